Context: an optimization exercise on an open-source flow, tuned for small area, a short achievable clock period and few clock cycles per item. The choices shown serve that exercise and are no tape-out recipe.
RTL that was checked went through simulation tests only; none was proved equivalent to the original.
Runs are listed by start time; runs that overlapped did not see each other's results, and the first one shown may already differ from the original design.
The series may have gaps, and a smaller design here may also do less where the tests do not look.
No functional check of the RTL was part of runs 13 and 19.
Power is estimated from default activity; no workload was simulated.

### flow/design.v
module huf_decode (
    input  wire        clk,
    input  wire        rst,
    input  wire        start,
    input  wire [15:0] tree_base,
    input  wire [15:0] tree_len,
    input  wire [15:0] blob_base,
    input  wire [15:0] blob_len,
    input  wire [19:0] start_bit,
    input  wire [15:0] nsym,
    output wire        ready,
    output wire        mem_req,
    output wire [15:0] mem_addr,
    input  wire        mem_gnt,
    input  wire        mem_rvalid,
    input  wire [15:0] mem_rdata,
    output wire        out_valid,
    output wire [7:0]  out_data,
    input  wire        out_ready,
    output wire        done,
    output wire [1:0]  done_err,
    output wire [19:0] done_info
);
    localparam [1:0] ERR_NONE       = 2'd0;
    localparam [1:0] ERR_BITSTREAM  = 2'd1;
    localparam [1:0] ERR_TREE_INDEX = 2'd2;
    localparam [3:0] S_IDLE    = 4'd0;
    localparam [3:0] S_FETCH   = 4'd1;    
    localparam [3:0] S_STEP    = 4'd2;    
    localparam [3:0] S_CHILD   = 4'd3;    
    localparam [3:0] S_LEAF    = 4'd4;    
    localparam [3:0] S_PAYLOAD = 4'd5;    
    localparam [3:0] S_MREQ    = 4'd6;    
    localparam [3:0] S_MRSP    = 4'd7;    
    localparam [3:0] S_DONE    = 4'd8;
    reg [3:0]  state;
    reg [3:0]  ret_state;      
    reg [15:0] r_tree_base, r_tree_len, r_blob_base, r_blob_len;
    reg [19:0] p;              
    reg [18:0] tp;             
    reg [15:0] remaining;      
    reg [15:0] word;           
    reg [15:0] word_idx;       
    reg        word_ok;
    reg [15:0] rdata;          
    reg [15:0] addr;
    reg [1:0]  err;
    reg [19:0] info;
    wire [15:0] w        = p[19:4];
    wire [16:0] w_end    = {w, 1'b0} + 17'd2;             
    wire        w_oob    = w_end > {1'b0, r_blob_len};
    wire        cur_bit  = word[p[3:0]];
    wire [19:0] o        = {1'b0, tp} + {18'd0, cur_bit, 1'b0};
    wire        o_oob    = (o + 20'd2) > {4'd0, r_tree_len};
    wire [18:0] tp_child = {rdata, 2'b00} + {2'b00, rdata, 1'b0};   
    wire        c_oob    = ({1'b0, tp_child} + 20'd2) > {4'd0, r_tree_len};
    wire        pl_oob   = ({1'b0, tp} + 20'd3) > {4'd0, r_tree_len};
    always @(posedge clk) begin
        if (rst) begin
            state <= S_IDLE;
            ret_state <= S_IDLE;
            word_ok <= 1'b0;
        end else begin
            case (state)
                S_IDLE: begin
                    if (start) begin
                        r_tree_base <= tree_base;
                        r_tree_len  <= tree_len;
                        r_blob_base <= blob_base;
                        r_blob_len  <= blob_len;
                        p           <= start_bit;
                        tp          <= 19'd0;
                        remaining   <= nsym;
                        word_ok     <= 1'b0;
                        if (nsym == 16'd0) begin
                            err   <= ERR_NONE;
                            info  <= start_bit;
                            state <= S_DONE;
                        end else begin
                            state <= S_FETCH;
                        end
                    end
                end
                S_FETCH: begin
                    if (w_oob) begin
                        err   <= ERR_BITSTREAM;
                        info  <= p;
                        state <= S_DONE;
                    end else if (word_ok && word_idx == w) begin
                        state <= S_STEP;
                    end else begin
                        addr      <= r_blob_base + {w[14:0], 1'b0};
                        ret_state <= S_FETCH;
                        word_idx  <= w;
                        state     <= S_MREQ;
                    end
                end
                S_STEP: begin
                    p <= p + 20'd1;
                    if (o_oob) begin
                        err   <= ERR_TREE_INDEX;
                        info  <= o;
                        state <= S_DONE;
                    end else begin
                        addr      <= r_tree_base + o[15:0];
                        ret_state <= S_CHILD;
                        state     <= S_MREQ;
                    end
                end
                S_CHILD: begin
                    tp <= tp_child;
                    if (c_oob) begin
                        err   <= ERR_TREE_INDEX;
                        info  <= {1'b0, tp_child};
                        state <= S_DONE;
                    end else begin
                        addr      <= r_tree_base + tp_child[15:0];
                        ret_state <= S_LEAF;
                        state     <= S_MREQ;
                    end
                end
                S_LEAF: begin
                    if (rdata != 16'd0) begin
                        state <= S_FETCH;             
                    end else if (pl_oob) begin
                        err   <= ERR_TREE_INDEX;
                        info  <= {1'b0, tp} + 20'd2;
                        state <= S_DONE;
                    end else begin
                        addr      <= r_tree_base + tp[15:0] + 16'd2;
                        ret_state <= S_PAYLOAD;
                        state     <= S_MREQ;
                    end
                end
                S_PAYLOAD: begin
                    if (out_ready) begin
                        tp        <= 19'd0;
                        remaining <= remaining - 16'd1;
                        if (remaining == 16'd1) begin
                            err   <= ERR_NONE;
                            info  <= p;
                            state <= S_DONE;
                        end else begin
                            state <= S_FETCH;
                        end
                    end
                end
                S_MREQ: begin
                    if (mem_gnt)
                        state <= S_MRSP;
                end
                S_MRSP: begin
                    if (mem_rvalid) begin
                        rdata <= mem_rdata;
                        if (ret_state == S_FETCH) begin
                            word    <= mem_rdata;
                            word_ok <= 1'b1;
                        end
                        state <= ret_state;
                    end
                end
                S_DONE: begin
                    state <= S_IDLE;
                end
                default: state <= S_IDLE;
            endcase
        end
    end
    assign ready     = (state == S_IDLE);
    assign mem_req   = (state == S_MREQ);
    assign mem_addr  = addr;
    assign out_valid = (state == S_PAYLOAD);
    assign out_data  = rdata[7:0];
    assign done      = (state == S_DONE);
    assign done_err  = err;
    assign done_info = info;
endmodule
### flow/run.sh
#!/bin/bash
# synth_recipe.tcl (not shown) runs the flow's synth.tcl, then flattens the netlist and writes it again
# the make line also repeats each setting of config.mk as NAME=value (left out here)
make -C /OpenROAD-flow-scripts/flow DESIGN_CONFIG=/design/flow/config.mk WORK_HOME=/design/flow/orfs CLKGATE_MAP_FILE= SYNTH_SCRIPT=/design/flow/synth_recipe.tcl finish
### flow/config.mk
export PLATFORM = sky130hd
export DESIGN_NAME = huf_decode
export DESIGN_NICKNAME = huf_decode
export VERILOG_FILES = /design/flow/design.v
export SDC_FILE = /design/flow/constraint.sdc
export NUM_CORES = 4
export LEC_CHECK = 0
export CAP_MARGIN = 20
export CORE_MARGIN = 2
export CORE_UTILIZATION = 40
export SLEW_MARGIN = 20
### flow/constraint.sdc
create_clock -name core_clock -period 6.5 [get_ports {clk}]
set_input_delay 1.3000 -clock core_clock [delete_from_list [all_inputs] [get_ports {clk}]]
set_output_delay 1.3000 -clock core_clock [all_outputs]
set_load 0.01 [all_outputs]
==> results.json, run 1 <==
{
  "grt.total_usage_pct": 23.9,
  "route.vias.total": 12413,
  "area_growth_pct": 21.3,
  "cts_sinks": 212,
  "finalSetupTns_ns": 0,
  "postSynthCellCount": 1514,
  "via_per_inst": 5.63,
  "ys_seq_elements": 212,
  "start_util_pct": 40.4,
  "irDropWorstVdd_v": 0.000211,
  "cts_root_buf": "clkbuf_16",
  "cp-start-kind": "flop",
  "numCtsBuffers": 26,
  "reg2reg_slack_ns": 0.43,
  "crit_path_end": "info[9]",
  "hpwl_um": 36500,
  "min_path_type": "flop to flop",
  "antenna_left": 0,
  "power.leakage_nw": 6.92,
  "async_flop_share_pct": 0,
  "tightest_slew_ns": 1.08,
  "cts_tree": "done",
  "cpMaxStageDelayCell": "mux4_2",
  "cp_slowest_stage_delay_ns": 0.56,
  "critical_path_class": "flop to flop",
  "syn_area_mm2": 0.0151,
  "slew_headroom_pct": 27.7,
  "worstPathArrival_ns": 6.34,
  "fin_crit_sh_pct": 93.4,
  "rsz0062_at_grt": "false",
  "final.fill_count": 3487,
  "worst_setup_path_end_kind": "flop",
  "seq_area_frac_synth_pct": 41.5,
  "clk_latency_ns": 0.55,
  "outcome": "no timing/DRC/antenna violations",
  "fin_skew_ns": 0.0102,
  "drive_gt1_share_pct": 6.55,
  "die_y_um": 199,
  "crit_fanout": 22,
  "final_util_pct": 48.9,
  "ios": 172,
  "synth_fp_nets": 1789,
  "hold_viol_final": 0,
  "synth_top_cell_area_share_pct": 40.5,
  "synthFlopType": "edfxtp_1",
  "gr-total-overflow": 0,
  "yosysTopAreaCell": "edfxtp_1",
  "min_period_ns": 6.07,
  "report.final.setup_viol": 0,
  "wirelength_um": 47400,
  "cp_num_cells": 21,
  "drt_first_iter_violations": 958,
  "rows": 71,
  "path_buf_inv": 2,
  "drv_cap": 0,
  "power.density_mw_per_mm2": 333,
  "io_buffers": 171,
  "max_freq_ghz": 0.165,
  "num_antenna_cells": 0,
  "crit_chain": "mux4_2, mux4_2, ha_2, ha_1, or2_0, o32ai_1, o221ai_1, nor4_1, buf_4, nand3_1, xor2_1, ha_1, a21oi_1, o21ai_0, a2111oi_2, a21oi_1, or3_1, nor2_1, a221oi_2, and3_1, buf_4",
  "critPathTopFamily": "simple AND/OR/NAND/NOR gates",
  "syn_avg_cell_area_um2": 9.99,
  "cts_max_level": 1,
  "clock_path_buffers": 3,
  "synth_edf_count": 204,
  "finalHoldWorstSlack_ns": 0.530,
  "drc_errors": 0,
  "antenna_found_initial": 0,
  "synth.distinct_cells": 84,
  "avgRoutedWirePerCell_um": 21.5,
  "fin_nets": 1950,
  "worst-r2r-cell-count": 21,
  "critPathRequiredTime_ns": 6.77,
  "grt_max_degree": 42,
  "place_congestion": 0.899,
  "worst_hold_path.num_cells": 2,
  "timing.rr.start": "p[0]",
  "startpoint": "p[0]",
  "grt_pass1_wl_um": 70700,
  "ys.warnings.count": 1,
  "r2r_end": "info[9]",
  "grt_pass1_vias": 12012,
  "die_x_um": 199,
  "finalMaxSlewViolations": 0,
  "clkTransAtPathRegs_ns": 0.06,
  "yosys-top-cells-area": "edfxtp_1, ha_1, xnor2_1, xor2_1, nor2_1",
  "core_area_mm2": 0.0375,
  "die-area_mm2": 0.0394,
  "firstDrtPassIters": 5
}
-- cell usage after synthesis, types with 7 or more instances --
master / n
nor2b_1: 12
inv_1: 87
edfxtp_1: 204
mux2i_1: 13
nand3_1: 49
buf_4: 11
o21a_1: 12
a22oi_1: 8
dfxtp_1: 8
and4_1: 7
a21oi_1: 68
o211ai_1: 8
nand4_1: 32
nor2_1: 134
buf_2: 7
ha_1: 149
nor3_1: 32
and2_1: 12
clkbuf_1: 43
nor4_1: 22
a211oi_1: 10
nand3b_1: 8
o22a_1: 8
o21ai_0: 84
o221ai_1: 7
a2111oi_0: 9
and3_1: 8
a221oi_1: 13
xnor2_1: 100
xor2_1: 64
or3_1: 9
or2_2: 11
a31oi_1: 11
nand2_1: 121
a21o_1: 14
nand2b_1: 15
-- sequential cells by signal (all words and copies together), names as in the netlist --
name and cells:
err 2, word 16, ret_state 3, r_blob_base 16, tp 18, word_ok 1, rdata 16, remaining 16
p 20, info 20, word_idx 16, r_tree_base 16, state 4, r_blob_len 16, addr 16, r_tree_len 16
-- how the worst min path moves through the flow --
stage	from	end	slack, ns
floorplan	p[18]	word_idx[14]	0.42
global placement	ret_state[2]	ret_state[2]	0.51
detailed placement	r_blob_base[0]	addr[0]	0.51
CTS	ret_state[2]	ret_state[2]	0.52
global route	r_blob_base[0]	addr[0]	0.56
finish	ret_state[2]	ret_state[2]	0.53
-- per-stage QoR --
stage          setup slack [ns]  instances  area (µm²)  power, W
2_1_floorplan             0.320       1514       15100   0.00369
3_3_place_gp              0.237       2157       17400   0.00454
3_5_place_dp              0.249       2157       17400   0.00458
4_1_cts                   0.179       2205       18300   0.00613
5_1_grt                  0.0247       2206       18300   0.00649
6_report                  0.428       2206       18300   0.00611
-- worst register-to-register path, cell delays in order, from the launching register on --
cell       delay [ns]
edfxtp_1         0.51
mux4_2           0.54
mux4_2           0.56
ha_2             0.28
ha_1             0.24
or2_0            0.20
o32ai_1          0.28
o221ai_1         0.24
nor4_1           0.31
buf_4            0.18
nand3_1          0.09
xor2_1           0.18
ha_1             0.29
a21oi_1          0.14
o21ai_0          0.16
a2111oi_2        0.30
a21oi_1          0.16
or3_1            0.33
nor2_1           0.24
a221oi_2         0.08
and3_1           0.23
buf_4            0.24
-- final cells by class --
type,instances,area (µm²),area share (%)
Multi-Input combinational cell,1149,8270,45.1
Clock buffer,30,687,3.74
Clock inverter,18,201,1.10
Inverter,87,327,1.78
Sequential cell,212,6290,34.3
Timing Repair Buffer,199,1930,10.5
Tap cell,511,639,3.48
-- power by group --
| part | internal [W] | total, W | switching, W |
|---|---|---|---|
| Combinational | 0.00105 | 0.00247 | 0.00141 |
| Sequential | 0.00185 | 0.00213 | 0.000271 |
| Clock | 0.000918 | 0.00152 | 0.000598 |
| Total | 0.00383 | 0.00611 | 0.00228 |
-- cell usage in the layout, fill, tap and decap left out, types with 9 or more instances in the layout --
cell type        synthesis  final
a211oi_1                10     10
a21o_1                  14     14
a21oi_1                 68     67
a221oi_1                13     13
a31oi_1                 11     11
and2_1                  12     12
buf_4                   11     27
clkbuf_16                0     27
clkdlybuf4s50_1          0    171
edfxtp_1               204    204
ha_1                   149    148
inv_1                   87     87
mux2i_1                 13     12
nand2_1                121    121
nand2b_1                15     14
nand3_1                 49     49
nand4_1                 32     32
nor2_1                 134    133
nor2b_1                 12     12
nor3_1                  32     32
nor4_1                  22     20
o21a_1                  12     12
o21ai_0                 84     84
or2_2                   11     11
or3_1                    9      9
xnor2_1                100     99
xor2_1                  64     64
-- logic make-up after synthesis --
logic type      synth area share, %
fa+ha+maj                      12.8
flops                          41.5
buf+inv                        4.13
mux                            1.60
simple gates                   16.5
compound gates                 13.9
xor+xnor                       9.49
-- per-layer routing --
layer | global-route usage (%) | wire (µm) | up-vias
li1 | - | - | 5934
met1 | 31.7 | 20700 | 6006
met2 | 40.8 | 22600 | 410
met3 | 3.17 | 2750 | 63
met4 | 6.72 | 1370 | 0
met5 | 0 | 0 | -
-- what timing repair did --
action / in CTS / in global routing
setup buffers: 0 / 1
resized for setup: 0 / 5
hold buffers: 0 / 0
endpoints found under the setup margin: 0 / 40
Testbench counts, summed over its fixed seeds: cycles 241,933, items 5,993.
==> inputs of run 2 (changes only) <==
==> flow/design.v (replaced) <==
module huf_decode (
    input  wire        clk,
    input  wire        rst,
    input  wire        start,
    input  wire [15:0] tree_base,
    input  wire [15:0] tree_len,
    input  wire [15:0] blob_base,
    input  wire [15:0] blob_len,
    input  wire [19:0] start_bit,
    input  wire [15:0] nsym,
    output wire        ready,
    output wire        mem_req,
    output wire [15:0] mem_addr,
    input  wire        mem_gnt,
    input  wire        mem_rvalid,
    input  wire [15:0] mem_rdata,
    output wire        out_valid,
    output wire [7:0]  out_data,
    input  wire        out_ready,
    output wire        done,
    output wire [1:0]  done_err,
    output wire [19:0] done_info
);
    localparam [1:0] ERR_NONE       = 2'd0;
    localparam [1:0] ERR_BITSTREAM  = 2'd1;
    localparam [1:0] ERR_TREE_INDEX = 2'd2;
    localparam [2:0] S_IDLE = 3'd0;    
    localparam [2:0] S_INIT = 3'd1;    
    localparam [2:0] S_RUN  = 3'd2;    
    localparam [2:0] S_NEXT = 3'd3;    
    localparam [2:0] S_MISS = 3'd4;    
    localparam [2:0] S_WOUT = 3'd5;    
    localparam [2:0] S_INFO = 3'd6;    
    localparam [2:0] S_FIN  = 3'd7;    
    localparam [1:0] RK_LVL  = 2'd0;   
    localparam [1:0] RK_ONE  = 2'd1;   
    localparam [1:0] RK_INIT = 2'd2;   
    reg [2:0]  state;
    reg [15:0] tb_r, tl_r, bb_r;
    reg [14:0] bh_r;           
    reg [19:0] p;              
    reg [15:0] rem;            
    reg [15:0] cw, nw;         
    reg        nw_v, blob_pend;
    reg [15:0] ra0, ra1;       
    reg [2:0]  rf0, rf1;       
    reg [15:0] xreg;           
    reg [2:0]  fl;             
    reg        rc;             
    reg        rb;             
    reg        rcv;            
    reg        spec;           
    reg        pay_pend;       
    reg [1:0]  iph;
    reg        req_v;
    reg [15:0] req_a;
    reg [1:0]  rk;
    reg        rstep, rord;
    reg [1:0]  icnt;
    reg [4:0]  outst, skip;
    reg        out_v;
    reg [7:0]  out_d;
    reg [1:0]  err_r;
    reg [19:0] info_r;
    wire acc    = req_v & mem_gnt;
    wire slot   = ~req_v | mem_gnt;
    wire [4:0] outst_n = outst + {4'd0, acc} - {4'd0, mem_rvalid};
    wire take   = mem_rvalid & (skip == 5'd0);
    wire [31:0] bw     = {nw, cw} >> p[3:0];
    wire        bp     = bw[0];
    wire        bp1    = bw[1];
    wire        lastb  = &p[3:0];
    wire        known1 = ~lastb | nw_v;
    wire        oobp   = p[19:4] >= {1'b0, bh_r};
    wire        rootoob = bp ? (tl_r[15:2] == 14'd0) : (tl_r[15:1] == 15'd0);
    wire [19:0] p_inc  = p + 20'd1;
    wire [15:0] ra_s   = bp ? ra1 : ra0;
    wire [14:0] ra_s1  = ra_s[15:1] + 15'd1;
    wire [15:0] ra_req = bp1 ? {ra_s1, ra_s[0]} : ra_s;
    wire [14:0] rq_pm  = rord ? (req_a[15:1] - 15'd1) : (req_a[15:1] + 15'd1);
    wire [15:0] req2a  = {rq_pm, req_a[0]};
    wire        use_x  = (state == S_MISS) | (state == S_INFO);
    wire [15:0] xin    = use_x ? xreg : mem_rdata;
    wire        dpb    = (state == S_INFO) ? rb : ((state == S_INIT) ? 1'b0 : bp1);
    wire [15:0] dp     = tb_r + {xin[13:0], 2'b00} + {xin[14:0], 1'b0} + {14'd0, dpb, 1'b0};
    wire        bcin   = ~((state == S_INIT) & (icnt == 2'd1));
    wire [14:0] ba15   = bb_r[15:1] + p[18:4] + {14'd0, bcin};
    wire [15:0] blob_a = {ba15, bb_r[0]};
    wire [18:0] tp     = {1'b0, xreg, 2'b00} + {2'b00, xreg, 1'b0};
    wire [19:0] dd     = {4'd0, tl_r} - {1'b0, tp};
    wire        f2c    = dd[19] | (dd[18:1] == 18'd0);
    wire        f4c    = dd[19] | (dd[18:2] == 17'd0);
    wire        f3c    = dd[19] | ((dd[18:2] == 17'd0) & ~(dd[1] & dd[0]));
    wire [17:0] tph    = tp[18:1] + 18'd1;
    wire [19:0] infoc  = f2c ? {1'b0, tp} : {1'b0, tph, 1'b0};
    wire [2:0]  cfl    = rc ? (rb ? rf1 : rf0) : fl;
    wire ev   = (state == S_RUN) & take & ~pay_pend & ~blob_pend;
    wire evF  = ev & ~rcv;
    wire evS  = ev & rcv;
    wire rz   = (mem_rdata == 16'd0);
    wire oslot = ~out_v | out_ready;
    wire root_ok = ~oobp & ~rootoob & known1 & (nw_v | blob_pend);
    wire fl_hold = (state == S_RUN) & rcv & bp;
    wire commit  = evS & bp & ~cfl[0] & ~rz & ~oobp & ~cfl[2] & spec;
    wire fl_en   = (state != S_IDLE) & (state != S_FIN) & (~fl_hold | commit);
    assign done = (state == S_FIN) & oslot;
    always @(posedge clk) begin
        if (rst) begin
            state     <= S_IDLE;
            req_v     <= 1'b0;
            out_v     <= 1'b0;
            outst     <= 5'd0;
            skip      <= 5'd0;
            nw_v      <= 1'b0;
            blob_pend <= 1'b0;
            spec      <= 1'b0;
            pay_pend  <= 1'b0;
            rcv       <= 1'b0;
        end else begin
            outst <= outst_n;
            if (mem_rvalid && skip != 5'd0)
                skip <= skip - 5'd1;
            if (out_v && out_ready)
                out_v <= 1'b0;
            if (acc) begin
                if (rk == RK_LVL && !rstep) begin
                    req_a <= req2a;
                    rstep <= 1'b1;
                end else if (rk == RK_INIT && icnt != 2'd3) begin
                    icnt  <= icnt + 2'd1;
                    req_a <= (icnt == 2'd0) ? req2a : blob_a;
                end else begin
                    req_v <= 1'b0;
                end
            end
            if (fl_en) begin
                fl     <= {f4c, f3c, f2c};
                info_r <= infoc;
            end
            if (take && pay_pend) begin
                out_v    <= 1'b1;
                out_d    <= mem_rdata[7:0];
                pay_pend <= 1'b0;
            end else if (take && blob_pend) begin
                nw        <= mem_rdata;
                nw_v      <= 1'b1;
                blob_pend <= 1'b0;
            end
            case (state)
                S_IDLE: begin
                    if (start) begin
                        tb_r <= tree_base;
                        tl_r <= tree_len;
                        bb_r <= blob_base;
                        bh_r <= blob_len[15:1];
                        p    <= start_bit;
                        rem  <= nsym;
                        nw_v <= 1'b0;
                        blob_pend <= 1'b0;
                        spec <= 1'b0;
                        pay_pend <= 1'b0;
                        rcv  <= 1'b0;
                        if (nsym == 16'd0) begin
                            err_r  <= ERR_NONE;
                            info_r <= start_bit;
                            state  <= S_FIN;
                        end else begin
                            req_v <= 1'b1;
                            req_a <= tree_base;
                            rk    <= RK_INIT;
                            icnt  <= 2'd0;
                            rord  <= 1'b0;
                            iph   <= 2'd0;
                            state <= S_INIT;
                        end
                    end
                end
                S_INIT: begin
                    if (take) begin
                        iph <= iph + 2'd1;
                        case (iph)
                            2'd0: begin
                                xreg <= mem_rdata;
                                ra0  <= dp;
                            end
                            2'd1: begin
                                rf0  <= {f4c, f3c, f2c};
                                xreg <= mem_rdata;
                                ra1  <= dp;
                            end
                            2'd2: begin
                                rf1  <= {f4c, f3c, f2c};
                                cw   <= mem_rdata;
                            end
                            default: begin
                                nw    <= mem_rdata;
                                nw_v  <= 1'b1;
                                state <= S_NEXT;
                            end
                        endcase
                    end
                end
                S_NEXT: begin
                    if (oobp) begin
                        err_r  <= ERR_BITSTREAM;
                        info_r <= p;
                        state  <= S_FIN;
                        req_v  <= 1'b0;
                        skip   <= outst_n;
                        blob_pend <= 1'b0;
                    end else if (rootoob) begin
                        err_r  <= ERR_TREE_INDEX;
                        info_r <= {18'd0, bp, 1'b0};
                        state  <= S_FIN;
                        req_v  <= 1'b0;
                        skip   <= outst_n;
                        blob_pend <= 1'b0;
                    end else if (!nw_v && !blob_pend) begin
                        if (slot) begin
                            req_v     <= 1'b1;
                            req_a     <= blob_a;
                            rk        <= RK_ONE;
                            blob_pend <= 1'b1;
                        end
                    end else if (known1 && slot) begin
                        p <= p_inc;
                        if (lastb) begin
                            cw   <= nw;
                            nw_v <= 1'b0;
                        end
                        rb    <= bp;
                        rc    <= 1'b1;
                        rcv   <= 1'b0;
                        spec  <= 1'b0;
                        req_v <= 1'b1;
                        req_a <= ra_req;
                        rk    <= RK_LVL;
                        rstep <= 1'b0;
                        rord  <= bp1;
                        state <= S_RUN;
                    end
                end
                S_MISS: begin
                    if (known1 && slot) begin
                        p <= p_inc;
                        if (lastb) begin
                            cw   <= nw;
                            nw_v <= 1'b0;
                        end
                        rc    <= 1'b0;
                        rcv   <= 1'b0;
                        spec  <= 1'b0;
                        req_v <= 1'b1;
                        req_a <= dp;
                        rk    <= RK_LVL;
                        rstep <= 1'b0;
                        rord  <= bp1;
                        state <= S_RUN;
                    end else if (!nw_v && !blob_pend && slot) begin
                        req_v     <= 1'b1;
                        req_a     <= blob_a;
                        rk        <= RK_ONE;
                        blob_pend <= 1'b1;
                    end
                end
                S_WOUT: begin
                    if (oslot) begin
                        out_v <= 1'b1;
                        out_d <= xreg[7:0];
                        rem   <= rem - 16'd1;
                        if (rem == 16'd1) begin
                            err_r  <= ERR_NONE;
                            info_r <= p;
                            state  <= S_FIN;
                        end else begin
                            state <= S_NEXT;
                        end
                    end
                end
                S_INFO: begin
                    case (iph)
                        2'd0: begin
                            if (slot) begin
                                req_v <= 1'b1;
                                req_a <= dp;            
                                rk    <= RK_ONE;
                                iph   <= 2'd1;
                            end
                        end
                        2'd1: begin
                            if (take) begin
                                xreg <= mem_rdata;
                                iph  <= 2'd2;
                            end
                        end
                        default: begin
                            err_r <= ERR_TREE_INDEX;
                            state <= S_FIN;
                        end
                    endcase
                end
                S_FIN: begin
                    if (oslot)
                        state <= S_IDLE;
                end
                default: begin  
                    if (evF && !bp) begin
                        if (cfl[0] || (rz && cfl[1])) begin
                            if (rc) begin
                                state <= S_INFO; iph <= 2'd0; xreg <= 16'd0;
                            end else begin
                                err_r <= ERR_TREE_INDEX; state <= S_FIN;
                            end
                            req_v <= 1'b0; skip <= outst_n;
                        end else if (!rz) begin
                            if (oobp) begin
                                err_r  <= ERR_BITSTREAM;
                                info_r <= p;
                                state  <= S_FIN;
                                req_v  <= 1'b0;
                                skip   <= outst_n;
                            end else if (known1) begin
                                p <= p_inc;
                                if (lastb) begin
                                    cw   <= nw;
                                    nw_v <= 1'b0;
                                end
                                xreg  <= mem_rdata;
                                rc    <= 1'b0;
                                req_v <= 1'b1;
                                req_a <= dp;
                                rk    <= RK_LVL;
                                rstep <= 1'b0;
                                rord  <= bp1;
                                skip  <= outst_n;
                            end else begin
                                xreg  <= mem_rdata;
                                req_v <= 1'b0;
                                skip  <= outst_n;
                                state <= S_MISS;
                            end
                        end else if (rem != 16'd1 && root_ok && slot && oslot) begin
                            pay_pend <= 1'b1;
                            rem   <= rem - 16'd1;
                            p     <= p_inc;
                            if (lastb) begin
                                cw   <= nw;
                                nw_v <= 1'b0;
                            end
                            rb    <= bp;
                            rc    <= 1'b1;
                            req_v <= 1'b1;
                            req_a <= ra_req;
                            rk    <= RK_LVL;
                            rstep <= 1'b0;
                            rord  <= bp1;
                        end else begin
                            rcv <= 1'b1;
                        end
                    end else if (evF) begin
                        xreg <= mem_rdata;
                        rcv  <= 1'b1;
                        if (known1 && slot) begin
                            req_v <= 1'b1;
                            req_a <= dp;
                            rk    <= RK_LVL;
                            rstep <= 1'b0;
                            rord  <= bp1;
                            spec  <= 1'b1;
                        end
                    end else if (evS && bp && (cfl[0] || (!rz && !oobp && cfl[2]) || (rz && cfl[1]))) begin
                        if (rc) begin
                            state <= S_INFO; iph <= 2'd0; xreg <= 16'd0;
                        end else begin
                            err_r <= ERR_TREE_INDEX; state <= S_FIN;
                        end
                        req_v <= 1'b0; skip <= outst_n; spec <= 1'b0; rcv <= 1'b0;
                    end else if (evS && bp && !rz) begin
                        rcv  <= 1'b0;
                        spec <= 1'b0;
                        if (oobp) begin
                            err_r  <= ERR_BITSTREAM;
                            info_r <= p;
                            state  <= S_FIN;
                            req_v  <= 1'b0;
                            skip   <= outst_n;
                        end else if (spec) begin
                            p <= p_inc;
                            if (lastb) begin
                                cw   <= nw;
                                nw_v <= 1'b0;
                            end
                            rc <= 1'b0;
                        end else begin
                            req_v <= 1'b0;
                            skip  <= outst_n;
                            state <= S_MISS;
                        end
                    end else if (evS) begin
                        rcv  <= 1'b0;
                        spec <= 1'b0;
                        skip <= outst_n;
                        if (oslot) begin
                            out_v <= 1'b1;
                            out_d <= bp ? xreg[7:0] : mem_rdata[7:0];
                            rem   <= rem - 16'd1;
                            if (rem == 16'd1) begin
                                err_r  <= ERR_NONE;
                                info_r <= p;
                                state  <= S_FIN;
                                req_v  <= 1'b0;
                            end else if (root_ok) begin
                                p <= p_inc;
                                if (lastb) begin
                                    cw   <= nw;
                                    nw_v <= 1'b0;
                                end
                                rb    <= bp;
                                rc    <= 1'b1;
                                req_v <= 1'b1;
                                req_a <= ra_req;
                                rk    <= RK_LVL;
                                rstep <= 1'b0;
                                rord  <= bp1;
                            end else begin
                                req_v <= 1'b0;
                                state <= S_NEXT;
                            end
                        end else begin
                            if (!bp) xreg <= mem_rdata;
                            req_v <= 1'b0;
                            state <= S_WOUT;
                        end
                    end
                end
            endcase
        end
    end
    assign ready     = (state == S_IDLE);
    assign mem_req   = req_v;
    assign mem_addr  = req_a;
    assign out_valid = out_v;
    assign out_data  = out_d;
    assign done_err  = err_r;
    assign done_info = info_r;
endmodule
==> results.json, run 2 <==
{
  "avgRoutedWirePerCell_um": 26.5,
  "layout_commonest_cell": "nand2_1",
  "cp-start-kind": "flop",
  "worstPathArrival_ns": 6.17,
  "seq_area_frac_synth_pct": 35.3,
  "cts_hold_buf": 0,
  "fin_skew_ns": 0.0217,
  "place_congestion": 0.988,
  "placed_area_mm2": 0.0247,
  "irDropWorstVdd_v": 0.000200,
  "critPathRequiredTime_ns": 6.81,
  "die_y_um": 238,
  "yosysMostFrequentCell": "nand2_1",
  "die-area_mm2": 0.0566,
  "cts_max_level": 2,
  "critical_path_class": "flop to flop",
  "slew_headroom_pct": 22.9,
  "post_cts_buffers": 0,
  "finalMaxSlewViolations": 0,
  "total_power_w": 0.0116,
  "clk_latency_ns": 0.57,
  "max_freq_ghz": 0.171,
  "grt_pass1_wl_um": 136000,
  "clock_path_buffers": 3,
  "synth_edf_count": 244,
  "crit_path_end": "info_r[3]",
  "syn_area_mm2": 0.0219,
  "timing.rr.start": "xreg[1]",
  "synth_top_cell_area_share_pct": 33.5,
  "rows": 85,
  "cts_root_buf": "clkbuf_16",
  "fin_crit_sh_pct": 90.2,
  "ios": 172,
  "final_util_pct": 47.8,
  "power.leakage_nw": 9.65,
  "core_area_mm2": 0.0539,
  "tightest_slew_ns": 1.16,
  "ys.warnings.count": 1,
  "yosys-top-cells-area": "edfxtp_1, nand2_1, ha_1, o21ai_0, a21oi_1",
  "rsz0062_at_grt": "false",
  "internal_power_w": 0.00607,
  "layout_common_cells": "nand2_1, edfxtp_1, nor2_1",
  "route.vias.total": 22063,
  "postSynthCellCount": 2565,
  "final.fill_count": 5196,
  "cts_resized": 0,
  "combPwrFrac_pct": 57.3,
  "hpwl_um": 69700,
  "worst_setup_path_end_kind": "flop",
  "fin_area_mm2": 0.0258,
  "grt_max_degree": 67,
  "die_x_um": 238,
  "yosysTopAreaCell": "edfxtp_1",
  "report.final.setup_viol": 0,
  "netSwitchingFraction_pct": 47.5,
  "grt.total_usage_pct": 31.9,
  "grt_pass1_vias": 21445,
  "synth_common_cells": "nand2_1, edfxtp_1, nor2_1",
  "seq_power_share_pct": 25.9,
  "synthFlopType": "edfxtp_1",
  "fin_nets": 2973,
  "gr-total-overflow": 0,
  "area_growth_pct": 17.9,
  "reg2reg_slack_ns": 0.64,
  "cts_sinks": 264,
  "firstDrtPassIters": 8,
  "drive_gt1_share_pct": 8.04,
  "clock_power_share_pct": 16.8,
  "async_flop_share_pct": 0,
  "worst_hold_path.num_cells": 0,
  "outcome": "no timing/DRC/antenna violations",
  "min_path_type": "flop to flop",
  "via_per_inst": 6.38,
  "top_regs": "info_r x20, p x20",
  "wirelength_um": 91700,
  "drv_cap": 0,
  "finalSetupTns_ns": 0,
  "fin_cells": 3457,
  "antenna_left": 0,
  "clkTransAtPathRegs_ns": 0.06,
  "drt_first_iter_violations": 2303,
  "syn_avg_cell_area_um2": 8.53,
  "place_inst": 3392,
  "switchingPower_w": 0.00549,
  "ys_seq_elements": 264,
  "hold_viol_final": 0,
  "synth_fp_nets": 2805,
  "antenna_found_initial": 2,
  "drc_errors": 0,
  "r2r_end": "info_r[3]",
  "min_period_ns": 5.86,
  "startpoint": "xreg[1]",
  "crit_fanout": 5,
  "worst-r2r-cell-count": 22,
  "io_buffers": 170,
  "synth.distinct_cells": 107,
  "cts_tree": "done",
  "numCtsBuffers": 35,
  "power.density_mw_per_mm2": 448,
  "start_util_pct": 40.6
}
run 2: cell type report:
class	instances	area [µm²]	share of cell area [%]
Clock buffer	39	912	3.54
Tap cell	696	871	3.38
Timing Repair Buffer	258	2390	9.26
Sequential cell	264	7730	30.0
Clock inverter	25	208	0.805
Antenna cell	1	2.50	0.00970
Multi-Input combinational cell	2068	13300	51.5
Inverter	106	398	1.54
run 2: power groups by stage:
stage          combinational, W  clock, W  sequential (W)
2_1_floorplan           0.00420         0         0.00285
6_report                0.00662   0.00195         0.00299
3_3_place_gp            0.00635         0         0.00301
5_1_grt                 0.00715   0.00204         0.00303
3_5_place_dp            0.00646         0         0.00301
4_1_cts                 0.00650   0.00198         0.00298
run 2: how the worst min path moves through the flow:
| stage | start | to | slack (ns) |
|---|---|---|---|
| after CTS | tb_r[0] | ra0[0] | 0.53 |
| after global placement | tb_r[0] | ra0[0] | 0.52 |
| after floorplan | tb_r[0] | ra0[0] | 0.47 |
| final | tb_r[0] | ra0[0] | 0.54 |
| after global routing | tb_r[0] | ra0[0] | 0.55 |
| after detailed placement | nw[15] | cw[15] | 0.53 |
run 2: stage by stage:
| stage | hold WS (ns) | setup slack (ns) |
|---|---|---|
| after global placement | 0.518 | 0.444 |
| after global routing | 0.549 | 0.237 |
| after CTS | 0.534 | 0.627 |
| final | 0.536 | 0.640 |
| after detailed placement | 0.531 | 0.433 |
| after floorplan | 0.469 | 1.18 |
run 2: cells by family after synthesis:
family,after synthesis,synth area share [%]
adders and majority gates,122,7.65
muxes,89,4.77
DFF,264,35.3
buffers and inverters,233,4.18
and+or+nand+nor,930,19.1
xor gates and xnor gates,120,4.87
AOI/OAI and AO/OA,807,24.1
run 2: metal layers:
layer	global-route usage, %	vias up	routed length (µm)
li1	-	9937	-
met1	39.2	10696	35900
met2	53.5	1169	43300
met3	6.10	261	7570
met4	15.8	0	4910
met5	0	-	0
run 2: worst max-delay path: stages (launching register included):
cell	delay, ns
edfxtp_1	0.45
ha_1	0.23
inv_1	0.06
fa_1	0.39
and2b_1	0.27
o21ai_0	0.09
nand2_1	0.09
xnor2_1	0.12
buf_4	0.17
inv_1	0.07
ha_1	0.31
a21oi_1	0.28
maj3_1	0.26
a2111oi_2	0.09
o31ai_1	0.68
nor3_2	0.15
o311ai_1	0.29
nor4b_2	0.37
nand3_1	0.22
nor3b_1	0.19
or3b_1	0.42
a222oi_1	0.29
a21oi_1	0.12
Testbench counts for the RTL of run 2, summed over its fixed seeds: cycles 63,181, items 5,993.
==> inputs of run 3 (changes only) <==
--- a/flow/config.mk
+++ b/flow/config.mk
@@ -5,7 +5,9 @@
 export SDC_FILE = /design/flow/constraint.sdc
 export NUM_CORES = 4
 export LEC_CHECK = 0
+export ABC_CLOCK_PERIOD_IN_PS = 3000
 export CAP_MARGIN = 20
 export CORE_MARGIN = 2
 export CORE_UTILIZATION = 40
+export SETUP_SLACK_MARGIN = 3.0
 export SLEW_MARGIN = 20
==> results.json, run 3 <==
{
  "placed_area_mm2": 0.0250,
  "hold_viol_final": 0,
  "ys_seq_elements": 264,
  "cts_max_level": 2,
  "drive_gt1_share_pct": 25.0,
  "clock_path_buffers": 3,
  "hpwl_um": 69900,
  "die_y_um": 238,
  "layout_common_cells": "nand2_1, edfxtp_1, nor2_1",
  "min_period_ns": 5.21,
  "yosys-top-cells-area": "edfxtp_1, nand2_1, ha_1, o21ai_0, a21oi_1",
  "cts_tree": "done",
  "grt_max_degree": 78,
  "fin_crit_sh_pct": 80.2,
  "syn_area_mm2": 0.0219,
  "avgRoutedWirePerCell_um": 27.2,
  "fin_skew_ns": 0.0268,
  "synth_edf_count": 244,
  "power.density_mw_per_mm2": 450,
  "seq_area_frac_synth_pct": 35.3,
  "worst_setup_path_end_kind": "flop",
  "clk_latency_ns": 0.58,
  "irDropWorstVdd_v": 0.000243,
  "clkTransAtPathRegs_ns": 0.06,
  "final.fill_count": 4799,
  "async_flop_share_pct": 0,
  "finalHoldWorstSlack_ns": 0.547,
  "cp-start-kind": "flop",
  "drv_cap": 0,
  "rows": 85,
  "synth.distinct_cells": 107,
  "yosysTopAreaCell": "edfxtp_1",
  "via_per_inst": 6.43,
  "fin_nets": 3168,
  "worstPathArrival_ns": 5.52,
  "critical_path_class": "flop to flop",
  "cts_root_buf": "clkbuf_16",
  "place_congestion": 1.00,
  "gr-total-overflow": 0,
  "route.vias.total": 23449,
  "synth_fp_nets": 2805,
  "numCtsBuffers": 35,
  "area_growth_pct": 38.9,
  "setup_slack_ns": 1.29,
  "num_antenna_cells": 0,
  "firstDrtPassIters": 6,
  "postSynthCellCount": 2565,
  "grt_pass1_wl_um": 143000,
  "core_area_mm2": 0.0539,
  "outcome": "no timing/DRC/antenna violations",
  "critPathRequiredTime_ns": 6.81,
  "wirelength_um": 99200,
  "synth_common_cells": "nand2_1, edfxtp_1, nor2_1",
  "finalSetupTns_ns": 0,
  "cts_sinks": 264,
  "min_path_type": "flop to flop",
  "grt.total_usage_pct": 33.8,
  "start_util_pct": 40.6,
  "die-area_mm2": 0.0566,
  "crit_fanout": 4,
  "max_freq_ghz": 0.192,
  "io_buffers": 170,
  "yosysMostFrequentCell": "nand2_1",
  "report.final.setup_viol": 0,
  "grt_pass1_vias": 22496,
  "synthFlopType": "edfxtp_1",
  "die_x_um": 238,
  "dp_slack_ns": 0.461,
  "fin_area_mm2": 0.0304,
  "syn_avg_cell_area_um2": 8.53,
  "drc_errors": 0,
  "power.leakage_nw": 11.4,
  "top_regs": "info_r x20, p x20",
  "ios": 172,
  "tightest_slew_ns": 1.15,
  "slew_headroom_pct": 23.3,
  "layout_commonest_cell": "nand2_1",
  "synth_top_cell_area_share_pct": 33.5,
  "drt_first_iter_violations": 2529,
  "antenna_left": 0,
  "rsz0062_at_grt": "true",
  "finalMaxSlewViolations": 0,
  "ys.warnings.count": 1,
  "final_util_pct": 56.4,
  "antenna_found_initial": 0
}
-- run 3: area by class of cell --
type                            instances  area, µm²  area share [%]
Clock buffer                           46        917            3.02
Inverter                              106        419            1.38
Timing Repair inverter                  1       3.75          0.0124
Timing Repair Buffer                  449       4540            14.9
Tap cell                              696        871            2.87
Clock inverter                         15        138           0.453
Multi-Input combinational cell       2071      15800            51.9
Sequential cell                       264       7730            25.4
-- run 3: worst paths after layout --
path | start | to | slack, ns | cells past startpoint
setup / recovery | xreg[1] | info_r[3] | 1.29 | 23
hold / removal | nw[7] | cw[7] | 0.55 | 2
setup reg to reg | xreg[1] | info_r[3] | 1.29 | 23
hold reg to reg | nw[7] | cw[7] | 0.55 | 2
-- run 3: cells by family after synthesis --
kind of cell    after synthesis  synth area share, %
compound gates              807                 24.1
xor+xnor                    120                 4.87
fa+ha+maj                   122                 7.65
buf+inv                     233                 4.18
flops                       264                 35.3
mux                          89                 4.77
simple gates                930                 19.1
-- run 3: per-layer routing --
metal  vias to the layer above  wire length [µm]  track usage, %
li1                      10344                 -               -
met1                     11394             38000            41.3
met2                      1331             46700            56.5
met3                       380              8090            5.85
met4                         0              6440            19.0
met5                         -                 0               0
-- run 3: critical path, stage by stage (launching register included) --
cell and delay [ns]:
edfxtp_1 0.49, ha_4 0.18, inv_2 0.04, fa_2 0.43, and2b_2 0.27, o21ai_2 0.06, nand2_2 0.11, xnor2_4 0.15
inv_2 0.08, ha_4 0.28, o21a_1 0.11, o31a_1 0.27, o31ai_4 0.12, buf_4 0.16, a32oi_1 0.20, nor2_1 0.09
a311oi_1 0.26, nand4_1 0.19, nor4b_4 0.33, nand3_2 0.13, nor3b_1 0.16, or3b_4 0.41, a222oi_1 0.29, a21oi_1 0.12
-- run 3: per-stage QoR --
| step | std cells | power [W] |
|---|---|---|
| finish | 3648 | 0.0137 |
| global route | 3648 | 0.0143 |
| CTS | 3596 | 0.0130 |
| detailed placement | 3369 | 0.00963 |
| global placement | 3369 | 0.00953 |
| floorplan | 2565 | 0.00728 |
-- run 3: repair_timing --
action                                  CTS  global route
hold buffers                              0             0
endpoints found under the setup margin  215           202
gates cloned                             10             5
resized for setup                       416           135
pin swaps                               131            71
setup buffers                           156            47
-- run 3: power breakdown --
| part | leakage [nW] | total (W) | internal [W] | switching, W |
|---|---|---|---|---|
| Clock | 0.510 | 0.00186 | 0.00104 | 0.000818 |
| Sequential | 2.44 | 0.00300 | 0.00252 | 0.000481 |
| Combinational | 8.41 | 0.00882 | 0.00369 | 0.00512 |
==> inputs of run 4 (changes only) <==
--- a/flow/config.mk
+++ b/flow/config.mk
@@ -5,9 +5,9 @@
 export SDC_FILE = /design/flow/constraint.sdc
 export NUM_CORES = 4
 export LEC_CHECK = 0
-export ABC_CLOCK_PERIOD_IN_PS = 3000
+export ABC_CLOCK_PERIOD_IN_PS = 4000
 export CAP_MARGIN = 20
 export CORE_MARGIN = 2
 export CORE_UTILIZATION = 40
-export SETUP_SLACK_MARGIN = 3.0
+export SETUP_SLACK_MARGIN = 2.0
 export SLEW_MARGIN = 20
==> results.json, run 4 <==
{
  "critPathTopFamily": "compound AO/OA/AOI/OAI gates",
  "critPathRequiredTime_ns": 6.79,
  "numCtsBuffers": 36,
  "avgRoutedWirePerCell_um": 26.4,
  "grt_max_degree": 67,
  "finalHoldWorstSlack_ns": 0.547,
  "slew_headroom_pct": 19.2,
  "yosys-top-cells-area": "edfxtp_1, nand2_1, ha_1, o21ai_0, a21oi_1",
  "firstDrtPassIters": 8,
  "io_buffers": 170,
  "die_x_um": 238,
  "via_per_inst": 6.33,
  "min_path_type": "flop to flop",
  "synth_common_cells": "nand2_1, edfxtp_1, nor2_1",
  "power.density_mw_per_mm2": 453,
  "fin_skew_ns": 0.0264,
  "worstHoldStart": "nw[12]",
  "report.final.setup_viol": 0,
  "outcome": "no timing/DRC/antenna violations",
  "cpMaxStageDelayCell": "edfxtp_1",
  "clkTransAtPathRegs_ns": 0.06,
  "gr-total-overflow": 0,
  "rows": 85,
  "synth.distinct_cells": 107,
  "place_inst": 3391,
  "crit_fanout": 5,
  "antenna_found_initial": 1,
  "power.leakage_nw": 10.4,
  "cp-start-kind": "flop",
  "max_freq_ghz": 0.192,
  "layout_common_cells": "nand2_1, edfxtp_1, nor2_1",
  "finalMaxSlewViolations": 0,
  "worst_setup_path_end_kind": "flop",
  "cp_slowest_stage_delay_ns": 0.44,
  "drc_errors": 0,
  "worstPathArrival_ns": 5.51,
  "cts_max_level": 2,
  "ys_seq_elements": 264,
  "top_regs": "info_r x20, p x20",
  "tightest_slew_ns": 1.21,
  "route.vias.total": 22405,
  "final.fill_count": 4987,
  "startpoint": "xreg[1]",
  "drive_gt1_share_pct": 16.7,
  "yosysTopAreaCell": "edfxtp_1",
  "finalSetupTns_ns": 0,
  "min_period_ns": 5.21,
  "antenna_left": 0,
  "place_congestion": 0.968,
  "cts_tree": "done",
  "path_buf_inv": 3,
  "fin_cells": 3537,
  "synth_edf_count": 244,
  "cts_hold_buf": 0,
  "synth_top_cell_area_share_pct": 33.5,
  "async_flop_share_pct": 0,
  "cts_root_buf": "clkbuf_16",
  "yosysMostFrequentCell": "nand2_1",
  "grt.total_usage_pct": 32.4,
  "wirelength_um": 93500,
  "clock_path_buffers": 3,
  "drv_cap": 0,
  "ios": 172,
  "synth_fp_nets": 2805,
  "grt_pass1_vias": 22084,
  "die-area_mm2": 0.0566,
  "hold_viol_final": 0,
  "die_y_um": 238,
  "start_util_pct": 40.6,
  "rsz0062_at_grt": "true",
  "synthFlopType": "edfxtp_1",
  "crit_chain": "ha_4, inv_2, fa_2, and2b_2, o21ai_2, nand2_2, xnor2_4, inv_2, ha_4, a21oi_4, maj3_2, a2111oi_4, buf_4, o31ai_4, nor3_4, a21oi_1, a31oi_4, nand2_1, mux2_4, or3b_4, a222oi_1, a21oi_1",
  "grt_pass1_wl_um": 138000,
  "ys.warnings.count": 1,
  "fin_nets": 3053,
  "cts_sinks": 264,
  "postSynthCellCount": 2565,
  "syn_avg_cell_area_um2": 8.53,
  "fin_crit_sh_pct": 80.2,
  "clk_latency_ns": 0.57,
  "layout_commonest_cell": "nand2_1",
  "critical_path_class": "flop to flop",
  "seq_area_frac_synth_pct": 35.3,
  "syn_area_mm2": 0.0219,
  "hpwl_um": 68900,
  "core_area_mm2": 0.0539,
  "area_growth_pct": 26.9,
  "drt_first_iter_violations": 2373,
  "timing.rr.start": "xreg[1]",
  "irDropWorstVdd_v": 0.000219
}
[run 4: routing by layer]
layer / track usage, % / wire, µm / up-vias
li1: - / - / 10094
met1: 39.1 / 36000 / 10863
met2: 54.2 / 44000 / 1133
met3: 5.92 / 7490 / 315
met4: 18.5 / 6010 / 0
met5: 0 / 0 / -
[run 4: power by group]
part / switching [W] / internal [W] / total [W]
clock: 0.000823 / 0.00126 / 0.00208
sequential: 0.000473 / 0.00252 / 0.00299
combinational: 0.00454 / 0.00296 / 0.00750
[run 4: kinds of logic after synthesis]
logic type,after synthesis,synth area share [%]
flops,264,35.3
xor+xnor,120,4.87
fa+ha+maj,122,7.65
compound gates,807,24.1
buf+inv,233,4.18
simple gates,930,19.1
mux,89,4.77
[run 4: worst min-delay path, stage by stage (launching register included)]
cell and delay, ns:
edfxtp_1 0.34, nand2_1 0.05, nand2_1 0.06
[run 4: final timing paths]
| kind | to | slack (ns) | cells after the start |
|---|---|---|---|
| setup / recovery | info_r[3] | 1.29 | 22 |
| hold / removal | cw[12] | 0.55 | 2 |
| setup reg to reg | info_r[3] | 1.29 | 22 |
| hold reg to reg | cw[12] | 0.55 | 2 |
[run 4: layout make-up]
type / instances / area, µm² / share of cell area [%]
diodes: 1 / 2.50 / 0.00901
clock buffers: 44 / 962 / 3.47
multi-input cells: 2068 / 14500 / 52.1
flip-flops and latches: 264 / 7730 / 27.8
clock inverters: 21 / 246 / 0.888
inverters: 106 / 413 / 1.49
well taps: 696 / 871 / 3.14
repair buffers: 337 / 3080 / 11.1
[run 4: per-stage QoR]
stage	setup WS, ns	utilization [%]	total power, W	area (µm²)
CTS	1.32	50.3	0.0120	27100
floorplan	1.59	-	0.00713	22100
global placement	0.481	46.0	0.00937	24800
finish	1.29	51.5	0.0126	27800
detailed placement	0.442	46.0	0.00949	24800
global route	1.08	51.5	0.0132	27800
[run 4: repair_timing]
| action | CTS | global route |
|---|---|---|
| cloned | 1 | 0 |
| pin swaps | 63 | 49 |
| setup buffers | 50 | 29 |
| resized for setup | 136 | 87 |
| hold endpoints to repair | 0 | 0 |
| endpoints found under the setup margin | 125 | 111 |
==> inputs of run 5 (changes only) <==
==> flow/design.v (replaced) <==
module huf_decode (
    input  wire        clk,
    input  wire        rst,
    input  wire        start,
    input  wire [15:0] tree_base,
    input  wire [15:0] tree_len,
    input  wire [15:0] blob_base,
    input  wire [15:0] blob_len,
    input  wire [19:0] start_bit,
    input  wire [15:0] nsym,
    output wire        ready,
    output wire        mem_req,
    output wire [15:0] mem_addr,
    input  wire        mem_gnt,
    input  wire        mem_rvalid,
    input  wire [15:0] mem_rdata,
    output wire        out_valid,
    output wire [7:0]  out_data,
    input  wire        out_ready,
    output wire        done,
    output wire [1:0]  done_err,
    output wire [19:0] done_info
);
    localparam [1:0] ERR_NONE       = 2'd0;
    localparam [1:0] ERR_BITSTREAM  = 2'd1;
    localparam [1:0] ERR_TREE_INDEX = 2'd2;
    localparam [3:0] S_IDLE = 4'd0;    
    localparam [3:0] S_INIT = 4'd1;    
    localparam [3:0] S_RUN  = 4'd2;    
    localparam [3:0] S_NEXT = 4'd3;    
    localparam [3:0] S_MISS = 4'd4;    
    localparam [3:0] S_WOUT = 4'd5;    
    localparam [3:0] S_INFO = 4'd6;    
    localparam [3:0] S_EI   = 4'd7;    
    localparam [3:0] S_RE   = 4'd8;    
    localparam [3:0] S_FIN  = 4'd9;    
    localparam [1:0] RK_LVL  = 2'd0;   
    localparam [1:0] RK_ONE  = 2'd1;   
    localparam [1:0] RK_INIT = 2'd2;   
    reg [3:0]  state;
    reg [15:0] tb_r, tl_r, bb_r;
    reg [14:0] bh_r;           
    reg [19:0] p;              
    reg [15:0] rem;            
    reg [15:0] cw, nw;         
    reg        nw_v, blob_pend;
    reg [15:0] ra0, ra1;       
    reg [2:0]  rf0, rf1;       
    reg [15:0] xreg;           
    reg [2:0]  fl;             
    reg        rc;             
    reg        rb;             
    reg        rcv;            
    reg        spec;           
    reg        pay_pend;       
    reg [1:0]  iph;
    reg        req_v;
    reg [15:0] req_a;
    reg        fsel;
    reg [1:0]  rk;
    reg        rstep;
    reg [1:0]  icnt;
    reg [3:0]  outst, skip;
    reg        out_v;
    reg [7:0]  out_d;
    reg [1:0]  err_r;
    wire st_idle = (state == S_IDLE);
    wire st_init = (state == S_INIT);
    wire st_run  = (state == S_RUN);
    wire st_next = (state == S_NEXT);
    wire st_miss = (state == S_MISS);
    wire st_wout = (state == S_WOUT);
    wire st_info = (state == S_INFO);
    wire st_ei   = (state == S_EI);
    wire st_re   = (state == S_RE);
    wire st_fin  = (state == S_FIN);
    wire acc    = req_v & mem_gnt;
    wire slot   = ~req_v | mem_gnt;
    wire [3:0] outst_n = outst + {3'd0, acc} - {3'd0, mem_rvalid};
    wire take   = mem_rvalid & (skip == 4'd0);
    wire [31:0] bw     = {nw, cw} >> p[3:0];
    wire        bp     = bw[0];
    wire        bp1    = bw[1];
    wire        lastb  = &p[3:0];
    wire        known1 = ~lastb | nw_v;
    wire        oobp   = p[19:4] >= {1'b0, bh_r};
    wire        rootoob = (tl_r[15:2] == 14'd0) & (bp | ~tl_r[1]);
    wire [19:0] p_inc  = p + 20'd1;
    wire [15:0] xin    = st_miss ? xreg : mem_rdata;
    wire [15:0] dp     = tb_r + {xin[13:0], 2'b00} + {xin[14:0], 1'b0};
    wire [14:0] ba15   = bb_r[15:1] + p[18:4];
    wire [15:0] ba     = {ba15, bb_r[0]};
    wire [15:0] ra_s   = bp ? ra1 : ra0;
    wire [18:0] tp     = {1'b0, xreg, 2'b00} + {2'b00, xreg, 1'b0};
    wire [19:0] dd     = {4'd0, tl_r} - {1'b0, tp};
    wire        f2c    = dd[19] | (dd[18:1] == 18'd0);
    wire        f4c    = dd[19] | (dd[18:2] == 17'd0);
    wire        f3c    = dd[19] | ((dd[18:2] == 17'd0) & ~(dd[1] & dd[0]));
    wire [17:0] tph    = tp[18:1] + {17'd0, ~fl[0]};
    wire [19:0] infoc  = {1'b0, tph, 1'b0};
    wire [2:0]  cfl    = rc ? (rb ? rf1 : rf0) : fl;
    wire ev   = st_run & take & ~pay_pend & ~blob_pend;
    wire evF0 = ev & ~rcv & ~bp;      
    wire evF1 = ev & ~rcv &  bp;      
    wire evS0 = ev &  rcv & ~bp;      
    wire evS1 = ev &  rcv &  bp;      
    wire rz   = (mem_rdata == 16'd0);
    wire oslot = ~out_v | out_ready;
    wire root_ok = ~oobp & ~rootoob & known1 & (nw_v | blob_pend);
    wire te_F0 = evF0 & (cfl[0] | (rz & cfl[1]));
    wire te_F1 = evF1 & cfl[0];
    wire te_S1 = evS1 & (rz ? cfl[1] : (~oobp & cfl[2]));
    wire te    = te_F0 | te_F1 | te_S1;
    wire f0_int  = evF0 & ~te_F0 & ~rz;
    wire f0_oob  = f0_int & oobp;
    wire f0_go   = f0_int & ~oobp & known1;
    wire f0_miss = f0_int & ~oobp & ~known1;
    wire f0_leaf  = evF0 & ~te_F0 & rz;
    wire f0_early = f0_leaf & (rem != 16'd1) & root_ok & slot & oslot;
    wire f1_ok    = evF1 & ~te_F1;
    wire f1_keep  = f1_ok & ~cfl[2];          
    wire f1_spec  = f1_keep & known1 & slot;
    wire s1_leaf  = evS1 & ~te_S1 & rz;
    wire s1_lpay  = s1_leaf & ~cfl[2];        
    wire s1_lre   = s1_leaf &  cfl[2];        
    wire s1_int   = evS1 & ~te_S1 & ~rz;
    wire s1_oob   = s1_int & oobp;
    wire s1_commit = s1_int & ~oobp & spec;
    wire s1_miss  = s1_int & ~oobp & ~spec;
    wire re_ev    = st_re & (iph == 2'd1) & take;
    wire lc_rd  = evS0 | re_ev;
    wire lc_x   = s1_lpay | (st_wout & oslot);
    wire lc     = lc_rd | lc_x;
    wire lc_emit = lc & oslot;
    wire lc_last = lc_emit & (rem == 16'd1);
    wire lc_root = lc_emit & ~lc_last & root_ok;
    wire lc_next = lc_emit & ~lc_last & ~root_ok;
    wire lc_wait = lc & ~oslot;
    wire n_oob   = st_next & oobp;
    wire n_roob  = st_next & ~oobp & rootoob;
    wire n_blob  = st_next & ~oobp & ~rootoob & ~nw_v & ~blob_pend & slot;
    wire n_go    = st_next & ~oobp & ~rootoob & (nw_v | blob_pend) & known1 & slot;
    wire m_go    = st_miss & known1 & slot;
    wire m_blob  = st_miss & ~known1 & ~nw_v & ~blob_pend & slot;
    wire i_ld    = st_info & (iph == 2'd0) & slot;
    wire re_ld   = st_re & (iph == 2'd0) & slot;
    wire accept  = st_idle & start;
    wire acc_go  = accept & (nsym != 16'd0);
    wire rootgo  = f0_early | lc_root | n_go;
    wire dpgo    = f0_go | f1_spec | m_go;
    wire blobld  = n_blob | m_blob;
    wire consume = f0_go | f0_early | lc_root | n_go | m_go | s1_commit;
    wire err1    = f0_oob | s1_oob | n_oob;
    wire abandon = te | f0_int | lc | s1_oob | s1_miss | s1_lre;
    wire cancel  = te | f0_oob | f0_miss | s1_oob | s1_miss | lc_wait | lc_next | lc_last | n_oob | n_roob;
    wire go_fin  = err1 | n_roob | lc_last | (st_ei);
    wire init_ba = acc & (rk == RK_INIT) & (icnt == 2'd1);
    wire ld_any  = acc_go | rootgo | dpgo | blobld | i_ld | re_ld;
    wire adv_end = (rk == RK_ONE) | ((rk == RK_LVL) & rstep) | ((rk == RK_INIT) & (icnt == 2'd3));
    wire adv_tog = acc & (((rk == RK_LVL) & ~rstep) | ((rk == RK_INIT) & (icnt != 2'd3)));
    wire fl_hold = st_run & rcv & bp;
    wire fl_en   = ~fl_hold | s1_commit;
    assign done = st_fin & oslot;
    always @(posedge clk) begin
        if (rst) begin
            req_v <= 1'b0;
        end else begin
            if (ld_any)
                req_v <= 1'b1;
            else if (cancel | (acc & adv_end))
                req_v <= 1'b0;
        end
    end
    always @(posedge clk) begin
        if (acc_go | rootgo | dpgo | blobld | i_ld | init_ba)
            req_a <= ({16{accept}} & tree_base)
                   | ({16{rootgo}} & ra_s)
                   | ({16{dpgo}}   & dp)
                   | ({16{blobld | init_ba}} & ba)
                   | ({16{i_ld}}   & tb_r);
        if (accept)
            fsel <= 1'b0;
        else if (rootgo | dpgo)
            fsel <= bp1;
        else if (blobld | re_ld)
            fsel <= 1'b1;
        else if (i_ld)
            fsel <= rb;
        else if (adv_tog)
            fsel <= ~fsel;
        if (rootgo | dpgo)
            rstep <= 1'b0;
        else if (acc & (rk == RK_LVL))
            rstep <= 1'b1;
        if (accept)
            rk <= RK_INIT;
        else if (rootgo | dpgo)
            rk <= RK_LVL;
        else if (blobld | i_ld | re_ld)
            rk <= RK_ONE;
        if (accept)
            icnt <= 2'd0;
        else if (acc & (rk == RK_INIT))
            icnt <= icnt + 2'd1;
    end
    wire [14:0] ra_hi = req_a[15:1] + 15'd1;
    assign mem_addr = fsel ? {ra_hi, req_a[0]} : req_a;
    assign mem_req  = req_v;
    always @(posedge clk) begin
        if (rst) begin
            outst <= 4'd0;
            skip  <= 4'd0;
        end else begin
            outst <= outst_n;
            if (abandon | go_fin)
                skip <= outst_n;
            else if (mem_rvalid && skip != 4'd0)
                skip <= skip - 4'd1;
        end
    end
    always @(posedge clk) begin
        if (accept) begin
            tb_r <= tree_base;
            tl_r <= tree_len;
            bb_r <= blob_base;
            bh_r <= blob_len[15:1];
        end
        if (accept)
            rem <= nsym;
        else if (f0_early | lc_emit)
            rem <= rem - 16'd1;
        if (accept | consume | st_ei | n_roob)
            p <= ({20{accept}} & start_bit)
               | ({20{consume}} & p_inc)
               | ({20{st_ei}} & infoc)
               | {18'd0, n_roob & bp, 1'b0};
        if ((st_init & take & (iph == 2'd2)) | (consume & lastb))
            cw <= st_init ? mem_rdata : nw;
        if ((st_init & take & (iph == 2'd3)) | (take & blob_pend & ~pay_pend))
            nw <= mem_rdata;
        if (ev | st_init | st_info | re_ev)
            ;
        if (f0_int | f1_keep | (st_init & take & ~iph[1]) | (st_info & take & (iph == 2'd1)) | (lc_wait & lc_rd))
            xreg <= mem_rdata;
        if (fl_en)
            fl <= {f4c, f3c, f2c};
        if (st_init & take & (iph == 2'd0))
            ra0 <= dp;
        if (st_init & take & (iph == 2'd1))
            ra1 <= dp;
        if (st_init & take & (iph == 2'd1))
            rf0 <= {f4c, f3c, f2c};
        if (st_init & take & (iph == 2'd2))
            rf1 <= {f4c, f3c, f2c};
        if (rootgo)
            rb <= bp;
        if (lc_emit | (take & pay_pend))
            out_d <= (lc_x & ~(take & pay_pend)) ? xreg[7:0] : mem_rdata[7:0];
        if (err1)
            err_r <= ERR_BITSTREAM;
        else if (n_roob | st_ei)
            err_r <= ERR_TREE_INDEX;
        else if (accept | lc_last)
            err_r <= ERR_NONE;
    end
    always @(posedge clk) begin
        if (rst) begin
            state     <= S_IDLE;
            out_v     <= 1'b0;
            nw_v      <= 1'b0;
            blob_pend <= 1'b0;
            spec      <= 1'b0;
            pay_pend  <= 1'b0;
            rcv       <= 1'b0;
        end else begin
            if (lc_emit | (take & pay_pend))
                out_v <= 1'b1;
            else if (out_ready)
                out_v <= 1'b0;
            if (accept)
                pay_pend <= 1'b0;
            else if (f0_early)
                pay_pend <= 1'b1;
            else if (take & pay_pend)
                pay_pend <= 1'b0;
            if (accept | te | err1 | n_roob)
                blob_pend <= 1'b0;
            else if (blobld)
                blob_pend <= 1'b1;
            else if (take & blob_pend & ~pay_pend)
                blob_pend <= 1'b0;
            if (accept)
                nw_v <= 1'b0;
            else if ((st_init & take & (iph == 2'd3)) | (take & blob_pend & ~pay_pend))
                nw_v <= 1'b1;
            else if (consume & lastb)
                nw_v <= 1'b0;
            if (f1_spec)
                spec <= 1'b1;
            else if (accept | evS1 | rootgo | dpgo)
                spec <= 1'b0;
            if (evF1 & ~te_F1 | (f0_leaf & ~f0_early))
                rcv <= 1'b1;
            else if (accept | rootgo | f0_go | m_go | evS0 | evS1 | te)
                rcv <= 1'b0;
            if (rootgo)
                rc <= 1'b1;
            else if (f0_go | m_go | s1_commit)
                rc <= 1'b0;
            case (state)
                S_IDLE: begin
                    if (start) begin
                        iph   <= 2'd0;
                        state <= (nsym == 16'd0) ? S_FIN : S_INIT;
                    end
                end
                S_INIT: begin
                    if (take) begin
                        iph <= iph + 2'd1;
                        if (iph == 2'd3)
                            state <= S_NEXT;
                    end
                end
                S_NEXT: begin
                    if (n_oob | n_roob)
                        state <= S_FIN;
                    else if (n_go)
                        state <= S_RUN;
                end
                S_MISS: begin
                    if (m_go)
                        state <= S_RUN;
                end
                S_INFO: begin
                    if (i_ld)
                        iph <= 2'd1;
                    else if (take & (iph == 2'd1))
                        iph <= 2'd2;
                    else if (iph == 2'd2)
                        state <= S_EI;
                end
                S_EI: begin
                    state <= S_FIN;
                end
                S_FIN: begin
                    if (oslot)
                        state <= S_IDLE;
                end
                default: begin   
                    if (re_ld)
                        iph <= 2'd1;
                    if (te) begin
                        state <= rc ? S_INFO : S_EI;
                        iph   <= 2'd0;
                    end else if (err1 | lc_last) begin
                        state <= S_FIN;
                    end else if (f0_miss | s1_miss) begin
                        state <= S_MISS;
                    end else if (s1_lre) begin
                        state <= S_RE;
                        iph   <= 2'd0;
                    end else if (lc_wait) begin
                        state <= S_WOUT;
                    end else if (lc_next) begin
                        state <= S_NEXT;
                    end else if (lc_root) begin
                        state <= S_RUN;
                    end
                end
            endcase
        end
    end
    assign ready     = st_idle;
    assign out_valid = out_v;
    assign out_data  = out_d;
    assign done_err  = err_r;
    assign done_info = p;
endmodule
--- a/flow/config.mk
+++ b/flow/config.mk
@@ -5,7 +5,6 @@
 export SDC_FILE = /design/flow/constraint.sdc
 export NUM_CORES = 4
 export LEC_CHECK = 0
-export ABC_CLOCK_PERIOD_IN_PS = 4000
 export CAP_MARGIN = 20
 export CORE_MARGIN = 2
 export CORE_UTILIZATION = 40
==> results.json, run 5 <==
{
  "outcome": "no timing/DRC/antenna violations",
  "io_buffers": 170,
  "finalMaxSlewViolations": 0,
  "min_period_ns": 4.40,
  "max_freq_ghz": 0.228,
  "core_area_mm2": 0.0377,
  "synth_fp_nets": 1664,
  "rsz0062_at_grt": "true",
  "async_flop_share_pct": 0,
  "ys.warnings.count": 1,
  "drive_gt1_share_pct": 12.0,
  "ys_seq_elements": 243,
  "die_x_um": 200,
  "hold_viol_final": 0,
  "yosysMostFrequentCell": "edfxtp_1",
  "syn_area_mm2": 0.0153,
  "netSwitchingFraction_pct": 39.4,
  "critPathRequiredTime_ns": 6.82,
  "yosys-top-cells-area": "edfxtp_1, ha_1, nand2_1, xnor2_1, dfxtp_1",
  "critical_path_class": "primary input to flop",
  "power.density_mw_per_mm2": 457,
  "drv_cap": 0,
  "grt_pass1_wl_um": 67600,
  "cp-start-kind": "primary input",
  "grt_max_degree": 87,
  "top_register": "p",
  "via_per_inst": 5.56,
  "placed_area_mm2": 0.0176,
  "ios": 172,
  "report.final.setup_viol": 0,
  "slew_headroom_pct": 28.9,
  "setup_slack_ns": 2.10,
  "yosysTopAreaCell": "edfxtp_1",
  "clkTransAtPathRegs_ns": 0.06,
  "fin_area_mm2": 0.0191,
  "start_util_pct": 40.6,
  "worstPathArrival_ns": 4.72,
  "fin_nets": 1861,
  "largest_reg_flops": 20,
  "firstDrtPassIters": 7,
  "cts_max_level": 1,
  "num_antenna_cells": 0,
  "numCtsBuffers": 29,
  "synth_edf_count": 216,
  "cts_hold_buf": 0,
  "hpwl_um": 32900,
  "layout_commonest_cell": "edfxtp_1",
  "area_growth_pct": 25.0,
  "worst_setup_path_end_kind": "flop",
  "drt_first_iter_violations": 959,
  "antenna_found_initial": 3,
  "synth_common_cells": "edfxtp_1, nand2_1, ha_1",
  "clock_path_buffers": 3,
  "internal_power_w": 0.00530,
  "power.leakage_nw": 7.11,
  "avgRoutedWirePerCell_um": 20.4,
  "grt_pass1_vias": 11754,
  "synth.distinct_cells": 94,
  "clk_latency_ns": 0.57,
  "cts_root_buf": "clkbuf_16",
  "wirelength_um": 44000,
  "postSynthCellCount": 1431,
  "synthFlopType": "edfxtp_1",
  "rows": 71,
  "tightest_slew_ns": 1.07,
  "cts_sinks": 243,
  "seq_power_share_pct": 31.8,
  "fin_skew_ns": 0.0179,
  "synth_top_cell_area_share_pct": 42.4,
  "route.vias.total": 12007,
  "antenna_left": 0,
  "syn_avg_cell_area_um2": 10.7,
  "drc_errors": 0,
  "gr-total-overflow": 0,
  "crit_fanout": 6,
  "dp_slack_ns": 1.03,
  "place_congestion": 0.901,
  "fin_crit_sh_pct": 67.6,
  "layout_common_cells": "edfxtp_1, nand2_1, clkdlybuf4s50_1",
  "cts_tree": "done",
  "finalSetupTns_ns": 0,
  "seq_area_frac_synth_pct": 45.9,
  "min_path_type": "flop to flop",
  "grt.total_usage_pct": 22.2,
  "die-area_mm2": 0.0399,
  "combPwrFrac_pct": 46.5,
  "clock_power_share_pct": 21.7,
  "die_y_um": 200,
  "irDropWorstVdd_v": 0.000295,
  "switchingPower_w": 0.00345
}
==> run 5: power groups by stage <==
stage | Clock (W) | Combinational, W | Sequential [W]
2_1_floorplan | 0 | 0.00272 | 0.00263
3_3_place_gp | 0 | 0.00379 | 0.00281
3_5_place_dp | 0 | 0.00384 | 0.00281
4_1_cts | 0.00194 | 0.00398 | 0.00278
5_1_grt | 0.00199 | 0.00452 | 0.00283
6_report | 0.00190 | 0.00407 | 0.00278
==> run 5: cell families after synthesis <==
kind of cell	Yosys count	share of synthesized area (%)
and+or+nand+nor	505	16.3
AOI/OAI and AO/OA	293	13.8
DFF	243	45.9
buffers and inverters	116	3.18
xor gates and xnor gates	114	6.61
adders and majority gates	111	9.96
muxes	49	4.18
==> run 5: path summary, 6_finish.rpt <==
| path | from | to | slack (ns) | cells past startpoint |
|---|---|---|---|---|
| hold / removal | err_r[1] | err_r[1] | 0.49 | 2 |
| setup / recovery | mem_rdata[3] | req_a[14] | 2.10 | 13 |
| hold reg to reg | err_r[1] | err_r[1] | 0.49 | 2 |
| setup reg to reg | state[0] | req_a[14] | 2.14 | 18 |
==> run 5: critical path, cell delays in order <==
cell and delay [ns]:
clkdlybuf4s50_1 0.53, mux2_2 0.40, fa_1 0.47, ha_1 0.35
nor2b_1 0.15, o21ai_1 0.18, a21boi_1 0.12, o211ai_1 0.26
a21oi_2 0.10, nor4_1 0.23, o21bai_1 0.10, xor2_1 0.18
a221o_1 0.33
==> run 5: timing repair <==
item | CTS | global route
pin swaps | 6 | 10
endpoints found under the setup margin | 95 | 51
gates resized for setup | 37 | 27
endpoints found under the hold margin | 0 | 0
setup buffers | 8 | 14
==> run 5: area by class of cell <==
cell class / instances / area (µm²)
fill: 3492 / 18500
multi-input combinational: 1072 / 8050
sequential: 243 / 7030
timing repair buffer: 207 / 2010
clock buffer: 34 / 774
tap: 511 / 639
clock inverter: 19 / 344
inverter: 75 / 284
==> run 5: metal layers <==
| metal | GRT usage, % | vias up | part of all wire [%] |
|---|---|---|---|
| li1 | - | 5739 | - |
| met1 | 31.0 | 5798 | 44 |
| met2 | 36.5 | 405 | 47 |
| met3 | 3.27 | 59 | 6.6 |
| met4 | 5.10 | 6 | 2.0 |
| met5 | 0 | - | 0.10 |
==> run 5: stage by stage <==
| step | instances | utilization, % | hold slack, ns | power, W |
|---|---|---|---|---|
| 2_1_floorplan | 1431 | - | 0.438 | 0.00535 |
| 3_3_place_gp | 2086 | 46.7 | 0.469 | 0.00660 |
| 3_5_place_dp | 2086 | 46.7 | 0.479 | 0.00665 |
| 4_1_cts | 2147 | 50.2 | 0.488 | 0.00870 |
| 5_1_grt | 2161 | 50.8 | 0.506 | 0.00935 |
| 6_report | 2161 | 50.8 | 0.491 | 0.00875 |
Testbench counts for the RTL of run 5, summed over its fixed seeds: cycles 63,181, items 5,993.
==> inputs of run 6 (changes only) <==
--- a/flow/design.v
+++ b/flow/design.v
@@ -34,6 +34,7 @@
     localparam [3:0] S_EI   = 4'd7;    
     localparam [3:0] S_RE   = 4'd8;    
     localparam [3:0] S_FIN  = 4'd9;    
+    localparam [3:0] S_EI2  = 4'd10;   
     localparam [1:0] RK_LVL  = 2'd0;   
     localparam [1:0] RK_ONE  = 2'd1;   
     localparam [1:0] RK_INIT = 2'd2;   
@@ -52,6 +53,7 @@
     reg        rb;             
     reg        rcv;            
     reg        spec;           
+    reg        rspec;          
     reg        pay_pend;       
     reg [1:0]  iph;
     reg        req_v;
@@ -74,13 +76,14 @@
     wire st_ei   = (state == S_EI);
     wire st_re   = (state == S_RE);
     wire st_fin  = (state == S_FIN);
+    wire st_ei2  = (state == S_EI2);
     wire acc    = req_v & mem_gnt;
     wire slot   = ~req_v | mem_gnt;
     wire [3:0] outst_n = outst + {3'd0, acc} - {3'd0, mem_rvalid};
     wire take   = mem_rvalid & (skip == 4'd0);
-    wire [31:0] bw     = {nw, cw} >> p[3:0];
-    wire        bp     = bw[0];
-    wire        bp1    = bw[1];
+    wire [15:0] cwn    = {nw[0], cw[15:1]};
+    wire        bp     = cw[p[3:0]];
+    wire        bp1    = cwn[p[3:0]];
     wire        lastb  = &p[3:0];
     wire        known1 = ~lastb | nw_v;
     wire        oobp   = p[19:4] >= {1'b0, bh_r};
@@ -96,8 +99,6 @@
     wire        f2c    = dd[19] | (dd[18:1] == 18'd0);
     wire        f4c    = dd[19] | (dd[18:2] == 17'd0);
     wire        f3c    = dd[19] | ((dd[18:2] == 17'd0) & ~(dd[1] & dd[0]));
-    wire [17:0] tph    = tp[18:1] + {17'd0, ~fl[0]};
-    wire [19:0] infoc  = {1'b0, tph, 1'b0};
     wire [2:0]  cfl    = rc ? (rb ? rf1 : rf0) : fl;
     wire ev   = st_run & take & ~pay_pend & ~blob_pend;
     wire evF0 = ev & ~rcv & ~bp;      
@@ -117,16 +118,20 @@
     wire f0_miss = f0_int & ~oobp & ~known1;
     wire f0_leaf  = evF0 & ~te_F0 & rz;
     wire f0_early = f0_leaf & (rem != 16'd1) & root_ok & slot & oslot;
+    wire f0_eblob = f0_leaf & (rem != 16'd1) & ~oobp & ~rootoob & ~nw_v & ~blob_pend & slot & oslot;
     wire f1_ok    = evF1 & ~te_F1;
     wire f1_keep  = f1_ok & ~cfl[2];          
-    wire f1_spec  = f1_keep & known1 & slot;
+    wire pl       = mem_rdata > {2'b00, tl_r[15:2]};    
+    wire f1_spec  = f1_keep & ~pl & known1 & slot;
+    wire f1_rspec = f1_keep & pl & (rem != 16'd1) & root_ok & slot & oslot;
     wire s1_leaf  = evS1 & ~te_S1 & rz;
-    wire s1_lpay  = s1_leaf & ~cfl[2];        
+    wire s1_lpay  = s1_leaf & ~cfl[2] & ~rspec;   
+    wire s1_rkeep = s1_leaf & rspec;              
     wire s1_lre   = s1_leaf &  cfl[2];        
     wire s1_int   = evS1 & ~te_S1 & ~rz;
     wire s1_oob   = s1_int & oobp;
     wire s1_commit = s1_int & ~oobp & spec;
-    wire s1_miss  = s1_int & ~oobp & ~spec;
+    wire s1_miss  = s1_int & ~oobp & ~spec;      
     wire re_ev    = st_re & (iph == 2'd1) & take;
     wire lc_rd  = evS0 | re_ev;
     wire lc_x   = s1_lpay | (st_wout & oslot);
@@ -134,7 +139,8 @@
     wire lc_emit = lc & oslot;
     wire lc_last = lc_emit & (rem == 16'd1);
     wire lc_root = lc_emit & ~lc_last & root_ok;
-    wire lc_next = lc_emit & ~lc_last & ~root_ok;
+    wire lc_blob = lc_emit & ~lc_last & ~oobp & ~rootoob & ~nw_v & ~blob_pend;
+    wire lc_next = lc_emit & ~lc_last & ~root_ok & ~lc_blob;
     wire lc_wait = lc & ~oslot;
     wire n_oob   = st_next & oobp;
     wire n_roob  = st_next & ~oobp & rootoob;
@@ -146,16 +152,18 @@
     wire re_ld   = st_re & (iph == 2'd0) & slot;
     wire accept  = st_idle & start;
     wire acc_go  = accept & (nsym != 16'd0);
-    wire rootgo  = f0_early | lc_root | n_go;
+    wire rootgo  = f0_early | lc_root | n_go;          
+    wire rootld  = rootgo | f1_rspec;                   
+    wire rootcm  = rootgo | s1_rkeep;                   
     wire dpgo    = f0_go | f1_spec | m_go;
-    wire blobld  = n_blob | m_blob;
-    wire consume = f0_go | f0_early | lc_root | n_go | m_go | s1_commit;
+    wire blobld  = n_blob | m_blob | f0_eblob | lc_blob;
+    wire consume = f0_go | rootcm | m_go | s1_commit;
     wire err1    = f0_oob | s1_oob | n_oob;
     wire abandon = te | f0_int | lc | s1_oob | s1_miss | s1_lre;
     wire cancel  = te | f0_oob | f0_miss | s1_oob | s1_miss | lc_wait | lc_next | lc_last | n_oob | n_roob;
-    wire go_fin  = err1 | n_roob | lc_last | (st_ei);
+    wire go_fin  = err1 | n_roob | lc_last | st_ei;
     wire init_ba = acc & (rk == RK_INIT) & (icnt == 2'd1);
-    wire ld_any  = acc_go | rootgo | dpgo | blobld | i_ld | re_ld;
+    wire ld_any  = acc_go | rootld | dpgo | blobld | i_ld | re_ld;
     wire adv_end = (rk == RK_ONE) | ((rk == RK_LVL) & rstep) | ((rk == RK_INIT) & (icnt == 2'd3));
     wire adv_tog = acc & (((rk == RK_LVL) & ~rstep) | ((rk == RK_INIT) & (icnt != 2'd3)));
     wire fl_hold = st_run & rcv & bp;
@@ -172,15 +180,15 @@
         end
     end
     always @(posedge clk) begin
-        if (acc_go | rootgo | dpgo | blobld | i_ld | init_ba)
+        if (acc_go | rootld | dpgo | blobld | i_ld | init_ba)
             req_a <= ({16{accept}} & tree_base)
-                   | ({16{rootgo}} & ra_s)
+                   | ({16{rootld}} & ra_s)
                    | ({16{dpgo}}   & dp)
                    | ({16{blobld | init_ba}} & ba)
                    | ({16{i_ld}}   & tb_r);
         if (accept)
             fsel <= 1'b0;
-        else if (rootgo | dpgo)
+        else if (rootld | dpgo)
             fsel <= bp1;
         else if (blobld | re_ld)
             fsel <= 1'b1;
@@ -188,13 +196,13 @@
             fsel <= rb;
         else if (adv_tog)
             fsel <= ~fsel;
-        if (rootgo | dpgo)
+        if (rootld | dpgo)
             rstep <= 1'b0;
         else if (acc & (rk == RK_LVL))
             rstep <= 1'b1;
         if (accept)
             rk <= RK_INIT;
-        else if (rootgo | dpgo)
+        else if (rootld | dpgo)
             rk <= RK_LVL;
         else if (blobld | i_ld | re_ld)
             rk <= RK_ONE;
@@ -227,12 +235,12 @@
         end
         if (accept)
             rem <= nsym;
-        else if (f0_early | lc_emit)
+        else if (f0_early | f0_eblob | lc_emit | s1_rkeep)
             rem <= rem - 16'd1;
-        if (accept | consume | st_ei | n_roob)
+        if (accept | consume | st_ei | st_ei2 | n_roob)
             p <= ({20{accept}} & start_bit)
-               | ({20{consume}} & p_inc)
-               | ({20{st_ei}} & infoc)
+               | ({20{consume | st_ei2}} & p_inc)
+               | ({20{st_ei}} & {1'b0, tp})
                | {18'd0, n_roob & bp, 1'b0};
         if ((st_init & take & (iph == 2'd2)) | (consume & lastb))
             cw <= st_init ? mem_rdata : nw;
@@ -252,13 +260,13 @@
             rf0 <= {f4c, f3c, f2c};
         if (st_init & take & (iph == 2'd2))
             rf1 <= {f4c, f3c, f2c};
-        if (rootgo)
+        if (rootcm)
             rb <= bp;
-        if (lc_emit | (take & pay_pend))
-            out_d <= (lc_x & ~(take & pay_pend)) ? xreg[7:0] : mem_rdata[7:0];
+        if (lc_emit | s1_rkeep | (take & pay_pend))
+            out_d <= ((lc_x | s1_rkeep) & ~(take & pay_pend)) ? xreg[7:0] : mem_rdata[7:0];
         if (err1)
             err_r <= ERR_BITSTREAM;
-        else if (n_roob | st_ei)
+        else if (n_roob | st_ei | st_ei2)
             err_r <= ERR_TREE_INDEX;
         else if (accept | lc_last)
             err_r <= ERR_NONE;
@@ -270,16 +278,17 @@
             nw_v      <= 1'b0;
             blob_pend <= 1'b0;
             spec      <= 1'b0;
+            rspec     <= 1'b0;
             pay_pend  <= 1'b0;
             rcv       <= 1'b0;
         end else begin
-            if (lc_emit | (take & pay_pend))
+            if (lc_emit | s1_rkeep | (take & pay_pend))
                 out_v <= 1'b1;
             else if (out_ready)
                 out_v <= 1'b0;
             if (accept)
                 pay_pend <= 1'b0;
-            else if (f0_early)
+            else if (f0_early | f0_eblob)
                 pay_pend <= 1'b1;
             else if (take & pay_pend)
                 pay_pend <= 1'b0;
@@ -299,11 +308,15 @@
                 spec <= 1'b1;
             else if (accept | evS1 | rootgo | dpgo)
                 spec <= 1'b0;
-            if (evF1 & ~te_F1 | (f0_leaf & ~f0_early))
+            if (f1_rspec)
+                rspec <= 1'b1;
+            else if (accept | evS1)
+                rspec <= 1'b0;
+            if ((evF1 & ~te_F1) | (f0_leaf & ~f0_early & ~f0_eblob))
                 rcv <= 1'b1;
             else if (accept | rootgo | f0_go | m_go | evS0 | evS1 | te)
                 rcv <= 1'b0;
-            if (rootgo)
+            if (rootcm)
                 rc <= 1'b1;
             else if (f0_go | m_go | s1_commit)
                 rc <= 1'b0;
@@ -340,7 +353,13 @@
                         state <= S_EI;
                 end
                 S_EI: begin
-                    state <= S_FIN;
+                    state <= fl[0] ? S_FIN : S_EI2;
+                    iph   <= 2'd0;
+                end
+                S_EI2: begin
+                    iph <= iph + 2'd1;
+                    if (iph[0])
+                        state <= S_FIN;
                 end
                 S_FIN: begin
                     if (oslot)
@@ -361,7 +380,7 @@
                         iph   <= 2'd0;
                     end else if (lc_wait) begin
                         state <= S_WOUT;
-                    end else if (lc_next) begin
+                    end else if (lc_next | lc_blob | f0_eblob) begin
                         state <= S_NEXT;
                     end else if (lc_root) begin
                         state <= S_RUN;
==> results.json, run 6 <==
{
  "postSynthCellCount": 1525,
  "syn_area_mm2": 0.0156,
  "synth_common_cells": "nand2_1, edfxtp_1, nor2_1",
  "grt_pass1_wl_um": 71800,
  "fin_nets": 1970,
  "switchingPower_w": 0.00331,
  "synthFlopType": "edfxtp_1",
  "via_per_inst": 5.62,
  "netSwitchingFraction_pct": 40.6,
  "wl_met2_um": 22400,
  "wl_met1_um": 20500,
  "async_flop_share_pct": 0,
  "clock_path_buffers": 3,
  "numCtsBuffers": 29,
  "timing.rr.start": "xreg[2]",
  "min_period_ns": 4.39,
  "layout_commonest_cell": "nand2_1",
  "irDropWorstVdd_v": 0.000229,
  "start_util_pct": 40.4,
  "critPathTopFamily": "buffers and inverters",
  "hold_viol_final": 0,
  "worst_setup_path_end_kind": "flop",
  "worstPathArrival_ns": 4.69,
  "core_area_mm2": 0.0386,
  "die_y_um": 202,
  "worstHoldStart": "err_r[1]",
  "die-area_mm2": 0.0407,
  "largest_reg_flops": 20,
  "dr_wl_met3_um": 3000,
  "finalSetupTns_ns": 0,
  "wirelength_um": 47100,
  "antenna_left": 0,
  "yosysTopAreaCell": "edfxtp_1",
  "place_congestion": 0.935,
  "fin_skew_ns": 0.0119,
  "cts_sinks": 244,
  "worst-r2r-cell-count": 16,
  "cp_num_cells": 17,
  "critical_path_class": "primary input to flop",
  "crit_fanout": 7,
  "route.vias.total": 12737,
  "clkTransAtPathRegs_ns": 0.06,
  "ys_seq_elements": 244,
  "slew_headroom_pct": 32.1,
  "area_growth_pct": 23.4,
  "crit_chain": "clkdlybuf4s50_1, mux2_2, fa_1, ha_1, nor2_1, nor2_1, a31oi_2, buf_4, buf_4, buf_4, buf_4, buf_4, buf_4, buf_4, xnor2_1, a22oi_1, nand2_1",
  "startpoint": "mem_rdata[7]",
  "gr-total-overflow": 0,
  "report.final.setup_viol": 0,
  "yosys-top-cells-area": "edfxtp_1, ha_1, nand2_1, dfxtp_1, xnor2_1",
  "routed.top_layer": "met4",
  "cpMaxStageDelayCell": "clkdlybuf4s50_1",
  "ys.warnings.count": 1,
  "io_buffers": 170,
  "internal_power_w": 0.00484,
  "die_x_um": 202,
  "firstDrtPassIters": 7,
  "syn_avg_cell_area_um2": 10.3,
  "seq_area_frac_synth_pct": 45.1,
  "critPathRequiredTime_ns": 6.80,
  "combPwrFrac_pct": 47.8,
  "cts_root_buf": "clkbuf_16",
  "cp_slowest_stage_delay_ns": 0.59,
  "drt_first_iter_violations": 1030,
  "antenna_found_initial": 0,
  "final.fill_count": 3563,
  "min_path_type": "flop to flop",
  "clk_latency_ns": 0.55,
  "path_common_cell": "buf_4",
  "top_register": "p",
  "yosysMostFrequentCell": "nand2_1",
  "layout_common_cells": "nand2_1, edfxtp_1, clkdlybuf4s50_1",
  "clock_power_share_pct": 18.8,
  "drive_gt1_share_pct": 11.0,
  "max_freq_ghz": 0.228,
  "synth.distinct_cells": 92,
  "synth_edf_count": 216,
  "synth_top_cell_area_share_pct": 41.5,
  "grt_pass1_vias": 12257,
  "tightest_slew_ns": 1.02,
  "hpwl_um": 35500,
  "cts_hold_buf": 0,
  "cts_max_level": 1,
  "rows": 72,
  "final_util_pct": 49.9,
  "synth_fp_nets": 1770,
  "power.density_mw_per_mm2": 423,
  "outcome": "no timing/DRC/antenna violations",
  "grt_max_degree": 50,
  "rsz0062_at_grt": "false",
  "path_buf_inv": 8,
  "avgRoutedWirePerCell_um": 20.8,
  "finalMaxSlewViolations": 0,
  "ios": 172,
  "cp-start-kind": "primary input",
  "seq_power_share_pct": 33.3,
  "cts_tree": "done",
  "num_antenna_cells": 0,
  "fin_crit_sh_pct": 67.5,
  "grt.total_usage_pct": 22.8,
  "drc_errors": 0,
  "power.leakage_nw": 7.32,
  "worst_hold_path.num_cells": 2,
  "drv_cap": 0
}
[run 6: worst reg2reg max path, cell delays in order (launching register included)]
cell and delay, ns:
edfxtp_1 0.52, ha_1 0.36, a211oi_2 0.18, nor2_1 0.10, o41ai_2 0.27, buf_4 0.17
o21ai_2 0.08, o41ai_4 0.27, buf_4 0.21, xor2_4 0.19, ha_2 0.34, a221oi_1 0.33
o2111ai_1 0.14, nor3_1 0.22, nand4_1 0.11, or3_4 0.46, o21ai_2 0.20
[run 6: cell families (layout without fill, tap and decap cells)]
| group | count (synthesis) | after routing | synth area share, % |
|---|---|---|---|
| AND/OR/NAND/NOR | 562 | 562 | 17.1 |
| adder cells (fa/ha/maj) | 123 | 123 | 10.7 |
| AO/OA/AOI/OAI | 332 | 332 | 15.2 |
| buffers and inverters | 122 | 344 | 3.19 |
| XOR/XNOR | 92 | 92 | 5.15 |
| multiplexers | 50 | 50 | 3.57 |
| flip-flops | 244 | 244 | 45.1 |
[run 6: final cells by class]
class	instances	area [µm²]	area share, %
flip-flops and latches	244	7050	36.6
well taps	518	648	3.36
clock inverters	12	91.3	0.474
repair buffers	217	2090	10.8
inverters	74	284	1.47
clock buffers	41	801	4.15
multi-input cells	1159	8320	43.2
[run 6: metrics by stage]
stage	instances	setup slack, ns	total power (W)	area (µm²)	hold slack, ns
floorplan	1525	2.01	0.00510	15700	0.438
global placement	2185	0.734	0.00636	17900	0.449
detailed placement	2185	0.684	0.00643	17900	0.452
CTS	2254	1.98	0.00810	19000	0.460
global route	2265	1.96	0.00871	19300	0.480
finish	2265	2.11	0.00815	19300	0.455
[run 6: final timing paths]
kind | endpoint | slack [ns]
setup / recovery | req_a[10] | 2.11
setup reg to reg | rf0[1] | 2.18
hold reg to reg | err_r[1] | 0.46
hold / removal | err_r[1] | 0.46
[run 6: timing repair]
item,in CTS,in global routing
setup endpoints to repair,81,66
setup buffers,16,11
gates resized for setup,31,34
pin swaps,7,13
gates cloned,0,0
[run 6: power groups by stage]
stage	logic (W)	registers [W]	clock network, W
floorplan	0.00253	0.00257	0
global placement	0.00362	0.00274	0
detailed placement	0.00368	0.00275	0
CTS	0.00381	0.00272	0.00156
global route	0.00431	0.00278	0.00162
finish	0.00390	0.00272	0.00154
[run 6: per-layer routing]
metal,global-route usage [%],vias up
met5,0,-
met4,6.72,0
met3,3.97,63
met2,37.9,416
met1,30.5,6145
li1,-,6113
Testbench counts for the RTL of run 6, summed over its fixed seeds: cycles 58,656, items 5,993.
==> inputs of run 7 (changes only) <==
--- a/flow/config.mk
+++ b/flow/config.mk
@@ -8,5 +8,5 @@
 export CAP_MARGIN = 20
 export CORE_MARGIN = 2
 export CORE_UTILIZATION = 40
-export SETUP_SLACK_MARGIN = 2.0
+export SETUP_SLACK_MARGIN = 2.6
 export SLEW_MARGIN = 20
==> results.json, run 7 <==
{
  "finalMaxSlewViolations": 0,
  "syn_area_mm2": 0.0156,
  "max_freq_ghz": 0.238,
  "layout_commonest_cell": "nand2_1",
  "cp-start-kind": "primary input",
  "antenna_found_initial": 0,
  "cts_sinks": 244,
  "drc_errors": 0,
  "drive_gt1_share_pct": 17.8,
  "tightest_slew_ns": 1.04,
  "synthFlopType": "edfxtp_1",
  "ios": 172,
  "power.density_mw_per_mm2": 425,
  "fin_crit_sh_pct": 64.7,
  "die_x_um": 202,
  "fin_nets": 2024,
  "syn_avg_cell_area_um2": 10.3,
  "start_util_pct": 40.4,
  "reg2reg_slack_ns": 2.35,
  "hold_viol_final": 0,
  "outcome": "no timing/DRC/antenna violations",
  "seq_area_frac_synth_pct": 45.1,
  "core_area_mm2": 0.0386,
  "timing.rr.start": "state[3]",
  "num_antenna_cells": 0,
  "yosys-top-cells-area": "edfxtp_1, ha_1, nand2_1, dfxtp_1, xnor2_1",
  "synth_common_cells": "nand2_1, edfxtp_1, nor2_1",
  "r2r_end": "req_a[10]",
  "route.vias.total": 13111,
  "async_flop_share_pct": 0,
  "power.leakage_nw": 7.71,
  "cts_tree": "done",
  "layout_common_cells": "nand2_1, edfxtp_1, clkdlybuf4s50_1",
  "cts_max_level": 1,
  "grt_pass1_vias": 12750,
  "ys_seq_elements": 244,
  "fin_cells": 2318,
  "crit_path_end": "req_a[10]",
  "path_buf_inv": 11,
  "gr-total-overflow": 0,
  "cp_slowest_stage_delay_ns": 0.49,
  "io_buffers": 170,
  "postSynthCellCount": 1525,
  "crit_fanout": 3,
  "numCtsBuffers": 28,
  "yosysMostFrequentCell": "nand2_1",
  "min_path_type": "flop to flop",
  "fin_area_mm2": 0.0202,
  "synth_edf_count": 216,
  "cpMaxStageDelayCell": "fa_1",
  "place_congestion": 0.899,
  "synth.distinct_cells": 92,
  "synth_top_cell_area_share_pct": 41.5,
  "antenna_left": 0,
  "worstPathArrival_ns": 4.50,
  "die_y_um": 202,
  "report.final.setup_viol": 0,
  "rsz0062_at_grt": "true",
  "die-area_mm2": 0.0407,
  "ys.warnings.count": 1,
  "final_util_pct": 52.4,
  "via_per_inst": 5.66,
  "drt_first_iter_violations": 1102,
  "critPathTopFamily": "compound AO/OA/AOI/OAI gates",
  "min_period_ns": 4.21,
  "fin_skew_ns": 0.0177,
  "slew_headroom_pct": 30.4,
  "worst_setup_path_end_kind": "flop",
  "total_power_w": 0.00861,
  "yosysTopAreaCell": "edfxtp_1",
  "cts_hold_buf": 0,
  "clkTransAtPathRegs_ns": 0.06,
  "synth_fp_nets": 1770,
  "grt_max_degree": 53,
  "finalSetupTns_ns": 0,
  "final.fill_count": 3414,
  "rows": 72,
  "hpwl_um": 35000,
  "clock_path_buffers": 3,
  "critical_path_class": "primary input to flop",
  "grt_pass1_wl_um": 72900,
  "drv_cap": 0,
  "area_growth_pct": 29.5,
  "firstDrtPassIters": 6,
  "clk_latency_ns": 0.57,
  "placed_area_mm2": 0.0180,
  "crit_chain": "buf_12, inv_12, o21ai_4, inv_2, fa_1, inv_2, ha_4, fa_2, a21o_1, a21oi_2, o21ai_2, a31oi_2, buf_4, buf_4, buf_4, buf_4, buf_4, buf_4, buf_6, xnor2_4, a22oi_1, nand2_1",
  "critPathRequiredTime_ns": 6.79,
  "irDropWorstVdd_v": 0.000267,
  "top_register": "p",
  "place_inst": 2181,
  "avgRoutedWirePerCell_um": 20.8,
  "cts_root_buf": "clkbuf_16",
  "largest_reg_flops": 20,
  "path_common_cell": "buf_4",
  "startpoint": "mem_rdata[0]",
  "cp_num_cells": 22,
  "wirelength_um": 48300,
  "worst-r2r-cell-count": 21,
  "grt.total_usage_pct": 23.1
}
[run 7: report_power, final]
part	switching, W	total [W]	leakage (nW)	internal (W)
clock network	0.000660	0.00151	0.422	0.000848
logic	0.00241	0.00441	5.05	0.00199
registers	0.000403	0.00269	2.23	0.00229
total	0.00348	0.00861	7.71	0.00513
[run 7: tightest hold or removal path: cells and delay by family (launching register included)]
kind / cells / cell delay (ns)
flops: 1 / 0.33
compound gates: 1 / 0.06
simple gates: 1 / 0.06
[run 7: metrics by stage]
| step | worst slack, ns | hold slack [ns] |
|---|---|---|
| floorplan | 2.31 | 0.438 |
| global placement | 1.07 | 0.467 |
| detailed placement | 1.08 | 0.474 |
| CTS | 2.30 | 0.485 |
| global route | 2.20 | 0.504 |
| finish | 2.29 | 0.484 |
[run 7: layer usage]
layer / global-route usage, % / wire length [µm] / up-vias
met5: 0 / 0 / -
met4: 7.51 / 1450 / 0
met3: 3.22 / 3260 / 80
met2: 38.3 / 22800 / 485
met1: 31.2 / 20800 / 6338
li1: - / - / 6208
[run 7: cell type report]
cell class / count / area, µm² / share of cell area [%]
clock buffer: 34 / 744 / 3.68
sequential: 244 / 7060 / 34.9
timing repair buffer: 271 / 2550 / 12.6
multi-input combinational: 1160 / 8830 / 43.7
inverter: 74 / 297 / 1.47
tap: 518 / 648 / 3.20
clock inverter: 17 / 109 / 0.538
[run 7: worst min-delay path by stage]
stage | slack [ns] | startpoint | cells past startpoint | end
after floorplan | 0.44 | tb_r[0] | 0 | ra0[0]
after global placement | 0.47 | rstep | 1 | rstep
after detailed placement | 0.47 | tb_r[0] | 0 | ra1[0]
after CTS | 0.48 | err_r[1] | 2 | err_r[1]
after global routing | 0.50 | err_r[1] | 2 | err_r[1]
final | 0.48 | err_r[1] | 2 | err_r[1]
[run 7: logic make-up (layout without fill, tap and decap cells)]
kind of cell	Yosys count	in the layout	share of synthesized area, %
adder cells (fa/ha/maj)	123	123	10.7
buffers and inverters	122	396	3.19
AO/OA/AOI/OAI	332	332	15.2
flip-flops	244	244	45.1
multiplexers	50	50	3.57
XOR/XNOR	92	92	5.15
AND/OR/NAND/NOR	562	563	17.1
[run 7: repair_timing]
item	CTS	global route
gates cloned	0	2
gates resized for setup	134	63
endpoints found under the setup margin	167	139
pin swaps	45	33
setup buffers	69	15
endpoints found under the hold margin	0	0
==> inputs of run 8 (changes only) <==
--- a/flow/design.v
+++ b/flow/design.v
@@ -39,7 +39,12 @@
     localparam [1:0] RK_ONE  = 2'd1;   
     localparam [1:0] RK_INIT = 2'd2;   
     reg [3:0]  state;
-    reg [15:0] tb_r, tl_r, bb_r;
+    reg [15:0] tb_r, bb_r;
+    reg [15:0] tq;             
+    reg [2:0]  tr;             
+    reg        dact;           
+    reg [1:0]  dcnt;
+    reg        rf1p;           
     reg [14:0] bh_r;           
     reg [19:0] p;              
     reg [15:0] rem;            
@@ -87,18 +92,34 @@
     wire        lastb  = &p[3:0];
     wire        known1 = ~lastb | nw_v;
     wire        oobp   = p[19:4] >= {1'b0, bh_r};
-    wire        rootoob = (tl_r[15:2] == 14'd0) & (bp | ~tl_r[1]);
+    wire        tq0    = (tq == 16'd0);
+    wire        rootoob = tq0 & (bp ? (tr < 3'd4) : (tr < 3'd2));    
     wire [19:0] p_inc  = p + 20'd1;
-    wire [15:0] xin    = st_miss ? xreg : mem_rdata;
-    wire [15:0] dp     = tb_r + {xin[13:0], 2'b00} + {xin[14:0], 1'b0};
-    wire [14:0] ba15   = bb_r[15:1] + p[18:4];
-    wire [15:0] ba     = {ba15, bb_r[0]};
-    wire [15:0] ra_s   = bp ? ra1 : ra0;
+    wire [15:0] dp     = tb_r + {mem_rdata[13:0], 2'b00} + {mem_rdata[14:0], 1'b0};
     wire [18:0] tp     = {1'b0, xreg, 2'b00} + {2'b00, xreg, 1'b0};
-    wire [19:0] dd     = {4'd0, tl_r} - {1'b0, tp};
-    wire        f2c    = dd[19] | (dd[18:1] == 18'd0);
-    wire        f4c    = dd[19] | (dd[18:2] == 17'd0);
-    wire        f3c    = dd[19] | ((dd[18:2] == 17'd0) & ~(dd[1] & dd[0]));
+    wire        bsel   = st_miss & known1;
+    wire [15:0] bop    = bsel ? tb_r : bb_r;
+    wire [14:0] ba15   = bop[15:1] + (bsel ? tp[15:1] : p[18:4]);
+    wire [15:0] ba     = {ba15, bop[0]};
+    wire [15:0] ra_s   = bp ? ra1 : ra0;
+    wire        xgt    = xreg > tq;
+    wire        xeq    = xreg == tq;
+    wire        f2c    = xgt | (xeq & (tr < 3'd2));
+    wire        f3c    = xgt | (xeq & (tr < 3'd3));
+    wire        f4c    = xgt | (xeq & (tr < 3'd4));
+    reg  [2:0]  dr;
+    reg  [3:0]  dq;
+    reg  [3:0]  dt;
+    integer     di;
+    always @(*) begin
+        dr = tr;
+        dq = 4'd0;
+        for (di = 3; di >= 0; di = di - 1) begin
+            dt = {dr, tq[12 + di]};
+            dq[di] = (dt >= 4'd6);
+            dr = (dt >= 4'd6) ? (dt[2:0] - 3'd6) : dt[2:0];
+        end
+    end
     wire [2:0]  cfl    = rc ? (rb ? rf1 : rf0) : fl;
     wire ev   = st_run & take & ~pay_pend & ~blob_pend;
     wire evF0 = ev & ~rcv & ~bp;      
@@ -121,7 +142,11 @@
     wire f0_eblob = f0_leaf & (rem != 16'd1) & ~oobp & ~rootoob & ~nw_v & ~blob_pend & slot & oslot;
     wire f1_ok    = evF1 & ~te_F1;
     wire f1_keep  = f1_ok & ~cfl[2];          
-    wire pl       = mem_rdata > {2'b00, tl_r[15:2]};    
+    wire [15:0] tqm = tq | {1'b0, tq[15:1]} | {2'b0, tq[15:2]} | {3'b0, tq[15:3]}
+                    | {4'b0, tq[15:4]} | {5'b0, tq[15:5]} | {6'b0, tq[15:6]} | {7'b0, tq[15:7]}
+                    | {8'b0, tq[15:8]} | {9'b0, tq[15:9]} | {10'b0, tq[15:10]} | {11'b0, tq[15:11]}
+                    | {12'b0, tq[15:12]} | {13'b0, tq[15:13]} | {14'b0, tq[15:14]} | {15'b0, tq[15]};
+    wire pl       = |(mem_rdata & ~tqm);    
     wire f1_spec  = f1_keep & ~pl & known1 & slot;
     wire f1_rspec = f1_keep & pl & (rem != 16'd1) & root_ok & slot & oslot;
     wire s1_leaf  = evS1 & ~te_S1 & rz;
@@ -155,15 +180,17 @@
     wire rootgo  = f0_early | lc_root | n_go;          
     wire rootld  = rootgo | f1_rspec;                   
     wire rootcm  = rootgo | s1_rkeep;                   
-    wire dpgo    = f0_go | f1_spec | m_go;
+    wire dpgo    = f0_go | f1_spec;
     wire blobld  = n_blob | m_blob | f0_eblob | lc_blob;
+    wire missgo  = m_go;
     wire consume = f0_go | rootcm | m_go | s1_commit;
     wire err1    = f0_oob | s1_oob | n_oob;
     wire abandon = te | f0_int | lc | s1_oob | s1_miss | s1_lre;
     wire cancel  = te | f0_oob | f0_miss | s1_oob | s1_miss | lc_wait | lc_next | lc_last | n_oob | n_roob;
     wire go_fin  = err1 | n_roob | lc_last | st_ei;
-    wire init_ba = acc & (rk == RK_INIT) & (icnt == 2'd1);
-    wire ld_any  = acc_go | rootld | dpgo | blobld | i_ld | re_ld;
+    wire init_ba = acc & (rk == RK_INIT) & (icnt == 2'd0);
+    wire init_tb = acc & (rk == RK_INIT) & (icnt == 2'd2);
+    wire ld_any  = acc_go | rootld | dpgo | blobld | missgo | i_ld | re_ld;
     wire adv_end = (rk == RK_ONE) | ((rk == RK_LVL) & rstep) | ((rk == RK_INIT) & (icnt == 2'd3));
     wire adv_tog = acc & (((rk == RK_LVL) & ~rstep) | ((rk == RK_INIT) & (icnt != 2'd3)));
     wire fl_hold = st_run & rcv & bp;
@@ -180,29 +207,33 @@
         end
     end
     always @(posedge clk) begin
-        if (acc_go | rootld | dpgo | blobld | i_ld | init_ba)
+        if (acc_go | rootld | dpgo | blobld | missgo | i_ld | init_ba | init_tb)
             req_a <= ({16{accept}} & tree_base)
                    | ({16{rootld}} & ra_s)
                    | ({16{dpgo}}   & dp)
-                   | ({16{blobld | init_ba}} & ba)
-                   | ({16{i_ld}}   & tb_r);
+                   | ({16{blobld | missgo | init_ba}} & ba)
+                   | ({16{i_ld | init_tb}} & tb_r);
         if (accept)
             fsel <= 1'b0;
-        else if (rootld | dpgo)
+        else if (rootld | dpgo | missgo)
             fsel <= bp1;
         else if (blobld | re_ld)
             fsel <= 1'b1;
         else if (i_ld)
             fsel <= rb;
+        else if (init_ba)
+            fsel <= 1'b0;
+        else if (init_tb)
+            fsel <= 1'b1;
         else if (adv_tog)
             fsel <= ~fsel;
-        if (rootld | dpgo)
+        if (rootld | dpgo | missgo)
             rstep <= 1'b0;
         else if (acc & (rk == RK_LVL))
             rstep <= 1'b1;
         if (accept)
             rk <= RK_INIT;
-        else if (rootld | dpgo)
+        else if (rootld | dpgo | missgo)
             rk <= RK_LVL;
         else if (blobld | i_ld | re_ld)
             rk <= RK_ONE;
@@ -229,11 +260,22 @@
     always @(posedge clk) begin
         if (accept) begin
             tb_r <= tree_base;
-            tl_r <= tree_len;
             bb_r <= blob_base;
             bh_r <= blob_len[15:1];
         end
         if (accept)
+            tq <= tree_len;
+        else if (dact)
+            tq <= {tq[11:0], dq};
+        if (accept)
+            tr <= 3'd0;
+        else if (dact)
+            tr <= dr;
+        if (accept)
+            dcnt <= 2'd0;
+        else if (dact)
+            dcnt <= dcnt + 2'd1;
+        if (accept)
             rem <= nsym;
         else if (f0_early | f0_eblob | lc_emit | s1_rkeep)
             rem <= rem - 16'd1;
@@ -242,23 +284,23 @@
                | ({20{consume | st_ei2}} & p_inc)
                | ({20{st_ei}} & {1'b0, tp})
                | {18'd0, n_roob & bp, 1'b0};
-        if ((st_init & take & (iph == 2'd2)) | (consume & lastb))
+        if ((st_init & take & (iph == 2'd1)) | (consume & lastb))
             cw <= st_init ? mem_rdata : nw;
-        if ((st_init & take & (iph == 2'd3)) | (take & blob_pend & ~pay_pend))
+        if ((st_init & take & (iph == 2'd2)) | (take & blob_pend & ~pay_pend))
             nw <= mem_rdata;
         if (ev | st_init | st_info | re_ev)
             ;
-        if (f0_int | f1_keep | (st_init & take & ~iph[1]) | (st_info & take & (iph == 2'd1)) | (lc_wait & lc_rd))
+        if (f0_int | f1_keep | (st_init & take & (iph == 2'd0 || iph == 2'd3)) | (st_info & take & (iph == 2'd1)) | (lc_wait & lc_rd))
             xreg <= mem_rdata;
         if (fl_en)
             fl <= {f4c, f3c, f2c};
         if (st_init & take & (iph == 2'd0))
             ra0 <= dp;
-        if (st_init & take & (iph == 2'd1))
+        if (st_init & take & (iph == 2'd3))
             ra1 <= dp;
-        if (st_init & take & (iph == 2'd1))
+        if (st_init & take & (iph == 2'd3))
             rf0 <= {f4c, f3c, f2c};
-        if (st_init & take & (iph == 2'd2))
+        if (rf1p)
             rf1 <= {f4c, f3c, f2c};
         if (rootcm)
             rb <= bp;
@@ -280,8 +322,15 @@
             spec      <= 1'b0;
             rspec     <= 1'b0;
             pay_pend  <= 1'b0;
+            dact      <= 1'b0;
+            rf1p      <= 1'b0;
             rcv       <= 1'b0;
         end else begin
+            if (accept)
+                dact <= 1'b1;
+            else if (dcnt == 2'd3)
+                dact <= 1'b0;
+            rf1p <= st_init & take & (iph == 2'd3);
             if (lc_emit | s1_rkeep | (take & pay_pend))
                 out_v <= 1'b1;
             else if (out_ready)
@@ -300,7 +349,7 @@
                 blob_pend <= 1'b0;
             if (accept)
                 nw_v <= 1'b0;
-            else if ((st_init & take & (iph == 2'd3)) | (take & blob_pend & ~pay_pend))
+            else if ((st_init & take & (iph == 2'd2)) | (take & blob_pend & ~pay_pend))
                 nw_v <= 1'b1;
             else if (consume & lastb)
                 nw_v <= 1'b0;
--- a/flow/config.mk
+++ b/flow/config.mk
@@ -8,5 +8,5 @@
 export CAP_MARGIN = 20
 export CORE_MARGIN = 2
 export CORE_UTILIZATION = 40
-export SETUP_SLACK_MARGIN = 2.6
+export SETUP_SLACK_MARGIN = 2.0
 export SLEW_MARGIN = 20
==> results.json, run 8 <==
{
  "via_per_inst": 5.63,
  "fin_crit_sh_pct": 68.5,
  "drv_cap": 0,
  "avgRoutedWirePerCell_um": 21.6,
  "cts_tree": "done",
  "cts_sinks": 251,
  "drc_errors": 0,
  "critPathRequiredTime_ns": 6.81,
  "rows": 72,
  "async_flop_share_pct": 0,
  "gr-total-overflow": 0,
  "dp_slack_ns": 1.26,
  "synthFlopType": "edfxtp_1",
  "antenna_found_initial": 0,
  "worstPathArrival_ns": 4.77,
  "cts_max_level": 1,
  "hold_viol_final": 0,
  "layout_common_cells": "edfxtp_1, clkdlybuf4s50_1, nand2_1",
  "clock_path_buffers": 3,
  "finalMaxSlewViolations": 0,
  "grt.total_usage_pct": 23.3,
  "place_congestion": 0.929,
  "route.vias.total": 12517,
  "drt_first_iter_violations": 1008,
  "min_path_type": "flop to flop",
  "io_buffers": 170,
  "power.density_mw_per_mm2": 397,
  "synth_top_cell_area_share_pct": 41.6,
  "min_period_ns": 4.46,
  "clk_latency_ns": 0.58,
  "cpMaxStageDelayCell": "edfxtp_1",
  "numCtsBuffers": 29,
  "start_util_pct": 40.4,
  "tightest_slew_ns": 1.08,
  "grt_pass1_wl_um": 73400,
  "critical_path_class": "flop to flop",
  "synth.distinct_cells": 81,
  "yosysMostFrequentCell": "edfxtp_1",
  "rsz0062_at_grt": "true",
  "irDropWorstVdd_v": 0.000235,
  "clkTransAtPathRegs_ns": 0.06,
  "num_antenna_cells": 0,
  "core_area_mm2": 0.0386,
  "report.final.setup_viol": 0,
  "synth_fp_nets": 1730,
  "wirelength_um": 48000,
  "ys.warnings.count": 1,
  "yosysTopAreaCell": "edfxtp_1",
  "hpwl_um": 35600,
  "ys_seq_elements": 251,
  "max_freq_ghz": 0.224,
  "slew_headroom_pct": 27.8,
  "largest_reg_flops": 20,
  "synth_edf_count": 216,
  "die_y_um": 201,
  "path_common_cell": "a31oi_4",
  "synth_common_cells": "edfxtp_1, nand2_1, o21ai_0",
  "syn_avg_cell_area_um2": 10.5,
  "power.leakage_nw": 7.27,
  "die-area_mm2": 0.0406,
  "seq_area_frac_synth_pct": 46.1,
  "crit_chain": "ha_2, fa_2, a21o_1, a21oi_2, nor2b_2, or4_4, a31oi_4, xnor2_2, mux2_4, ha_4, nand3_1, a2111o_1, a31oi_4, o21ai_2, nand2b_1, a31oi_1, xnor2_1, o211ai_1",
  "cp-start-kind": "flop",
  "die_x_um": 201,
  "cp_slowest_stage_delay_ns": 0.52,
  "drive_gt1_share_pct": 10.7,
  "antenna_left": 0,
  "syn_area_mm2": 0.0156,
  "postSynthCellCount": 1491,
  "ios": 172,
  "grt_pass1_vias": 12397,
  "area_growth_pct": 23.5,
  "finalSetupTns_ns": 0,
  "layout_commonest_cell": "edfxtp_1",
  "fin_skew_ns": 0.0280,
  "cts_root_buf": "clkbuf_16",
  "outcome": "no timing/DRC/antenna violations",
  "top_register": "p",
  "firstDrtPassIters": 6,
  "grt_max_degree": 67,
  "crit_fanout": 3,
  "setup_slack_ns": 2.04,
  "worst_setup_path_end_kind": "flop",
  "fin_nets": 1926,
  "yosys-top-cells-area": "edfxtp_1, ha_1, dfxtp_1, o21ai_0, nand2_1"
}
[run 8: cell count changes after synthesis, sizes merged, moves of 13 or more]
cell / change
a21oi: +15
o21ai: +37
nor2: -14
a31oi: +16
inv: +18
nand3: +16
a222oi: -13
nand2: -91
[run 8: repair_timing]
item	4_1_cts	5_1_grt
cloned	1	0
hold buffers	0	0
pin swaps	3	11
endpoints found under the setup margin	90	79
setup buffers	8	16
resized for setup	16	31
[run 8: cells by family (layout without fill, tap and decap cells)]
family | count (synthesis) | in the layout | synth area share, %
adders and majority gates | 117 | 117 | 10.2
AOI/OAI and AO/OA | 368 | 368 | 15.2
buffers and inverters | 149 | 362 | 3.72
xor gates and xnor gates | 94 | 94 | 5.37
and+or+nand+nor | 443 | 443 | 13.9
muxes | 69 | 70 | 5.50
DFF | 251 | 251 | 46.1
[run 8: report_power, final]
part	internal, W	switching, W
registers	0.00237	0.000400
clock network	0.000852	0.000669
logic	0.00142	0.00194
[run 8: layout make-up]
| cell class | count | area [µm²] |
|---|---|---|
| clock buffer | 34 | 744 |
| clock inverter | 15 | 113 |
| fill | 3607 | 19300 |
| inverter | 92 | 348 |
| multi-input combinational | 1092 | 8080 |
| sequential | 251 | 7190 |
| tap | 518 | 648 |
| timing repair buffer | 221 | 2140 |
[run 8: path summary, 6_finish.rpt]
path,from,endpoint,slack [ns],cells past startpoint
worst min-delay path,err_r[0],err_r[0],0.47,2
worst min register to register,err_r[0],err_r[0],0.47,2
worst max-delay path,xreg[1],req_a[15],2.04,18
worst max register to register,xreg[1],req_a[15],2.04,18
[run 8: metal layers]
layer / part of all wire [%] / global-route usage, % / routed length [µm] / vias up
met1: 45 / 31.8 / 21600 / 6134
li1: - / - / - / 5952
met3: 4.8 / 2.64 / 2280 / 77
met5: 0 / 0 / 0 / -
met2: 48 / 39.1 / 22800 / 354
met4: 2.6 / 6.80 / 1250 / 0
[run 8: critical path: cells and delay by family (launching register included)]
kind	cells	cell delay, ns
compound gates	8	1.48
flops	1	0.52
xor+xnor	2	0.28
mux	1	0.32
simple gates	4	0.70
fa+ha+maj	3	0.89
[run 8: metrics by stage]
step | instance area [µm²] | cells | hold slack, ns | power [W] | util [%]
floorplan | 15600 | 1491 | 0.452 | 0.00484 | -
CTS | 19000 | 2207 | 0.482 | 0.00760 | 49.3
global route | 19300 | 2223 | 0.521 | 0.00815 | 50.0
global placement | 18000 | 2149 | 0.449 | 0.00592 | 46.6
finish | 19300 | 2223 | 0.469 | 0.00765 | 50.0
detailed placement | 18000 | 2149 | 0.473 | 0.00599 | 46.6
Testbench counts for the RTL of run 8, summed over its fixed seeds: cycles 58,654, items 5,993.
==> inputs of run 9 (changes only) <==
==> flow/design.v: back to that of run 6 <==
==> flow/flow/run.sh (new file) <==
#!/bin/bash
cp standard.sh standard.sh.log 2>/dev/null
export BUFFER_PORTS_ARGS="-buffer_cell sky130_fd_sc_hd__buf_1"
bash standard.sh > flow_standard.log 2>&1
status=$?
exit $status
==> flow/standard.sh (new file) <==
#!/bin/bash
# synth_recipe.tcl (not shown) runs the flow's synth.tcl, then flattens the netlist and writes it again
# the make line also repeats each setting of config.mk as NAME=value (left out here)
make -C /OpenROAD-flow-scripts/flow DESIGN_CONFIG=/design/flow/config.mk WORK_HOME=/design/flow/orfs CLKGATE_MAP_FILE= SYNTH_SCRIPT=/design/flow/synth_recipe.tcl "${@:-finish}"
removed: flow/run.sh
==> results.json, run 9 <==
{
  "numCtsBuffers": 29,
  "critPathRequiredTime_ns": 6.90,
  "irDropWorstVdd_v": 0.000259,
  "worst_setup_path_end_kind": "flop",
  "drc_errors": 0,
  "grt_pass1_vias": 12393,
  "synth_fp_nets": 1770,
  "regArea_mm2": 0.00705,
  "final.fill_count": 3578,
  "syn_avg_cell_area_um2": 10.3,
  "die_y_um": 202,
  "hold_viol_final": 0,
  "seq_area_frac_synth_pct": 45.1,
  "grt_max_degree": 57,
  "ys_seq_elements": 244,
  "placed_area_mm2": 0.0169,
  "route.vias.total": 12738,
  "ys.warnings.count": 1,
  "start_util_pct": 40.4,
  "yosysTopAreaCell": "edfxtp_1",
  "top_register": "p",
  "finalSetupTns_ns": 0,
  "via_per_inst": 5.62,
  "drv_cap": 0,
  "rsz0062_at_grt": "false",
  "die_x_um": 202,
  "outcome": "no timing/DRC/antenna violations",
  "worstPathArrival_ns": 4.78,
  "place_congestion": 0.910,
  "postSynthCellCount": 1525,
  "fin_skew_ns": 0.0151,
  "antenna_found_initial": 0,
  "clkTransAtPathRegs_ns": 0.06,
  "cts_sinks": 244,
  "fin_nets": 1973,
  "antenna_left": 0,
  "synth_top_cell_area_share_pct": 41.5,
  "hpwl_um": 34700,
  "worst_hold_path.num_cells": 2,
  "finalMaxSlewViolations": 0,
  "grt.total_usage_pct": 22.3,
  "fin_area_mm2": 0.0183,
  "largest_reg_flops": 20,
  "worst-r2r-cell-count": 17,
  "dp_slack_ns": 0.983,
  "drt_first_iter_violations": 1026,
  "io_buffers": 170,
  "rows": 72,
  "cts_hold_buf": 0,
  "synth_common_cells": "nand2_1, edfxtp_1, nor2_1",
  "power.leakage_nw": 6.87,
  "critical_path_class": "flop to flop",
  "min_path_type": "flop to flop",
  "avgRoutedWirePerCell_um": 20.3,
  "synth_edf_count": 216,
  "fin_crit_sh_pct": 67.3,
  "clk_latency_ns": 0.57,
  "area_growth_pct": 16.8,
  "yosys-top-cells-area": "edfxtp_1, ha_1, nand2_1, dfxtp_1, xnor2_1",
  "cp-start-kind": "flop",
  "grt_pass1_wl_um": 70700,
  "gr-total-overflow": 0,
  "clock_path_buffers": 3,
  "layout_commonest_cell": "nand2_1",
  "core_area_mm2": 0.0386,
  "drive_gt1_share_pct": 11.1,
  "multi_input_area_mm2": 0.00829,
  "synthFlopType": "edfxtp_1",
  "slew_headroom_pct": 37.1,
  "cts_root_buf": "clkbuf_16",
  "firstDrtPassIters": 6,
  "wirelength_um": 46100,
  "yosysMostFrequentCell": "nand2_1",
  "report.final.setup_viol": 0,
  "die-area_mm2": 0.0407,
  "layout_common_cells": "nand2_1, edfxtp_1, buf_1",
  "cts_tree": "done",
  "tightest_slew_ns": 0.944,
  "async_flop_share_pct": 0,
  "syn_area_mm2": 0.0156,
  "max_freq_ghz": 0.229,
  "num_antenna_cells": 0,
  "setup_slack_ns": 2.13,
  "power.density_mw_per_mm2": 435,
  "crit_fanout": 5,
  "cts_max_level": 1,
  "synth.distinct_cells": 92,
  "ios": 172,
  "min_period_ns": 4.37
}
## run 9: cell count changes after synthesis, moves of 7 or more
| cell | delta |
|---|---|
| nand2_1 | +91 |
| o21ai_0 | -40 |
| inv_1 | -18 |
| nand3_1 | -17 |
| a31oi_1 | -15 |
| a21oi_1 | -14 |
| nor2_1 | +14 |
| a222oi_1 | +13 |
| a22o_1 | -8 |
| mux4_2 | -8 |
| and3_1 | +7 |
| dfxtp_1 | -7 |
| mux2_2 | -7 |
## run 9: path summary, 6_finish.rpt
kind	startpoint	to	slack (ns)
min	err_r[1]	err_r[1]	0.47
min reg2reg	err_r[1]	err_r[1]	0.47
max	xreg[1]	fl[0]	2.13
max reg2reg	xreg[1]	fl[0]	2.13
## run 9: power by group
part           leakage, nW  switching, W  internal (W)
sequential            2.23      0.000408       0.00229
clock                0.454      0.000690      0.000913
combinational         4.18       0.00222       0.00143
## run 9: layer usage
layer | part of all wire [%] | global-route usage (%) | vias up
met4 | 3.7 | 9.14 | 0
met3 | 6.3 | 4.02 | 95
met5 | 0 | 0 | -
met1 | 44 | 29.6 | 6122
li1 | - | - | 6106
met2 | 46 | 36.1 | 415
## run 9: repair_timing
item                       in CTS  in global routing
gates cloned                    0                  1
pin swaps                       6                 12
resized for setup              14                 30
setup endpoints to repair      30                 96
setup buffers                  13                 11
## run 9: kinds of logic (layout without fill, tap and decap cells)
kind of cell             after synthesis  in the layout  synth area share, %
buffers and inverters                122            347                 3.19
AND/OR/NAND/NOR                      562            562                 17.1
flip-flops                           244            244                 45.1
AO/OA/AOI/OAI                        332            332                 15.2
multiplexers                          50             50                 3.57
XOR/XNOR                              92             92                 5.15
adder cells (fa/ha/maj)              123            123                 10.7
## run 9: final cells by class
cell class | count | area share, %
clock buffer | 35 | 4.10
clock inverter | 18 | 0.993
inverter | 74 | 1.53
multi-input combinational | 1159 | 45.4
sequential | 244 | 38.6
tap | 518 | 3.55
timing repair buffer | 220 | 5.86
## run 9: critical path: stages, from the launching register on
cell,delay (ns)
edfxtp_1,0.54
ha_4,0.30
a211oi_2,0.17
nor2_1,0.10
o41ai_2,0.41
o21ai_2,0.13
o41ai_2,0.28
buf_4,0.18
o21ai_0,0.11
xnor2_1,0.14
buf_4,0.15
ha_1,0.34
a221oi_2,0.26
o2111ai_1,0.14
nor3_1,0.20
nand4_1,0.10
or3_4,0.45
o21ai_2,0.19
## run 9: per-stage QoR
step | cells | util [%] | hold slack, ns | total power (W)
2_1_floorplan | 1525 | - | 0.438 | 0.00510
3_3_place_gp | 2190 | 43.8 | 0.458 | 0.00612
3_5_place_dp | 2190 | 43.8 | 0.462 | 0.00618
4_1_cts | 2256 | 46.6 | 0.470 | 0.00787
5_1_grt | 2268 | 47.3 | 0.498 | 0.00850
6_report | 2268 | 47.3 | 0.471 | 0.00795
Testbench counts for the RTL of run 9, summed over its fixed seeds: cycles 58,656, items 5,993.
==> inputs of run 10 (changes only) <==
--- a/flow/config.mk
+++ b/flow/config.mk
@@ -8,5 +8,5 @@
 export CAP_MARGIN = 20
 export CORE_MARGIN = 2
 export CORE_UTILIZATION = 40
-export SETUP_SLACK_MARGIN = 2.0
+export SETUP_SLACK_MARGIN = 2.5
 export SLEW_MARGIN = 20
==> results.json, run 10 <==
{
  "drc_errors": 0,
  "grt_pass1_wl_um": 70900,
  "layout_common_cells": "nand2_1, edfxtp_1, buf_1",
  "firstDrtPassIters": 9,
  "antenna_found_initial": 2,
  "synth_comb_area_leader": "simple AND/OR/NAND/NOR gates",
  "min_period_ns": 4.24,
  "async_flop_share_pct": 0,
  "die_y_um": 202,
  "dr_wl_met3_um": 3100,
  "place_inst": 2181,
  "yosysMostFrequentCell": "nand2_1",
  "start_util_pct": 40.4,
  "ys_seq_elements": 244,
  "synth_fp_nets": 1770,
  "power.density_mw_per_mm2": 430,
  "core_area_mm2": 0.0386,
  "critPathRequiredTime_ns": 6.79,
  "tightest_slew_ns": 1.04,
  "rsz0062_at_grt": "true",
  "outcome": "no timing/DRC/antenna violations",
  "wl_met2_um": 22200,
  "power.leakage_nw": 7.00,
  "fin_crit_sh_pct": 65.2,
  "largest_reg_flops": 20,
  "die-area_mm2": 0.0407,
  "synth_compound_gate_area_share_pct": 15.2,
  "netSwitchingFraction_pct": 41.9,
  "antenna_left": 0,
  "yosysTopAreaCell": "edfxtp_1",
  "layout_commonest_cell": "nand2_1",
  "seq_power_share_pct": 33.2,
  "postSynthCellCount": 1525,
  "synthAdderAreaFrac_pct": 10.7,
  "fin_skew_ns": 0.0270,
  "combPwrFrac_pct": 48.3,
  "rows": 72,
  "worst_setup_path_end_kind": "flop",
  "grt_max_degree": 49,
  "cp-start-kind": "flop",
  "drive_gt1_share_pct": 15.2,
  "report.final.setup_viol": 0,
  "cts_max_level": 1,
  "route.vias.total": 12893,
  "gr-total-overflow": 0,
  "cpMaxStageDelayCell": "fa_1",
  "crit_chain": "nand2b_4, nor3_4, buf_4, mux2_4, fa_1, fa_2, a21o_1, a21oi_2, o21ai_2, a31oi_2, nor2b_1, o21a_1, o41ai_2, xor2_1, o221ai_1",
  "fin_cells": 2282,
  "fin_nets": 1987,
  "synth_common_cells": "nand2_1, edfxtp_1, nor2_1",
  "synth_top_cell_area_share_pct": 41.5,
  "hold_viol_final": 0,
  "yosys-top-cells-area": "edfxtp_1, ha_1, nand2_1, dfxtp_1, xnor2_1",
  "cts_sinks": 244,
  "critical_path_class": "flop to flop",
  "wl_met1_um": 20200,
  "clk_latency_ns": 0.57,
  "wirelength_um": 46800,
  "max_freq_ghz": 0.236,
  "drt_first_iter_violations": 1004,
  "grt.total_usage_pct": 22.4,
  "cts_root_buf": "clkbuf_16",
  "hpwl_um": 34400,
  "synth_mux_area_share_pct": 3.57,
  "cp_slowest_stage_delay_ns": 0.51,
  "total_power_w": 0.00809,
  "clock_power_share_pct": 18.5,
  "seq_area_frac_synth_pct": 45.1,
  "worstPathArrival_ns": 4.53,
  "numCtsBuffers": 28,
  "slew_headroom_pct": 30.9,
  "synthFlopType": "edfxtp_1",
  "internal_power_w": 0.00470,
  "syn_avg_cell_area_um2": 10.3,
  "path_buf_inv": 1,
  "crit_fanout": 6,
  "grt_pass1_vias": 12233,
  "synthSimpleGateAreaFrac_pct": 17.1,
  "cts_hold_buf": 0,
  "clock_path_buffers": 3,
  "top_register": "p",
  "synth_edf_count": 216,
  "cts_tree": "done",
  "critPathTopFamily": "compound AO/OA/AOI/OAI gates",
  "drv_cap": 0,
  "finalSetupTns_ns": 0,
  "irDropWorstVdd_v": 0.000250,
  "syn_area_mm2": 0.0156,
  "via_per_inst": 5.65,
  "area_growth_pct": 20.2,
  "routed.top_layer": "met4",
  "die_x_um": 202,
  "place_congestion": 0.931,
  "min_path_type": "flop to flop",
  "synth-xor-area-share_pct": 5.15,
  "io_buffers": 170,
  "avgRoutedWirePerCell_um": 20.5,
  "synth.distinct_cells": 92,
  "finalMaxSlewViolations": 0,
  "clkTransAtPathRegs_ns": 0.06,
  "ios": 172,
  "switchingPower_w": 0.00339,
  "ys.warnings.count": 1
}
run 10: cell types whose count changed in the layout (fill, tap and decap cells not counted), sizes merged:
cell	previous run	this run
and2	10	11
buf	217	233
bufinv	2	1
clkbuf	38	33
clkinv	9	16
diode	0	1
inv	79	74
run 10: metal layers:
layer / global-route usage (%) / vias up
met4: 7.30 / 0
met5: 0 / -
li1: - / 6142
met2: 36.7 / 475
met3: 3.24 / 74
met1: 30.5 / 6202
run 10: final timing paths:
path,start,to,slack (ns),depth (start not counted)
setup / recovery,state[3],req_a[14],2.26,15
hold / removal,err_r[1],err_r[1],0.49,2
setup reg to reg,state[3],req_a[14],2.26,15
hold reg to reg,err_r[1],err_r[1],0.49,2
run 10: cell type report:
cell class	count	area, µm²
fillers	3541	19900
inverters	74	297
diodes	1	2.50
clock inverters	19	144
well taps	518	648
multi-input cells	1160	8770
clock buffers	32	716
flip-flops and latches	244	7060
repair buffers	234	1160
run 10: cell families (layout without fill, tap and decap cells):
family                   Yosys count  after routing
flip-flops                       244            244
AO/OA/AOI/OAI                    332            332
other                              0              1
adder cells (fa/ha/maj)          123            123
XOR/XNOR                          92             92
multiplexers                      50             50
buffers and inverters            122            359
AND/OR/NAND/NOR                  562            563
run 10: timing repair:
action                     CTS  global route
cloned                       0             1
setup endpoints to repair  129           139
resized for setup           62            62
setup buffers               33            15
pin swaps                   25            40
run 10: tightest hold or removal path: stages, from the launching register on:
cell,delay (ns)
dfxtp_1,0.33
nand2_1,0.06
a21oi_1,0.06
run 10: power groups by stage:
stage / Clock (W) / Sequential [W] / Combinational, W
2_1_floorplan: 0 / 0.00257 / 0.00257
3_3_place_gp: 0 / 0.00274 / 0.00339
3_5_place_dp: 0 / 0.00274 / 0.00346
4_1_cts: 0.00153 / 0.00268 / 0.00370
5_1_grt: 0.00159 / 0.00274 / 0.00430
6_report: 0.00149 / 0.00269 / 0.00391
run 10: per-stage QoR:
stage                     worst slack (ns)  utilization, %  hold slack [ns]  cell area, µm²
after floorplan                       2.31               -            0.438           15800
after global placement                1.35            43.9            0.469           17000
after detailed placement              1.32            43.9            0.463           17000
after CTS                             2.23            47.5            0.498           18300
after global routing                  2.06            48.6            0.504           18800
final                                 2.26            48.6            0.491           18800
==> inputs of run 11 (changes only) <==
--- a/flow/config.mk
+++ b/flow/config.mk
@@ -8,5 +8,5 @@
 export CAP_MARGIN = 20
 export CORE_MARGIN = 2
 export CORE_UTILIZATION = 40
-export SETUP_SLACK_MARGIN = 2.5
+export SETUP_SLACK_MARGIN = 1.5
 export SLEW_MARGIN = 20
==> results.json, run 11 <==
{
  "io_buffers": 170,
  "die-area_mm2": 0.0407,
  "reg2reg_slack_ns": 1.74,
  "largest_reg_flops": 20,
  "die_y_um": 202,
  "rows": 72,
  "grtUsageMet2_pct": 36.8,
  "synth_top_cell_area_share_pct": 41.5,
  "grt.total_usage_pct": 22.5,
  "start_util_pct": 40.4,
  "drive_gt1_share_pct": 8.52,
  "drv_cap": 0,
  "finalSetupTns_ns": 0,
  "ys_seq_elements": 244,
  "min_period_ns": 4.76,
  "critPathRequiredTime_ns": 6.82,
  "syn_area_mm2": 0.0156,
  "avgRoutedWirePerCell_um": 20.6,
  "postSynthCellCount": 1525,
  "worst-r2r-cell-count": 9,
  "crit_path_end": "p[17]",
  "ios": 172,
  "worst_setup_path_end_kind": "flop",
  "synth_common_cells": "nand2_1, edfxtp_1, nor2_1",
  "top_register": "p",
  "numCtsBuffers": 30,
  "grt_pass1_wl_um": 70800,
  "antenna_left": 0,
  "dp_slack_ns": 0.902,
  "layout_commonest_cell": "nand2_1",
  "area_growth_pct": 14.6,
  "startpoint": "p[1]",
  "yosysTopAreaCell": "edfxtp_1",
  "cts_max_level": 1,
  "power.density_mw_per_mm2": 440,
  "power.leakage_nw": 6.70,
  "synth_fp_nets": 1770,
  "timing.rr.start": "p[1]",
  "ys.warnings.count": 1,
  "synth_edf_count": 216,
  "met3_usage_pct": 3.50,
  "core_area_mm2": 0.0386,
  "clock_path_buffers": 3,
  "yosys-top-cells-area": "edfxtp_1, ha_1, nand2_1, dfxtp_1, xnor2_1",
  "layout_common_cells": "nand2_1, edfxtp_1, buf_1",
  "fin_skew_ns": 0.0209,
  "antenna_found_initial": 0,
  "grt.busiest_layer": "met2",
  "grtUsageMet1_pct": 30.6,
  "fin_crit_sh_pct": 73.2,
  "critical_path_class": "flop to flop",
  "die_x_um": 202,
  "r2r_end": "p[17]",
  "fin_nets": 1946,
  "route.vias.total": 12645,
  "seq_area_frac_synth_pct": 45.1,
  "synthFlopType": "edfxtp_1",
  "total_power_w": 0.00789,
  "worstPathArrival_ns": 5.07,
  "place_congestion": 0.922,
  "via_per_inst": 5.64,
  "num_antenna_cells": 0,
  "tightest_slew_ns": 1.02,
  "hold_viol_final": 0,
  "rsz0062_at_grt": "false",
  "max_freq_ghz": 0.210,
  "finalMaxSlewViolations": 0,
  "slew_headroom_pct": 32.1,
  "drt_first_iter_violations": 1147,
  "outcome": "no timing/DRC/antenna violations",
  "hpwl_um": 34900,
  "cts_tree": "done",
  "setup_slack_ns": 1.74,
  "min_path_type": "flop to flop",
  "cts_root_buf": "clkbuf_16",
  "drc_errors": 0,
  "clk_latency_ns": 0.58,
  "async_flop_share_pct": 0,
  "report.final.setup_viol": 0,
  "yosysMostFrequentCell": "nand2_1",
  "grt_max_degree": 65,
  "wirelength_um": 46100,
  "clkTransAtPathRegs_ns": 0.06,
  "cp-start-kind": "flop",
  "syn_avg_cell_area_um2": 10.3,
  "irDropWorstVdd_v": 0.000258,
  "cts_sinks": 244,
  "firstDrtPassIters": 5,
  "crit_fanout": 16,
  "grt_pass1_vias": 12301,
  "gr-total-overflow": 0,
  "synth.distinct_cells": 92
}
run 11: cell counts after synthesis:
Identical to the previous run, type by type.
run 11: critical path, cell delays in order, from the launching register on:
cell and delay [ns]:
edfxtp_1 0.88, mux2i_1 0.25, mux4_2 0.57, and2_1 0.23, o311ai_2 0.48, a21o_1 0.30, a311oi_2 0.15, nor4_2 0.73
nand3_1 0.52, buf_4 0.38
run 11: metrics by stage:
| step | util [%] | hold slack, ns | cell area, µm² | cells |
|---|---|---|---|---|
| finish | 46.4 | 0.477 | 17900 | 2243 |
| global route | 46.4 | 0.522 | 17900 | 2243 |
| CTS | 46.2 | 0.484 | 17900 | 2240 |
| detailed placement | 43.6 | 0.475 | 16900 | 2184 |
| global placement | 43.6 | 0.469 | 16900 | 2184 |
| floorplan | - | 0.438 | 15600 | 1525 |
run 11: area by class of cell:
| class | count | area, µm² |
|---|---|---|
| clock buffer | 33 | 762 |
| tap | 518 | 648 |
| sequential | 244 | 7050 |
| timing repair buffer | 192 | 803 |
| multi-input combinational | 1159 | 8160 |
| fill | 3703 | 20700 |
| clock inverter | 23 | 224 |
| inverter | 74 | 280 |
run 11: kinds of logic (layout without fill, tap and decap cells):
| logic type | Yosys count | in the layout | share of synthesized area, % |
|---|---|---|---|
| DFF | 244 | 244 | 45.1 |
| xor gates and xnor gates | 92 | 92 | 5.15 |
| muxes | 50 | 50 | 3.57 |
| and+or+nand+nor | 562 | 562 | 17.1 |
| adders and majority gates | 123 | 123 | 10.7 |
| buffers and inverters | 122 | 322 | 3.19 |
| AOI/OAI and AO/OA | 332 | 332 | 15.2 |
run 11: per-layer routing:
metal | wire [µm] | vias up
met5 | 0 | -
met4 | 1500 | 0
met3 | 3080 | 75
met2 | 21400 | 421
met1 | 20100 | 6095
li1 | - | 6054
run 11: worst min-delay path by stage:
stage,from,endpoint,slack [ns],cells after the start
global placement,rstep,rstep,0.47,1
CTS,err_r[1],err_r[1],0.48,2
floorplan,tb_r[0],ra0[0],0.44,0
finish,err_r[1],err_r[1],0.48,2
global route,tb_r[0],ra0[0],0.52,0
detailed placement,err_r[1],err_r[1],0.48,2
run 11: where the power goes:
| part | switching (W) | leakage (nW) | internal (W) |
|---|---|---|---|
| clock | 0.000709 | 0.462 | 0.000970 |
| combinational | 0.00217 | 4.01 | 0.00134 |
| sequential | 0.000415 | 2.23 | 0.00229 |
run 11: what timing repair did:
action / in CTS / in global routing
setup buffers: 0 / 3
resized for setup: 3 / 10
pin swaps: 0 / 4
endpoints found under the setup margin: 3 / 29
hold buffers: 0 / 0
==> inputs of run 12 (changes only) <==
--- a/flow/design.v
+++ b/flow/design.v
@@ -39,7 +39,13 @@
     localparam [1:0] RK_ONE  = 2'd1;   
     localparam [1:0] RK_INIT = 2'd2;   
     reg [3:0]  state;
-    reg [15:0] tb_r, tl_r, bb_r;
+    reg [15:0] tb_r, bb_r;
+    reg [15:0] tq;             
+    reg [1:0]  tqx;            
+    reg [2:0]  tr;             
+    reg        dact;           
+    reg [1:0]  dcnt;
+    reg        rf1p;           
     reg [14:0] bh_r;           
     reg [19:0] p;              
     reg [15:0] rem;            
@@ -87,18 +93,36 @@
     wire        lastb  = &p[3:0];
     wire        known1 = ~lastb | nw_v;
     wire        oobp   = p[19:4] >= {1'b0, bh_r};
-    wire        rootoob = (tl_r[15:2] == 14'd0) & (bp | ~tl_r[1]);
+    wire        tq0    = (tq == 16'd0);
+    wire        rootoob = tq0 & (bp ? (tr < 3'd4) : (tr < 3'd2));    
     wire [19:0] p_inc  = p + 20'd1;
-    wire [15:0] xin    = st_miss ? xreg : mem_rdata;
-    wire [15:0] dp     = tb_r + {xin[13:0], 2'b00} + {xin[14:0], 1'b0};
-    wire [14:0] ba15   = bb_r[15:1] + p[18:4];
-    wire [15:0] ba     = {ba15, bb_r[0]};
-    wire [15:0] ra_s   = bp ? ra1 : ra0;
+    wire [15:0] dp     = tb_r + {mem_rdata[13:0], 2'b00} + {mem_rdata[14:0], 1'b0};
     wire [18:0] tp     = {1'b0, xreg, 2'b00} + {2'b00, xreg, 1'b0};
-    wire [19:0] dd     = {4'd0, tl_r} - {1'b0, tp};
-    wire        f2c    = dd[19] | (dd[18:1] == 18'd0);
-    wire        f4c    = dd[19] | (dd[18:2] == 17'd0);
-    wire        f3c    = dd[19] | ((dd[18:2] == 17'd0) & ~(dd[1] & dd[0]));
+    wire        bsel   = st_miss & (iph == 2'd1);
+    wire [15:0] bop    = bsel ? tb_r : bb_r;
+    wire [14:0] ba15   = bop[15:1] + (bsel ? req_a[15:1] : p[18:4]);
+    wire [15:0] ba     = {ba15, bop[0]};
+    wire [15:0] ra_s   = bp ? ra1 : ra0;
+    wire        xgt    = xreg > tq;
+    wire        xeq    = xreg == tq;
+    wire        f2c    = xgt | (xeq & (tr < 3'd2));
+    wire        f3c    = xgt | (xeq & (tr < 3'd3));
+    wire        f4c    = xgt | (xeq & (tr < 3'd4));
+    reg  [2:0]  dr;
+    reg  [5:0]  dq;
+    reg  [3:0]  dt;
+    reg  [5:0]  dn;
+    integer     di;
+    always @(*) begin
+        dr = tr;
+        dq = 6'd0;
+        dn = {tqx, tq[15:12]};
+        for (di = 5; di >= 0; di = di - 1) begin
+            dt = {dr, dn[di]};
+            dq[di] = (dt >= 4'd6);
+            dr = (dt >= 4'd6) ? (dt[2:0] - 3'd6) : dt[2:0];
+        end
+    end
     wire [2:0]  cfl    = rc ? (rb ? rf1 : rf0) : fl;
     wire ev   = st_run & take & ~pay_pend & ~blob_pend;
     wire evF0 = ev & ~rcv & ~bp;      
@@ -121,7 +145,11 @@
     wire f0_eblob = f0_leaf & (rem != 16'd1) & ~oobp & ~rootoob & ~nw_v & ~blob_pend & slot & oslot;
     wire f1_ok    = evF1 & ~te_F1;
     wire f1_keep  = f1_ok & ~cfl[2];          
-    wire pl       = mem_rdata > {2'b00, tl_r[15:2]};    
+    wire [15:0] tqm = tq | {1'b0, tq[15:1]} | {2'b0, tq[15:2]} | {3'b0, tq[15:3]}
+                    | {4'b0, tq[15:4]} | {5'b0, tq[15:5]} | {6'b0, tq[15:6]} | {7'b0, tq[15:7]}
+                    | {8'b0, tq[15:8]} | {9'b0, tq[15:9]} | {10'b0, tq[15:10]} | {11'b0, tq[15:11]}
+                    | {12'b0, tq[15:12]} | {13'b0, tq[15:13]} | {14'b0, tq[15:14]} | {15'b0, tq[15]};
+    wire pl       = |(mem_rdata & ~tqm);    
     wire f1_spec  = f1_keep & ~pl & known1 & slot;
     wire f1_rspec = f1_keep & pl & (rem != 16'd1) & root_ok & slot & oslot;
     wire s1_leaf  = evS1 & ~te_S1 & rz;
@@ -146,24 +174,29 @@
     wire n_roob  = st_next & ~oobp & rootoob;
     wire n_blob  = st_next & ~oobp & ~rootoob & ~nw_v & ~blob_pend & slot;
     wire n_go    = st_next & ~oobp & ~rootoob & (nw_v | blob_pend) & known1 & slot;
-    wire m_go    = st_miss & known1 & slot;
-    wire m_blob  = st_miss & ~known1 & ~nw_v & ~blob_pend & slot;
+    wire m_tp    = st_miss & (iph == 2'd0) & known1 & slot;
+    wire m_go    = st_miss & (iph == 2'd1);
+    wire m_blob  = st_miss & (iph == 2'd0) & ~known1 & ~nw_v & ~blob_pend & slot;
     wire i_ld    = st_info & (iph == 2'd0) & slot;
     wire re_ld   = st_re & (iph == 2'd0) & slot;
+    wire init_go = st_init & take & (iph == 2'd2) & ~oobp & ~rootoob & ~lastb & slot;
     wire accept  = st_idle & start;
     wire acc_go  = accept & (nsym != 16'd0);
-    wire rootgo  = f0_early | lc_root | n_go;          
+    wire rootgo  = f0_early | lc_root | n_go | (init_go & ~bp);    
     wire rootld  = rootgo | f1_rspec;                   
-    wire rootcm  = rootgo | s1_rkeep;                   
-    wire dpgo    = f0_go | f1_spec | m_go;
+    wire rootcm  = rootgo | s1_rkeep | (init_go & bp);  
+    wire dpgo    = f0_go | f1_spec | (init_go & bp);
     wire blobld  = n_blob | m_blob | f0_eblob | lc_blob;
+    wire missgo  = m_go;
     wire consume = f0_go | rootcm | m_go | s1_commit;
     wire err1    = f0_oob | s1_oob | n_oob;
     wire abandon = te | f0_int | lc | s1_oob | s1_miss | s1_lre;
     wire cancel  = te | f0_oob | f0_miss | s1_oob | s1_miss | lc_wait | lc_next | lc_last | n_oob | n_roob;
     wire go_fin  = err1 | n_roob | lc_last | st_ei;
-    wire init_ba = acc & (rk == RK_INIT) & (icnt == 2'd1);
-    wire ld_any  = acc_go | rootld | dpgo | blobld | i_ld | re_ld;
+    wire init_ba = acc & (rk == RK_INIT) & (icnt == 2'd0);
+    wire init_tb = acc & (rk == RK_INIT) & (icnt == 2'd1);
+    wire init_b2 = acc & (rk == RK_INIT) & (icnt == 2'd2);
+    wire ld_any  = acc_go | rootld | dpgo | blobld | missgo | i_ld | re_ld;
     wire adv_end = (rk == RK_ONE) | ((rk == RK_LVL) & rstep) | ((rk == RK_INIT) & (icnt == 2'd3));
     wire adv_tog = acc & (((rk == RK_LVL) & ~rstep) | ((rk == RK_INIT) & (icnt != 2'd3)));
     wire fl_hold = st_run & rcv & bp;
@@ -180,29 +213,34 @@
         end
     end
     always @(posedge clk) begin
-        if (acc_go | rootld | dpgo | blobld | i_ld | init_ba)
+        if (acc_go | rootld | dpgo | blobld | missgo | m_tp | i_ld | init_ba | init_tb | init_b2)
             req_a <= ({16{accept}} & tree_base)
+                   | ({16{m_tp}}   & tp[15:0])
                    | ({16{rootld}} & ra_s)
                    | ({16{dpgo}}   & dp)
-                   | ({16{blobld | init_ba}} & ba)
-                   | ({16{i_ld}}   & tb_r);
+                   | ({16{blobld | missgo | init_ba | init_b2}} & ba)
+                   | ({16{i_ld | init_tb}} & tb_r);
         if (accept)
             fsel <= 1'b0;
-        else if (rootld | dpgo)
+        else if (rootld | dpgo | missgo)
             fsel <= bp1;
         else if (blobld | re_ld)
             fsel <= 1'b1;
         else if (i_ld)
             fsel <= rb;
+        else if (init_ba)
+            fsel <= 1'b0;
+        else if (init_tb | init_b2)
+            fsel <= 1'b1;
         else if (adv_tog)
             fsel <= ~fsel;
-        if (rootld | dpgo)
+        if (rootld | dpgo | missgo)
             rstep <= 1'b0;
         else if (acc & (rk == RK_LVL))
             rstep <= 1'b1;
         if (accept)
             rk <= RK_INIT;
-        else if (rootld | dpgo)
+        else if (rootld | dpgo | missgo)
             rk <= RK_LVL;
         else if (blobld | i_ld | re_ld)
             rk <= RK_ONE;
@@ -229,11 +267,22 @@
     always @(posedge clk) begin
         if (accept) begin
             tb_r <= tree_base;
-            tl_r <= tree_len;
             bb_r <= blob_base;
             bh_r <= blob_len[15:1];
         end
         if (accept)
+            {tqx, tq} <= {2'b00, tree_len};
+        else if (dact)
+            {tqx, tq} <= {tq[11:0], dq};
+        if (accept)
+            tr <= 3'd0;
+        else if (dact)
+            tr <= dr;
+        if (accept)
+            dcnt <= 2'd0;
+        else if (dact)
+            dcnt <= dcnt + 2'd1;
+        if (accept)
             rem <= nsym;
         else if (f0_early | f0_eblob | lc_emit | s1_rkeep)
             rem <= rem - 16'd1;
@@ -242,23 +291,23 @@
                | ({20{consume | st_ei2}} & p_inc)
                | ({20{st_ei}} & {1'b0, tp})
                | {18'd0, n_roob & bp, 1'b0};
-        if ((st_init & take & (iph == 2'd2)) | (consume & lastb))
+        if ((st_init & take & (iph == 2'd1)) | (consume & lastb))
             cw <= st_init ? mem_rdata : nw;
         if ((st_init & take & (iph == 2'd3)) | (take & blob_pend & ~pay_pend))
             nw <= mem_rdata;
         if (ev | st_init | st_info | re_ev)
             ;
-        if (f0_int | f1_keep | (st_init & take & ~iph[1]) | (st_info & take & (iph == 2'd1)) | (lc_wait & lc_rd))
+        if (f0_int | f1_keep | (st_init & take & (iph == 2'd0 || iph == 2'd2)) | (st_info & take & (iph == 2'd1)) | (lc_wait & lc_rd))
             xreg <= mem_rdata;
         if (fl_en)
             fl <= {f4c, f3c, f2c};
         if (st_init & take & (iph == 2'd0))
             ra0 <= dp;
-        if (st_init & take & (iph == 2'd1))
+        if (st_init & take & (iph == 2'd2))
             ra1 <= dp;
-        if (st_init & take & (iph == 2'd1))
-            rf0 <= {f4c, f3c, f2c};
         if (st_init & take & (iph == 2'd2))
+            rf0 <= {f4c, f3c, f2c};
+        if (rf1p)
             rf1 <= {f4c, f3c, f2c};
         if (rootcm)
             rb <= bp;
@@ -280,8 +329,15 @@
             spec      <= 1'b0;
             rspec     <= 1'b0;
             pay_pend  <= 1'b0;
+            dact      <= 1'b0;
+            rf1p      <= 1'b0;
             rcv       <= 1'b0;
         end else begin
+            if (accept)
+                dact <= 1'b1;
+            else if (dcnt == 2'd2)
+                dact <= 1'b0;
+            rf1p <= st_init & take & (iph == 2'd2);
             if (lc_emit | s1_rkeep | (take & pay_pend))
                 out_v <= 1'b1;
             else if (out_ready)
@@ -294,7 +350,7 @@
                 pay_pend <= 1'b0;
             if (accept | te | err1 | n_roob)
                 blob_pend <= 1'b0;
-            else if (blobld)
+            else if (blobld | init_go)
                 blob_pend <= 1'b1;
             else if (take & blob_pend & ~pay_pend)
                 blob_pend <= 1'b0;
@@ -330,7 +386,9 @@
                 S_INIT: begin
                     if (take) begin
                         iph <= iph + 2'd1;
-                        if (iph == 2'd3)
+                        if (init_go)
+                            state <= S_RUN;
+                        else if (iph == 2'd3)
                             state <= S_NEXT;
                     end
                 end
@@ -341,6 +399,8 @@
                         state <= S_RUN;
                 end
                 S_MISS: begin
+                    if (m_tp)
+                        iph <= 2'd1;
                     if (m_go)
                         state <= S_RUN;
                 end
@@ -375,6 +435,7 @@
                         state <= S_FIN;
                     end else if (f0_miss | s1_miss) begin
                         state <= S_MISS;
+                        iph   <= 2'd0;
                     end else if (s1_lre) begin
                         state <= S_RE;
                         iph   <= 2'd0;
==> flow/flow/run.sh (replaced) <==
#!/bin/bash
# The standard layout (standard.sh), with plain buf_1 cells as the port
# buffers instead of ORFS's default port buffer cell. Every port still gets
# a buffer; everything else is the standard flow. The make output goes to
# flow_standard.log; ORFS keeps each step's log under orfs/logs.
export BUFFER_PORTS_ARGS="-buffer_cell sky130_fd_sc_hd__buf_1"
bash standard.sh > flow_standard.log 2>&1
--- a/flow/config.mk
+++ b/flow/config.mk
@@ -8,5 +8,5 @@
 export CAP_MARGIN = 20
 export CORE_MARGIN = 2
 export CORE_UTILIZATION = 40
-export SETUP_SLACK_MARGIN = 1.5
+export SETUP_SLACK_MARGIN = 2.5
 export SLEW_MARGIN = 20
==> results.json, run 12 <==
{
  "outcome": "no timing/DRC/antenna violations",
  "start_util_pct": 40.4,
  "synth_fp_nets": 1903,
  "die_x_um": 207,
  "cpMaxStageDelayCell": "fa_1",
  "ys.warnings.count": 1,
  "gr-total-overflow": 0,
  "setup_slack_ns": 2.42,
  "io_buffers": 170,
  "antenna_left": 0,
  "die_y_um": 207,
  "path_buf_inv": 2,
  "drv_cap": 0,
  "slew_headroom_pct": 27.2,
  "cts_tree": "done",
  "tightest_slew_ns": 1.09,
  "ys_seq_elements": 253,
  "rows": 74,
  "core_area_mm2": 0.0406,
  "hold_viol_final": 0,
  "synth.distinct_cells": 90,
  "critPathRequiredTime_ns": 6.81,
  "ios": 172,
  "clk_latency_ns": 0.60,
  "fin_crit_sh_pct": 62.8,
  "drive_gt1_share_pct": 10.1,
  "yosysTopAreaCell": "edfxtp_1",
  "postSynthCellCount": 1663,
  "power.leakage_nw": 7.12,
  "path_common_cell": "o21a_1",
  "dp_slack_ns": 1.36,
  "synth_common_cells": "nand2_1, edfxtp_1, nor2_1",
  "min_path_type": "flop to flop",
  "cp-start-kind": "primary input",
  "fin_nets": 2086,
  "async_flop_share_pct": 0,
  "wirelength_um": 53200,
  "cts_root_buf": "clkbuf_16",
  "cp_slowest_stage_delay_ns": 0.57,
  "irDropWorstVdd_v": 0.000211,
  "finalSetupTns_ns": 0,
  "antenna_found_initial": 2,
  "layout_commonest_cell": "nand2_1",
  "drt_first_iter_violations": 1337,
  "cts_sinks": 253,
  "cts_max_level": 1,
  "critical_path_class": "primary input to flop",
  "largest_reg_flops": 20,
  "avgRoutedWirePerCell_um": 22.1,
  "grt_pass1_vias": 13288,
  "seq_area_frac_synth_pct": 44.0,
  "cts_hold_buf": 0,
  "finalMaxSlewViolations": 0,
  "synthFlopType": "edfxtp_1",
  "firstDrtPassIters": 6,
  "critPathTopFamily": "compound AO/OA/AOI/OAI gates",
  "synth_edf_count": 216,
  "clkTransAtPathRegs_ns": 0.07,
  "die-area_mm2": 0.0427,
  "rsz0062_at_grt": "true",
  "syn_area_mm2": 0.0164,
  "max_freq_ghz": 0.245,
  "syn_avg_cell_area_um2": 9.87,
  "report.final.setup_viol": 0,
  "place_congestion": 0.966,
  "grt.total_usage_pct": 24.6,
  "via_per_inst": 5.81,
  "crit_chain": "buf_1, buf_4, fa_1, ha_4, nor2b_2, o31a_1, o211ai_1, a21boi_1, o21a_1, o21a_1, o41ai_2, xor2_1, o221ai_1",
  "yosysMostFrequentCell": "nand2_1",
  "fin_skew_ns": 0.0222,
  "power.density_mw_per_mm2": 447,
  "grt_pass1_wl_um": 79300,
  "top_register": "p",
  "drc_errors": 0,
  "worst_setup_path_end_kind": "flop",
  "hpwl_um": 39700,
  "yosys-top-cells-area": "edfxtp_1, ha_1, nand2_1, dfxtp_1, o21ai_0",
  "worstPathArrival_ns": 4.39,
  "layout_common_cells": "nand2_1, edfxtp_1, buf_1",
  "synth_top_cell_area_share_pct": 39.5,
  "min_period_ns": 4.08,
  "final.fill_count": 3882,
  "clock_path_buffers": 3,
  "placed_area_mm2": 0.0177,
  "route.vias.total": 13964,
  "grt_max_degree": 65,
  "fin_area_mm2": 0.0190,
  "crit_fanout": 7,
  "numCtsBuffers": 29,
  "area_growth_pct": 16.0
}
[run 12: logic make-up after synthesis]
kind of cell	count (synthesis)	synth area share, %
flops	253	44.0
buf+inv	157	3.73
fa+ha+maj	118	9.77
mux	46	3.64
compound gates	406	16.7
simple gates	590	17.2
xor+xnor	93	4.96
[run 12: timing repair]
action	4_1_cts	5_1_grt
pin swaps	2	13
setup endpoints to repair	115	96
endpoints found under the hold margin	0	0
resized for setup	34	24
setup buffers	11	8
[run 12: path summary, 6_finish.rpt]
kind                startpoint         to  slack [ns]  cells past startpoint
setup / recovery  mem_rdata[2]  req_a[14]        2.42                     13
setup reg to reg      state[3]   req_a[2]        2.48                     11
hold reg to reg        tb_r[0]     ra0[0]        0.50                      0
hold / removal         tb_r[0]     ra0[0]        0.50                      0
[run 12: per-stage QoR]
step | utilization (%) | instances | hold slack, ns | total power (W)
finish | 46.8 | 2403 | 0.499 | 0.00850
global route | 46.8 | 2403 | 0.504 | 0.00906
CTS | 46.4 | 2393 | 0.491 | 0.00841
detailed placement | 43.6 | 2328 | 0.477 | 0.00660
global placement | 43.6 | 2328 | 0.472 | 0.00654
floorplan | - | 1663 | 0.445 | 0.00544
[run 12: final cells by class]
cell class / count / area, µm² / share of cell area (%)
diodes: 2 / 5.00 / 0.0263
well taps: 532 / 666 / 3.50
inverters: 94 / 360 / 1.89
multi-input cells: 1253 / 8800 / 46.2
flip-flops and latches: 253 / 7240 / 38.0
clock inverters: 15 / 176 / 0.927
clock buffers: 39 / 773 / 4.06
repair buffers: 215 / 1020 / 5.35
[run 12: report_power, final]
group / internal, W / switching (W) / total [W]
clock: 0.000959 / 0.000708 / 0.00167
sequential: 0.00242 / 0.000546 / 0.00296
combinational: 0.00152 / 0.00235 / 0.00387
[run 12: per-layer routing]
metal,global-route usage [%],up-vias,part of all wire (%)
met5,0,-,0
met4,7.42,0,3.1
met3,4.11,101,7.6
met2,38.7,556,45
met1,34.6,6775,44
li1,-,6532,-
Testbench counts for the RTL of run 12, summed over its fixed seeds: cycles 58,292, items 5,993.
==> inputs of run 13 (changes only) <==
--- a/flow/design.v
+++ b/flow/design.v
@@ -51,6 +51,10 @@
     reg [15:0] rem;            
     reg [15:0] cw, nw;         
     reg        nw_v, blob_pend;
+    reg        bsl;            
+    reg        bwait;          
+    reg        bq;             
+    reg        w1p;            
     reg [15:0] ra0, ra1;       
     reg [2:0]  rf0, rf1;       
     reg [15:0] xreg;           
@@ -100,7 +104,8 @@
     wire [18:0] tp     = {1'b0, xreg, 2'b00} + {2'b00, xreg, 1'b0};
     wire        bsel   = st_miss & (iph == 2'd1);
     wire [15:0] bop    = bsel ? tb_r : bb_r;
-    wire [14:0] ba15   = bop[15:1] + (bsel ? req_a[15:1] : p[18:4]);
+    wire        bcin   = ~st_init & ~bsel;      
+    wire [14:0] ba15   = bop[15:1] + (bsel ? req_a[15:1] : p[18:4]) + {14'd0, bcin};
     wire [15:0] ba     = {ba15, bop[0]};
     wire [15:0] ra_s   = bp ? ra1 : ra0;
     wire        xgt    = xreg > tq;
@@ -124,14 +129,16 @@
         end
     end
     wire [2:0]  cfl    = rc ? (rb ? rf1 : rf0) : fl;
-    wire ev   = st_run & take & ~pay_pend & ~blob_pend;
+    wire ev   = st_run & take & ~pay_pend & (~blob_pend | bwait);
+    wire btake = take & blob_pend & ~bwait & ~pay_pend;
     wire evF0 = ev & ~rcv & ~bp;      
     wire evF1 = ev & ~rcv &  bp;      
     wire evS0 = ev &  rcv & ~bp;      
     wire evS1 = ev &  rcv &  bp;      
     wire rz   = (mem_rdata == 16'd0);
     wire oslot = ~out_v | out_ready;
-    wire root_ok = ~oobp & ~rootoob & known1 & (nw_v | blob_pend);
+    wire need_w  = ~nw_v & ~blob_pend & (&p[3:2]);
+    wire root_ok = ~oobp & ~rootoob & known1 & ~need_w;
     wire te_F0 = evF0 & (cfl[0] | (rz & cfl[1]));
     wire te_F1 = evF1 & cfl[0];
     wire te_S1 = evS1 & (rz ? cfl[1] : (~oobp & cfl[2]));
@@ -141,8 +148,10 @@
     wire f0_go   = f0_int & ~oobp & known1;
     wire f0_miss = f0_int & ~oobp & ~known1;
     wire f0_leaf  = evF0 & ~te_F0 & rz;
-    wire f0_early = f0_leaf & (rem != 16'd1) & root_ok & slot & oslot;
-    wire f0_eblob = f0_leaf & (rem != 16'd1) & ~oobp & ~rootoob & ~nw_v & ~blob_pend & slot & oslot;
+    wire f0_early = f0_leaf & ~bsl & (rem != 16'd1) & root_ok & slot & oslot;
+    wire f0_eblob = f0_leaf & ~bsl & (rem != 16'd1) & ~oobp & ~rootoob & need_w & slot & oslot;
+    wire f0_w1    = f0_leaf & bsl;               
+    wire w1ld     = (f0_w1 | w1p) & slot;
     wire f1_ok    = evF1 & ~te_F1;
     wire f1_keep  = f1_ok & ~cfl[2];          
     wire [15:0] tqm = tq | {1'b0, tq[15:1]} | {2'b0, tq[15:2]} | {3'b0, tq[15:3]}
@@ -167,13 +176,13 @@
     wire lc_emit = lc & oslot;
     wire lc_last = lc_emit & (rem == 16'd1);
     wire lc_root = lc_emit & ~lc_last & root_ok;
-    wire lc_blob = lc_emit & ~lc_last & ~oobp & ~rootoob & ~nw_v & ~blob_pend;
+    wire lc_blob = lc_emit & ~lc_last & ~oobp & ~rootoob & need_w;
     wire lc_next = lc_emit & ~lc_last & ~root_ok & ~lc_blob;
     wire lc_wait = lc & ~oslot;
     wire n_oob   = st_next & oobp;
     wire n_roob  = st_next & ~oobp & rootoob;
-    wire n_blob  = st_next & ~oobp & ~rootoob & ~nw_v & ~blob_pend & slot;
-    wire n_go    = st_next & ~oobp & ~rootoob & (nw_v | blob_pend) & known1 & slot;
+    wire n_blob  = st_next & ~oobp & ~rootoob & need_w & slot;
+    wire n_go    = st_next & ~oobp & ~rootoob & ~need_w & known1 & slot;
     wire m_tp    = st_miss & (iph == 2'd0) & known1 & slot;
     wire m_go    = st_miss & (iph == 2'd1);
     wire m_blob  = st_miss & (iph == 2'd0) & ~known1 & ~nw_v & ~blob_pend & slot;
@@ -190,13 +199,17 @@
     wire missgo  = m_go;
     wire consume = f0_go | rootcm | m_go | s1_commit;
     wire err1    = f0_oob | s1_oob | n_oob;
-    wire abandon = te | f0_int | lc | s1_oob | s1_miss | s1_lre;
+    wire abandon = te | (f0_int & ~bsl) | f0_oob | lc | s1_oob | s1_miss | s1_lre;
+    wire bkeep   = f0_int & bsl & ~oobp;
+    wire bdrop   = bkeep & bq & ~mem_gnt;
+    wire nsload  = f0_go | f0_early | lc_root | n_go | m_go;
+    wire want_b  = nsload & ~bp1 & ~nw_v & ~blob_pend;
     wire cancel  = te | f0_oob | f0_miss | s1_oob | s1_miss | lc_wait | lc_next | lc_last | n_oob | n_roob;
     wire go_fin  = err1 | n_roob | lc_last | st_ei;
     wire init_ba = acc & (rk == RK_INIT) & (icnt == 2'd0);
     wire init_tb = acc & (rk == RK_INIT) & (icnt == 2'd1);
     wire init_b2 = acc & (rk == RK_INIT) & (icnt == 2'd2);
-    wire ld_any  = acc_go | rootld | dpgo | blobld | missgo | i_ld | re_ld;
+    wire ld_any  = acc_go | rootld | dpgo | blobld | missgo | i_ld | re_ld | w1ld;
     wire adv_end = (rk == RK_ONE) | ((rk == RK_LVL) & rstep) | ((rk == RK_INIT) & (icnt == 2'd3));
     wire adv_tog = acc & (((rk == RK_LVL) & ~rstep) | ((rk == RK_INIT) & (icnt != 2'd3)));
     wire fl_hold = st_run & rcv & bp;
@@ -224,8 +237,10 @@
             fsel <= 1'b0;
         else if (rootld | dpgo | missgo)
             fsel <= bp1;
-        else if (blobld | re_ld)
+        else if (re_ld | w1ld)
             fsel <= 1'b1;
+        else if (blobld)
+            fsel <= 1'b0;
         else if (i_ld)
             fsel <= rb;
         else if (init_ba)
@@ -242,7 +257,7 @@
             rk <= RK_INIT;
         else if (rootld | dpgo | missgo)
             rk <= RK_LVL;
-        else if (blobld | i_ld | re_ld)
+        else if (blobld | i_ld | re_ld | w1ld)
             rk <= RK_ONE;
         if (accept)
             icnt <= 2'd0;
@@ -250,7 +265,7 @@
             icnt <= icnt + 2'd1;
     end
     wire [14:0] ra_hi = req_a[15:1] + 15'd1;
-    assign mem_addr = fsel ? {ra_hi, req_a[0]} : req_a;
+    assign mem_addr = bq ? ba : (fsel ? {ra_hi, req_a[0]} : req_a);
     assign mem_req  = req_v;
     always @(posedge clk) begin
         if (rst) begin
@@ -293,7 +308,7 @@
                | {18'd0, n_roob & bp, 1'b0};
         if ((st_init & take & (iph == 2'd1)) | (consume & lastb))
             cw <= st_init ? mem_rdata : nw;
-        if ((st_init & take & (iph == 2'd3)) | (take & blob_pend & ~pay_pend))
+        if ((st_init & take & (iph == 2'd3)) | btake)
             nw <= mem_rdata;
         if (ev | st_init | st_info | re_ev)
             ;
@@ -350,13 +365,27 @@
                 pay_pend <= 1'b0;
             if (accept | te | err1 | n_roob)
                 blob_pend <= 1'b0;
-            else if (blobld | init_go)
+            else if (blobld | init_go | want_b)
                 blob_pend <= 1'b1;
-            else if (take & blob_pend & ~pay_pend)
+            else if (btake | bdrop)
                 blob_pend <= 1'b0;
+            if (accept | ld_any | cancel | acc)
+                bq <= ~accept & ~ld_any & ~cancel & acc & (rk == RK_LVL) & ~rstep & bsl;
+            if (accept | ld_any)
+                bsl <= ~accept & want_b;
+            else if (evF0 | evF1)
+                bsl <= 1'b0;
+            if (accept | ld_any)
+                bwait <= ~accept & want_b;
+            else if (evF0 | evF1)
+                bwait <= 1'b0;
+            if (accept | w1ld | te | err1)
+                w1p <= 1'b0;
+            else if (f0_w1)
+                w1p <= 1'b1;
             if (accept)
                 nw_v <= 1'b0;
-            else if ((st_init & take & (iph == 2'd3)) | (take & blob_pend & ~pay_pend))
+            else if ((st_init & take & (iph == 2'd3)) | btake)
                 nw_v <= 1'b1;
             else if (consume & lastb)
                 nw_v <= 1'b0;
--- a/flow/config.mk
+++ b/flow/config.mk
@@ -7,6 +7,7 @@
 export LEC_CHECK = 0
 export CAP_MARGIN = 20
 export CORE_MARGIN = 2
-export CORE_UTILIZATION = 40
+export CORE_UTILIZATION = 60
+export CTS_BUF_LIST = sky130_fd_sc_hd__clkbuf_8
 export SETUP_SLACK_MARGIN = 2.5
 export SLEW_MARGIN = 20
==> results.json, run 13 <==
{
  "min_path_type": "flop to flop",
  "routed.top_layer": "met5",
  "fin_skew_ns": 0.0285,
  "synth_edf_count": 219,
  "finalHoldWorstSlack_ns": 0.462,
  "cts_sinks": 256,
  "numCtsBuffers": 45,
  "netSwitchingFraction_pct": 43.5,
  "clock_power_share_pct": 16.4,
  "layout_common_cells": "edfxtp_1, nand2_1, buf_1",
  "synth.distinct_cells": 88,
  "clk_latency_ns": 0.59,
  "grt_pass1_vias": 13968,
  "max_freq_ghz": 0.189,
  "power.leakage_nw": 7.56,
  "ys.warnings.count": 1,
  "cp-start-kind": "flop",
  "wirelength_um": 53500,
  "cts_hold_buf": 0,
  "power.density_mw_per_mm2": 465,
  "grt_pass1_wl_um": 79300,
  "hold_viol_final": 0,
  "die_x_um": 172,
  "clock_path_buffers": 3,
  "die-area_mm2": 0.0296,
  "clkTransAtPathRegs_ns": 0.05,
  "synth_common_cells": "edfxtp_1, nand2_1, nor2_1",
  "cts_tree": "done",
  "tightest_slew_ns": 1.11,
  "cts_max_level": 2,
  "postSynthCellCount": 1689,
  "ios": 172,
  "num_antenna_cells": 0,
  "path_buf_inv": 3,
  "via_per_inst": 6.48,
  "final_util_pct": 71.9,
  "syn_avg_cell_area_um2": 10.0,
  "finalMaxSlewViolations": 0,
  "area_growth_pct": 18.0,
  "worst_setup_path_end_kind": "output port",
  "combPwrFrac_pct": 51.7,
  "fin_area_mm2": 0.0200,
  "gr-total-overflow": 0,
  "irDropWorstVdd_v": 0.000276,
  "wl_met1_um": 22000,
  "top_register": "p",
  "hpwl_um": 38200,
  "seq_area_frac_synth_pct": 43.2,
  "start_util_pct": 61.0,
  "finalSetupTns_ns": 0,
  "largest_reg_flops": 20,
  "io_buffers": 170,
  "slew_headroom_pct": 26.2,
  "grt.total_usage_pct": 35.5,
  "path_common_cell": "fa_2",
  "fin_crit_sh_pct": 81.3,
  "route.vias.total": 15114,
  "synth_top_cell_area_share_pct": 38.8,
  "internal_power_w": 0.00525,
  "critPathRequiredTime_ns": 5.20,
  "crit_fanout": 6,
  "drt_first_iter_violations": 1926,
  "place_congestion": 0.996,
  "reg2reg_slack_ns": 2.68,
  "layout_commonest_cell": "edfxtp_1",
  "wl_met2_um": 23300,
  "synth_fp_nets": 1929,
  "min_period_ns": 5.29,
  "antenna_left": 0,
  "yosysMostFrequentCell": "edfxtp_1",
  "rows": 61,
  "grt_max_degree": 93,
  "ys_seq_elements": 256,
  "rsz0062_at_grt": "true",
  "core_area_mm2": 0.0278,
  "crit_chain": "buf_8, nand2b_4, nor2_4, buf_12, nand2_8, mux2i_2, fa_2, fa_2, nor2b_2, o31a_1, o211ai_1, a31oi_1, and2_1, o21ai_1, nand2b_1, xnor2_2, a21oi_2, buf_2",
  "report.final.setup_viol": 0,
  "die_y_um": 172,
  "syn_area_mm2": 0.0169,
  "synthFlopType": "edfxtp_1",
  "critical_path_class": "flop to output port",
  "worstPathArrival_ns": 3.99,
  "drv_cap": 0,
  "dr_wl_met3_um": 6470,
  "critPathTopFamily": "compound AO/OA/AOI/OAI gates",
  "yosys-top-cells-area": "edfxtp_1, ha_1, dfxtp_1, nand2_1, o21ai_0",
  "yosysTopAreaCell": "edfxtp_1",
  "fin_nets": 2160,
  "cts_root_buf": "clkbuf_8",
  "outcome": "no timing/DRC/antenna violations",
  "seq_power_share_pct": 31.9,
  "firstDrtPassIters": 8,
  "drc_errors": 0,
  "async_flop_share_pct": 0,
  "cpMaxStageDelayCell": "fa_2",
  "switchingPower_w": 0.00405,
  "placed_area_mm2": 0.0182,
  "antenna_found_initial": 1,
  "drive_gt1_share_pct": 16.5,
  "avgRoutedWirePerCell_um": 22.9,
  "cp_slowest_stage_delay_ns": 0.40
}
## run 13: cell count changes after synthesis, sizes merged, moves of 11 or more
cell	change
o21ai	+11
a211o	+11
nand2	-78
nand4	+11
mux2	+25
a21oi	+17
## run 13: layout make-up
| class | instances | area, µm² |
|---|---|---|
| clock buffers | 52 | 716 |
| clock inverters | 30 | 196 |
| fillers | 2102 | 7790 |
| inverters | 89 | 383 |
| multi-input cells | 1278 | 9520 |
| flip-flops and latches | 256 | 7330 |
| well taps | 378 | 473 |
| repair buffers | 250 | 1370 |
## run 13: cell families (layout without fill, tap and decap cells)
family | count (synthesis) | after routing | synth area share (%)
and+or+nand+nor | 546 | 548 | 16.1
AOI/OAI and AO/OA | 447 | 447 | 17.5
DFF | 256 | 256 | 43.2
buffers and inverters | 157 | 421 | 3.60
adders and majority gates | 118 | 118 | 9.51
xor gates and xnor gates | 91 | 91 | 4.71
muxes | 74 | 74 | 5.37
## run 13: path summary, 6_finish.rpt
path         startpoint      endpoint  cells after the start
max            state[0]  mem_addr[15]                     18
min            err_r[0]      err_r[0]                      2
max reg2reg        p[0]      req_a[9]                     13
min reg2reg    err_r[0]      err_r[0]                      2
## run 13: routing by layer
| metal | global-route usage (%) | up-vias |
|---|---|---|
| met5 | 0 | - |
| met4 | 11.9 | 2 |
| met3 | 8.95 | 136 |
| met2 | 53.1 | 902 |
| met1 | 50.5 | 7213 |
| li1 | - | 6861 |
## run 13: worst reg2reg max path, delay by kind of cell (launching register included)
kind / cells / cell delay, ns
and+or+nand+nor: 2 / 0.56
muxes: 3 / 0.63
DFF: 1 / 0.41
buffers and inverters: 3 / 0.62
AOI/OAI and AO/OA: 5 / 1.36
## run 13: stage by stage
stage / total power (W) / worst slack, ns / cells
after floorplan: 0.00578 / 2.11 / 1689
after global placement: 0.00691 / 1.17 / 2191
after detailed placement: 0.00701 / 1.07 / 2191
after CTS: 0.00893 / 1.30 / 2315
after global routing: 0.00984 / 1.09 / 2333
final: 0.00930 / 1.21 / 2333
## run 13: power by group through the flow
stage,clock [W],combinational [W],sequential [W]
after floorplan,0,0.00301,0.00277
after global placement,0,0.00391,0.00300
after detailed placement,0,0.00400,0.00301
final,0.00152,0.00481,0.00297
after global routing,0.00161,0.00521,0.00301
after CTS,0.00154,0.00445,0.00294
## run 13: repair_timing
action                                  4_1_cts  5_1_grt
endpoints found under the setup margin      169      133
cloned                                        3        0
pin swaps                                    22       32
gates resized for setup                      54       52
setup buffers                                39       18
==> inputs of run 14 (changes only) <==
--- a/flow/design.v
+++ b/flow/design.v
@@ -151,7 +151,7 @@
     wire f0_early = f0_leaf & ~bsl & (rem != 16'd1) & root_ok & slot & oslot;
     wire f0_eblob = f0_leaf & ~bsl & (rem != 16'd1) & ~oobp & ~rootoob & need_w & slot & oslot;
     wire f0_w1    = f0_leaf & bsl;               
-    wire w1ld     = (f0_w1 | w1p) & slot;
+    wire w1ld     = (f0_w1 | (w1p & st_run)) & slot;
     wire f1_ok    = evF1 & ~te_F1;
     wire f1_keep  = f1_ok & ~cfl[2];          
     wire [15:0] tqm = tq | {1'b0, tq[15:1]} | {2'b0, tq[15:2]} | {3'b0, tq[15:3]}
@@ -346,6 +346,10 @@
             pay_pend  <= 1'b0;
             dact      <= 1'b0;
             rf1p      <= 1'b0;
+            bq        <= 1'b0;
+            bsl       <= 1'b0;
+            bwait     <= 1'b0;
+            w1p       <= 1'b0;
             rcv       <= 1'b0;
         end else begin
             if (accept)
--- a/flow/config.mk
+++ b/flow/config.mk
@@ -8,6 +8,5 @@
 export CAP_MARGIN = 20
 export CORE_MARGIN = 2
 export CORE_UTILIZATION = 60
-export CTS_BUF_LIST = sky130_fd_sc_hd__clkbuf_8
 export SETUP_SLACK_MARGIN = 2.5
 export SLEW_MARGIN = 20
==> results.json, run 14 <==
{
  "outcome": "no timing/DRC/antenna violations",
  "power.density_mw_per_mm2": 466,
  "critPathTopFamily": "compound AO/OA/AOI/OAI gates",
  "dr_wl_met3_um": 4810,
  "cts_tree": "done",
  "clock_path_buffers": 3,
  "tightest_slew_ns": 1.03,
  "route.vias.total": 15202,
  "power.leakage_nw": 7.58,
  "place_congestion": 0.961,
  "cts_max_level": 1,
  "grt_pass1_wl_um": 80600,
  "report.final.setup_viol": 0,
  "min_period_ns": 5.14,
  "fin_crit_sh_pct": 79.1,
  "via_per_inst": 6.43,
  "worstHoldStart": "err_r[1]",
  "drc_errors": 0,
  "antenna_left": 0,
  "timing.rr.start": "p[15]",
  "path_common_cell": "a21oi_2",
  "rows": 61,
  "fin_cells": 2363,
  "drv_cap": 0,
  "postSynthCellCount": 1748,
  "layout_common_cells": "nand2_1, edfxtp_1, buf_1",
  "drt_first_iter_violations": 1805,
  "wirelength_um": 53400,
  "die_x_um": 172,
  "synth.distinct_cells": 86,
  "finalMaxSlewViolations": 0,
  "cp-start-kind": "flop",
  "fin_skew_ns": 0.0117,
  "yosysMostFrequentCell": "nand2_1",
  "top_register": "p",
  "grt_pass1_vias": 14256,
  "clkTransAtPathRegs_ns": 0.06,
  "final.fill_count": 2108,
  "cts_root_buf": "clkbuf_16",
  "path_buf_inv": 2,
  "startpoint": "iph[0]",
  "cp_slowest_stage_delay_ns": 0.44,
  "ys.warnings.count": 1,
  "worstPathArrival_ns": 3.84,
  "wl_met1_um": 22000,
  "gr-total-overflow": 0,
  "routed.top_layer": "met4",
  "grt.total_usage_pct": 35.9,
  "cpMaxStageDelayCell": "edfxtp_1",
  "irDropWorstVdd_v": 0.000438,
  "critPathRequiredTime_ns": 5.20,
  "finalSetupTns_ns": 0,
  "largest_reg_flops": 20,
  "reg2reg_slack_ns": 2.64,
  "crit_chain": "ha_4, nand2_8, clkinv_16, nor2_4, a21oi_4, fa_2, fa_2, nor2b_2, o21ai_2, a21oi_2, o211ai_1, a21oi_2, o21ai_2, a211oi_2, a21oi_2, buf_2",
  "ios": 172,
  "place_inst": 2250,
  "layout_commonest_cell": "nand2_1",
  "grt_max_degree": 86,
  "clk_latency_ns": 0.57,
  "ys_seq_elements": 256,
  "seq_area_frac_synth_pct": 43.2,
  "firstDrtPassIters": 10,
  "total_power_w": 0.00927,
  "synthFlopType": "edfxtp_1",
  "area_growth_pct": 18.1,
  "drive_gt1_share_pct": 13.6,
  "syn_area_mm2": 0.0169,
  "yosys-top-cells-area": "edfxtp_1, ha_1, nand2_1, dfxtp_1, xnor2_1",
  "yosysTopAreaCell": "edfxtp_1",
  "crit_fanout": 8,
  "die_y_um": 172,
  "io_buffers": 170,
  "hold_viol_final": 0,
  "numCtsBuffers": 29,
  "avgRoutedWirePerCell_um": 22.6,
  "start_util_pct": 60.8,
  "wl_met2_um": 24900,
  "fin_nets": 2201,
  "syn_avg_cell_area_um2": 9.64,
  "synth_fp_nets": 1988,
  "core_area_mm2": 0.0277,
  "cts_sinks": 256,
  "min_path_type": "flop to flop",
  "rsz0062_at_grt": "true",
  "critical_path_class": "flop to output port",
  "hpwl_um": 38800,
  "worst_setup_path_end_kind": "output port",
  "antenna_found_initial": 0,
  "max_freq_ghz": 0.194,
  "async_flop_share_pct": 0,
  "die-area_mm2": 0.0294,
  "synth_top_cell_area_share_pct": 38.5,
  "slew_headroom_pct": 30.6,
  "synth_common_cells": "nand2_1, edfxtp_1, nor2_1",
  "synth_edf_count": 216,
  "cts_hold_buf": 0
}
==> run 14: cell count changes in the layout (fill, tap and decap cells not counted), moves of 9 or more <==
cell | previous run | this run
clkbuf_8 | 52 | 2
o221ai_1 | 5 | 17
inv_1 | 85 | 94
ha_1 | 90 | 99
xor2_1 | 41 | 32
xnor2_1 | 42 | 57
ha_4 | 10 | 1
nor2_1 | 113 | 128
nand2_1 | 154 | 230
mux2_2 | 34 | 17
o21ai_0 | 110 | 92
a21o_1 | 22 | 8
clkbuf_16 | 0 | 29
==> run 14: cell type report <==
cell class	count	area, µm²	share of cell area (%)
flip-flops and latches	256	7290	36.6
clock buffers	32	757	3.80
repair inverters	1	16.3	0.0817
well taps	378	473	2.38
repair buffers	252	1390	6.98
clock inverters	22	262	1.31
inverters	99	400	2.01
diodes	1	2.50	0.0126
multi-input cells	1322	9310	46.8
==> run 14: logic make-up after synthesis <==
family	Yosys count	synth area share [%]
buffers and inverters	171	3.92
AO/OA/AOI/OAI	423	16.4
multiplexers	58	4.31
XOR/XNOR	93	4.83
adder cells (fa/ha/maj)	118	9.56
AND/OR/NAND/NOR	629	17.8
flip-flops	256	43.2
==> run 14: final timing paths <==
kind / end / depth (start not counted)
worst min-delay path: err_r[1] / 2
worst min register to register: err_r[1] / 2
worst max-delay path: mem_addr[15] / 16
worst max register to register: req_a[2] / 12
==> run 14: power by group <==
group          total, W  switching, W  leakage [nW]  internal (W)
combinational   0.00460       0.00273          4.72       0.00187
sequential      0.00293      0.000496          2.36       0.00243
clock           0.00175      0.000705         0.498       0.00104
total           0.00927       0.00393          7.58       0.00534
==> run 14: through the flow <==
stage               setup slack [ns]  hold slack (ns)  cell area (µm²)  util (%)
global route                    1.28            0.487            19900      71.8
detailed placement             0.967            0.449            18000      64.9
finish                          1.36            0.459            19900      71.8
CTS                             1.48            0.457            19700      71.1
floorplan                       2.06            0.458            17000         -
global placement                1.18            0.444            18000      64.9
==> run 14: what timing repair did <==
item,4_1_cts,5_1_grt
setup buffers,44,11
resized for setup,72,25
pin swaps,29,20
cloned,3,0
endpoints found under the setup margin,119,123
==> run 14: layer usage <==
layer | global-route usage (%) | up-vias
li1 | - | 6914
met1 | 49.8 | 7360
met5 | 0 | -
met3 | 5.11 | 122
met2 | 58.7 | 806
met4 | 10.6 | 0
==> run 14: worst reg2reg max path, cell delays in order (launching register included) <==
cell and delay (ns):
edfxtp_1 0.54, ha_1 0.36, a211o_1 0.26, a21oi_1 0.16, nor3b_1 0.28, o211ai_1 0.14, buf_4 0.19, a21o_1 0.30
or4b_1 0.67, nand3_2 0.21, nor3_2 0.10, nand4_1 0.13, buf_6 0.22
Testbench counts for the RTL of run 14, summed over its fixed seeds: cycles 56,774, items 5,993.
==> inputs of run 15 (changes only) <==
==> flow/design.v: back to that of run 12 <==
==> results.json, run 15 <==
{
  "outcome": "no timing/DRC/antenna violations",
  "grt_pass1_vias": 13155,
  "yosysTopAreaCell": "edfxtp_1",
  "crit_chain": "buf_1, nand4bb_4, or4_4, or4_4, or3_4, a21oi_4, o21ai_2, a21boi_4, nor3_2, o211ai_1, buf_6",
  "firstDrtPassIters": 6,
  "place_congestion": 0.935,
  "power.density_mw_per_mm2": 450,
  "clk_latency_ns": 0.56,
  "die_y_um": 169,
  "combPwrFrac_pct": 45.4,
  "finalSetupTns_ns": 0,
  "seq_area_frac_synth_pct": 44.0,
  "cpMaxStageDelayCell": "or4_4",
  "largest_reg_flops": 20,
  "ys_seq_elements": 253,
  "cts_max_level": 1,
  "io_buffers": 170,
  "cp_slowest_stage_delay_ns": 0.51,
  "grt_pass1_wl_um": 74700,
  "fin_nets": 2078,
  "drive_gt1_share_pct": 9.24,
  "report.final.setup_viol": 0,
  "postSynthCellCount": 1663,
  "slew_headroom_pct": 31.3,
  "fin_skew_ns": 0.0142,
  "core_area_mm2": 0.0269,
  "cts_tree": "done",
  "num_antenna_cells": 0,
  "drt_first_iter_violations": 1757,
  "async_flop_share_pct": 0,
  "internal_power_w": 0.00490,
  "via_per_inst": 6.39,
  "tightest_slew_ns": 1.03,
  "max_freq_ghz": 0.250,
  "switchingPower_w": 0.00354,
  "cp-start-kind": "primary input",
  "layout_commonest_cell": "nand2_1",
  "rows": 60,
  "min_to": "ra1[0]",
  "power.leakage_nw": 7.11,
  "drv_cap": 0,
  "min_path_type": "flop to flop",
  "cts_root_buf": "clkbuf_16",
  "synth.distinct_cells": 90,
  "worstPathArrival_ns": 4.25,
  "numCtsBuffers": 29,
  "rsz0062_at_grt": "true",
  "grt_max_degree": 50,
  "timing.rr.start": "state[3]",
  "critical_path_class": "primary input to flop",
  "top_register": "p",
  "area_growth_pct": 14.3,
  "hpwl_um": 36100,
  "start_util_pct": 61.1,
  "route.vias.total": 14062,
  "die-area_mm2": 0.0287,
  "seq_power_share_pct": 34.8,
  "gr-total-overflow": 0,
  "ios": 172,
  "critPathRequiredTime_ns": 6.75,
  "die_x_um": 169,
  "finalMaxSlewViolations": 0,
  "cts_sinks": 253,
  "clock_power_share_pct": 19.9,
  "syn_avg_cell_area_um2": 9.87,
  "worst_hold_path.num_cells": 0,
  "finalHoldWorstSlack_ns": 0.480,
  "synthFlopType": "edfxtp_1",
  "synth_edf_count": 216,
  "setup_slack_ns": 2.50,
  "yosysMostFrequentCell": "nand2_1",
  "yosys-top-cells-area": "edfxtp_1, ha_1, nand2_1, dfxtp_1, o21ai_0",
  "ys.warnings.count": 1,
  "wirelength_um": 48800,
  "cp_num_cells": 11,
  "grt.total_usage_pct": 33.7,
  "clock_path_buffers": 3,
  "worst_setup_path_end_kind": "flop",
  "path_common_cell": "or4_4",
  "irDropWorstVdd_v": 0.000292,
  "multi_input_area_mm2": 0.00880,
  "cts_hold_buf": 0,
  "worst-r2r-cell-count": 10,
  "synth_common_cells": "nand2_1, edfxtp_1, nor2_1",
  "avgRoutedWirePerCell_um": 22.2,
  "clkTransAtPathRegs_ns": 0.06,
  "netSwitchingFraction_pct": 42.0,
  "r2r_end": "req_a[7]",
  "antenna_found_initial": 0,
  "min_period_ns": 4.00,
  "antenna_left": 0,
  "drc_errors": 0,
  "layout_common_cells": "nand2_1, edfxtp_1, buf_1",
  "hold_viol_final": 0,
  "crit_fanout": 16,
  "fin_crit_sh_pct": 61.5,
  "reg2reg_slack_ns": 2.54,
  "dp_slack_ns": 1.17,
  "path_buf_inv": 2,
  "synth_top_cell_area_share_pct": 39.5,
  "regArea_mm2": 0.00723,
  "worstHoldStart": "tb_r[0]",
  "critPathTopFamily": "simple AND/OR/NAND/NOR gates",
  "final.fill_count": 2134,
  "synth_fp_nets": 1903,
  "total_power_w": 0.00845,
  "syn_area_mm2": 0.0164
}
## run 15: logic make-up after synthesis
group                    count (synthesis)  share of synthesized area [%]
adder cells (fa/ha/maj)                118                           9.77
flip-flops                             253                           44.0
AND/OR/NAND/NOR                        590                           17.2
buffers and inverters                  157                           3.73
XOR/XNOR                                93                           4.96
AO/OA/AOI/OAI                          406                           16.7
multiplexers                            46                           3.64
## run 15: area by class of cell
class	count	area share, %
flip-flops and latches	253	38.5
well taps	341	2.27
multi-input cells	1253	46.9
inverters	94	1.90
repair buffers	207	5.20
clock buffers	41	4.38
clock inverters	13	0.793
## run 15: power groups by stage
stage,sequential [W],clock (W),combinational (W)
3_3_place_gp,0.00295,0,0.00351
6_report,0.00294,0.00168,0.00383
5_1_grt,0.00300,0.00175,0.00422
4_1_cts,0.00292,0.00169,0.00372
2_1_floorplan,0.00274,0,0.00271
3_5_place_dp,0.00297,0,0.00359
## run 15: routing by layer
metal,part of all wire (%),routed length (µm),vias to the layer above,track usage [%]
li1,-,-,6521,-
met1,44,21300,6756,50.3
met2,44,21700,694,51.0
met3,9.2,4470,91,5.71
met4,2.7,1290,0,9.40
met5,0,0,-,0
## run 15: timing repair
action,4_1_cts,5_1_grt
resized for setup,32,20
pin swaps,7,7
endpoints found under the setup margin,119,87
setup buffers,8,3
hold endpoints to repair,0,0
gates cloned,0,1
## run 15: metrics by stage
step / utilization [%] / area, µm² / instances
after global placement: 65.0 / 17500 / 2136
final: 69.8 / 18800 / 2202
after detailed placement: 65.0 / 17500 / 2136
after CTS: 69.3 / 18600 / 2198
after floorplan: - / 16500 / 1663
after global routing: 69.8 / 18800 / 2202
## run 15: worst max path at each step
stage	start	to	slack, ns
2_1_floorplan	mem_rvalid	req_a[0]	2.33
3_3_place_gp	mem_rdata[7]	req_a[15]	1.24
3_5_place_dp	mem_rdata[2]	req_a[15]	1.17
4_1_cts	state[1]	req_a[15]	2.47
5_1_grt	state[1]	req_a[15]	2.39
6_report	mem_rvalid	req_a[7]	2.50
Testbench counts for the RTL of run 15, summed over its fixed seeds: cycles 58,292, items 5,993.
==> inputs of run 16 (changes only) <==
--- a/flow/config.mk
+++ b/flow/config.mk
@@ -7,6 +7,6 @@
 export LEC_CHECK = 0
 export CAP_MARGIN = 20
 export CORE_MARGIN = 2
-export CORE_UTILIZATION = 60
-export SETUP_SLACK_MARGIN = 2.5
+export CORE_UTILIZATION = 70
+export SETUP_SLACK_MARGIN = 2.8
 export SLEW_MARGIN = 20
==> results.json, run 16 <==
{
  "ys.warnings.count": 1,
  "tightest_slew_ns": 1.09,
  "yosysTopAreaCell": "edfxtp_1",
  "yosysMostFrequentCell": "nand2_1",
  "firstDrtPassIters": 10,
  "fin_nets": 2129,
  "area_growth_pct": 19.7,
  "report.final.setup_viol": 0,
  "route.vias.total": 15379,
  "drc_errors": 0,
  "top_register": "p",
  "clk_latency_ns": 0.57,
  "cts_root_buf": "clkbuf_16",
  "reg2reg_slack_ns": 2.59,
  "worst-r2r-cell-count": 11,
  "place_congestion": 0.946,
  "hold_viol_final": 0,
  "fin_skew_ns": 0.0206,
  "power.density_mw_per_mm2": 455,
  "grt_pass1_vias": 14188,
  "grt_pass1_wl_um": 77800,
  "min_path_type": "flop to flop",
  "clock_path_buffers": 3,
  "cp-start-kind": "primary input",
  "rsz0062_at_grt": "true",
  "r2r_end": "req_a[0]",
  "via_per_inst": 6.89,
  "synth_top_cell_area_share_pct": 39.5,
  "fin_crit_sh_pct": 61.6,
  "drv_cap": 0,
  "grt.total_usage_pct": 41.2,
  "worstPathArrival_ns": 4.27,
  "synth_fp_nets": 1903,
  "syn_avg_cell_area_um2": 9.87,
  "async_flop_share_pct": 0,
  "start_util_pct": 70.6,
  "finalHoldWorstSlack_ns": 0.501,
  "critical_path_class": "primary input to flop",
  "finalMaxSlewViolations": 0,
  "synth.distinct_cells": 90,
  "final_util_pct": 84.5,
  "seq_area_frac_synth_pct": 44.0,
  "layout_common_cells": "nand2_1, edfxtp_1, buf_1",
  "min_to": "ra1[0]",
  "ios": 172,
  "largest_reg_flops": 20,
  "syn_area_mm2": 0.0164,
  "io_buffers": 170,
  "critPathRequiredTime_ns": 6.77,
  "max_freq_ghz": 0.250,
  "drt_first_iter_violations": 2587,
  "drive_gt1_share_pct": 14.8,
  "antenna_left": 0,
  "cts_sinks": 253,
  "worst_hold_path.num_cells": 0,
  "crit_fanout": 8,
  "core_area_mm2": 0.0233,
  "antenna_found_initial": 2,
  "wirelength_um": 54100,
  "numCtsBuffers": 27,
  "avgRoutedWirePerCell_um": 24.2,
  "postSynthCellCount": 1663,
  "irDropWorstVdd_v": 0.000346,
  "worst_setup_path_end_kind": "flop",
  "yosys-top-cells-area": "edfxtp_1, ha_1, nand2_1, dfxtp_1, o21ai_0",
  "timing.rr.start": "p[17]",
  "cts_hold_buf": 0,
  "layout_commonest_cell": "nand2_1",
  "grt_max_degree": 62,
  "rows": 56,
  "die-area_mm2": 0.0247,
  "synthFlopType": "edfxtp_1",
  "synth_common_cells": "nand2_1, edfxtp_1, nor2_1",
  "ys_seq_elements": 253,
  "min_period_ns": 4.01,
  "finalSetupTns_ns": 0,
  "synth_edf_count": 216,
  "power.leakage_nw": 7.50,
  "slew_headroom_pct": 27.1,
  "total_power_w": 0.00894,
  "hpwl_um": 35200,
  "clkTransAtPathRegs_ns": 0.06,
  "die_y_um": 157,
  "cts_tree": "done",
  "worstHoldStart": "tb_r[0]",
  "gr-total-overflow": 0,
  "outcome": "no timing/DRC/antenna violations",
  "cts_max_level": 1,
  "die_x_um": 157
}
[run 16: critical path: stages]
cell      delay [ns]
buf_2           0.18
inv_1           0.10
ha_1            0.15
nand4_1         0.16
buf_4           0.19
nor4_2          0.29
buf_4           0.23
nand2b_1        0.11
or3_4           0.36
a21oi_4         0.22
o21ai_2         0.12
a21boi_4        0.28
nor3_4          0.07
o211ai_1        0.21
buf_4           0.29
[run 16: stage by stage]
| step | area (µm²) | setup WS [ns] | cells |
|---|---|---|---|
| after floorplan | 16500 | 2.33 | 1663 |
| after global placement | 17400 | 1.47 | 2105 |
| after detailed placement | 17400 | 1.43 | 2105 |
| after CTS | 19000 | 2.57 | 2194 |
| after global routing | 19600 | 2.45 | 2229 |
| final | 19700 | 2.49 | 2231 |
[run 16: timing repair]
action,in CTS,in global routing
gates cloned,4,4
setup endpoints to repair,162,138
pin swaps,29,36
setup buffers,35,30
gates resized for setup,78,75
[run 16: layout make-up]
type,count,area [µm²]
Tap cell,319,399
Antenna cell,2,5.00
Clock buffer,38,737
Multi-Input combinational cell,1257,9210
Fill cell,1279,3610
Timing Repair Buffer,256,1540
Clock inverter,12,154
Sequential cell,253,7240
Inverter,94,363
[run 16: logic make-up (layout without fill, tap and decap cells)]
kind of cell               Yosys count  after routing  share of synthesized area (%)
and+or+nand+nor                    590            594                           17.2
other                                0              2                              0
muxes                               46             46                           3.64
AOI/OAI and AO/OA                  406            406                           16.7
xor gates and xnor gates            93             93                           4.96
DFF                                253            253                           44.0
adders and majority gates          118            118                           9.77
buffers and inverters              157            400                           3.73
[run 16: worst max path at each step]
stage                      start        end  slack (ns)  cells past startpoint
floorplan             mem_rvalid   req_a[0]        2.33                      9
global placement    mem_rdata[6]  req_a[11]        1.47                     14
CTS                 mem_rdata[0]  req_a[14]        2.57                     16
finish              mem_rdata[6]   req_a[0]        2.49                     15
global route        mem_rdata[6]   req_a[0]        2.45                     15
detailed placement  mem_rdata[6]  req_a[14]        1.43                     14
[run 16: metal layers]
metal / vias up / routed length, µm / GRT usage (%)
li1: 6631 / - / -
met1: 7166 / 19300 / 55.8
met2: 1296 / 23800 / 63.9
met3: 286 / 7630 / 9.53
met4: 0 / 3310 / 18.2
met5: - / 0 / 0
[run 16: power by group]
part | total (W) | internal, W | switching (W)
combinational | 0.00440 | 0.00173 | 0.00267
sequential | 0.00295 | 0.00242 | 0.000533
clock | 0.00159 | 0.000914 | 0.000671
==> inputs of run 17 (changes only) <==
--- a/flow/config.mk
+++ b/flow/config.mk
@@ -7,6 +7,7 @@
 export LEC_CHECK = 0
 export CAP_MARGIN = 20
 export CORE_MARGIN = 2
-export CORE_UTILIZATION = 70
-export SETUP_SLACK_MARGIN = 2.8
+export CORE_UTILIZATION = 60
+export GPL_TIMING_DRIVEN = 1
+export SETUP_SLACK_MARGIN = 2.5
 export SLEW_MARGIN = 20
==> results.json, run 17 <==
{
  "synth_top_cell_area_share_pct": 39.5,
  "hpwl_um": 36100,
  "worst-r2r-cell-count": 10,
  "die_x_um": 169,
  "yosys-top-cells-area": "edfxtp_1, ha_1, nand2_1, dfxtp_1, o21ai_0",
  "drive_gt1_share_pct": 9.24,
  "grt_max_degree": 50,
  "syn_area_mm2": 0.0164,
  "synth_common_cells": "nand2_1, edfxtp_1, nor2_1",
  "worst_setup_path_end_kind": "flop",
  "min_period_ns": 4.00,
  "synthFlopType": "edfxtp_1",
  "min_to": "ra1[0]",
  "firstDrtPassIters": 6,
  "numCtsBuffers": 29,
  "core_area_mm2": 0.0269,
  "critical_path_class": "primary input to flop",
  "via_per_inst": 6.39,
  "num_antenna_cells": 0,
  "clkTransAtPathRegs_ns": 0.06,
  "layout_commonest_cell": "nand2_1",
  "async_flop_share_pct": 0,
  "cts_max_level": 1,
  "wirelength_um": 48800,
  "synth_edf_count": 216,
  "postSynthCellCount": 1663,
  "fin_crit_sh_pct": 61.5,
  "startpoint": "mem_rvalid",
  "crit_fanout": 16,
  "finalMaxSlewViolations": 0,
  "min_path_type": "flop to flop",
  "die_y_um": 169,
  "cts_tree": "done",
  "worstHoldStart": "tb_r[0]",
  "syn_avg_cell_area_um2": 9.87,
  "tightest_slew_ns": 1.03,
  "synth_fp_nets": 1903,
  "seq_area_frac_synth_pct": 44.0,
  "worst_hold_path.num_cells": 0,
  "power.leakage_nw": 7.11,
  "ys_seq_elements": 253,
  "slew_headroom_pct": 31.3,
  "hold_viol_final": 0,
  "irDropWorstVdd_v": 0.000292,
  "ys.warnings.count": 1,
  "area_growth_pct": 14.3,
  "grt.total_usage_pct": 33.7,
  "die-area_mm2": 0.0287,
  "critPathRequiredTime_ns": 6.75,
  "rows": 60,
  "finalSetupTns_ns": 0,
  "drv_cap": 0,
  "cts_sinks": 253,
  "place_congestion": 0.935,
  "drt_first_iter_violations": 1757,
  "largest_reg_flops": 20,
  "cts_root_buf": "clkbuf_16",
  "yosysMostFrequentCell": "nand2_1",
  "max_freq_ghz": 0.250,
  "clk_latency_ns": 0.56,
  "antenna_left": 0,
  "reg2reg_slack_ns": 2.54,
  "timing.rr.start": "state[3]",
  "power.density_mw_per_mm2": 450,
  "grt_pass1_vias": 13155,
  "antenna_found_initial": 0,
  "cts_hold_buf": 0,
  "layout_common_cells": "nand2_1, edfxtp_1, buf_1",
  "outcome": "no timing/DRC/antenna violations",
  "r2r_end": "req_a[7]",
  "cp-start-kind": "primary input",
  "finalHoldWorstSlack_ns": 0.480,
  "io_buffers": 170,
  "synth.distinct_cells": 90,
  "final.fill_count": 2134,
  "avgRoutedWirePerCell_um": 22.2,
  "ios": 172,
  "drc_errors": 0,
  "worstPathArrival_ns": 4.25,
  "clock_path_buffers": 3,
  "route.vias.total": 14062,
  "start_util_pct": 61.1,
  "report.final.setup_viol": 0,
  "gr-total-overflow": 0,
  "grt_pass1_wl_um": 74700,
  "top_register": "p",
  "yosysTopAreaCell": "edfxtp_1",
  "fin_skew_ns": 0.0142,
  "rsz0062_at_grt": "true",
  "fin_nets": 2078
}
## run 17: changes by cell type in the layout (fill, tap and decap cells not counted), sizes merged, moves of 2 or more
cell and change:
buf -49, clkbuf +4, and2 -3, diode -2
## run 17: worst max-delay path, cell delays in order
cell       delay (ns)
buf_1            0.23
nand4bb_4        0.23
or4_4            0.51
or4_4            0.44
or3_4            0.41
a21oi_4          0.24
o21ai_2          0.10
a21boi_4         0.31
nor3_2           0.09
o211ai_1         0.12
buf_6            0.25
## run 17: area by class of cell
class / instances / area [µm²] / share of cell area [%]
Timing Repair Buffer: 207 / 976 / 5.20
Tap cell: 341 / 427 / 2.27
Inverter: 94 / 357 / 1.90
Clock buffer: 41 / 822 / 4.38
Sequential cell: 253 / 7230 / 38.5
Clock inverter: 13 / 149 / 0.793
Multi-Input combinational cell: 1253 / 8800 / 46.9
## run 17: repair_timing
action | 4_1_cts | 5_1_grt
setup buffers | 8 | 3
setup endpoints to repair | 119 | 87
cloned | 0 | 1
pin swaps | 7 | 7
resized for setup | 32 | 20
## run 17: cell families (layout without fill, tap and decap cells)
kind of cell               count (synthesis)  after routing  synth area share, %
and+or+nand+nor                          590            590                 17.2
AOI/OAI and AO/OA                        406            406                 16.7
DFF                                      253            253                 44.0
buffers and inverters                    157            355                 3.73
adders and majority gates                118            118                 9.77
xor gates and xnor gates                  93             93                 4.96
muxes                                     46             46                 3.64
## run 17: routing by layer
layer	global-route usage (%)	vias up	share of wire, %	routed length (µm)
met5	0	-	0	0
met4	9.40	0	2.7	1290
met3	5.71	91	9.2	4470
met2	51.0	694	44	21700
met1	50.3	6756	44	21300
li1	-	6521	-	-
## run 17: how the worst max path moves through the flow
stage	slack, ns	end	cells past startpoint
after floorplan	2.33	req_a[0]	9
after global placement	1.24	req_a[15]	13
after detailed placement	1.17	req_a[15]	13
after CTS	2.47	req_a[15]	17
after global routing	2.39	req_a[15]	17
final	2.50	req_a[7]	11
## run 17: through the flow
step                      instances  cell area [µm²]  worst slack (ns)  util (%)  power, W
after global routing           2202            18800              2.39      69.8   0.00896
after detailed placement       2136            17500              1.17      65.0   0.00656
after CTS                      2198            18600              2.47      69.3   0.00832
final                          2202            18800              2.50      69.8   0.00845
after global placement         2136            17500              1.24      65.0   0.00647
after floorplan                1663            16500              2.33         -   0.00544
## run 17: power by group
group	internal [W]	switching, W
sequential	0.00242	0.000522
clock	0.000999	0.000678
combinational	0.00149	0.00234
total	0.00490	0.00354
==> inputs of run 18 (changes only) <==
--- a/flow/config.mk
+++ b/flow/config.mk
@@ -8,6 +8,7 @@
 export CAP_MARGIN = 20
 export CORE_MARGIN = 2
 export CORE_UTILIZATION = 60
-export GPL_TIMING_DRIVEN = 1
+export CTS_CLUSTER_DIAMETER = 120
+export CTS_CLUSTER_SIZE = 30
 export SETUP_SLACK_MARGIN = 2.5
 export SLEW_MARGIN = 20
==> results.json, run 18 <==
{
  "outcome": "no timing/DRC/antenna violations",
  "core_area_mm2": 0.0269,
  "yosys-top-cells-area": "edfxtp_1, ha_1, nand2_1, dfxtp_1, o21ai_0",
  "seq_area_frac_synth_pct": 44.0,
  "postSynthCellCount": 1663,
  "antenna_left": 0,
  "final_util_pct": 68.3,
  "avgRoutedWirePerCell_um": 22.2,
  "die_y_um": 169,
  "via_per_inst": 6.44,
  "drv_cap": 0,
  "cts_sinks": 253,
  "fin_crit_sh_pct": 60.7,
  "firstDrtPassIters": 6,
  "crit_chain": "buf_1, inv_1, ha_1, nand4_1, or4_1, nand2_1, o311a_1, nand3_2, nor3_2, o211ai_1, buf_6",
  "crit_fanout": 16,
  "layout_common_cells": "nand2_1, edfxtp_1, buf_1",
  "cts_tree": "done",
  "synth_fp_nets": 1903,
  "rsz0062_at_grt": "true",
  "finalSetupTns_ns": 0,
  "min_path_type": "flop to flop",
  "critical_path_class": "primary input to flop",
  "route.vias.total": 14083,
  "clkTransAtPathRegs_ns": 0.12,
  "clock_power_share_pct": 11.7,
  "cp_slowest_stage_delay_ns": 0.61,
  "area_growth_pct": 11.8,
  "fin_cells": 2186,
  "grt_max_degree": 50,
  "power.density_mw_per_mm2": 424,
  "die-area_mm2": 0.0287,
  "min_period_ns": 3.95,
  "combPwrFrac_pct": 50.5,
  "yosysMostFrequentCell": "nand2_1",
  "place_congestion": 0.935,
  "wirelength_um": 48500,
  "netSwitchingFraction_pct": 43.9,
  "fin_nets": 2079,
  "top_register": "p",
  "syn_avg_cell_area_um2": 9.87,
  "drt_first_iter_violations": 1736,
  "power.leakage_nw": 6.92,
  "antenna_found_initial": 1,
  "grt_pass1_wl_um": 73900,
  "drc_errors": 0,
  "cts_hold_buf": 0,
  "report.final.setup_viol": 0,
  "yosysTopAreaCell": "edfxtp_1",
  "synth_edf_count": 216,
  "fin_skew_ns": 0.0308,
  "rows": 60,
  "finalHoldWorstSlack_ns": 0.499,
  "grt_pass1_vias": 12973,
  "cp-start-kind": "primary input",
  "synth_top_cell_area_share_pct": 39.5,
  "slew_headroom_pct": 31.7,
  "hpwl_um": 36100,
  "ys_seq_elements": 253,
  "synth_common_cells": "nand2_1, edfxtp_1, nor2_1",
  "io_buffers": 170,
  "syn_area_mm2": 0.0164,
  "grt.total_usage_pct": 33.4,
  "internal_power_w": 0.00436,
  "tightest_slew_ns": 1.02,
  "layout_commonest_cell": "nand2_1",
  "clk_latency_ns": 0.51,
  "largest_reg_flops": 20,
  "finalMaxSlewViolations": 0,
  "worstPathArrival_ns": 4.21,
  "hold_viol_final": 0,
  "clock_path_buffers": 3,
  "cpMaxStageDelayCell": "or4_1",
  "worst_setup_path_end_kind": "flop",
  "drive_gt1_share_pct": 9.05,
  "max_freq_ghz": 0.253,
  "cts_max_level": 1,
  "die_x_um": 169,
  "irDropWorstVdd_v": 0.000279,
  "switchingPower_w": 0.00342,
  "synthFlopType": "edfxtp_1",
  "gr-total-overflow": 0,
  "num_antenna_cells": 0,
  "async_flop_share_pct": 0,
  "ys.warnings.count": 1,
  "ios": 172,
  "seq_power_share_pct": 37.8,
  "critPathRequiredTime_ns": 6.76,
  "start_util_pct": 61.1,
  "place_inst": 2136,
  "synth.distinct_cells": 90,
  "cts_root_buf": "clkbuf_16",
  "numCtsBuffers": 12
}
run 18: metrics by stage:
stage | instance area (µm²) | setup slack, ns | power (W)
5_1_grt | 18300 | 2.42 | 0.00828
4_1_cts | 18100 | 2.43 | 0.00756
6_report | 18300 | 2.55 | 0.00778
2_1_floorplan | 16500 | 2.33 | 0.00544
3_5_place_dp | 17500 | 1.17 | 0.00656
3_3_place_gp | 17500 | 1.24 | 0.00647
run 18: routing by layer:
layer / track usage, % / vias up / share of wire [%]
met5: 0 / - / 0.021
met1: 50.7 / 6740 / 44
met4: 8.29 / 2 / 2.4
met3: 4.71 / 87 / 9.8
met2: 50.6 / 748 / 44
li1: - / 6506 / -
run 18: path summary, 6_finish.rpt:
path / from / end / slack, ns / cells past startpoint
min: tb_r[0] / ra0[0] / 0.50 / 0
min reg2reg: tb_r[0] / ra0[0] / 0.50 / 0
max: mem_rdata[11] / req_a[10] / 2.55 / 11
max reg2reg: p[1] / req_a[10] / 2.64 / 11
run 18: cell families (layout without fill, tap and decap cells):
group	count (synthesis)	after routing	synth area share, %
buffers and inverters	157	339	3.73
and+or+nand+nor	590	590	17.2
muxes	46	46	3.64
DFF	253	253	44.0
xor gates and xnor gates	93	93	4.96
AOI/OAI and AO/OA	406	406	16.7
adders and majority gates	118	118	9.77
run 18: what timing repair did:
item	CTS	global route
endpoints found under the setup margin	120	92
pin swaps	16	21
gates resized for setup	36	29
cloned	0	1
setup buffers	11	18
run 18: final cells by class:
cell class,instances,area (µm²)
multi-input combinational,1253,8840
fill,2185,8530
sequential,253,7240
timing repair buffer,225,1120
tap,341,427
inverter,94,357
clock buffer,19,348
clock inverter,1,20.0
run 18: critical path: cells and delay by family:
family | cells | cell delay, ns
AND/OR/NAND/NOR | 5 | 1.50
AO/OA/AOI/OAI | 2 | 0.71
buffers and inverters | 3 | 0.53
adder cells (fa/ha/maj) | 1 | 0.16
run 18: power by group through the flow:
stage	logic, W	clock network, W	registers, W
floorplan	0.00271	0	0.00274
global placement	0.00351	0	0.00295
detailed placement	0.00359	0	0.00297
CTS	0.00372	0.000921	0.00292
global route	0.00432	0.000974	0.00299
finish	0.00393	0.000911	0.00294
==> inputs of run 19 (changes only) <==
--- a/flow/design.v
+++ b/flow/design.v
@@ -96,7 +96,8 @@
     wire        tq0    = (tq == 16'd0);
     wire        rootoob = tq0 & (bp ? (tr < 3'd4) : (tr < 3'd2));    
     wire [19:0] p_inc  = p + 20'd1;
-    wire [15:0] dp     = tb_r + {mem_rdata[13:0], 2'b00} + {mem_rdata[14:0], 1'b0};
+    wire [15:0] dp;
+    huf_addr6 u_dp (.b(tb_r), .x(mem_rdata), .s(dp));
     wire [18:0] tp     = {1'b0, xreg, 2'b00} + {2'b00, xreg, 1'b0};
     wire        bsel   = st_miss & (iph == 2'd1);
     wire [15:0] bop    = bsel ? tb_r : bb_r;
@@ -129,7 +130,8 @@
     wire evF1 = ev & ~rcv &  bp;      
     wire evS0 = ev &  rcv & ~bp;      
     wire evS1 = ev &  rcv &  bp;      
-    wire rz   = (mem_rdata == 16'd0);
+    wire rz;
+    huf_zero16 u_rz (.a(mem_rdata), .z(rz));
     wire oslot = ~out_v | out_ready;
     wire root_ok = ~oobp & ~rootoob & known1 & (nw_v | blob_pend);
     wire te_F0 = evF0 & (cfl[0] | (rz & cfl[1]));
@@ -149,7 +151,8 @@
                     | {4'b0, tq[15:4]} | {5'b0, tq[15:5]} | {6'b0, tq[15:6]} | {7'b0, tq[15:7]}
                     | {8'b0, tq[15:8]} | {9'b0, tq[15:9]} | {10'b0, tq[15:10]} | {11'b0, tq[15:11]}
                     | {12'b0, tq[15:12]} | {13'b0, tq[15:13]} | {14'b0, tq[15:14]} | {15'b0, tq[15]};
-    wire pl       = |(mem_rdata & ~tqm);    
+    wire pl;                                
+    huf_beyond u_pl (.a(mem_rdata), .m(tqm), .y(pl));
     wire f1_spec  = f1_keep & ~pl & known1 & slot;
     wire f1_rspec = f1_keep & pl & (rem != 16'd1) & root_ok & slot & oslot;
     wire s1_leaf  = evS1 & ~te_S1 & rz;
@@ -456,3 +459,23 @@
     assign done_err  = err_r;
     assign done_info = p;
 endmodule
+module huf_addr6 (
+    input  wire [15:0] b,
+    input  wire [15:0] x,
+    output wire [15:0] s
+);
+    assign s = b + {x[13:0], 2'b00} + {x[14:0], 1'b0};
+endmodule
+module huf_zero16 (
+    input  wire [15:0] a,
+    output wire        z
+);
+    assign z = ~|a;
+endmodule
+module huf_beyond (
+    input  wire [15:0] a,
+    input  wire [15:0] m,
+    output wire        y
+);
+    assign y = |(a & ~m);
+endmodule
--- a/flow/config.mk
+++ b/flow/config.mk
@@ -8,7 +8,6 @@
 export CAP_MARGIN = 20
 export CORE_MARGIN = 2
 export CORE_UTILIZATION = 60
-export CTS_CLUSTER_DIAMETER = 120
-export CTS_CLUSTER_SIZE = 30
 export SETUP_SLACK_MARGIN = 2.5
 export SLEW_MARGIN = 20
+export SYNTH_HIERARCHICAL = 1
==> results.json, run 19 <==
{
  "route.vias.total": 13976,
  "tightest_slew_ns": 1.06,
  "fin_crit_sh_pct": 62.5,
  "layout_commonest_cell": "edfxtp_1",
  "synth_top_cell_area_share_pct": 39.0,
  "grt_pass1_wl_um": 74300,
  "yosysTopAreaCell": "edfxtp_1",
  "cp_slowest_stage_delay_ns": 0.47,
  "io_buffers": 170,
  "drv_cap": 0,
  "grt_max_degree": 58,
  "reg2reg_slack_ns": 2.55,
  "antenna_left": 0,
  "min_period_ns": 4.06,
  "timing.rr.start": "iph[0]",
  "min_path_type": "flop to flop",
  "crit_path_end": "req_a[14]",
  "drc_errors": 0,
  "top_register": "p",
  "synth.distinct_cells": 88,
  "area_growth_pct": 14.5,
  "worstPathArrival_ns": 4.38,
  "power.density_mw_per_mm2": 450,
  "regArea_mm2": 0.00724,
  "worst_setup_path_end_kind": "flop",
  "num_antenna_cells": 0,
  "seq_power_share_pct": 34.0,
  "yosysMostFrequentCell": "edfxtp_1",
  "critPathTopFamily": "compound AO/OA/AOI/OAI gates",
  "wirelength_um": 49200,
  "layout_common_cells": "edfxtp_1, buf_1, nand2_1",
  "rsz0062_at_grt": "true",
  "place_inst": 2116,
  "core_area_mm2": 0.0271,
  "clock_power_share_pct": 18.6,
  "power.leakage_nw": 7.12,
  "slew_headroom_pct": 28.8,
  "yosys-top-cells-area": "edfxtp_1, ha_1, dfxtp_1, mux2_2, nand2_1",
  "firstDrtPassIters": 7,
  "drive_gt1_share_pct": 13.2,
  "final.fill_count": 2094,
  "cp-start-kind": "primary input",
  "synth_common_cells": "edfxtp_1, nand2_1, nor2_1",
  "via_per_inst": 6.35,
  "finalMaxSlewViolations": 0,
  "seq_area_frac_synth_pct": 43.4,
  "synth_edf_count": 216,
  "largest_reg_flops": 20,
  "total_power_w": 0.00856,
  "startpoint": "mem_rdata[1]",
  "synth_fp_nets": 1852,
  "switchingPower_w": 0.00360,
  "fin_nets": 2039,
  "multi_input_area_mm2": 0.00905,
  "cts_hold_buf": 0,
  "fin_cells": 2201,
  "die_y_um": 171,
  "cts_sinks": 253,
  "finalSetupTns_ns": 0,
  "postSynthCellCount": 1619,
  "start_util_pct": 61.4,
  "cts_root_buf": "clkbuf_16",
  "crit_fanout": 8,
  "async_flop_share_pct": 0,
  "report.final.setup_viol": 0,
  "clkTransAtPathRegs_ns": 0.06,
  "syn_area_mm2": 0.0166,
  "worst-r2r-cell-count": 14,
  "ys_seq_elements": 253,
  "clock_path_buffers": 3,
  "die-area_mm2": 0.0291,
  "cts_tree": "done",
  "critPathRequiredTime_ns": 6.81,
  "hold_viol_final": 0,
  "hpwl_um": 35800,
  "outcome": "no timing/DRC/antenna violations",
  "place_congestion": 0.909,
  "critical_path_class": "primary input to flop",
  "path_buf_inv": 2,
  "max_freq_ghz": 0.246,
  "avgRoutedWirePerCell_um": 22.3,
  "grt.total_usage_pct": 33.5,
  "fin_skew_ns": 0.0158,
  "combPwrFrac_pct": 47.4,
  "clk_latency_ns": 0.58,
  "rows": 60,
  "numCtsBuffers": 29,
  "drt_first_iter_violations": 1779,
  "ys.warnings.count": 7,
  "antenna_found_initial": 0,
  "crit_chain": "buf_2, fa_1, ha_1, inv_1, fa_1, nor2b_4, o2111a_2, o311ai_4, a41oi_1, xor2_1, a21oi_1, o21ai_0, a221o_1",
  "internal_power_w": 0.00497,
  "cpMaxStageDelayCell": "fa_1",
  "irDropWorstVdd_v": 0.000291,
  "cp_num_cells": 13,
  "grt_pass1_vias": 13046,
  "die_x_um": 171,
  "path_common_cell": "fa_1",
  "synthFlopType": "edfxtp_1",
  "syn_avg_cell_area_um2": 10.3,
  "cts_max_level": 1,
  "netSwitchingFraction_pct": 42.0,
  "gr-total-overflow": 0,
  "ios": 172,
  "r2r_end": "req_a[14]"
}
## run 19: changes by cell type after synthesis, sizes merged, moves of 9 or more
cell    delta
nor2       -9
o21ai     -23
a31oi     -12
nor2b     +14
nand2b    +11
o211ai    +11
inv       -15
nand2     -84
mux2      +46
a21oi      +9
nand3     +10
## run 19: cells by family after synthesis
kind of cell,after synthesis,share of synthesized area [%]
adders and majority gates,111,9.12
and+or+nand+nor,541,16.7
buffers and inverters,142,3.33
DFF,253,43.4
muxes,91,6.57
xor gates and xnor gates,93,4.90
AOI/OAI and AO/OA,388,15.9
## run 19: repair_timing
action | CTS | global route
pin swaps | 5 | 8
endpoints found under the setup margin | 115 | 88
cloned | 1 | 0
setup buffers | 17 | 13
resized for setup | 41 | 19
## run 19: routing by layer
metal / vias to the layer above / GRT usage (%) / wire [µm] / part of all wire, %
met2: 739 / 51.2 / 21400 / 44
met3: 76 / 7.82 / 5560 / 11
met5: - / 0 / 0 / 0
met4: 0 / 8.44 / 1230 / 2.5
met1: 6708 / 48.5 / 21000 / 43
li1: 6453 / - / - / -
## run 19: worst min path at each step
stage | from | to | slack [ns] | cells after the start
2_1_floorplan | rstep | rstep | 0.46 | 1
3_3_place_gp | err_r[0] | err_r[0] | 0.45 | 2
3_5_place_dp | err_r[1] | err_r[1] | 0.47 | 2
4_1_cts | err_r[1] | err_r[1] | 0.48 | 2
5_1_grt | err_r[0] | err_r[0] | 0.51 | 2
6_report | err_r[1] | err_r[1] | 0.47 | 2
## run 19: worst min-delay path: cells and delay by family (launching register included)
kind / cells / cell delay (ns)
and+or+nand+nor: 1 / 0.05
AOI/OAI and AO/OA: 1 / 0.07
DFF: 1 / 0.30
## run 19: power groups by stage
stage                     sequential, W  clock (W)  combinational [W]
after CTS                       0.00291    0.00161            0.00389
after global placement          0.00296          0            0.00356
after detailed placement        0.00298          0            0.00363
after global routing            0.00296    0.00166            0.00443
final                           0.00291    0.00160            0.00406
after floorplan                 0.00274          0            0.00278
## run 19: through the flow
step	worst slack [ns]	hold slack, ns	utilization [%]	area [µm²]
detailed placement	1.39	0.466	65.1	17600
global placement	1.43	0.446	65.1	17600
floorplan	2.51	0.456	-	16700
finish	2.44	0.466	70.3	19000
CTS	2.46	0.475	69.6	18900
global route	2.43	0.507	70.3	19000
## run 19: area by class of cell
type	count	share of cell area, %
Multi-Input combinational cell	1225	47.5
Sequential cell	253	38.0
Timing Repair Buffer	217	5.58
Clock buffer	39	4.22
Tap cell	372	2.44
Inverter	80	1.61
Clock inverter	15	0.624
## run 19: Yosys stat by module, one instance, submodules excluded
module	cells	flops+latches
huf_addr6	107	0
huf_zero16	5	0
huf_beyond	21	0
huf_decode	1486	253
==> inputs of run 20 (changes only) <==
--- a/flow/design.v
+++ b/flow/design.v
@@ -96,8 +96,7 @@
     wire        tq0    = (tq == 16'd0);
     wire        rootoob = tq0 & (bp ? (tr < 3'd4) : (tr < 3'd2));    
     wire [19:0] p_inc  = p + 20'd1;
-    wire [15:0] dp;
-    huf_addr6 u_dp (.b(tb_r), .x(mem_rdata), .s(dp));
+    wire [15:0] dp     = tb_r + {mem_rdata[13:0], 2'b00} + {mem_rdata[14:0], 1'b0};
     wire [18:0] tp     = {1'b0, xreg, 2'b00} + {2'b00, xreg, 1'b0};
     wire        bsel   = st_miss & (iph == 2'd1);
     wire [15:0] bop    = bsel ? tb_r : bb_r;
@@ -130,8 +129,7 @@
     wire evF1 = ev & ~rcv &  bp;      
     wire evS0 = ev &  rcv & ~bp;      
     wire evS1 = ev &  rcv &  bp;      
-    wire rz;
-    huf_zero16 u_rz (.a(mem_rdata), .z(rz));
+    wire rz   = (mem_rdata == 16'd0);
     wire oslot = ~out_v | out_ready;
     wire root_ok = ~oobp & ~rootoob & known1 & (nw_v | blob_pend);
     wire te_F0 = evF0 & (cfl[0] | (rz & cfl[1]));
@@ -151,8 +149,7 @@
                     | {4'b0, tq[15:4]} | {5'b0, tq[15:5]} | {6'b0, tq[15:6]} | {7'b0, tq[15:7]}
                     | {8'b0, tq[15:8]} | {9'b0, tq[15:9]} | {10'b0, tq[15:10]} | {11'b0, tq[15:11]}
                     | {12'b0, tq[15:12]} | {13'b0, tq[15:13]} | {14'b0, tq[15:14]} | {15'b0, tq[15]};
-    wire pl;                                
-    huf_beyond u_pl (.a(mem_rdata), .m(tqm), .y(pl));
+    wire pl       = |(mem_rdata & ~tqm);    
     wire f1_spec  = f1_keep & ~pl & known1 & slot;
     wire f1_rspec = f1_keep & pl & (rem != 16'd1) & root_ok & slot & oslot;
     wire s1_leaf  = evS1 & ~te_S1 & rz;
@@ -459,23 +456,3 @@
     assign done_err  = err_r;
     assign done_info = p;
 endmodule
-module huf_addr6 (
-    input  wire [15:0] b,
-    input  wire [15:0] x,
-    output wire [15:0] s
-);
-    assign s = b + {x[13:0], 2'b00} + {x[14:0], 1'b0};
-endmodule
-module huf_zero16 (
-    input  wire [15:0] a,
-    output wire        z
-);
-    assign z = ~|a;
-endmodule
-module huf_beyond (
-    input  wire [15:0] a,
-    input  wire [15:0] m,
-    output wire        y
-);
-    assign y = |(a & ~m);
-endmodule
--- a/flow/config.mk
+++ b/flow/config.mk
@@ -8,6 +8,7 @@
 export CAP_MARGIN = 20
 export CORE_MARGIN = 2
 export CORE_UTILIZATION = 60
+export CTS_CLUSTER_DIAMETER = 100
+export CTS_CLUSTER_SIZE = 20
 export SETUP_SLACK_MARGIN = 2.5
 export SLEW_MARGIN = 20
-export SYNTH_HIERARCHICAL = 1
==> results.json, run 20 <==
{
  "slew_headroom_pct": 32.8,
  "ys_seq_elements": 253,
  "antenna_found_initial": 1,
  "yosys-top-cells-area": "edfxtp_1, ha_1, nand2_1, dfxtp_1, o21ai_0",
  "critPathRequiredTime_ns": 6.74,
  "hpwl_um": 36100,
  "crit_fanout": 7,
  "yosysMostFrequentCell": "nand2_1",
  "core_area_mm2": 0.0269,
  "place_congestion": 0.935,
  "seq_area_frac_synth_pct": 44.0,
  "grt.total_usage_pct": 33.4,
  "power.density_mw_per_mm2": 427,
  "synthFlopType": "edfxtp_1",
  "ys.warnings.count": 1,
  "cts_tree": "done",
  "grt_max_degree": 50,
  "tightest_slew_ns": 1.01,
  "die_y_um": 169,
  "wirelength_um": 48500,
  "numCtsBuffers": 16,
  "report.final.setup_viol": 0,
  "cts_sinks": 253,
  "finalSetupTns_ns": 0,
  "outcome": "no timing/DRC/antenna violations",
  "io_buffers": 170,
  "ios": 172,
  "min_period_ns": 3.91,
  "cp-start-kind": "primary input",
  "irDropWorstVdd_v": 0.000259,
  "num_antenna_cells": 0,
  "drt_first_iter_violations": 1730,
  "clkTransAtPathRegs_ns": 0.09,
  "largest_reg_flops": 20,
  "yosysTopAreaCell": "edfxtp_1",
  "synth_top_cell_area_share_pct": 39.5,
  "cts_root_buf": "clkbuf_16",
  "synth_fp_nets": 1903,
  "path_buf_inv": 3,
  "die-area_mm2": 0.0287,
  "total_power_w": 0.00786,
  "min_path_type": "flop to flop",
  "fin_crit_sh_pct": 60.2,
  "fin_area_mm2": 0.0184,
  "grt_pass1_vias": 13019,
  "rsz0062_at_grt": "true",
  "via_per_inst": 6.39,
  "start_util_pct": 61.1,
  "final_util_pct": 68.4,
  "die_x_um": 169,
  "layout_common_cells": "nand2_1, edfxtp_1, buf_1",
  "synth_edf_count": 216,
  "synth_common_cells": "nand2_1, edfxtp_1, nor2_1",
  "critical_path_class": "primary input to flop",
  "synth.distinct_cells": 90,
  "postSynthCellCount": 1663,
  "worst_setup_path_end_kind": "flop",
  "drv_cap": 0,
  "cts_hold_buf": 0,
  "top_register": "p",
  "clk_latency_ns": 0.52,
  "cp_slowest_stage_delay_ns": 0.44,
  "grt_pass1_wl_um": 74100,
  "firstDrtPassIters": 7,
  "syn_area_mm2": 0.0164,
  "finalMaxSlewViolations": 0,
  "worstPathArrival_ns": 4.15,
  "final.fill_count": 2180,
  "multi_input_area_mm2": 0.00884,
  "critPathTopFamily": "compound AO/OA/AOI/OAI gates",
  "max_freq_ghz": 0.255,
  "clock_path_buffers": 3,
  "hold_viol_final": 0,
  "rows": 60,
  "syn_avg_cell_area_um2": 9.87,
  "power.leakage_nw": 6.93,
  "crit_chain": "clkbuf_2, buf_6, fa_1, ha_2, inv_2, fa_2, nor2b_2, o31a_1, o211ai_1, a21boi_1, o21a_1, o21a_1, o41ai_2, xor2_1, o221ai_1",
  "antenna_left": 0,
  "drc_errors": 0,
  "area_growth_pct": 12.0,
  "async_flop_share_pct": 0,
  "route.vias.total": 13970,
  "regArea_mm2": 0.00724,
  "layout_commonest_cell": "nand2_1",
  "fin_nets": 2075,
  "path_common_cell": "o21a_1",
  "cpMaxStageDelayCell": "fa_1",
  "gr-total-overflow": 0,
  "fin_skew_ns": 0.0177,
  "placed_area_mm2": 0.0175,
  "avgRoutedWirePerCell_um": 22.2,
  "drive_gt1_share_pct": 8.94,
  "cts_max_level": 1
}
==> run 20: cell types whose count changed in the layout (fill, tap and decap cells not counted), moves of 9 or more <==
cell       change
buf_2         -10
clkbuf_16     -11
mux2_2        -47
nand3_1        -9
a31oi_1       +12
o211ai_1      -12
inv_1         +13
o21ai_1       +16
nand2_1       +82
nor2b_1       -12
nand2b_1      -11
==> run 20: per-layer routing <==
metal	GRT usage (%)	wire length, µm
met1	49.9	20900
met2	50.4	21400
met3	5.99	4970
met4	9.07	1260
met5	0	10
==> run 20: through the flow <==
| step | setup slack (ns) | hold WS [ns] | std cells |
|---|---|---|---|
| after detailed placement | 1.17 | 0.463 | 2136 |
| after global placement | 1.24 | 0.451 | 2136 |
| final | 2.59 | 0.494 | 2186 |
| after global routing | 2.42 | 0.512 | 2186 |
| after CTS | 2.44 | 0.483 | 2174 |
| after floorplan | 2.33 | 0.445 | 1663 |
==> run 20: timing repair <==
item	CTS	global route
gates cloned	0	1
pin swaps	15	19
setup buffers	10	11
resized for setup	34	32
endpoints found under the setup margin	119	93
==> run 20: report_power, final <==
group	switching [W]	internal, W
Clock	0.000558	0.000494
Sequential	0.000523	0.00241
Combinational	0.00235	0.00152
Total	0.00343	0.00442
==> run 20: worst register-to-register path: stages (launching register included) <==
cell and delay, ns:
dfxtp_2 0.45, or4b_4 0.63, or4_1 0.47, or4_1 0.38, or4_1 0.43, nor3_1 0.41
o311ai_4 0.18, nand3_2 0.16, nor3_2 0.08, o211ai_1 0.11, buf_6 0.25
==> run 20: logic make-up (layout without fill, tap and decap cells) <==
kind of cell	after synthesis	in the layout	synth area share [%]
xor+xnor	93	93	4.96
mux	46	46	3.64
fa+ha+maj	118	118	9.77
flops	253	253	44.0
compound gates	406	406	16.7
buf+inv	157	339	3.73
simple gates	590	590	17.2
==> run 20: worst paths after layout <==
path         cells past startpoint        end  slack [ns]         start
min                              0     ra1[0]        0.49       tb_r[0]
max reg2reg                     10  req_a[12]        2.64      state[0]
max                             15  req_a[14]        2.59  mem_rdata[0]
min reg2reg                      0     ra1[0]        0.49       tb_r[0]
==> run 20: cell type report <==
type,instances,share of cell area (%)
Timing Repair Buffer,217,5.78
Clock inverter,1,0.0476
Clock buffer,27,2.52
Inverter,94,1.94
Multi-Input combinational cell,1253,48.1
Tap cell,341,2.32
Sequential cell,253,39.3
Testbench counts for the RTL of run 20, summed over its fixed seeds: cycles 58,292, items 5,993.
==> inputs of run 21 (changes only) <==
--- a/flow/config.mk
+++ b/flow/config.mk
@@ -10,5 +10,5 @@
 export CORE_UTILIZATION = 60
 export CTS_CLUSTER_DIAMETER = 100
 export CTS_CLUSTER_SIZE = 20
-export SETUP_SLACK_MARGIN = 2.5
+export SETUP_SLACK_MARGIN = 2.8
 export SLEW_MARGIN = 20
==> results.json, run 21 <==
{
  "yosys-top-cells-area": "edfxtp_1, ha_1, nand2_1, dfxtp_1, o21ai_0",
  "synth_top_cell_area_share_pct": 39.5,
  "firstDrtPassIters": 6,
  "yosysTopAreaCell": "edfxtp_1",
  "cpMaxStageDelayCell": "fa_1",
  "critical_path_class": "primary input to flop",
  "yosysMostFrequentCell": "nand2_1",
  "worst-r2r-cell-count": 12,
  "grt_max_degree": 65,
  "clock_path_buffers": 3,
  "drc_errors": 0,
  "irDropWorstVdd_v": 0.000244,
  "clkTransAtPathRegs_ns": 0.09,
  "hold_viol_final": 0,
  "hpwl_um": 35800,
  "die_x_um": 169,
  "antenna_found_initial": 2,
  "cts_root_buf": "clkbuf_16",
  "drv_cap": 0,
  "synth.distinct_cells": 90,
  "ios": 172,
  "seq_area_frac_synth_pct": 44.0,
  "rows": 60,
  "gr-total-overflow": 0,
  "area_growth_pct": 15.6,
  "top_register": "p",
  "finalSetupTns_ns": 0,
  "finalMaxSlewViolations": 0,
  "synthFlopType": "edfxtp_1",
  "crit_fanout": 4,
  "largest_reg_flops": 20,
  "io_buffers": 170,
  "layout_commonest_cell": "nand2_1",
  "cts_max_level": 1,
  "path_common_cell": "o21a_1",
  "grt_pass1_vias": 13218,
  "worstHoldStart": "tb_r[0]",
  "cts_hold_buf": 0,
  "route.vias.total": 14341,
  "worstPathArrival_ns": 4.18,
  "die_y_um": 169,
  "syn_avg_cell_area_um2": 9.87,
  "worst_setup_path_end_kind": "flop",
  "place_congestion": 0.938,
  "timing.rr.start": "state[2]",
  "reg2reg_slack_ns": 2.62,
  "worst_hold_path.num_cells": 0,
  "power.density_mw_per_mm2": 426,
  "cts_tree": "done",
  "synth_edf_count": 216,
  "min_path_type": "flop to flop",
  "outcome": "no timing/DRC/antenna violations",
  "power.leakage_nw": 7.15,
  "via_per_inst": 6.47,
  "total_power_w": 0.00808,
  "grt.total_usage_pct": 34.2,
  "postSynthCellCount": 1663,
  "cts_sinks": 253,
  "slew_headroom_pct": 29.1,
  "cp-start-kind": "primary input",
  "core_area_mm2": 0.0269,
  "synth_common_cells": "nand2_1, edfxtp_1, nor2_1",
  "final.fill_count": 2073,
  "regArea_mm2": 0.00723,
  "critPathRequiredTime_ns": 6.75,
  "tightest_slew_ns": 1.06,
  "crit_chain": "buf_1, buf_6, fa_1, ha_2, inv_2, fa_2, nor2b_2, o31a_1, o211ai_1, a21boi_2, o21a_1, o21a_1, o41ai_2, xor2_1, o221ai_1",
  "antenna_left": 0,
  "ys.warnings.count": 1,
  "ys_seq_elements": 253,
  "fin_crit_sh_pct": 60.5,
  "layout_common_cells": "nand2_1, edfxtp_1, buf_1",
  "numCtsBuffers": 16,
  "min_period_ns": 3.93,
  "report.final.setup_viol": 0,
  "fin_nets": 2106,
  "multi_input_area_mm2": 0.00912,
  "rsz0062_at_grt": "true",
  "avgRoutedWirePerCell_um": 22.6,
  "drt_first_iter_violations": 2034,
  "max_freq_ghz": 0.254,
  "min_to": "ra1[0]",
  "cp_slowest_stage_delay_ns": 0.48,
  "wirelength_um": 50200,
  "synth_fp_nets": 1903,
  "syn_area_mm2": 0.0164,
  "clk_latency_ns": 0.51,
  "drive_gt1_share_pct": 12.7,
  "fin_skew_ns": 0.0126,
  "async_flop_share_pct": 0,
  "start_util_pct": 61.1,
  "die-area_mm2": 0.0287,
  "r2r_end": "req_a[11]",
  "grt_pass1_wl_um": 75300
}
-- run 21: cell types whose count changed in the layout (fill, tap and decap cells not counted), sizes merged, moves of 3 or more --
cell | previous run | this run
clkbuf | 34 | 28
buf | 210 | 239
and2 | 8 | 11
nand2 | 234 | 237
-- run 21: layout make-up --
type / instances / share of cell area [%]
multi-input cells: 1260 / 48.1
flip-flops and latches: 253 / 38.1
repair buffers: 241 / 7.19
clock buffers: 27 / 2.45
well taps: 341 / 2.25
inverters: 94 / 1.88
clock inverters: 1 / 0.0396
diodes: 1 / 0.0132
-- run 21: report_power, final --
| part | leakage [nW] | internal [W] | switching (W) |
|---|---|---|---|
| registers | 2.32 | 0.00241 | 0.000511 |
| clock network | 0.224 | 0.000494 | 0.000562 |
| logic | 4.60 | 0.00163 | 0.00248 |
| total | 7.15 | 0.00454 | 0.00355 |
-- run 21: worst max path at each step --
stage / start / to / cells after the start
after floorplan: mem_rvalid / req_a[0] / 9
after global placement: mem_rdata[4] / req_a[15] / 14
after detailed placement: mem_rdata[4] / req_a[12] / 14
after CTS: mem_rdata[0] / req_a[14] / 15
after global routing: mem_rdata[0] / req_a[14] / 15
final: mem_rdata[0] / req_a[14] / 15
-- run 21: per-stage QoR --
stage,std cells,hold WS [ns],util [%],worst slack (ns),area (µm²)
floorplan,1663,0.445,-,2.33,16500
global placement,2130,0.459,65.0,1.43,17500
detailed placement,2130,0.473,65.0,1.39,17500
CTS,2202,0.494,69.5,2.62,18700
global route,2217,0.520,70.6,2.47,19000
finish,2218,0.494,70.6,2.57,19000
-- run 21: per-layer routing --
layer | wire, µm | share of wire [%] | GRT usage [%] | up-vias
li1 | - | - | - | 6572
met2 | 22100 | 44 | 51.8 | 779
met4 | 1860 | 3.7 | 12.2 | 0
met3 | 4820 | 9.6 | 5.29 | 118
met1 | 21400 | 43 | 50.2 | 6872
met5 | 0 | 0 | 0 | -
-- run 21: kinds of logic (layout without fill, tap and decap cells) --
logic type	count (synthesis)	count (layout)	synth area share, %
and+or+nand+nor	590	597	17.2
buffers and inverters	157	363	3.73
xor gates and xnor gates	93	93	4.96
AOI/OAI and AO/OA	406	406	16.7
adders and majority gates	118	118	9.77
other	0	1	0
muxes	46	46	3.64
DFF	253	253	44.0
-- run 21: timing repair --
| action | 4_1_cts | 5_1_grt |
|---|---|---|
| gates cloned | 6 | 4 |
| setup endpoints to repair | 163 | 115 |
| gates resized for setup | 84 | 60 |
| setup buffers | 38 | 10 |
| pin swaps | 20 | 13 |
-- run 21: critical path: cells and delay by family --
kind                     cells  cell delay [ns]
AO/OA/AOI/OAI                7             1.35
XOR/XNOR                     1             0.32
adder cells (fa/ha/maj)      3             0.89
buffers and inverters        3             0.26
AND/OR/NAND/NOR              1             0.05
==> inputs of run 22 (changes only) <==
--- a/flow/config.mk
+++ b/flow/config.mk
@@ -8,7 +8,7 @@
 export CAP_MARGIN = 20
 export CORE_MARGIN = 2
 export CORE_UTILIZATION = 60
-export CTS_CLUSTER_DIAMETER = 100
-export CTS_CLUSTER_SIZE = 20
-export SETUP_SLACK_MARGIN = 2.8
+export CTS_CLUSTER_DIAMETER = 80
+export CTS_CLUSTER_SIZE = 24
+export SETUP_SLACK_MARGIN = 2.5
 export SLEW_MARGIN = 20
==> results.json, run 22 <==
{
  "cts_root_buf": "clkbuf_16",
  "die_y_um": 169,
  "drt_first_iter_violations": 1705,
  "crit_fanout": 7,
  "layout_commonest_cell": "nand2_1",
  "rsz0062_at_grt": "true",
  "fin_nets": 2075,
  "wirelength_um": 48600,
  "die_x_um": 169,
  "cp-start-kind": "primary input",
  "worst_setup_path_end_kind": "flop",
  "critical_path_class": "primary input to flop",
  "power.leakage_nw": 6.94,
  "clkTransAtPathRegs_ns": 0.10,
  "num_antenna_cells": 0,
  "gr-total-overflow": 0,
  "max_freq_ghz": 0.254,
  "cts_sinks": 253,
  "avgRoutedWirePerCell_um": 22.3,
  "numCtsBuffers": 15,
  "multi_input_area_mm2": 0.00882,
  "synth_common_cells": "nand2_1, edfxtp_1, nor2_1",
  "power.density_mw_per_mm2": 428,
  "antenna_left": 0,
  "area_growth_pct": 12.0,
  "rows": 60,
  "ys.warnings.count": 1,
  "place_congestion": 0.935,
  "fin_skew_ns": 0.0252,
  "fin_cells": 2185,
  "ios": 172,
  "seq_area_frac_synth_pct": 44.0,
  "grt.total_usage_pct": 33.4,
  "yosys-top-cells-area": "edfxtp_1, ha_1, nand2_1, dfxtp_1, o21ai_0",
  "drive_gt1_share_pct": 8.95,
  "min_path_type": "flop to flop",
  "synthAdderAreaFrac_pct": 9.77,
  "synth_edf_count": 216,
  "drv_cap": 0,
  "syn_avg_cell_area_um2": 9.87,
  "irDropWorstVdd_v": 0.000368,
  "clk_latency_ns": 0.51,
  "hold_viol_final": 0,
  "synth_mux_area_share_pct": 3.64,
  "drc_errors": 0,
  "outcome": "no timing/DRC/antenna violations",
  "synth_fp_nets": 1903,
  "tightest_slew_ns": 1.01,
  "firstDrtPassIters": 10,
  "top_register": "p",
  "worstPathArrival_ns": 4.17,
  "finalMaxSlewViolations": 0,
  "antenna_found_initial": 1,
  "report.final.setup_viol": 0,
  "synth.distinct_cells": 90,
  "place_inst": 2136,
  "synthSimpleGateAreaFrac_pct": 17.2,
  "regArea_mm2": 0.00724,
  "synth-xor-area-share_pct": 4.96,
  "ys_seq_elements": 253,
  "io_buffers": 170,
  "via_per_inst": 6.40,
  "synth_top_cell_area_share_pct": 39.5,
  "hpwl_um": 36100,
  "core_area_mm2": 0.0269,
  "start_util_pct": 61.1,
  "finalSetupTns_ns": 0,
  "clock_path_buffers": 3,
  "largest_reg_flops": 20,
  "grt_pass1_wl_um": 74200,
  "syn_area_mm2": 0.0164,
  "die-area_mm2": 0.0287,
  "synth_comb_area_leader": "simple AND/OR/NAND/NOR gates",
  "min_period_ns": 3.93,
  "grt_pass1_vias": 13032,
  "critPathRequiredTime_ns": 6.74,
  "layout_common_cells": "nand2_1, edfxtp_1, buf_1",
  "async_flop_share_pct": 0,
  "cts_tree": "done",
  "grt_max_degree": 50,
  "route.vias.total": 13974,
  "slew_headroom_pct": 32.7,
  "yosysMostFrequentCell": "nand2_1",
  "postSynthCellCount": 1663,
  "final.fill_count": 2183,
  "synthFlopType": "edfxtp_1",
  "cts_max_level": 1,
  "cts_hold_buf": 0,
  "fin_crit_sh_pct": 60.5,
  "yosysTopAreaCell": "edfxtp_1",
  "synth_compound_gate_area_share_pct": 16.7
}
run 22: cell counts after synthesis:
Identical to the previous run, type by type.
run 22: repair_timing:
action	in CTS	in global routing
pin swaps	15	19
cloned	0	1
resized for setup	34	28
endpoints found under the setup margin	120	91
setup buffers	10	12
run 22: path summary, 6_finish.rpt:
path | cells after the start | from | slack, ns | to
setup / recovery | 15 | mem_rdata[0] | 2.57 | req_a[14]
hold / removal | 0 | tb_r[0] | 0.49 | ra0[0]
setup reg to reg | 12 | p[1] | 2.61 | req_a[6]
hold reg to reg | 0 | tb_r[0] | 0.49 | ra0[0]
run 22: kinds of logic after synthesis:
logic type                 Yosys count
buffers and inverters              157
xor gates and xnor gates            93
and+or+nand+nor                    590
DFF                                253
AOI/OAI and AO/OA                  406
muxes                               46
adders and majority gates          118
run 22: through the flow:
stage                     setup WS (ns)  total power (W)  utilization, %  cell area, µm²  hold WS [ns]
final                              2.57          0.00787            68.4           18400         0.491
after global placement             1.24          0.00647            65.0           17500         0.451
after detailed placement           1.17          0.00656            65.0           17500         0.463
after CTS                          2.43          0.00771            67.6           18200         0.486
after floorplan                    2.33          0.00544               -           16500         0.445
after global routing               2.38          0.00838            68.4           18400         0.517
run 22: final cells by class:
| type | count | share of cell area, % |
|---|---|---|
| inverter | 94 | 1.94 |
| clock inverter | 7 | 0.415 |
| tap | 341 | 2.32 |
| sequential | 253 | 39.3 |
| timing repair buffer | 218 | 5.82 |
| multi-input combinational | 1253 | 48.0 |
| clock buffer | 19 | 2.18 |
run 22: routing by layer:
layer / vias up / global-route usage (%) / routed length (µm)
met4: 2 / 8.77 / 1220
met5: - / 0 / 10
li1: 6493 / - / -
met3: 87 / 5.99 / 4750
met2: 685 / 50.5 / 21400
met1: 6707 / 50.0 / 21200
run 22: worst max-delay path: stages:
cell and delay, ns:
clkbuf_2 0.09, buf_6 0.14, fa_1 0.44, ha_2 0.22
inv_2 0.06, fa_2 0.19, nor2b_1 0.06, o31a_1 0.26
o211ai_1 0.18, a21boi_1 0.11, o21a_1 0.21, o21a_1 0.20
o41ai_2 0.25, xor2_1 0.29, o221ai_1 0.16
run 22: power breakdown:
group / internal, W / switching [W]
combinational: 0.00152 / 0.00236
sequential: 0.00241 / 0.000520
clock: 0.000493 / 0.000568
==> inputs of run 23 (changes only) <==
--- a/flow/config.mk
+++ b/flow/config.mk
@@ -8,7 +8,7 @@
 export CAP_MARGIN = 20
 export CORE_MARGIN = 2
 export CORE_UTILIZATION = 60
-export CTS_CLUSTER_DIAMETER = 80
-export CTS_CLUSTER_SIZE = 24
-export SETUP_SLACK_MARGIN = 2.5
+export CTS_CLUSTER_DIAMETER = 100
+export CTS_CLUSTER_SIZE = 20
+export SETUP_SLACK_MARGIN = 2.3
 export SLEW_MARGIN = 20
==> results.json, run 23 <==
{
  "antenna_left": 0,
  "tightest_slew_ns": 1.10,
  "cts_root_buf": "clkbuf_16",
  "seq_area_frac_synth_pct": 44.0,
  "avgRoutedWirePerCell_um": 22.2,
  "power.density_mw_per_mm2": 429,
  "yosysTopAreaCell": "edfxtp_1",
  "total_power_w": 0.00778,
  "fin_cells": 2168,
  "fin_nets": 2056,
  "async_flop_share_pct": 0,
  "start_util_pct": 61.1,
  "drv_cap": 0,
  "fin_crit_sh_pct": 63.1,
  "syn_avg_cell_area_um2": 9.87,
  "synthFlopType": "edfxtp_1",
  "top_register": "p",
  "via_per_inst": 6.45,
  "area_growth_pct": 10.5,
  "wirelength_um": 48100,
  "ys_seq_elements": 253,
  "cts_tree": "done",
  "yosysMostFrequentCell": "nand2_1",
  "rsz0062_at_grt": "true",
  "gr-total-overflow": 0,
  "io_buffers": 170,
  "grt_max_degree": 90,
  "min_period_ns": 4.10,
  "cts_sinks": 253,
  "max_freq_ghz": 0.244,
  "final.fill_count": 2219,
  "drc_errors": 0,
  "critical_path_class": "flop to flop",
  "die-area_mm2": 0.0287,
  "grt_pass1_vias": 13180,
  "power.leakage_nw": 6.82,
  "synth_common_cells": "nand2_1, edfxtp_1, nor2_1",
  "drive_gt1_share_pct": 7.67,
  "ios": 172,
  "crit_fanout": 23,
  "clkTransAtPathRegs_ns": 0.09,
  "numCtsBuffers": 17,
  "finalHoldWorstSlack_ns": 0.504,
  "worst_setup_path_end_kind": "flop",
  "irDropWorstVdd_v": 0.000283,
  "finalSetupTns_ns": 0,
  "fin_skew_ns": 0.0232,
  "worstPathArrival_ns": 4.32,
  "synth_top_cell_area_share_pct": 39.5,
  "hpwl_um": 36000,
  "postSynthCellCount": 1663,
  "critPathRequiredTime_ns": 6.71,
  "grt.total_usage_pct": 33.3,
  "drt_first_iter_violations": 1610,
  "largest_reg_flops": 20,
  "core_area_mm2": 0.0269,
  "place_congestion": 0.898,
  "synth_edf_count": 216,
  "layout_commonest_cell": "nand2_1",
  "outcome": "no timing/DRC/antenna violations",
  "min_path_type": "flop to flop",
  "firstDrtPassIters": 11,
  "rows": 60,
  "route.vias.total": 13988,
  "layout_common_cells": "nand2_1, edfxtp_1, buf_1",
  "cts_max_level": 1,
  "die_y_um": 169,
  "report.final.setup_viol": 0,
  "clk_latency_ns": 0.50,
  "grt_pass1_wl_um": 73700,
  "die_x_um": 169,
  "antenna_found_initial": 2,
  "syn_area_mm2": 0.0164,
  "yosys-top-cells-area": "edfxtp_1, ha_1, nand2_1, dfxtp_1, o21ai_0",
  "ys.warnings.count": 1,
  "place_inst": 2131,
  "cp-start-kind": "flop",
  "synth.distinct_cells": 90,
  "synth_fp_nets": 1903,
  "finalMaxSlewViolations": 0,
  "hold_viol_final": 0,
  "slew_headroom_pct": 26.9,
  "clock_path_buffers": 3
}
run 23: cell count changes in the layout (fill, tap and decap cells not counted), moves of 3 or more:
cell,before,now
buf_2,0,4
ha_1,97,100
clkbuf_2,5,8
buf_1,163,158
buf_4,43,23
clkbuf_1,3,9
run 23: power by group:
part	leakage [nW]	total (W)	internal (W)	switching, W
Clock	0.237	0.00107	0.000502	0.000572
Sequential	2.32	0.00292	0.00241	0.000506
Combinational	4.25	0.00379	0.00147	0.00232
Total	6.82	0.00778	0.00438	0.00340
run 23: what timing repair did:
action,CTS,global route
setup endpoints to repair,113,76
pin swaps,1,1
gates resized for setup,21,26
hold buffers,0,0
setup buffers,3,3
run 23: cell type report:
type,instances,area [µm²],area share (%)
well taps,341,427,2.35
diodes,1,2.50,0.0138
clock buffers,26,459,2.53
inverters,94,357,1.97
repair buffers,197,888,4.90
multi-input cells,1253,8740,48.2
flip-flops and latches,253,7240,39.9
clock inverters,3,36.3,0.200
run 23: per-layer routing:
| layer | global-route usage [%] | vias to the layer above | part of all wire [%] |
|---|---|---|---|
| met2 | 52.4 | 675 | 45 |
| met3 | 4.45 | 93 | 9.1 |
| met4 | 9.92 | 4 | 2.8 |
| met1 | 48.5 | 6761 | 43 |
| met5 | 0 | - | 0.050 |
| li1 | - | 6455 | - |
run 23: stage by stage:
step | area (µm²) | worst slack, ns | utilization (%)
global placement | 17400 | 1.44 | 64.8
floorplan | 16500 | 2.33 | -
CTS | 18000 | 2.29 | 67.0
finish | 18100 | 2.40 | 67.5
global route | 18100 | 2.22 | 67.5
detailed placement | 17400 | 1.40 | 64.8
run 23: path summary, 6_finish.rpt:
path,from,endpoint,slack [ns],depth (start not counted)
setup reg to reg,state[1],req_a[15],2.40,17
setup / recovery,state[1],req_a[15],2.40,17
hold reg to reg,dcnt[1],dcnt[1],0.50,2
hold / removal,dcnt[1],dcnt[1],0.50,2
run 23: kinds of logic (layout without fill, tap and decap cells):
logic type	Yosys count	in the layout	share of synthesized area, %
AOI/OAI and AO/OA	406	406	16.7
DFF	253	253	44.0
buffers and inverters	157	320	3.73
xor gates and xnor gates	93	93	4.96
and+or+nand+nor	590	590	17.2
muxes	46	46	3.64
adders and majority gates	118	118	9.77
other	0	1	0
run 23: critical path: stages (launching register included):
cell       delay [ns]
dfxtp_4          0.42
clkinv_2         0.15
nand2_1          0.13
nor3_2           0.29
nand2_2          0.24
buf_4            0.28
nand2_1          0.09
nand2_1          0.06
ha_1             0.33
nor2b_2          0.19
o31ai_4          0.32
a21oi_2          0.13
o2111ai_1        0.31
a31oi_2          0.17
a21o_1           0.21
a21oi_1          0.24
xnor2_1          0.15
o221ai_1         0.11
==> inputs of run 24 (changes only) <==
--- a/flow/config.mk
+++ b/flow/config.mk
@@ -7,8 +7,8 @@
 export LEC_CHECK = 0
 export CAP_MARGIN = 20
 export CORE_MARGIN = 2
-export CORE_UTILIZATION = 60
+export CORE_UTILIZATION = 66
 export CTS_CLUSTER_DIAMETER = 100
 export CTS_CLUSTER_SIZE = 20
-export SETUP_SLACK_MARGIN = 2.3
+export SETUP_SLACK_MARGIN = 2.5
 export SLEW_MARGIN = 20
==> results.json, run 24 <==
{
  "outcome": "no timing/DRC/antenna violations",
  "rsz0062_at_grt": "true",
  "min_period_ns": 4.07,
  "wirelength_um": 47700,
  "fin_skew_ns": 0.0171,
  "cpMaxStageDelayCell": "or4_4",
  "ios": 172,
  "drive_gt1_share_pct": 8.92,
  "die_x_um": 162,
  "synth_top_cell_area_share_pct": 39.5,
  "worst_setup_path_end_kind": "flop",
  "path_common_cell": "or4_4",
  "place_inst": 2112,
  "r2r_end": "req_a[12]",
  "crit_chain": "buf_1, nand4bb_4, or4_4, or4_4, or3_4, a21oi_4, o21ai_2, a21boi_4, nor3_2, o211ai_1, buf_6",
  "syn_avg_cell_area_um2": 9.87,
  "tightest_slew_ns": 1.03,
  "seq_area_frac_synth_pct": 44.0,
  "hold_viol_final": 0,
  "start_util_pct": 67.3,
  "cts_root_buf": "clkbuf_16",
  "antenna_left": 0,
  "fin_nets": 2069,
  "critPathRequiredTime_ns": 6.71,
  "fin_crit_sh_pct": 62.6,
  "finalSetupTns_ns": 0,
  "grt_max_degree": 60,
  "reg2reg_slack_ns": 2.53,
  "report.final.setup_viol": 0,
  "antenna_found_initial": 0,
  "largest_reg_flops": 20,
  "clkTransAtPathRegs_ns": 0.09,
  "ys_seq_elements": 253,
  "area_growth_pct": 11.8,
  "min_path_type": "flop to flop",
  "slew_headroom_pct": 31.6,
  "timing.rr.start": "state[3]",
  "cp-start-kind": "primary input",
  "postSynthCellCount": 1663,
  "core_area_mm2": 0.0244,
  "irDropWorstVdd_v": 0.000284,
  "startpoint": "mem_rvalid",
  "crit_fanout": 16,
  "critical_path_class": "primary input to flop",
  "grt_pass1_wl_um": 73400,
  "hpwl_um": 35300,
  "layout_commonest_cell": "nand2_1",
  "drv_cap": 0,
  "cts_sinks": 253,
  "drc_errors": 0,
  "yosysTopAreaCell": "edfxtp_1",
  "layout_common_cells": "nand2_1, edfxtp_1, buf_1",
  "ys.warnings.count": 1,
  "io_buffers": 170,
  "rows": 57,
  "synth_edf_count": 216,
  "max_freq_ghz": 0.246,
  "yosys-top-cells-area": "edfxtp_1, ha_1, nand2_1, dfxtp_1, o21ai_0",
  "die_y_um": 162,
  "drt_first_iter_violations": 1891,
  "gr-total-overflow": 0,
  "avgRoutedWirePerCell_um": 22.1,
  "die-area_mm2": 0.0261,
  "power.leakage_nw": 6.92,
  "worstPathArrival_ns": 4.28,
  "numCtsBuffers": 16,
  "top_register": "p",
  "clock_path_buffers": 3,
  "power.density_mw_per_mm2": 429,
  "cp_slowest_stage_delay_ns": 0.51,
  "clk_latency_ns": 0.52,
  "cts_tree": "done",
  "synth_common_cells": "nand2_1, edfxtp_1, nor2_1",
  "grt_pass1_vias": 13230,
  "synth_fp_nets": 1903,
  "via_per_inst": 6.56,
  "grt.total_usage_pct": 36.0,
  "fin_cells": 2163,
  "crit_path_end": "req_a[12]",
  "syn_area_mm2": 0.0164,
  "synthFlopType": "edfxtp_1",
  "num_antenna_cells": 0,
  "cts_max_level": 1,
  "worst-r2r-cell-count": 11,
  "route.vias.total": 14200,
  "worstHoldStart": "tb_r[0]",
  "synth.distinct_cells": 90,
  "finalMaxSlewViolations": 0,
  "async_flop_share_pct": 0,
  "place_congestion": 0.922,
  "yosysMostFrequentCell": "nand2_1",
  "firstDrtPassIters": 8
}
[run 24: changes by cell type in the layout (fill, tap and decap cells not counted), moves of 2 or more]
cell / previous run / this run
ha_1: 100 / 98
ha_4: 0 / 2
nor3_4: 0 / 2
buf_6: 2 / 5
nor3_2: 4 / 1
buf_2: 4 / 0
nand2_4: 0 / 2
buf_4: 23 / 37
[run 24: worst min-delay path by stage]
stage	slack (ns)	to	depth (start not counted)
floorplan	0.45	ra0[0]	0
global route	0.52	icnt[1]	2
finish	0.49	ra0[0]	0
CTS	0.49	ra0[0]	0
detailed placement	0.47	ra0[0]	0
global placement	0.46	ra0[0]	0
[run 24: through the flow]
step                hold WS, ns  power, W  utilization (%)  instance area, µm²  setup slack (ns)
floorplan                 0.445   0.00544                -               16500              2.33
global placement          0.461   0.00640             71.4               17400              1.61
detailed placement        0.469   0.00654             71.4               17400              1.50
CTS                       0.490   0.00766             74.0               18100              2.43
global route              0.519   0.00834             75.2               18400              2.35
finish                    0.491   0.00788             75.2               18400              2.43
[run 24: worst max-delay path, delay by kind of cell]
family / cells / cell delay (ns)
buffers and inverters: 2 / 0.50
AOI/OAI and AO/OA: 4 / 0.75
and+or+nand+nor: 5 / 1.71
[run 24: layout make-up]
class	instances	area [µm²]
clock buffer	27	463
clock inverter	1	8.76
multi-input combinational	1253	8850
inverter	94	357
fill	1761	6040
tap	324	405
sequential	253	7230
timing repair buffer	211	1030
[run 24: power breakdown]
| part | total [W] | switching, W | internal [W] | leakage, nW |
|---|---|---|---|---|
| Clock | 0.00105 | 0.000561 | 0.000493 | 0.225 |
| Sequential | 0.00291 | 0.000503 | 0.00241 | 2.32 |
| Combinational | 0.00391 | 0.00237 | 0.00154 | 4.37 |
[run 24: logic make-up after synthesis]
kind of cell	share of synthesized area, %
fa+ha+maj	9.77
flops	44.0
compound gates	16.7
buf+inv	3.73
simple gates	17.2
mux	3.64
xor+xnor	4.96
[run 24: routing by layer]
layer | share of wire, % | vias to the layer above | GRT usage [%]
met5 | 0 | - | 0
met1 | 42 | 6799 | 53.0
met3 | 11 | 96 | 4.75
met4 | 2.5 | 0 | 8.37
li1 | - | 6480 | -
met2 | 45 | 825 | 57.6
[run 24: repair_timing]
item | in CTS | in global routing
resized for setup | 30 | 49
setup buffers | 9 | 13
hold buffers | 0 | 0
hold endpoints to repair | 0 | 0
endpoints found under the setup margin | 134 | 98
pin swaps | 3 | 18
==> inputs of run 25 (changes only) <==
--- a/flow/config.mk
+++ b/flow/config.mk
@@ -7,7 +7,7 @@
 export LEC_CHECK = 0
 export CAP_MARGIN = 20
 export CORE_MARGIN = 2
-export CORE_UTILIZATION = 66
+export CORE_UTILIZATION = 55
 export CTS_CLUSTER_DIAMETER = 100
 export CTS_CLUSTER_SIZE = 20
 export SETUP_SLACK_MARGIN = 2.5
==> results.json, run 25 <==
{
  "start_util_pct": 55.7,
  "outcome": "no timing/DRC/antenna violations",
  "avgRoutedWirePerCell_um": 22.0,
  "worst_setup_path_end_kind": "flop",
  "met3_usage_pct": 4.45,
  "via_per_inst": 6.22,
  "top_register": "p",
  "power.leakage_nw": 6.93,
  "grtUsageMet1_pct": 45.4,
  "ys_seq_elements": 253,
  "grt_max_degree": 74,
  "path_common_cell": "o21a_1",
  "fin_crit_sh_pct": 61.3,
  "fin_area_mm2": 0.0185,
  "fin_skew_ns": 0.0163,
  "final_util_pct": 62.6,
  "grt.total_usage_pct": 30.8,
  "irDropWorstVdd_v": 0.000277,
  "synth_fp_nets": 1903,
  "crit_chain": "buf_1, buf_6, fa_1, ha_2, inv_1, fa_2, nor2b_4, o31a_1, o211ai_1, a21boi_1, o21a_1, o21a_1, o41ai_2, xor2_1, o221ai_1",
  "drv_cap": 0,
  "grt.busiest_layer": "met2",
  "place_inst": 2180,
  "ios": 172,
  "numCtsBuffers": 17,
  "yosysMostFrequentCell": "nand2_1",
  "report.final.setup_viol": 0,
  "num_antenna_cells": 0,
  "synth_edf_count": 216,
  "cpMaxStageDelayCell": "fa_1",
  "synthFlopType": "edfxtp_1",
  "synth.distinct_cells": 90,
  "hold_viol_final": 0,
  "worst-r2r-cell-count": 11,
  "synth_top_cell_area_share_pct": 39.5,
  "crit_fanout": 7,
  "yosysTopAreaCell": "edfxtp_1",
  "grt_pass1_wl_um": 73600,
  "antenna_left": 0,
  "worst_hold_path.num_cells": 0,
  "fin_nets": 2067,
  "layout_common_cells": "nand2_1, edfxtp_1, buf_1",
  "die-area_mm2": 0.0312,
  "place_congestion": 0.932,
  "finalHoldWorstSlack_ns": 0.503,
  "fin_cells": 2227,
  "cts_sinks": 253,
  "clkTransAtPathRegs_ns": 0.09,
  "postSynthCellCount": 1663,
  "placed_area_mm2": 0.0175,
  "drive_gt1_share_pct": 8.82,
  "cts_root_buf": "clkbuf_16",
  "clock_path_buffers": 3,
  "antenna_found_initial": 0,
  "die_y_um": 177,
  "cp_num_cells": 15,
  "die_x_um": 177,
  "finalSetupTns_ns": 0,
  "core_area_mm2": 0.0295,
  "cts_max_level": 1,
  "route.vias.total": 13856,
  "cts_hold_buf": 0,
  "cp-start-kind": "primary input",
  "io_buffers": 170,
  "syn_avg_cell_area_um2": 9.87,
  "firstDrtPassIters": 8,
  "drc_errors": 0,
  "finalMaxSlewViolations": 0,
  "grtUsageMet2_pct": 46.9,
  "gr-total-overflow": 0,
  "cts_tree": "done",
  "ys.warnings.count": 1,
  "cp_slowest_stage_delay_ns": 0.48,
  "yosys-top-cells-area": "edfxtp_1, ha_1, nand2_1, dfxtp_1, o21ai_0",
  "min_path_type": "flop to flop",
  "largest_reg_flops": 20,
  "critPathRequiredTime_ns": 6.73,
  "grt_pass1_vias": 12883,
  "reg2reg_slack_ns": 2.57,
  "synth_common_cells": "nand2_1, edfxtp_1, nor2_1",
  "layout_commonest_cell": "nand2_1",
  "rsz0062_at_grt": "true",
  "tightest_slew_ns": 0.993,
  "async_flop_share_pct": 0,
  "drt_first_iter_violations": 1469,
  "area_growth_pct": 12.4,
  "clk_latency_ns": 0.50,
  "critPathTopFamily": "compound AO/OA/AOI/OAI gates",
  "power.density_mw_per_mm2": 428,
  "seq_area_frac_synth_pct": 44.0,
  "hpwl_um": 36500,
  "final.fill_count": 2573,
  "critical_path_class": "primary input to flop",
  "rows": 63,
  "syn_area_mm2": 0.0164,
  "worstPathArrival_ns": 4.22,
  "slew_headroom_pct": 33.8,
  "path_buf_inv": 3,
  "wirelength_um": 49000,
  "max_freq_ghz": 0.251,
  "min_period_ns": 3.99
}
-- run 25: cell families after synthesis --
group	synth area share, %
fa+ha+maj	9.77
flops	44.0
simple gates	17.2
buf+inv	3.73
compound gates	16.7
xor+xnor	4.96
mux	3.64
-- run 25: worst paths after layout --
path,to,startpoint
min,ra0[0],tb_r[0]
min reg2reg,ra0[0],tb_r[0]
max reg2reg,req_a[15],state[3]
max,req_a[14],mem_rdata[0]
-- run 25: worst register-to-register path: stages, from the launching register on --
cell	delay (ns)
dfxtp_1	0.30
buf_4	0.21
or4b_4	0.62
or4_4	0.55
or4_4	0.45
or3_4	0.42
a21oi_4	0.22
o21ai_2	0.10
a21boi_4	0.29
nor3_2	0.09
o211ai_1	0.12
buf_6	0.24
-- run 25: what timing repair did --
item	4_1_cts	5_1_grt
pin swaps	5	7
setup buffers	10	7
cloned	0	1
setup endpoints to repair	118	100
endpoints found under the hold margin	0	0
resized for setup	39	32
-- run 25: through the flow --
step                      setup WS [ns]  total power [W]
after floorplan                    2.33          0.00544
after global placement             1.55          0.00648
after detailed placement           1.52          0.00657
after CTS                          2.48          0.00776
after global routing               2.32          0.00843
final                              2.51          0.00790
-- run 25: metal layers --
metal  part of all wire (%)  up-vias  routed length, µm
li1                       -     6489                  -
met1                     45     6693              22100
met2                     44      594              21700
met3                    7.8       80               3830
met4                    2.6        0               1290
met5                      0        -                  0
-- run 25: power breakdown --
| group | internal [W] | total (W) | switching, W |
|---|---|---|---|
| Combinational | 0.00153 | 0.00390 | 0.00236 |
| Sequential | 0.00241 | 0.00291 | 0.000503 |
| Clock | 0.000524 | 0.00109 | 0.000566 |
| Total | 0.00447 | 0.00790 | 0.00343 |
-- run 25: layout make-up --
class	instances	area, µm²	share of cell area, %
Multi-Input combinational cell	1253	8830	47.9
Sequential cell	253	7230	39.2
Timing Repair Buffer	208	1030	5.60
Tap cell	390	488	2.64
Clock buffer	27	484	2.62
Inverter	94	357	1.93
Clock inverter	2	27.5	0.149

[afterwards: timing with drivers on the ports]
The results above use ideal ports. As a check the final layouts listed here were re-extracted and re-timed, cells and wires unchanged.
Step 1 (the two cells are an assumption about what drives the block):
set clk [get_ports {clk}]
set_driving_cell -lib_cell sky130_fd_sc_hd__clkbuf_16 $clk
set_driving_cell -lib_cell sky130_fd_sc_hd__buf_2 [delete_from_list [all_inputs] $clk]
Step 2 also shifts input and output timing later by t, the mid clock arrival at the registers, as if the neighbouring blocks saw the same clock.
Three values: ideal ports, drivers, drivers and shift; two values: the first two.
run	t (ns)	setup slack, ns	worst hold slack (ns)	cell pins on the clock port's net
run 1	0.598	0.428 / 0.428 / 0.428	0.530 / 0.530 / 0.530	1
run 2	0.622	0.640 / 0.640 / 0.307	0.536 / 0.536 / 0.536	1
run 3	0.627	1.288 / 1.288 / 1.177	0.547 / 0.547 / 0.547	1
run 4	0.621	1.286 / 1.286 / 0.948	0.547 / 0.547 / 0.547	1
run 5	0.617	2.105 / 2.130 / 1.513	0.491 / 0.491 / 0.491	1
run 6	0.602	2.109 / 2.140 / 1.538	0.455 / 0.455 / 0.455	1
run 7	0.619	2.292 / 2.284 / 1.665	0.484 / 0.484 / 0.484	1
run 8	0.628	2.044 / 2.044 / 1.580	0.469 / 0.469 / 0.469	1
run 9	0.619	2.127 / 2.127 / 1.535	0.471 / 0.471 / 0.471	1
run 10	0.607	2.260 / 2.260 / 1.691	0.491 / 0.491 / 0.491	1
run 11	0.627	1.742 / 1.742 / 1.194	0.477 / 0.477 / 0.477	1
run 12	0.641	2.418 / 2.452 / 1.811	0.499 / 0.499 / 0.499	1
run 13	0.619	1.214 / 1.166 / 1.785	0.462 / 0.462 / 0.462	1
run 14	0.618	1.358 / 1.305 / 1.923	0.459 / 0.459 / 0.459	1
run 15	0.608	2.502 / 2.525 / 1.917	0.480 / 0.480 / 0.480	1
run 16	0.615	2.493 / 2.524 / 1.910	0.501 / 0.501 / 0.501	1
run 17	0.608	2.502 / 2.525 / 1.917	0.480 / 0.480 / 0.480	1
run 18	0.542	2.553 / 2.581 / 2.038	0.499 / 0.499 / 0.499	1
run 19	0.622	2.435 / 2.465 / 1.843	0.466 / 0.466 / 0.466	1
run 20	0.556	2.585 / 2.613 / 2.056	0.494 / 0.494 / 0.494	1
run 21	0.552	2.569 / 2.591 / 2.038	0.494 / 0.494 / 0.494	1
run 22	0.553	2.568 / 2.592 / 2.038	0.491 / 0.491 / 0.491	1
run 23	0.546	2.399 / 2.399 / 1.894	0.504 / 0.504 / 0.504	1
run 24	0.565	2.433 / 2.463 / 1.898	0.491 / 0.491 / 0.491	1
run 25	0.548	2.514 / 2.548 / 2.000	0.503 / 0.503 / 0.503	1
After both steps setup and hold are still met in every run listed. For run 7, which loses most, drivers alone change the setup slack by -0.008 ns; drivers and shift together by -0.627 ns.
